Context: an optimization exercise on an open-source flow, tuned for small area. The choices shown serve that exercise and are no tape-out recipe.
The RTL was checked by simulation tests, not by an equivalence proof against the original design.
Runs are listed by start time; runs that overlapped did not see each other's results, and the first one shown may already differ from the original design.
Not every run is shown, and edits may drop behaviour that the tests do not exercise.

### design/flow/config.mk
export PLATFORM = sky130hd
export DESIGN_NAME = lcdc
export DESIGN_NICKNAME = lcdc
export VERILOG_FILES = /design/flow/design.v
export SDC_FILE = /design/flow/constraint.sdc
export NUM_CORES = 4
export LEC_CHECK = 0
export CAP_MARGIN = 20
export CORE_MARGIN = 2
export CORE_UTILIZATION = 40
export SLEW_MARGIN = 20
### design/flow/constraint.sdc
create_clock -name core_clock -period 10.0 [get_ports {clk}]
set_input_delay 2.0000 -clock core_clock [delete_from_list [all_inputs] [get_ports {clk}]]
set_output_delay 2.0000 -clock core_clock [all_outputs]
set_load 0.01 [all_outputs]
### design/flow/design.v
module lcdc_encode (
    input  wire [4:0]  code,
    input  wire [15:0] arg,
    output reg         valid,      
    output reg  [15:0] bytes,      
    output reg         two_bytes,  
    output reg         to_data,    
    output reg         long_exec,  
    output reg  [2:0]  cls         
);
    localparam CLS_BASIC = 3'd0;
    localparam CLS_EXT   = 3'd1;
    localparam CLS_SELB  = 3'd2;
    localparam CLS_SELE  = 3'd3;
    localparam CLS_SELG  = 3'd4;
    always @(*) begin
        valid     = 1'b1;
        bytes     = 16'h0000;
        two_bytes = 1'b0;
        to_data   = 1'b0;
        long_exec = 1'b0;
        cls       = CLS_BASIC;
        case (code)
            5'd0: begin  
                bytes     = arg;
                two_bytes = 1'b1;
                to_data   = 1'b1;
            end
            5'd1: begin  
                bytes     = {8'h01, 8'h00};
                long_exec = 1'b1;
            end
            5'd2:  bytes = {8'h02, 8'h00};                                   
            5'd3:  bytes = {6'b000001, arg[1:0], 8'h00};                     
            5'd4:  bytes = {5'b00001, arg[2:0], 8'h00};                      
            5'd5:  bytes = {4'b0001, arg[1:0], 2'b00, 8'h00};                
            5'd6: begin  
                bytes = {8'h20, 8'h00};
                cls   = CLS_SELB;
            end
            5'd7:  bytes = {2'b01, arg[5:0], 8'h00};                         
            5'd8:  bytes = {1'b1, arg[6:0], 8'h00};                          
            5'd9: begin  
                bytes = {8'h01, 8'h00};
                cls   = CLS_EXT;
            end
            5'd10: begin  
                bytes = {8'h03, 8'h00};
                cls   = CLS_EXT;
            end
            5'd11: begin  
                bytes = {8'h02, 8'h00};
                cls   = CLS_EXT;
            end
            5'd12: begin  
                bytes = {6'b000001, arg[1:0], 8'h00};
                cls   = CLS_EXT;
            end
            5'd13: begin  
                bytes = {8'h24, 8'h00};
                cls   = CLS_SELE;
            end
            5'd14: begin  
                bytes = {8'h26, 8'h00};
                cls   = CLS_SELG;
            end
            5'd15: begin  
                bytes = {3'b010, arg[4:0], 8'h00};
                cls   = CLS_EXT;
            end
            5'd16: begin  
                bytes     = {4'b1000, arg[11:8], 2'b10, arg[5:0]};
                two_bytes = 1'b1;
                cls       = CLS_EXT;
            end
            default: valid = 1'b0;
        endcase
    end
endmodule
module lcdc (
    input  wire        clk,
    input  wire        rst,
    input  wire        tick,
    input  wire        cmd_valid,
    output wire        cmd_ready,
    input  wire [2:0]  cmd_op,
    input  wire [1:0]  cmd_line,
    input  wire [4:0]  cmd_code,
    input  wire [15:0] cmd_arg,
    output reg         done,
    output reg  [15:0] rdata,
    output reg         rs,
    output reg         rw,
    output reg  [3:0]  e,
    output reg  [3:0]  d_out,
    output reg         d_oe,
    input  wire [3:0]  d_in
);
    localparam [31:0] T_EXEC        = 32'd72;
    localparam [31:0] T_EXEC_CLEAR  = 32'd1600;
    localparam [31:0] T_READ        = 32'd72;
    localparam [31:0] T_POWERUP     = 32'd80000;
    localparam [31:0] T_INIT_SETTLE = 32'd100;
    localparam OP_EXEC = 3'd0, OP_STATUS = 3'd1, OP_RAMRD = 3'd2, OP_WAIT = 3'd3, OP_INIT = 3'd4;
    localparam [1:0] M_BASIC = 2'd0, M_EXT = 2'd1, M_GRAPH = 2'd2;
    localparam CLS_BASIC = 3'd0, CLS_EXT = 3'd1, CLS_SELB = 3'd2, CLS_SELE = 3'd3, CLS_SELG = 3'd4;
    localparam [2:0] S_IDLE   = 3'd0,
                     S_PLAN   = 3'd1,   
                     S_DWAIT  = 3'd2,   
                     S_BUS    = 3'd3,   
                     S_TWAIT  = 3'd4,   
                     S_WAITOP = 3'd5;   
    reg [31:0] now;
    reg [31:0] deadline [0:3];
    reg [1:0]  mode     [0:3];
    reg [2:0]  state;
    reg [2:0]  op_r;
    reg [1:0]  line_r;
    reg [4:0]  code_r;
    reg [15:0] arg_r;
    reg [31:0] tgt;
    reg [2:0]  init_step;
    reg [15:0] tx;           
    reg [15:0] rx;           
    reg [1:0]  nib_last;     
    reg [1:0]  nib;          
    reg [1:0]  phase;        
    reg        acc_rs;
    reg        acc_read;
    reg        acc_long;
    reg        acc_final;    
    reg        acc_setmode;  
    reg [1:0]  acc_mode;     
    assign cmd_ready = (state == S_IDLE);
    wire [1:0] cur_mode = mode[line_r];
    wire [31:0] dl_diff    = now - deadline[line_r];
    wire [31:0] tgt_diff   = now - tgt;
    wire        dl_reached  = ~dl_diff[31];
    wire        tgt_reached = ~tgt_diff[31];
    wire        enc_valid;
    wire [15:0] enc_bytes;
    wire        enc_two;
    wire        enc_data;
    wire        enc_long;
    wire [2:0]  enc_cls;
    lcdc_encode u_enc (
        .code     (code_r),
        .arg      (arg_r),
        .valid    (enc_valid),
        .bytes    (enc_bytes),
        .two_bytes(enc_two),
        .to_data  (enc_data),
        .long_exec(enc_long),
        .cls      (enc_cls)
    );
    reg        pl_cmd;       
    reg [7:0]  pl_sel;       
    reg [1:0]  pl_mode;      
    reg        pl_final;     
    always @(*) begin
        pl_cmd   = 1'b0;
        pl_sel   = 8'h24;
        pl_mode  = M_EXT;
        pl_final = 1'b0;
        case (enc_cls)
            CLS_BASIC: begin
                if (cur_mode == M_GRAPH) begin
                    pl_sel = 8'h24; pl_mode = M_EXT;
                end else if (cur_mode == M_EXT) begin
                    pl_sel = 8'h20; pl_mode = M_BASIC;
                end else begin
                    pl_cmd = 1'b1; pl_final = 1'b1;
                end
            end
            CLS_EXT: begin
                if (cur_mode == M_BASIC) begin
                    pl_sel = 8'h24; pl_mode = M_EXT;
                end else begin
                    pl_cmd = 1'b1; pl_final = 1'b1;
                end
            end
            CLS_SELB: begin
                if (cur_mode == M_GRAPH) begin
                    pl_sel = 8'h24; pl_mode = M_EXT;
                end else begin
                    pl_sel = 8'h20; pl_mode = M_BASIC; pl_final = 1'b1;
                end
            end
            CLS_SELE: begin
                pl_sel = 8'h24; pl_mode = M_EXT; pl_final = 1'b1;
            end
            default: begin  
                if (cur_mode == M_BASIC) begin
                    pl_sel = 8'h24; pl_mode = M_EXT;
                end else begin
                    pl_sel = 8'h26; pl_mode = M_GRAPH; pl_final = 1'b1;
                end
            end
        endcase
    end
    reg [7:0] init_byte;
    always @(*) begin
        case (init_step)
            3'd0:    init_byte = 8'h20;
            3'd1:    init_byte = 8'h20;
            3'd2:    init_byte = 8'h0C;
            3'd3:    init_byte = 8'h01;
            default: init_byte = 8'h06;
        endcase
    end
    integer k;
    always @(posedge clk) begin
        if (rst) begin
            now       <= 32'd0;
            for (k = 0; k < 4; k = k + 1) begin
                deadline[k] <= 32'd0;
                mode[k]     <= M_BASIC;
            end
            state       <= S_IDLE;
            op_r        <= 3'd0;
            line_r      <= 2'd0;
            code_r      <= 5'd0;
            arg_r       <= 16'd0;
            tgt         <= 32'd0;
            init_step   <= 3'd0;
            tx          <= 16'd0;
            rx          <= 16'd0;
            nib_last    <= 2'd0;
            nib         <= 2'd0;
            phase       <= 2'd0;
            acc_rs      <= 1'b0;
            acc_read    <= 1'b0;
            acc_long    <= 1'b0;
            acc_final   <= 1'b0;
            acc_setmode <= 1'b0;
            acc_mode    <= M_BASIC;
            done        <= 1'b0;
            rdata       <= 16'd0;
            rs          <= 1'b0;
            rw          <= 1'b0;
            e           <= 4'd0;
            d_out       <= 4'd0;
            d_oe        <= 1'b1;
        end else begin
            if (tick)
                now <= now + 32'd1;
            done <= 1'b0;
            case (state)
                S_IDLE: begin
                    if (cmd_valid) begin
                        op_r   <= cmd_op;
                        line_r <= cmd_line;
                        code_r <= cmd_code;
                        arg_r  <= cmd_arg;
                        case (cmd_op)
                            OP_EXEC:   state <= S_PLAN;
                            OP_STATUS: begin
                                acc_read    <= 1'b1;
                                acc_rs      <= 1'b0;
                                acc_long    <= 1'b0;
                                acc_setmode <= 1'b0;
                                acc_final   <= 1'b1;
                                nib_last    <= 2'd1;
                                state       <= S_DWAIT;
                            end
                            OP_RAMRD: begin
                                acc_read    <= 1'b1;
                                acc_rs      <= 1'b1;
                                acc_long    <= 1'b0;
                                acc_setmode <= 1'b0;
                                acc_final   <= 1'b1;
                                nib_last    <= 2'd3;
                                state       <= S_DWAIT;
                            end
                            OP_WAIT:   state <= S_WAITOP;
                            OP_INIT: begin
                                tgt       <= now + T_POWERUP;
                                init_step <= 3'd0;
                                state     <= S_TWAIT;
                            end
                            default:   done <= 1'b1;
                        endcase
                    end
                end
                S_PLAN: begin
                    if (!enc_valid) begin
                        done  <= 1'b1;
                        state <= S_IDLE;
                    end else begin
                        acc_read    <= 1'b0;
                        acc_final   <= pl_final;
                        acc_setmode <= ~pl_cmd;
                        acc_mode    <= pl_mode;
                        if (pl_cmd) begin
                            tx       <= enc_bytes;
                            nib_last <= enc_two ? 2'd3 : 2'd1;
                            acc_rs   <= enc_data;
                            acc_long <= enc_long;
                        end else begin
                            tx       <= {pl_sel, 8'h00};
                            nib_last <= 2'd1;
                            acc_rs   <= 1'b0;
                            acc_long <= 1'b0;
                        end
                        state <= S_DWAIT;
                    end
                end
                S_WAITOP: begin
                    if (dl_reached) begin
                        done  <= 1'b1;
                        state <= S_IDLE;
                    end
                end
                S_TWAIT: begin
                    if (tgt_reached) begin
                        if (init_step == 3'd0) begin
                            mode[line_r]     <= M_BASIC;
                            deadline[line_r] <= now;
                        end
                        acc_read    <= 1'b0;
                        acc_rs      <= 1'b0;
                        acc_long    <= 1'b0;
                        acc_final   <= 1'b0;
                        acc_setmode <= 1'b0;
                        tx          <= {init_byte, 8'h00};
                        nib_last    <= 2'd1;
                        state       <= S_DWAIT;
                    end
                end
                S_DWAIT: begin
                    if (dl_reached) begin
                        rs    <= acc_rs;
                        rw    <= acc_read;
                        if (acc_read)
                            d_oe <= 1'b0;
                        else
                            d_out <= tx[15:12];
                        nib   <= 2'd0;
                        phase <= 2'd0;
                        state <= S_BUS;
                    end
                end
                S_BUS: begin
                    case (phase)
                        2'd0: begin
                            e[line_r] <= 1'b1;
                            phase     <= 2'd1;
                        end
                        2'd1: phase <= 2'd2;
                        2'd2: begin
                            if (acc_read)
                                rx <= {rx[11:0], d_in};
                            e[line_r] <= 1'b0;
                            phase     <= 2'd3;
                        end
                        default: begin
                            if (nib != nib_last) begin
                                nib   <= nib + 2'd1;
                                tx    <= {tx[11:0], 4'h0};
                                if (!acc_read)
                                    d_out <= tx[11:8];
                                phase <= 2'd0;
                            end else begin
                                deadline[line_r] <= now + (acc_read ? T_READ :
                                                           acc_long ? T_EXEC_CLEAR : T_EXEC);
                                if (acc_read)
                                    d_oe <= 1'b1;
                                if (acc_setmode)
                                    mode[line_r] <= acc_mode;
                                if (op_r == OP_INIT) begin
                                    init_step <= init_step + 3'd1;
                                    case (init_step)
                                        3'd0, 3'd1: begin
                                            tgt   <= now + T_INIT_SETTLE;
                                            state <= S_TWAIT;
                                        end
                                        3'd2, 3'd3: begin
                                            tx       <= {(init_step == 3'd2) ? 8'h01 : 8'h06, 8'h00};
                                            acc_long <= (init_step == 3'd2);
                                            state    <= S_DWAIT;
                                        end
                                        default: begin
                                            done  <= 1'b1;
                                            state <= S_IDLE;
                                        end
                                    endcase
                                end else if (acc_read) begin
                                    rdata <= (op_r == OP_STATUS) ? {8'h00, rx[7:0]} : rx;
                                    done  <= 1'b1;
                                    state <= S_IDLE;
                                end else if (acc_final) begin
                                    done  <= 1'b1;
                                    state <= S_IDLE;
                                end else begin
                                    state <= S_PLAN;
                                end
                            end
                        end
                    endcase
                end
                default: state <= S_IDLE;
            endcase
        end
    end
endmodule
### design/flow/run.sh
#!/bin/bash
# synth_recipe.tcl (not shown) runs the flow's synth.tcl, then flattens the netlist and writes it again
# the make line also repeats each setting of config.mk as NAME=value (left out here)
make -C /OpenROAD-flow-scripts/flow DESIGN_CONFIG=/design/flow/config.mk WORK_HOME=/design/flow/orfs CLKGATE_MAP_FILE= SYNTH_SCRIPT=/design/flow/synth_recipe.tcl finish
==> flow_summary_export.csv, run 1 <==
group,metric,value,unit
synth,synth_top_area_cell,"edfxtp_1",
placed_design,dp_hpwl,28700,microns
cts,cts_htree_levels,2,
timing,tightest_slew,1060,ps
cts,post-cts-setup-buffer-count,0,
floorplanning,start_util,40.3,%
synth,ys_ff_latch,307,
global_route,gr-total-overflow,0,
global_route,grt_pass1_vias,12537,
synth,avgSynthCellArea,9.32,sq um
cts,cts.clk_slew.worst_paths,60,ps
detailed_routing,post_drt_wl_per_cell,18.3,microns
detailed_routing,vias,12763,
final_layout,final_cell_mix,"nand2_1 (220), dfxtp_1 (170), nor2_1 (164)",
floorplanning,rows,74,
placed_design,dp.cells,2246,
cts,cts_resized,0,
global_route,grt_pass1_wl,67600,microns
final_layout,nFillCells,3904,
setup_path,cp-endpoint,"deadline[3][3]",
synth,synth_nets,1870,
timing,fmax,214,MHz
setup_path,reg2reg_slack,5320,ps
final_layout,diodes,0,
cts,cts_tree,"done",
floorplanning,die_area,0.0426,sq mm
synth,synth_cell_types,71,
setup_path,crit_chain,"buf_4 > inv_1 > nand4_1 > a21oi_2 > buf_4 > nor2_4 > buf_4 > o21ai_4 > buf_4",
flow_run,drv_cap,0,
detailed_routing,finalWirelength,42300,microns
cts,cts_sinks,307,
setup_path,critPathLaunchType,"input port",
timing,grt_setup_unrepaired,"no",
setup_path,cp_slowest_cell,"o21ai_4",
timing,setup_viol,0,
final_layout,multi_input_area,0.00804,sq mm
detailed_routing,drt_iter0_drc,772,
timing,fin_crit,4680,ps
setup_path,crit_arrival,4900,ps
setup_path,crit_top_cell,"buf_4",
detailed_routing,viasPerCell,5.53,
setup_path,cp.required,10220,ps
cts,clock_path_buffers,3,
setup_path,cp_max_fo,71,
synth,netlist.area_leader.share,25.0,%
placed_design,gp_congestion,0.880,
detailed_routing,postRouteAntennaNets,0,
synth,async_reset_ff_share,0,%
final_layout,area_delta_synth_final,12.8,%
setup_path,reg2regPathDepth,12,
timing,tns,0,ps
synth,syn_area,0.0164,sq mm
cts,holdBufCountCts,0,
cts,cts_inserted_buffers,36,
detailed_routing,firstDrtPassIters,5,
floorplanning,die_height,206,microns
floorplanning,coreArea,0.0406,sq mm
timing,hold_viol,0,
setup_path,crit_path_end_kind,"flop",
setup_path,worstSetupPathType,"input port to flop",
detailed_routing,drc,0,
setup_path,worst_r2r_endpoint,"deadline[3][3]",
timing,finalCritPeriodShare,46.8,%
final_layout,ff_latch_area,0.00751,sq mm
timing,maxSlewHeadroom,28.9,%
synth,yosysWarningCount,2,
min_path,min_path_type,"flop to flop",
timing,fin_skew,15.1,ps
synth,synth_area_leaders,"edfxtp_1 (25%), dfxtp_1 (21%), ha_1 (6.0%)",
global_route,antenna_found_initial,0,
setup_path,crit_path_start,"rst",
final_layout,nets,1866,
final_layout,drive_gt1_share,7.49,%
synth,ys_seq_area_share,45.9,%
setup_path,crit_path_max_incr_delay,660,ps
cts,clock_latency,550,ps
cts,clk_root_buffer_cell,"clkbuf_16",
run_status,status,"timing/DRC/antenna clean",
global_route,grt_max_degree,72,
final_layout,stdcell_count,2308,
synth,syn_inst,1757,
setup_path,reg2reg_from,"now[26]",
global_route,grt_usage,20.2,%
final_layout,final_common_cell,"nand2_1",
timing,final-max-slew-violation-count,0,
floorplanning,io_pins,63,
synth,synth-edff-count,136,
placed_design,numPortBuffers,62,
synth,synth_ff_type,"dfxtp_1",
floorplanning,die_w,206,microns
## worst min-delay path by stage
| stage | from | end | slack [ps] | cells after the start |
|---|---|---|---|---|
| final | rdata[10] | rdata[10] | 450 | 2 |
| after CTS | tgt[17] | tgt[17] | 450 | 2 |
| after detailed placement | rdata[10] | rdata[10] | 440 | 2 |
| after floorplan | tgt[11] | tgt[11] | 430 | 2 |
| after global routing | arg_r[14] | arg_r[14] | 470 | 2 |
| after global placement | tgt[8] | tgt[8] | 440 | 2 |
## layout make-up
type | count | share of cell area (%)
Multi-Input combinational cell | 1226 | 43.5
Sequential cell | 307 | 40.7
Clock buffer | 56 | 5.81
Timing Repair Buffer | 82 | 4.16
Tap cell | 532 | 3.61
Inverter | 100 | 2.03
Clock inverter | 5 | 0.190
## stage by stage
step                setup slack (ps)  cell area [sq um]  hold slack [ps]  utilization (%)
global placement                4770              17300              440             42.7
detailed placement              4720              17300              443             42.7
global route                    5080              18500              473             45.4
CTS                             5220              18500              450             45.4
floorplan                       4260              16400              432                -
finish                          5320              18500              449             45.4
## metal layers
layer  track usage [%]  vias to the layer above  routed length [microns]
li1                  -                     6256                        -
met1              26.0                     6160                    18700
met5                 0                        -                        0
met4              7.24                        0                     1160
met3              3.41                       67                     2020
met2              34.2                      280                    20400
## state kept, by name, summed over array words and instances (netlist names), 2 cells and up, named ones only
signal / cells
nib: 2
phase: 2
nib_last: 2
tx: 16
code_r: 5
acc_mode: 2
op_r: 3
line_r: 2
tgt: 32
deadline: 128
init_step: 3
arg_r: 16
rx: 16
rdata: 16
mode: 8
state: 3
d_out: 4
now: 32
## critical path, delay by kind of cell
family                 cells  cell delay (ps)
AO/OA/AOI/OAI              2              800
buffers and inverters      5             1820
AND/OR/NAND/NOR            2              230
## logic make-up (layout without fill, tap and decap cells)
kind of cell / count (synthesis) / after routing / share of synthesized area [%]
xor gates and xnor gates: 92 / 92 / 4.92
muxes: 45 / 45 / 5.32
DFF: 307 / 307 / 45.9
buffers and inverters: 224 / 243 / 5.40
and+or+nand+nor: 661 / 661 / 18.8
adders and majority gates: 80 / 80 / 6.10
AOI/OAI and AO/OA: 348 / 348 / 13.6
## synthesized netlist by cell type (16+ instances only)
cell type    n
dfxtp_1    171
clkbuf_1    86
ha_1        79
and3_1      18
buf_2       25
mux4_2      33
xnor2_1     54
a21oi_1    129
a21o_1      20
nor3_1      89
or3_1       18
a211oi_1    40
nand2_1    220
nand4_1     17
xor2_1      38
o21ai_0     49
inv_1      100
edfxtp_1   136
and2_1      16
nand3_1     50
nor2_1     165
Power of run 1 is not shown: the default activity estimate is doubtful for this run.
==> run 2: changes to the inputs <==
==> design/flow/design.v (replaced) <==
module lcdc_encode (
    input  wire [4:0]  code,
    input  wire [15:0] arg,
    output reg  [15:0] bytes,      
    output reg         two_bytes,  
    output reg         long_exec,  
    output reg  [2:0]  cls         
);
    localparam [2:0] C_BASIC = 3'd0, C_EXT = 3'd1, C_SELB = 3'd2, C_SELE = 3'd3,
                     C_SELG  = 3'd4, C_NOACC = 3'd5;
    always @(*) begin
        bytes[7:0] = code[4] ? {2'b10, arg[5:0]} : arg[7:0];
        bytes[15:8] = 8'h00;
        two_bytes = 1'b0;
        long_exec = 1'b0;
        cls       = C_BASIC;
        case (code)
            5'd0: begin  
                bytes[15:8] = arg[15:8];
                two_bytes   = 1'b1;
            end
            5'd1: begin  
                bytes[15:8] = 8'h01;
                long_exec   = 1'b1;
            end
            5'd2:  bytes[15:8] = 8'h02;                           
            5'd3:  bytes[15:8] = {6'b000001, arg[1:0]};           
            5'd4:  bytes[15:8] = {5'b00001, arg[2:0]};            
            5'd5:  bytes[15:8] = {4'b0001, arg[1:0], 2'b00};      
            5'd6:  cls = C_SELB;                                  
            5'd7:  bytes[15:8] = {2'b01, arg[5:0]};               
            5'd8:  bytes[15:8] = {1'b1, arg[6:0]};                
            5'd9:  begin bytes[15:8] = 8'h01; cls = C_EXT; end    
            5'd10: begin bytes[15:8] = 8'h03; cls = C_EXT; end    
            5'd11: begin bytes[15:8] = 8'h02; cls = C_EXT; end    
            5'd12: begin bytes[15:8] = {6'b000001, arg[1:0]}; cls = C_EXT; end  
            5'd13: cls = C_SELE;                                  
            5'd14: cls = C_SELG;                                  
            5'd15: begin bytes[15:8] = {3'b010, arg[4:0]}; cls = C_EXT; end  
            5'd16: begin  
                bytes[15:8] = {4'b1000, arg[11:8]};
                two_bytes   = 1'b1;
                cls         = C_EXT;
            end
            default: cls = C_NOACC;
        endcase
    end
endmodule
module lcdc (
    input  wire        clk,
    input  wire        rst,
    input  wire        tick,
    input  wire        cmd_valid,
    output wire        cmd_ready,
    input  wire [2:0]  cmd_op,
    input  wire [1:0]  cmd_line,
    input  wire [4:0]  cmd_code,
    input  wire [15:0] cmd_arg,
    output reg         done,
    output reg  [15:0] rdata,
    output wire        rs,
    output wire        rw,
    output wire [3:0]  e,
    output wire [3:0]  d_out,
    output wire        d_oe,
    input  wire [3:0]  d_in
);
    localparam OP_EXEC = 3'd0, OP_STATUS = 3'd1, OP_RAMRD = 3'd2, OP_WAIT = 3'd3, OP_INIT = 3'd4;
    localparam [1:0] M_BASIC = 2'b00, M_EXT = 2'b10, M_GRAPH = 2'b11;
    localparam [2:0] C_BASIC = 3'd0, C_EXT = 3'd1, C_SELB = 3'd2, C_SELE = 3'd3,
                     C_SELG  = 3'd4, C_NOACC = 3'd5, C_READ = 3'd6, C_INIT = 3'd7;
    localparam [2:0] S_IDLE  = 3'd0,
                     S_PLAN  = 3'd1,   
                     S_DWAIT = 3'd2,   
                     S_BUS   = 3'd3,   
                     S_TWAIT = 3'd4;   
    reg [2:0]  state;
    reg [2:0]  opc;
    reg [1:0]  line_r;
    reg        acc_two;      
    reg        acc_long;     
    reg [2:0]  init_step;
    reg [3:0]  ctr;          
    reg [15:0] sh;           
    reg [10:0] rem [0:3];
    reg [1:0]  mode [0:3];
    wire [1:0]  phase   = ctr[1:0];
    wire        in_bus  = (state == S_BUS);
    wire [10:0] rem_cur = rem[line_r];
    wire        dl_ok   = (rem_cur == 11'd0);
    wire [1:0]  cur_mode = mode[line_r];
    wire [5:0]  rep     = sh[5:0];
    wire is_read = (opc == C_READ);
    wire is_init = (opc == C_INIT);
    reg        pl_cmd;       
    reg [1:0]  pl_mode;      
    reg        pl_final;     
    always @(*) begin
        pl_cmd   = 1'b0;
        pl_mode  = M_EXT;
        pl_final = 1'b0;
        case (opc)
            C_BASIC: begin
                if (cur_mode == M_GRAPH)      pl_mode = M_EXT;
                else if (cur_mode == M_EXT)   pl_mode = M_BASIC;
                else begin pl_cmd = 1'b1; pl_final = 1'b1; end
            end
            C_EXT: begin
                if (cur_mode == M_BASIC)      pl_mode = M_EXT;
                else begin pl_cmd = 1'b1; pl_final = 1'b1; end
            end
            C_SELB: begin
                if (cur_mode == M_GRAPH)      pl_mode = M_EXT;
                else begin pl_mode = M_BASIC; pl_final = 1'b1; end
            end
            C_SELE: pl_final = 1'b1;
            default: begin  
                if (cur_mode == M_BASIC)      pl_mode = M_EXT;
                else begin pl_mode = M_GRAPH; pl_final = 1'b1; end
            end
        endcase
    end
    wire is_exec = (opc <= C_SELG);
    wire cmd_acc = is_exec & pl_cmd;
    wire sel_acc = is_exec & ~pl_cmd;
    wire two_eff  = acc_two & (is_read | cmd_acc);
    wire long_eff = (cmd_acc & acc_long) | (is_init & (init_step == 3'd3));
    reg [3:0] init_nib;
    always @(*) begin
        if (!ctr[2])
            init_nib = (init_step[2:1] == 2'b00) ? 4'h2 : 4'h0;
        else case (init_step)
            3'd2:    init_nib = 4'hC;
            3'd3:    init_nib = 4'h1;
            3'd4:    init_nib = 4'h6;
            default: init_nib = 4'h0;
        endcase
    end
    assign cmd_ready = (state == S_IDLE);
    wire   act   = (state != S_IDLE);
    assign rw    = act & is_read;
    assign rs    = act & acc_two & (is_read | (cmd_acc & (opc == C_BASIC)));
    assign d_oe  = ~(in_bus & is_read);
    assign d_out = {4{act}} & (is_init ? init_nib :
                               sel_acc ? (ctr[2] ? {1'b0, pl_mode, 1'b0} : 4'h2) :
                               sh[15:12]);
    wire   e_on  = in_bus & (phase[1] ^ phase[0]);
    assign e = {4{e_on}} & (4'b0001 << line_r);
    wire [15:0] enc_bytes;
    wire        enc_two, enc_long;
    wire [2:0]  enc_cls;
    lcdc_encode u_enc (
        .code     (cmd_code),
        .arg      (cmd_arg),
        .bytes    (enc_bytes),
        .two_bytes(enc_two),
        .long_exec(enc_long),
        .cls      (enc_cls)
    );
    wire accept   = (state == S_IDLE) & cmd_valid;
    wire comp     = in_bus & (ctr == 4'hF);
    wire tw_zero  = (state == S_TWAIT) & dl_ok;
    wire tw_done  = tw_zero & (rep == 6'd0);
    wire reload   = tw_zero & (rep != 6'd0) & tick;
    wire init_acc = accept & (cmd_op == OP_INIT);
    wire        ld      = init_acc | reload | comp;
    wire [1:0]  ld_line = (state == S_IDLE) ? cmd_line : line_r;
    wire        sel1600 = (state != S_BUS) | long_eff;
    wire        sel100  = is_init & (init_step[2:1] == 2'b00);
    wire [10:0] ld_base = sel1600 ? 11'd1600 : sel100 ? 11'd100 : 11'd72;
    wire [10:0] ld_val  = ld_base - {10'd0, tick};
    integer k;
    always @(posedge clk) begin
        for (k = 0; k < 4; k = k + 1) begin
            if (rst)
                rem[k] <= 11'd0;
            else if (ld && ld_line == k[1:0])
                rem[k] <= ld_val;
            else if (tick && rem[k] != 11'd0)
                rem[k] <= rem[k] - 11'd1;
        end
    end
    always @(posedge clk) begin
        for (k = 0; k < 4; k = k + 1) begin
            if (rst)
                mode[k] <= M_BASIC;
            else if (line_r == k[1:0]) begin
                if (tw_done)
                    mode[k] <= M_BASIC;
                else if (comp && sel_acc)
                    mode[k] <= pl_mode;
            end
        end
    end
    always @(posedge clk) begin
        if (rst) begin
            state <= S_IDLE;
            done  <= 1'b0;
        end else begin
            done <= 1'b0;
            case (state)
                S_IDLE: if (cmd_valid) begin
                    case (cmd_op)
                        OP_EXEC:             state <= S_PLAN;
                        OP_STATUS, OP_RAMRD,
                        OP_WAIT:             state <= S_DWAIT;
                        OP_INIT:             state <= S_TWAIT;
                        default:             done  <= 1'b1;
                    endcase
                end
                S_PLAN: begin
                    if (opc == C_NOACC) begin
                        done  <= 1'b1;
                        state <= S_IDLE;
                    end else
                        state <= S_DWAIT;
                end
                S_DWAIT: if (dl_ok) begin
                    if (opc == C_NOACC) begin
                        done  <= 1'b1;
                        state <= S_IDLE;
                    end else
                        state <= S_BUS;
                end
                S_TWAIT: if (tw_done) state <= S_DWAIT;
                S_BUS: if (comp) begin
                    if (is_init) begin
                        if (init_step[2:1] == 2'b00)
                            state <= S_TWAIT;
                        else if (init_step[2]) begin
                            done  <= 1'b1;
                            state <= S_IDLE;
                        end else
                            state <= S_DWAIT;
                    end else if (is_read || pl_final) begin
                        done  <= 1'b1;
                        state <= S_IDLE;
                    end else
                        state <= S_PLAN;
                end
                default: state <= S_IDLE;
            endcase
        end
    end
    always @(posedge clk) begin
        if (rst || (accept && cmd_op == OP_STATUS))
            rdata <= 16'd0;
        else if (in_bus && is_read && phase == 2'd2)
            rdata <= {rdata[11:0], d_in};
    end
    always @(posedge clk) begin
        if (accept) begin
            line_r    <= cmd_line;
            init_step <= 3'd0;
            case (cmd_op)
                OP_EXEC: begin
                    opc      <= enc_cls;
                    acc_two  <= enc_two;
                    acc_long <= enc_long;
                    sh       <= enc_bytes;
                end
                OP_STATUS, OP_RAMRD: begin
                    opc     <= C_READ;
                    acc_two <= (cmd_op == OP_RAMRD);
                end
                OP_INIT: begin
                    opc <= C_INIT;
                    sh  <= 16'd49;
                end
                default: opc <= C_NOACC;
            endcase
        end else begin
            if (comp)
                init_step <= init_step + 3'd1;
            if (reload)
                sh[5:0] <= rep - 6'd1;
            else if (in_bus && cmd_acc && phase == 2'd3)
                sh <= {sh[11:0], 4'h0};
        end
        if (in_bus)
            ctr <= ctr + 4'd1;
        else
            ctr <= {~two_eff, 3'b000};
    end
endmodule
==> run 2 against run 1 <==
  * Clock skew fell by 6.5 ps
  * Maximum frequency decreased by 12%
  * Clock-buffer cell count fell by 46
==> flow_summary_export.csv, run 2 <==
group,metric,value,unit
run_status,status,"timing/DRC/antenna clean",
timing,final-max-slew-violation-count,0,
synth,synth_area_leaders,"dfxtp_1 (26%), edfxtp_1 (11%), nand2_1 (6.0%)",
timing,tightest_slew,892,ps
cts,cts_tree,"done",
cts,clock_latency,360,ps
timing,grt_setup_unrepaired,"no",
global_route,grt_usage,20.5,%
floorplanning,io_pins,63,
detailed_routing,finalWirelength,16600,microns
setup_path,worst_r2r_endpoint,"rem[2][3]",
final_layout,top_register,"rem",
cts,holdBufCountCts,0,
detailed_routing,post_drt_wl_per_cell,17.0,microns
cts,clock_path_buffers,2,
setup_path,crit_path_start,"line_r[0]",
setup_path,path_depth,6,
detailed_routing,drt_iter0_drc,430,
timing,fmax,188,MHz
synth,synth_cell_types,78,
setup_path,reg2regPathDepth,8,
floorplanning,start_util,40.7,%
cts,cts_sinks,102,
setup_path,critPathBufInv,1,
timing,worst_slack,4670,ps
synth,synth.most_common_cell,"nand2_1",
global_route,grt_pass1_wl,27000,microns
synth,ys_seq_area_share,36.9,%
detailed_routing,viasPerCell,5.83,
final_layout,diodes,0,
cts,cts_resized,0,
timing,hold_viol,0,
setup_path,crit_chain,"mux4_2 > and3_1 > a311oi_1 > o21a_1 > o21ai_0 > clkdlybuf4s50_1",
final_layout,utilization,47.1,%
detailed_routing,vias,5705,
setup_path,worstSetupPathType,"flop to output pin",
synth,syn_inst,753,
floorplanning,die_height,128,microns
detailed_routing,firstDrtPassIters,5,
setup_path,critPathLaunchType,"flop",
timing,fin_skew,8.57,ps
synth,async_reset_ff_share,0,%
synth,avgSynthCellArea,8.18,sq um
min_path,min_from,"rdata[13]",
placed_design,gp_congestion,0.881,
detailed_routing,drc,0,
final_layout,largestRegisters,"rem: 44 flops, rdata: 16 flops, sh: 16 flops",
detailed_routing,postRouteAntennaNets,0,
cts,cts_htree_levels,3,
cts,post-cts-setup-buffer-count,0,
synth,netlist.area_leader.share,25.7,%
setup_path,path_delay_family,"compound AO/OA/AOI/OAI gates",
min_path,min_path_type,"flop to flop",
floorplanning,die_area,0.0164,sq mm
setup_path,cp.required,8000,ps
setup_path,reg2reg_from,"line_r[0]",
cts,cts.clk_slew.worst_paths,70,ps
final_layout,largest_register_ffs,44,
final_layout,nets,831,
setup_path,crit_path_max_incr_delay,700,ps
setup_path,cp_max_fo,15,
synth,syn_area,0.00616,sq mm
final_layout,final_cell_mix,"nand2_1 (99), dfxtp_1 (79), nor2_1 (69)",
placed_design,numPortBuffers,62,
placed_design,dp_hpwl,12000,microns
setup_path,reg2reg_slack,6570,ps
global_route,grt_max_degree,45,
setup_path,crit_arrival,3330,ps
final_layout,area_delta_synth_final,15.8,%
min_path,hold_path_depth,2,
global_route,gr-total-overflow,0,
final_layout,final_common_cell,"nand2_1",
global_route,grt_pass1_vias,5346,
floorplanning,coreArea,0.0151,sq mm
timing,setup_viol,0,
synth,synth_commonest_cells,"nand2_1 (99), dfxtp_1 (79), nor2_1 (69)",
timing,tns,0,ps
min_path,hold_path_end,"rdata[13]",
placed_design,dpl_worst_slack,5160,ps
synth,ys_ff_latch,102,
timing,finalCritPeriodShare,53.3,%
final_layout,drive_gt1_share,6.20,%
synth,yosysWarningCount,4,
floorplanning,rows,45,
global_route,antenna_found_initial,0,
timing,maxSlewHeadroom,40.5,%
cts,clk_root_buffer_cell,"clkbuf_16",
timing,fin_crit,5330,ps
flow_run,drv_cap,0,
cts,cts_inserted_buffers,9,
synth,synth_ff_type,"dfxtp_1",
synth,synth_nets,799,
synth,synth-edff-count,23,
floorplanning,die_w,128,microns
synth,synth_top_area_cell,"dfxtp_1",
setup_path,cp_slowest_cell,"a311oi_1",
setup_path,crit_path_end_kind,"output pin",
run 2: cell type report:
type / count / area, sq um
clock buffer: 10 / 239
clock inverter: 6 / 47.5
fill: 1497 / 8010
inverter: 30 / 115
multi-input combinational: 578 / 3590
sequential: 102 / 2270
tap: 188 / 235
timing repair buffer: 64 / 636
run 2: logic make-up (layout without fill, tap and decap cells):
group                    Yosys count  after routing  synth area share (%)
XOR/XNOR                          39             39                  5.54
multiplexers                      14             14                  2.48
flip-flops                       102            102                  36.9
AO/OA/AOI/OAI                    194            194                  22.3
adder cells (fa/ha/maj)           13             13                  2.60
AND/OR/NAND/NOR                  318            318                  25.3
buffers and inverters             73            110                  4.83
run 2: worst max path at each step:
stage                          end  slack, ps
after global routing      d_out[2]       4560
after floorplan           d_out[2]       6010
final                     d_out[2]       4670
after CTS                 d_out[2]       4760
after global placement    d_out[2]       5210
after detailed placement  d_out[2]       5160
run 2: metrics by stage:
stage / hold WS (ps) / std cells / instance area [sq um]
3_5_place_dp: 452 / 962 / 6850
4_1_cts: 466 / 978 / 7140
3_3_place_gp: 444 / 962 / 6850
2_1_floorplan: 430 / 753 / 6160
6_report: 460 / 978 / 7140
5_1_grt: 474 / 978 / 7140
run 2: tightest hold or removal path, stage by stage (launching register included):
cell and delay (ps):
dfxtp_1 310, nand2_1 50, a21oi_1 50
run 2: layer usage:
metal	vias to the layer above	GRT usage (%)	wire [microns]
li1	2806	-	-
met1	2682	27.5	7740
met2	189	33.0	7730
met3	28	3.59	812
met4	0	7.89	352
met5	-	0	0
Power of run 2 is not shown: the default activity estimate is doubtful for this run.
==> run 3: changes to the inputs <==
--- a/design/flow/design.v
+++ b/design/flow/design.v
@@ -168,6 +168,7 @@
     wire        sel1600 = (state != S_BUS) | long_eff;
     wire        sel100  = is_init & (init_step[2:1] == 2'b00);
-    wire [10:0] ld_base = sel1600 ? 11'd1600 : sel100 ? 11'd100 : 11'd72;
-    wire [10:0] ld_val  = ld_base - {10'd0, tick};
+    wire [10:0] ld_val  = sel1600 ? (tick ? 11'h505 : 11'h282) :    
+                          sel100  ? (tick ? 11'h191 : 11'h0c8) :    
+                                    (tick ? 11'h7ab : 11'h7d5);     
     integer k;
     always @(posedge clk) begin
@@ -178,5 +179,5 @@
                 rem[k] <= ld_val;
             else if (tick && rem[k] != 11'd0)
-                rem[k] <= rem[k] - 11'd1;
+                rem[k] <= {rem[k][9:0], ~(rem[k][10] ^ rem[k][8])};
         end
     end
@@ -266,5 +267,5 @@
                 OP_INIT: begin
                     opc <= C_INIT;
-                    sh  <= 16'd49;
+                    sh[5:0] <= 6'h33;    
                 end
                 default: opc <= C_NOACC;
@@ -274,5 +275,5 @@
                 init_step <= init_step + 3'd1;
             if (reload)
-                sh[5:0] <= rep - 6'd1;
+                sh[5:0] <= {rep[4:0], ~(rep[5] ^ rep[4])};
             else if (in_bus && cmd_acc && phase == 2'd3)
                 sh <= {sh[11:0], 4'h0};
==> run 3 against run 2 <==
  * Hold slack gained 5.2 ps
  * Maximum frequency grew 4.2%
  * Die area shrank 8.3%
  * Cell count shrank 11%
  * Flip-flop and latch count is the same
  * Non-clock buffer count grew 2
  * Synthesized cell count shrank 13%
  * First-iteration DRC count grew 15%
  * Sequential share of layout area grew 2.3 points
  * Via count shrank 13%
  * Critical path type unchanged
  * Critical endpoint is now d_out[1]
  * Highest routed layer unchanged
==> flow_summary_export.csv, run 3 <==
group,metric,value,unit
timing,final-max-slew-violation-count,0,
placed_design,dp_hpwl,10500,microns
floorplanning,die_height,123,microns
synth,syn_inst,653,
final_layout,fin_area,0.00665,sq mm
cts,cts_htree_levels,3,
detailed_routing,viasPerCell,5.69,
final_layout,final_common_cell,"dfxtp_1",
final_layout,largest_register_ffs,44,
timing,fin_skew,7.83,ps
placed_design,dp.cells,858,
synth,ys_seq_area_share,40.3,%
cts,post-cts-setup-buffer-count,0,
cts,holdBufCountCts,0,
timing,tns,0,ps
final_layout,ff_latch_area,0.00227,sq mm
placed_design,gp_congestion,0.903,
final_layout,stdcell_count,874,
detailed_routing,drc,0,
synth,synth-edff-count,23,
cts,clk_root_buffer_cell,"clkbuf_16",
cts,cts_sinks,102,
min_path,min_path_type,"flop to flop",
setup_path,cp_max_fo,10,
final_layout,final_cell_mix,"dfxtp_1 (79), nor2_1 (71), clkdlybuf4s50_1 (61)",
detailed_routing,firstDrtPassIters,6,
setup_path,reg2reg_from,"state[0]",
global_route,grt_pass1_vias,4705,
placed_design,postPlaceCellArea,0.00634,sq mm
synth,synth_top_area_cell,"dfxtp_1",
timing,tightest_slew,977,ps
min_path,min_from,"mode[2][0]",
final_layout,utilization,48.1,%
placed_design,numPortBuffers,62,
global_route,grt_max_degree,46,
timing,fmax,195,MHz
synth,syn_area,0.00564,sq mm
synth,async_reset_ff_share,0,%
synth,synth_ff_type,"dfxtp_1",
floorplanning,die_area,0.0151,sq mm
setup_path,critPathLaunchType,"flop",
cts,cts_resized,0,
floorplanning,io_pins,63,
final_layout,diodes,0,
global_route,grt_usage,20.3,%
floorplanning,rows,43,
synth,yosysWarningCount,4,
global_route,gr-total-overflow,0,
cts,cts_tree,"done",
floorplanning,coreArea,0.0138,sq mm
cts,clock_latency,360,ps
final_layout,multi_input_area,0.00311,sq mm
timing,fin_crit,5120,ps
detailed_routing,finalWirelength,14700,microns
synth,netlist.area_leader.share,28.1,%
run_status,status,"timing/DRC/antenna clean",
global_route,grt_pass1_wl,23900,microns
setup_path,worstSetupPathType,"flop to output pin",
synth,synth_nets,697,
final_layout,largestRegisters,"rem: 44 flops, rdata: 16 flops, sh: 16 flops",
synth,synth_commonest_cells,"dfxtp_1 (79), nor2_1 (71), mux2i_1 (54)",
detailed_routing,postRouteAntennaNets,0,
timing,hold_viol,0,
final_layout,drive_gt1_share,5.62,%
cts,clock_path_buffers,2,
floorplanning,die_w,123,microns
global_route,antenna_found_initial,0,
setup_path,crit_chain,"mux4_2 > o31a_1 > o21a_4 > mux2i_1 > a211oi_1 > clkdlybuf4s50_1",
final_layout,area_delta_synth_final,18.0,%
final_layout,nFillCells,1299,
synth,synth_area_leaders,"dfxtp_1 (28%), edfxtp_1 (12%), mux2i_1 (9.6%)",
timing,setup_viol,0,
timing,finalCritPeriodShare,51.2,%
synth,synth_cell_types,61,
detailed_routing,post_drt_wl_per_cell,16.8,microns
setup_path,crit_path_start,"line_r[0]",
synth,ys_ff_latch,102,
synth,synth.most_common_cell,"dfxtp_1",
flow_run,drv_cap,0,
setup_path,cp.required,8000,ps
setup_path,cp_slowest_cell,"mux4_2",
cts,cts_inserted_buffers,9,
timing,maxSlewHeadroom,34.7,%
setup_path,crit_path_max_incr_delay,660,ps
detailed_routing,drt_iter0_drc,496,
timing,grt_setup_unrepaired,"no",
floorplanning,start_util,40.8,%
setup_path,crit_arrival,3120,ps
cts,cts.clk_slew.worst_paths,60,ps
setup_path,crit_path_end_kind,"output pin",
final_layout,nets,733,
final_layout,top_register,"rem",
detailed_routing,vias,4973,
synth,avgSynthCellArea,8.63,sq um
==> run 3: per-stage QoR <==
| stage | setup slack (ps) | hold WS (ps) |
|---|---|---|
| floorplan | 5990 | 426 |
| global placement | 4860 | 445 |
| detailed placement | 5140 | 453 |
| CTS | 4870 | 464 |
| global route | 4760 | 474 |
| finish | 4880 | 465 |
==> run 3: path summary, 6_finish.rpt <==
check / end / slack (ps) / cells past startpoint
max: d_out[1] / 4880 / 6
min: mode[2][0] / 470 / 2
max reg2reg: rem[0][7] / 6100 / 9
min reg2reg: mode[2][0] / 470 / 2
==> run 3: area by class of cell <==
cell class                      count  area share (%)
Inverter                           25            1.41
Tap cell                          180            3.39
Clock inverter                      3           0.395
Sequential cell                   102            34.2
Clock buffer                       13            4.23
Multi-Input combinational cell    485            46.7
Timing Repair Buffer               66            9.71
==> run 3: worst max-delay path, delay by kind of cell, from the launching register on <==
family,cells,cell delay (ps)
DFF,1,520
buffers and inverters,1,610
AOI/OAI and AO/OA,3,860
muxes,2,780
==> run 3: routing by layer <==
metal  up-vias  wire [microns]  global-route usage [%]  share of wire [%]
li1       2476               -                       -                  -
met1      2336            6860                    27.1                 47
met2       137            6740                    32.2                 46
met3        24             779                    5.20                5.3
met4         0             286                    5.82                1.9
met5         -               0                       0                  0
==> run 3: cells by family (layout without fill, tap and decap cells) <==
group	Yosys count	after routing	synth area share (%)
fa+ha+maj	11	11	2.40
xor+xnor	8	8	1.24
simple gates	224	224	19.2
compound gates	182	182	20.9
buf+inv	66	107	4.82
mux	60	60	11.2
flops	102	102	40.3
Power of run 3 is not shown: the default activity estimate is doubtful for this run.
==> run 4: changes to the inputs <==
--- a/design/flow/config.mk
+++ b/design/flow/config.mk
@@ -8,4 +8,5 @@
 export CAP_MARGIN = 20
 export CORE_MARGIN = 2
-export CORE_UTILIZATION = 40
+export CORE_UTILIZATION = 60
+export CTS_BUF_LIST = sky130_fd_sc_hd__clkbuf_8
 export SLEW_MARGIN = 20
==> run 4 against run 3 <==
  * Still clean
  * First-iteration DRC count decreased by 24%
  * Synthesized cell count did not move
  * Largest cell class unchanged
  * Maximum frequency down 2.8%
  * Hold slack worse by 4.3 ps
==> flow_summary_export.csv, run 4 <==
group,metric,value,unit
global_route,antenna_found_initial,0,
setup_path,crit_path_end_kind,"output pin",
floorplanning,coreArea,0.00920,sq mm
synth,ys_ff_latch,102,
timing,fin_crit,5260,ps
timing,grt_setup_unrepaired,"no",
final_layout,final_common_cell,"dfxtp_1",
cts,cts_htree_levels,3,
final_layout,diodes,0,
detailed_routing,postRouteAntennaNets,0,
timing,hold_viol,0,
cts,cts.clk_slew.worst_paths,100,ps
setup_path,reg2regPathDepth,9,
timing,fmax,190,MHz
setup_path,path_delay_family,"compound AO/OA/AOI/OAI gates",
setup_path,crit_arrival,3260,ps
synth,synth_cell_types,61,
cts,clk_root_buffer_cell,"clkbuf_8",
floorplanning,die_area,0.0102,sq mm
cts,cts_resized,0,
final_layout,top_register,"rem",
cts,cts_inserted_buffers,9,
synth,synth_top_area_cell,"dfxtp_1",
final_layout,nFillCells,764,
final_layout,final_cell_mix,"dfxtp_1 (79), nor2_1 (71), clkdlybuf4s50_1 (61)",
cts,post-cts-setup-buffer-count,0,
floorplanning,rows,35,
setup_path,worstSetupPathType,"flop to output pin",
cts,clock_latency,370,ps
cts,cts_sinks,102,
run_status,status,"timing/DRC/antenna clean",
timing,maxSlewHeadroom,35.9,%
timing,timing.hold.ws,461,ps
synth,synth_nets,697,
synth,synth_area_leaders,"dfxtp_1 (28%), edfxtp_1 (12%), mux2i_1 (9.6%)",
floorplanning,die_height,101,microns
final_layout,area_delta_synth_final,14.1,%
synth,async_reset_ff_share,0,%
synth,syn_area,0.00564,sq mm
placed_design,gp_congestion,0.960,
placed_design,dp_hpwl,10300,microns
synth,syn_inst,653,
setup_path,crit_path_max_incr_delay,670,ps
setup_path,crit_chain,"mux4_2 > o31a_1 > o21a_4 > mux2i_1 > a211oi_1 > clkdlybuf4s50_1",
detailed_routing,vias,5058,
placed_design,numPortBuffers,62,
synth,synth_commonest_cells,"dfxtp_1 (79), nor2_1 (71), mux2i_1 (54)",
synth,ys_seq_area_share,40.3,%
synth,avgSynthCellArea,8.63,sq um
final_layout,multi_input_area,0.00311,sq mm
final_layout,largest_register_ffs,44,
setup_path,cp_max_fo,10,
placed_design,postPlaceCellArea,0.00626,sq mm
cts,cts_tree,"done",
timing,final-max-slew-violation-count,0,
final_layout,drive_gt1_share,5.62,%
setup_path,cp_slowest_cell,"mux4_2",
detailed_routing,viasPerCell,6.28,
global_route,grt_pass1_wl,23500,microns
cts,clock_path_buffers,2,
final_layout,fin_area,0.00643,sq mm
min_path,hold_path_depth,2,
timing,tns,0,ps
synth,synth_ff_type,"dfxtp_1",
final_layout,nets,733,
setup_path,critPathBufInv,1,
detailed_routing,post_drt_wl_per_cell,17.6,microns
timing,setup_viol,0,
cts,holdBufCountCts,0,
setup_path,cp.required,8000,ps
global_route,grt_max_degree,46,
detailed_routing,drt_iter0_drc,376,
detailed_routing,drc,0,
detailed_routing,firstDrtPassIters,5,
flow_run,drv_cap,0,
global_route,grt_usage,28.8,%
timing,tightest_slew,959,ps
floorplanning,die_w,101,microns
global_route,gr-total-overflow,0,
floorplanning,start_util,61.3,%
synth,synth.most_common_cell,"dfxtp_1",
timing,fin_skew,10.2,ps
synth,synth-edff-count,23,
final_layout,largestRegisters,"rem: 44 flops, rdata: 16 flops, sh: 16 flops",
final_layout,ff_latch_area,0.00227,sq mm
floorplanning,io_pins,63,
setup_path,critPathLaunchType,"flop",
detailed_routing,finalWirelength,14200,microns
synth,yosysWarningCount,4,
global_route,grt_pass1_vias,4793,
timing,finalCritPeriodShare,52.6,%
setup_path,path_depth,6,
min_path,min_path_type,"flop to flop",
synth,netlist.area_leader.share,28.1,%
[run 4: cell types whose count changed in the layout (fill, tap and decap cells not counted), sizes merged]
| cell | before | now |
|---|---|---|
| inv | 23 | 28 |
| clkbuf | 13 | 9 |
| clkinv | 5 | 4 |
[run 4: worst paths after layout]
kind,from,endpoint,slack [ps]
setup / recovery,line_r[0],d_out[1],4740
hold / removal,mode[2][0],mode[2][0],460
setup reg to reg,state[0],rem[1][7],6150
hold reg to reg,mode[2][0],mode[2][0],460
[run 4: worst min-delay path, stage by stage (launching register included)]
cell	delay [ps]
dfxtp_1	320
inv_1	50
o22ai_1	50
[run 4: kinds of logic (layout without fill, tap and decap cells)]
| family | Yosys count | after routing | share of synthesized area (%) |
|---|---|---|---|
| flops | 102 | 102 | 40.3 |
| simple gates | 224 | 224 | 19.2 |
| xor+xnor | 8 | 8 | 1.24 |
| fa+ha+maj | 11 | 11 | 2.40 |
| buf+inv | 66 | 107 | 4.82 |
| mux | 60 | 60 | 11.2 |
| compound gates | 182 | 182 | 20.9 |
[run 4: area by class of cell]
cell class                 instances  share of cell area (%)
multi-input combinational        485                    48.3
sequential                       102                    35.3
timing repair buffer              66                    10.0
tap                              111                    2.16
clock buffer                       9                    1.93
inverter                          25                    1.46
clock inverter                     7                   0.817
[run 4: layer usage]
layer	global-route usage [%]	up-vias	routed length (microns)
met4	10.2	0	265
li1	-	2474	-
met3	4.51	18	822
met5	0	-	0
met2	48.7	187	7020
met1	37.4	2379	6070
[run 4: stage by stage]
stage | instances | util [%] | setup WS [ps]
final | 805 | 69.9 | 4740
after detailed placement | 789 | 68.0 | 5140
after CTS | 805 | 69.9 | 4780
after global routing | 805 | 69.9 | 4660
after floorplan | 653 | - | 5990
after global placement | 789 | 68.0 | 4920
Power of run 4 is not shown: the default activity estimate is doubtful for this run.
==> run 5: changes to the inputs <==
==> design/flow/flow/run.sh (new file) <==
#!/bin/bash
# Standard layout, with the port buffers made of the smallest buffer cell.
set -euo pipefail
cat >> config.mk <<'EOC'
export BUFFER_PORTS_ARGS = -buffer_cell sky130_fd_sc_hd__buf_1
EOC
bash standard.sh > standard.log 2>&1
==> design/flow/standard.sh (new file) <==
#!/bin/bash
# synth_recipe.tcl (not shown) runs the flow's synth.tcl, then flattens the netlist and writes it again
# the make line also repeats each setting of config.mk as NAME=value (left out here)
make -C /OpenROAD-flow-scripts/flow DESIGN_CONFIG=/design/flow/config.mk WORK_HOME=/design/flow/orfs CLKGATE_MAP_FILE= SYNTH_SCRIPT=/design/flow/synth_recipe.tcl "${@:-finish}"
--- a/design/flow/config.mk
+++ b/design/flow/config.mk
@@ -11,2 +11,3 @@
 export CTS_BUF_LIST = sky130_fd_sc_hd__clkbuf_8
 export SLEW_MARGIN = 20
+export BUFFER_PORTS_ARGS = -buffer_cell sky130_fd_sc_hd__buf_1
removed: design/flow/run.sh
==> run 5 against run 4 <==
  * Global-route usage fell by 0.60 points
  * Via count rose by 0.22%
  * Clock skew increased by 13 ps
  * Maximum frequency up 9.0%
  * Cell count unchanged
  * Clock-buffer cell count increased by 1
  * Still clean on timing, DRC and antenna
  * Flip-flop and latch count is the same
  * Largest cell class unchanged
  * Hold slack improved by 10 ps
  * Utilization down 3.8 points
  * Sequential share of layout area rose by 2.0 points
  * First-iteration DRC count fell by 15%
  * Cell area decreased by 5.4%
==> flow_summary_export.csv, run 5 <==
group,metric,value,unit
timing,fin_skew,23.2,ps
setup_path,crit_chain,"mux4_2 > o31a_1 > o21a_4 > mux2i_1 > a211oi_1 > buf_1",
floorplanning,die_height,101,microns
timing,finalCritPeriodShare,48.3,%
timing,grt_setup_unrepaired,"no",
cts,post-cts-setup-buffer-count,0,
global_route,grt_usage,28.2,%
synth,synth_nets,697,
setup_path,cp.required,8000,ps
global_route,grt_util_met1,35.7,%
final_layout,drive_gt1_share,5.76,%
global_route,busiest_layer,"met2",
synth,synth_area_leaders,"dfxtp_1 (28%), edfxtp_1 (12%), mux2i_1 (9.6%)",
synth,ys_seq_area_share,40.3,%
detailed_routing,drt_iter0_drc,318,
synth,syn_inst,653,
setup_path,crit_arrival,2830,ps
global_route,grt_use_met3,5.34,%
min_path,min_path_type,"flop to flop",
placed_design,numPortBuffers,62,
final_layout,final_common_cell,"dfxtp_1",
placed_design,gp_congestion,0.932,
timing,tightest_slew,1040,ps
floorplanning,coreArea,0.00920,sq mm
cts,cts_sinks,102,
synth,syn_area,0.00564,sq mm
synth,async_reset_ff_share,0,%
final_layout,area_delta_synth_final,7.90,%
timing,fmax,207,MHz
floorplanning,rows,35,
setup_path,critPathLaunchType,"flop",
timing,setup_viol,0,
synth,synth_cell_types,61,
timing,final-max-slew-violation-count,0,
global_route,grt_max_degree,46,
timing,maxSlewHeadroom,30.2,%
global_route,grt_use_met2,47.6,%
cts,cts_resized,0,
global_route,antenna_found_initial,0,
final_layout,largestRegisters,"rem: 44 flops, rdata: 16 flops, sh: 16 flops",
setup_path,worstSetupPathType,"flop to output pin",
synth,synth_commonest_cells,"dfxtp_1 (79), nor2_1 (71), mux2i_1 (54)",
cts,cts_inserted_buffers,9,
cts,cts.clk_slew.worst_paths,100,ps
synth,synth-edff-count,23,
detailed_routing,finalWirelength,14000,microns
synth,synth_top_area_cell,"dfxtp_1",
detailed_routing,drc,0,
final_layout,largest_register_ffs,44,
synth,synth.most_common_cell,"dfxtp_1",
cts,cts_tree,"done",
final_layout,top_register,"rem",
setup_path,crit_path_end_kind,"output pin",
detailed_routing,post_drt_wl_per_cell,17.4,microns
synth,yosysWarningCount,4,
setup_path,crit_path_max_incr_delay,680,ps
floorplanning,die_area,0.0102,sq mm
synth,netlist.area_leader.share,28.1,%
run_status,status,"timing/DRC/antenna clean",
placed_design,dp_hpwl,10100,microns
synth,synth_ff_type,"dfxtp_1",
cts,clk_root_buffer_cell,"clkbuf_8",
detailed_routing,firstDrtPassIters,6,
detailed_routing,viasPerCell,6.30,
floorplanning,io_pins,63,
timing,tns,0,ps
floorplanning,start_util,61.3,%
synth,avgSynthCellArea,8.63,sq um
global_route,grt_pass1_wl,22800,microns
final_layout,diodes,0,
global_route,grt_pass1_vias,4749,
setup_path,cp_slowest_cell,"mux4_2",
timing,hold_viol,0,
final_layout,utilization,66.1,%
cts,clock_path_buffers,2,
global_route,gr-total-overflow,0,
final_layout,final_cell_mix,"dfxtp_1 (79), nor2_1 (71), buf_1 (60)",
final_layout,nets,733,
flow_run,drv_cap,0,
detailed_routing,postRouteAntennaNets,0,
detailed_routing,vias,5069,
synth,ys_ff_latch,102,
cts,cts_htree_levels,3,
setup_path,cp_max_fo,10,
cts,holdBufCountCts,0,
timing,fin_crit,4830,ps
cts,clock_latency,390,ps
floorplanning,die_w,101,microns
## run 5: logic make-up after synthesis
group                      Yosys count  share of synthesized area (%)
AOI/OAI and AO/OA                  182                           20.9
muxes                               60                           11.2
adders and majority gates           11                           2.40
and+or+nand+nor                    224                           19.2
xor gates and xnor gates             8                           1.24
DFF                                102                           40.3
buffers and inverters               66                           4.82
## run 5: worst max-delay path: cells and delay by family, from the launching register on
family / cells / cell delay, ps
compound gates: 3 / 900
mux: 2 / 820
flops: 1 / 550
buf+inv: 1 / 190
## run 5: final timing paths
kind / start / to / slack, ps / depth (start not counted)
max: line_r[0] / d_out[1] / 5170 / 6
min: mode[2][0] / mode[2][0] / 470 / 2
max reg2reg: state[0] / rem[1][7] / 6430 / 10
min reg2reg: mode[2][0] / mode[2][0] / 470 / 2
## run 5: layout make-up
| type | instances | area (sq um) |
|---|---|---|
| clock buffer | 10 | 138 |
| inverter | 25 | 93.8 |
| sequential | 102 | 2270 |
| tap | 111 | 139 |
| multi-input combinational | 485 | 3100 |
| timing repair buffer | 66 | 265 |
| fill | 803 | 3110 |
| clock inverter | 6 | 73.8 |
## run 5: stage by stage
| step | worst slack (ps) | area [sq um] | hold slack (ps) | cells |
|---|---|---|---|---|
| after global routing | 5040 | 6080 | 490 | 805 |
| after floorplan | 5990 | 5640 | 426 | 653 |
| final | 5170 | 6080 | 471 | 805 |
| after global placement | 5370 | 5870 | 443 | 789 |
| after detailed placement | 5270 | 5870 | 447 | 789 |
| after CTS | 5200 | 6080 | 472 | 805 |
## run 5: routing by layer
layer  up-vias  share of wire [%]
li1       2493                  -
met1      2332                 43
met2       197                 48
met3        47                5.8
met4         0                3.1
met5         -                  0
Power of run 5 is not shown: the default activity estimate is doubtful for this run.
==> run 6: changes to the inputs <==
==> design/flow/flow/run.sh (replaced) <==
#!/bin/bash
# Standard layout, with the port buffers made of the smallest buffer cell and
# no dummy loads in the clock tree.
set -euo pipefail
cat >> config.mk <<'EOC'
export BUFFER_PORTS_ARGS = -buffer_cell sky130_fd_sc_hd__buf_1
export CTS_ARGS = -sink_clustering_enable -repair_clock_nets -buf_list sky130_fd_sc_hd__clkbuf_8 -dont_use_dummy_load
EOC
bash standard.sh > standard.log 2>&1
--- a/design/flow/config.mk
+++ b/design/flow/config.mk
@@ -12,2 +12,3 @@
 export SLEW_MARGIN = 20
 export BUFFER_PORTS_ARGS = -buffer_cell sky130_fd_sc_hd__buf_1
+export CTS_ARGS = -sink_clustering_enable -repair_clock_nets -buf_list sky130_fd_sc_hd__clkbuf_8 -dont_use_dummy_load
==> run 6 against run 5 <==
  * Die area unchanged
  * Routed wire length shrank 0.75%
  * Still clean
  * Sequential share of layout area is 0.55 points higher
  * Flip-flop and latch count unchanged
  * Hold slack hardly changed
==> flow_summary_export.csv, run 6 <==
group,metric,value,unit
run_status,status,"timing/DRC/antenna clean",
setup_path,cp_max_fo,10,
final_layout,nets,733,
floorplanning,die_height,101,microns
synth,ys_seq_area_share,40.3,%
detailed_routing,post_drt_wl_per_cell,17.5,microns
detailed_routing,postRouteAntennaNets,0,
final_layout,largestRegisters,"rem: 44 flops, rdata: 16 flops, sh: 16 flops",
global_route,gr-total-overflow,0,
setup_path,crit_path_max_incr_delay,670,ps
placed_design,dp_hpwl,10100,microns
placed_design,dp.cells,789,
timing,grt_setup_unrepaired,"no",
placed_design,gp_congestion,0.932,
cts,cts_resized,0,
cts,holdBufCountCts,0,
setup_path,cp_slowest_cell,"mux4_2",
synth,synth_nets,697,
final_layout,final_cell_mix,"dfxtp_1 (79), nor2_1 (71), buf_1 (60)",
synth,synth_top_area_cell,"dfxtp_1",
synth,synthSimpleGateAreaFrac,19.2,%
timing,tns,0,ps
cts,post-cts-setup-buffer-count,0,
floorplanning,coreArea,0.00920,sq mm
synth,avgSynthCellArea,8.63,sq um
detailed_routing,viasPerCell,6.30,
final_layout,multi_input_area,0.00310,sq mm
setup_path,crit_chain,"mux4_2 > or2_2 > a221oi_1 > a31oi_1 > a21oi_1 > buf_1",
synth,synth-edff-count,23,
synth,yosysWarningCount,4,
final_layout,largest_register_ffs,44,
synth,synth_area_leaders,"dfxtp_1 (28%), edfxtp_1 (12%), mux2i_1 (9.6%)",
setup_path,critPathLaunchType,"flop",
setup_path,cp.required,8000,ps
timing,tightest_slew,1060,ps
floorplanning,die_area,0.0102,sq mm
timing,hold_viol,0,
global_route,antenna_found_initial,0,
synth,synth_ff_type,"dfxtp_1",
synth,synth_compound_gate_area_share,20.9,%
synth,synth_mux_area_share,11.2,%
flow_run,drv_cap,0,
synth,synth_cell_types,61,
floorplanning,io_pins,63,
synth,syn_area,0.00564,sq mm
timing,finalCritPeriodShare,48.0,%
synth,synth.most_common_cell,"dfxtp_1",
synth,syn_inst,653,
timing,fmax,208,MHz
placed_design,numPortBuffers,62,
floorplanning,rows,35,
synth,netlist.area_leader.share,28.1,%
detailed_routing,firstDrtPassIters,5,
timing,fin_crit,4800,ps
timing,maxSlewHeadroom,29.3,%
detailed_routing,finalWirelength,13900,microns
final_layout,nFillCells,816,
cts,cts_inserted_buffers,9,
floorplanning,die_w,101,microns
cts,cts_htree_levels,3,
cts,cts_sinks,102,
synth,synth_fa_ha_area_share,2.40,%
final_layout,ff_latch_area,0.00227,sq mm
cts,clk_root_buffer_cell,"clkbuf_8",
detailed_routing,vias,5031,
cts,clock_latency,390,ps
synth,synth_xor_area_share,1.24,%
final_layout,drive_gt1_share,4.80,%
synth,synth_comb_area_leader,"compound AO/OA/AOI/OAI gates",
timing,final-max-slew-violation-count,0,
synth,ys_ff_latch,102,
setup_path,crit_path_end_kind,"output pin",
global_route,grt_pass1_wl,22600,microns
setup_path,worstSetupPathType,"flop to output pin",
timing,fin_skew,43.4,ps
synth,synth_commonest_cells,"dfxtp_1 (79), nor2_1 (71), mux2i_1 (54)",
global_route,grt_usage,27.9,%
timing,setup_viol,0,
final_layout,final_common_cell,"dfxtp_1",
final_layout,top_register,"rem",
final_layout,diodes,0,
final_layout,area_delta_synth_final,6.35,%
global_route,grt_pass1_vias,4716,
final_layout,stdcell_count,798,
global_route,grt_max_degree,46,
synth,async_reset_ff_share,0,%
setup_path,crit_arrival,2800,ps
cts,cts.clk_slew.worst_paths,80,ps
floorplanning,start_util,61.3,%
detailed_routing,drt_iter0_drc,256,
cts,clock_path_buffers,2,
min_path,min_path_type,"flop to flop",
cts,cts_tree,"done",
detailed_routing,drc,0,
==> run 6: cell counts after synthesis <==
Identical to the previous run, type by type.
==> run 6: per-layer routing <==
layer / global-route usage [%] / wire length, microns / vias up
li1: - / - / 2475
met1: 35.5 / 6080 / 2336
met2: 47.1 / 6730 / 185
met3: 5.13 / 728 / 35
met4: 11.0 / 398 / 0
met5: 0 / 0 / -
==> run 6: path summary, 6_finish.rpt <==
check,startpoint,end,slack [ps],cells past startpoint
max reg2reg,state[0],rem[1][7],6450,10
max,line_r[0],d_out[2],5200,6
min,mode[2][0],mode[2][0],470,2
min reg2reg,mode[2][0],mode[2][0],470,2
==> run 6: final cells by class <==
type	count	share of cell area [%]
sequential	102	37.9
tap	111	2.32
timing repair buffer	66	4.42
inverter	25	1.57
clock buffer	9	2.07
multi-input combinational	485	51.7
==> run 6: logic make-up (layout without fill, tap and decap cells) <==
group                    after synthesis  in the layout
adder cells (fa/ha/maj)               11             11
buffers and inverters                 66            100
AND/OR/NAND/NOR                      224            224
AO/OA/AOI/OAI                        182            182
multiplexers                          60             60
XOR/XNOR                               8              8
flip-flops                           102            102
==> run 6: metrics by stage <==
stage / setup WS [ps] / cell area, sq um / hold slack (ps) / util (%)
global route: 5070 / 6000 / 487 / 65.2
detailed placement: 5270 / 5870 / 447 / 63.9
floorplan: 5990 / 5640 / 426 / -
finish: 5200 / 6000 / 471 / 65.2
global placement: 5370 / 5870 / 443 / 63.9
CTS: 5220 / 6000 / 470 / 65.2
==> run 6: critical path, delay by kind of cell, from the launching register on <==
kind            cells  cell delay [ps]
mux                 1              670
compound gates      3              670
flops               1              550
simple gates        1              360
buf+inv             1              190
Power of run 6 is not shown: the default activity estimate is doubtful for this run.
==> run 7: changes to the inputs <==
==> design/flow/flow/run.sh (replaced) <==
#!/bin/bash
# Layout flow: the standard layout (standard.sh) with three changes.
#  1. Synthesis is the standard flow's synthesis script with one difference: ABC maps the
#     logic with the area-oriented script flow/area.abc instead of ORFS's speed
#     script. ABC runs after the flip-flops are mapped, so the registers, their
#     names and cells are those of the standard synthesis.
#  2. The port buffers use the smallest buffer cell (buf_1).
#  3. The clock tree uses clkbuf_8 and inserts no dummy loads.
# Each step's full output goes to a log file in this folder (synth.log,
# layout.log); ORFS's own per-step logs are under orfs/logs/.
set -euo pipefail
W=$(pwd)
F=$W/flow

# 1. synthesis script
sed "s#^source \$::env(SCRIPTS_DIR)/synth_preamble.tcl\$#&\nlset abc_args 1 $F/area.abc#" \
    "$FLOW_HOME/scripts/synth.tcl" > "$W/synth_area.tcl"
grep -q "^lset abc_args 1 " "$W/synth_area.tcl"
sed "s#^source \$::env(SCRIPTS_DIR)/synth.tcl\$#source $W/synth_area.tcl#" \
    "$W/synth_recipe.tcl" > "$W/area_synth.tcl"
grep -q "synth_area.tcl" "$W/area_synth.tcl"
sed "s#SYNTH_SCRIPT=[^ ]*#SYNTH_SCRIPT=$W/area_synth.tcl#" "$W/standard.sh" > "$W/synth_area.sh"
grep -q "SYNTH_SCRIPT=$W/area_synth.tcl" "$W/synth_area.sh"

# 2. and 3.
cat >> "$W/config.mk" <<'EOC'
export BUFFER_PORTS_ARGS = -buffer_cell sky130_fd_sc_hd__buf_1
export CTS_ARGS = -sink_clustering_enable -repair_clock_nets -buf_list sky130_fd_sc_hd__clkbuf_8 -dont_use_dummy_load
EOC

bash "$W/synth_area.sh" synth > "$W/synth.log" 2>&1
bash "$W/standard.sh" > "$W/layout.log" 2>&1
==> design/flow/flow/area.abc (new file) <==
strash
&get -n
&fraig -x
&put
scorr
dc2
strash
&get -n
&deepsyn -T 10 
&put
strash
&get -n
&dch -f
&nf -R 1000 -p -F 8 -C 32
&put
==> run 7 against run 6 <==
  * Still clean
  * Critical path depth grew 7
  * Die area fell by 15%
  * Synthesized area shrank 16%
  * Global-route usage rose by 1.5 points
  * Cell count decreased by 13%
  * Clock skew decreased by 19 ps
  * Routed wire length is 11% lower
  * Via count shrank 9.8%
  * Cell area shrank 12%
  * Non-clock buffer count shrank 1
==> flow_summary_export.csv, run 7 <==
group,metric,value,unit
setup_path,crit_path_end_kind,"output pin",
final_layout,utilization,68.3,%
cts,cts.clk_slew.worst_paths,70,ps
detailed_routing,dr_wl_met3,1040,microns
floorplanning,die_area,0.00864,sq mm
synth,avgSynthCellArea,9.18,sq um
run_status,status,"timing/DRC/antenna clean",
setup_path,cp.required,8000,ps
placed_design,postPlaceCellArea,0.00513,sq mm
detailed_routing,firstDrtPassIters,7,
placed_design,dpl_worst_slack,4480,ps
synth,synth_top_area_cell,"dfxtp_1",
global_route,grt_max_degree,23,
cts,holdBufCountCts,0,
setup_path,critPathLaunchType,"flop",
detailed_routing,vias,4540,
synth,synthSimpleGateAreaFrac,20.1,%
cts,cts_htree_levels,3,
cts,post-cts-setup-buffer-count,0,
final_layout,top_register,"rem",
synth,async_reset_ff_share,0,%
flow_run,drv_cap,0,
final_layout,fin_area,0.00525,sq mm
cts,cts_inserted_buffers,9,
floorplanning,rows,32,
placed_design,dp_hpwl,9150,microns
synth,synth_ff_type,"dfxtp_1",
final_layout,diodes,0,
synth,syn_area,0.00475,sq mm
timing,final-max-slew-violation-count,0,
setup_path,crit_arrival,3740,ps
timing,hold_viol,0,
synth,synth_commonest_cells,"dfxtp_1 (79), nor2_1 (60), nand2_1 (51)",
synth,synth_xor_area_share,0.738,%
global_route,gr-total-overflow,0,
final_layout,nets,637,
detailed_routing,drt_iter0_drc,478,
timing,grt_setup_unrepaired,"no",
global_route,antenna_found_initial,0,
detailed_routing,wl_met2,6020,microns
detailed_routing,postRouteAntennaNets,0,
timing,setup_viol,0,
synth,syn_inst,517,
synth,ys_seq_area_share,47.9,%
synth,ys_ff_latch,102,
global_route,grt_usage,29.4,%
detailed_routing,wl_met1,5120,microns
detailed_routing,post_drt_wl_per_cell,17.9,microns
setup_path,worstSetupPathType,"flop to output pin",
synth,synth_cell_types,41,
cts,clock_path_buffers,2,
setup_path,cp_max_fo,8,
floorplanning,die_height,93.0,microns
synth,netlist.area_leader.share,33.3,%
placed_design,gp_congestion,0.931,
timing,tightest_slew,1000,ps
detailed_routing,routed.top_layer,"met4",
cts,cts_resized,0,
timing,worst_slack,4260,ps
synth,synth_compound_gate_area_share,25.9,%
final_layout,final_cell_mix,"dfxtp_1 (79), buf_1 (62), nor2_1 (60)",
timing,fin_skew,24.8,ps
floorplanning,die_w,93.0,microns
synth,synth_mux_area_share,0.211,%
global_route,grt_pass1_wl,20200,microns
cts,cts_sinks,102,
detailed_routing,viasPerCell,6.55,
synth,synth_nets,561,
timing,fin_crit,5740,ps
timing,fmax,174,MHz
final_layout,area_delta_synth_final,10.7,%
floorplanning,io_pins,63,
floorplanning,coreArea,0.00769,sq mm
synth,synth_comb_area_leader,"compound AO/OA/AOI/OAI gates",
cts,clk_root_buffer_cell,"clkbuf_8",
placed_design,numPortBuffers,62,
final_layout,nFillCells,680,
synth,synth_area_leaders,"dfxtp_1 (33%), edfxtp_1 (15%), nor2_1 (4.7%)",
synth,synth_fa_ha_area_share,2.64,%
cts,clock_latency,370,ps
final_layout,final_common_cell,"dfxtp_1",
global_route,grt_pass1_vias,4143,
final_layout,largestRegisters,"rem: 44 flops, rdata: 16 flops, sh: 16 flops",
final_layout,largest_register_ffs,44,
timing,tns,0,ps
min_path,min_path_type,"flop to flop",
detailed_routing,finalWirelength,12400,microns
floorplanning,start_util,61.8,%
timing,maxSlewHeadroom,32.6,%
final_layout,drive_gt1_share,2.03,%
cts,cts_tree,"done",
synth,synth-edff-count,23,
synth,yosysWarningCount,4,
timing,finalCritPeriodShare,57.4,%
detailed_routing,drc,0,
synth,synth.most_common_cell,"dfxtp_1",
==> run 7: routing by layer <==
| layer | up-vias | global-route usage, % |
|---|---|---|
| li1 | 2141 | - |
| met1 | 2142 | 38.5 |
| met2 | 235 | 49.3 |
| met3 | 22 | 5.29 |
| met4 | 0 | 9.68 |
| met5 | - | 0 |
==> run 7: final timing paths <==
path / startpoint / end / slack, ps / cells past startpoint
worst max-delay path: line_r[0] / d_out[1] / 4260 / 13
worst min-delay path: mode[3][1] / mode[3][1] / 470 / 1
worst max register to register: state[2] / rem[3][5] / 5740 / 11
worst min register to register: mode[3][1] / mode[3][1] / 470 / 1
==> run 7: final cells by class <==
cell class	count	area, sq um	area share, %
Timing Repair Buffer	65	255	4.86
Inverter	33	124	2.36
Sequential cell	102	2270	43.2
Clock buffer	9	124	2.36
Tap cell	102	128	2.43
Multi-Input combinational cell	382	2350	44.7
==> run 7: cell families (layout without fill, tap and decap cells) <==
family,after synthesis,count (layout)
flip-flops,102,102
buffers and inverters,33,107
AND/OR/NAND/NOR,204,204
XOR/XNOR,4,4
multiplexers,1,1
AO/OA/AOI/OAI,163,163
adder cells (fa/ha/maj),10,10
==> run 7: worst max-delay path, cell delays in order, from the launching register on <==
cell,delay [ps]
edfxtp_1,480
nor2b_1,280
a222oi_1,400
a21boi_0,350
nand2_1,110
o21ai_0,90
nand2_1,70
a21oi_1,260
nor3_1,160
nand2b_1,190
a21oi_1,440
nor3_1,90
nor3_1,280
buf_1,190
==> run 7: through the flow <==
step	hold WS (ps)	instances
after floorplan	433	517
after global placement	445	684
after detailed placement	455	684
after CTS	473	693
after global routing	491	693
final	470	693
Power of run 7 is not shown: the default activity estimate is doubtful for this run.
==> run 8: changes to the inputs <==
--- a/design/flow/design.v
+++ b/design/flow/design.v
@@ -80,10 +80,14 @@
     reg        acc_two;      
     reg        acc_long;     
-    reg [2:0]  init_step;
-    reg [3:0]  ctr;          
+    reg [2:0]  init_step;    
+    reg [1:0]  nib;          
+    reg [1:0]  phase;        
     reg [15:0] sh;           
     reg [10:0] rem [0:3];
     reg [1:0]  mode [0:3];
-    wire [1:0]  phase   = ctr[1:0];
+    wire st_settle = ~init_step[1];                    
+    wire st_2      = init_step[1] & ~init_step[2];     
+    wire st_3      = init_step[2] & init_step[0];      
+    wire st_4      = init_step[2] & ~init_step[0];     
     wire        in_bus  = (state == S_BUS);
     wire [10:0] rem_cur = rem[line_r];
@@ -125,15 +129,11 @@
     wire sel_acc = is_exec & ~pl_cmd;
     wire two_eff  = acc_two & (is_read | cmd_acc);
-    wire long_eff = (cmd_acc & acc_long) | (is_init & (init_step == 3'd3));
+    wire long_eff = (cmd_acc & acc_long) | (is_init & st_3);
     reg [3:0] init_nib;
     always @(*) begin
-        if (!ctr[2])
-            init_nib = (init_step[2:1] == 2'b00) ? 4'h2 : 4'h0;
-        else case (init_step)
-            3'd2:    init_nib = 4'hC;
-            3'd3:    init_nib = 4'h1;
-            3'd4:    init_nib = 4'h6;
-            default: init_nib = 4'h0;
-        endcase
+        if (!nib[0])
+            init_nib = st_settle ? 4'h2 : 4'h0;
+        else
+            init_nib = {st_2, st_2 | st_4, st_4, st_3};
     end
     assign cmd_ready = (state == S_IDLE);
@@ -143,7 +143,7 @@
     assign d_oe  = ~(in_bus & is_read);
     assign d_out = {4{act}} & (is_init ? init_nib :
-                               sel_acc ? (ctr[2] ? {1'b0, pl_mode, 1'b0} : 4'h2) :
+                               sel_acc ? (nib[0] ? {1'b0, pl_mode, 1'b0} : 4'h2) :
                                sh[15:12]);
-    wire   e_on  = in_bus & (phase[1] ^ phase[0]);
+    wire   e_on  = in_bus & phase[0];
     assign e = {4{e_on}} & (4'b0001 << line_r);
     wire [15:0] enc_bytes;
@@ -159,5 +159,5 @@
     );
     wire accept   = (state == S_IDLE) & cmd_valid;
-    wire comp     = in_bus & (ctr == 4'hF);
+    wire comp     = in_bus & (nib == 2'd3) & (phase == 2'b10);
     wire tw_zero  = (state == S_TWAIT) & dl_ok;
     wire tw_done  = tw_zero & (rep == 6'd0);
@@ -167,5 +167,5 @@
     wire [1:0]  ld_line = (state == S_IDLE) ? cmd_line : line_r;
     wire        sel1600 = (state != S_BUS) | long_eff;
-    wire        sel100  = is_init & (init_step[2:1] == 2'b00);
+    wire        sel100  = is_init & st_settle;
     wire [10:0] ld_val  = sel1600 ? (tick ? 11'h505 : 11'h282) :    
                           sel100  ? (tick ? 11'h191 : 11'h0c8) :    
@@ -227,7 +227,7 @@
                 S_BUS: if (comp) begin
                     if (is_init) begin
-                        if (init_step[2:1] == 2'b00)
+                        if (st_settle)
                             state <= S_TWAIT;
-                        else if (init_step[2]) begin
+                        else if (st_4) begin
                             done  <= 1'b1;
                             state <= S_IDLE;
@@ -247,5 +247,5 @@
         if (rst || (accept && cmd_op == OP_STATUS))
             rdata <= 16'd0;
-        else if (in_bus && is_read && phase == 2'd2)
+        else if (in_bus && is_read && phase == 2'b11)
             rdata <= {rdata[11:0], d_in};
     end
@@ -273,14 +273,18 @@
         end else begin
             if (comp)
-                init_step <= init_step + 3'd1;
+                init_step <= {init_step[1:0], ~init_step[2]};
             if (reload)
                 sh[5:0] <= {rep[4:0], ~(rep[5] ^ rep[4])};
-            else if (in_bus && cmd_acc && phase == 2'd3)
+            else if (in_bus && cmd_acc && phase == 2'b10)
                 sh <= {sh[11:0], 4'h0};
         end
-        if (in_bus)
-            ctr <= ctr + 4'd1;
-        else
-            ctr <= {~two_eff, 3'b000};
+        if (in_bus) begin
+            phase <= {phase[0], ~phase[1]};
+            if (phase == 2'b10)
+                nib <= nib + 2'd1;
+        end else begin
+            phase <= 2'b00;
+            nib   <= {~two_eff, 1'b0};
+        end
     end
 endmodule
--- a/design/flow/flow/run.sh
+++ b/design/flow/flow/run.sh
@@ -26,5 +26,5 @@
 cat >> "$W/config.mk" <<'EOC'
 export BUFFER_PORTS_ARGS = -buffer_cell sky130_fd_sc_hd__buf_1
-export CTS_ARGS = -sink_clustering_enable -repair_clock_nets -buf_list sky130_fd_sc_hd__clkbuf_8 -dont_use_dummy_load
+export CTS_ARGS = -sink_clustering_enable -repair_clock_nets -buf_list sky130_fd_sc_hd__clkbuf_8 -sink_clustering_size 30 -sink_clustering_max_diameter 100 -dont_use_dummy_load
 EOC
 
--- a/design/flow/config.mk
+++ b/design/flow/config.mk
@@ -12,3 +12,3 @@
 export SLEW_MARGIN = 20
 export BUFFER_PORTS_ARGS = -buffer_cell sky130_fd_sc_hd__buf_1
-export CTS_ARGS = -sink_clustering_enable -repair_clock_nets -buf_list sky130_fd_sc_hd__clkbuf_8 -dont_use_dummy_load
+export CTS_ARGS = -sink_clustering_enable -repair_clock_nets -buf_list sky130_fd_sc_hd__clkbuf_8 -sink_clustering_size 30 -sink_clustering_max_diameter 100 -dont_use_dummy_load
==> run 8 against run 7 <==
  * Still clean
  * Die area decreased by 1.7%
  * Cell area shrank 1.5%
  * Synthesized area decreased by 1.7%
  * Clock-buffer cell count did not move
  * Global-route usage decreased by 0.69 points
  * Utilization decreased by 0.64 points
  * Critical endpoint is now d_out[2]
  * Largest cell class unchanged
==> flow_summary_export.csv, run 8 <==
group,metric,value,unit
run_status,status,"timing/DRC/antenna clean",
floorplanning,die_height,92.2,microns
synth,async_reset_ff_share,0,%
final_layout,diodes,0,
global_route,grt_max_degree,25,
cts,clock_path_buffers,2,
setup_path,cp.required,8000,ps
floorplanning,io_pins,63,
timing,final-max-slew-violation-count,0,
timing,tns,0,ps
setup_path,cp_slowest_cell,"edfxtp_1",
placed_design,gp_congestion,0.920,
final_layout,top_register,"rem",
setup_path,crit_path_end_kind,"output pin",
synth,synth_commonest_cells,"dfxtp_1 (78), nor2_1 (75), nand2_1 (41)",
final_layout,nFillCells,658,
cts,cts_tree,"done",
timing,maxSlewHeadroom,35.0,%
detailed_routing,vias,4404,
detailed_routing,viasPerCell,6.52,
synth,synth_cell_types,42,
detailed_routing,finalWirelength,12000,microns
final_layout,largestRegisters,"rem: 44 flops, rdata: 16 flops, sh: 16 flops",
global_route,grt_pass1_vias,4016,
synth,ys_ff_latch,102,
flow_run,drv_cap,0,
setup_path,cp_max_fo,11,
placed_design,dpl_worst_slack,4720,ps
timing,hold_viol,0,
synth,ys_seq_area_share,48.9,%
floorplanning,die_area,0.00850,sq mm
timing,fmax,181,MHz
final_layout,area_delta_synth_final,11.0,%
final_layout,drive_gt1_share,2.27,%
synth,syn_inst,499,
setup_path,worstSetupPathType,"flop to output pin",
synth,synth_ff_type,"dfxtp_1",
timing,grt_setup_unrepaired,"no",
detailed_routing,firstDrtPassIters,5,
timing,finalCritPeriodShare,55.3,%
setup_path,crit_path_max_incr_delay,550,ps
global_route,grt_pass1_wl,19400,microns
timing,worst_slack,4470,ps
floorplanning,start_util,61.0,%
synth,syn_area,0.00466,sq mm
placed_design,postPlaceCellArea,0.00505,sq mm
setup_path,crit_top_cell,"nand2_1",
cts,clock_latency,360,ps
global_route,antenna_found_initial,0,
cts,post-cts-setup-buffer-count,0,
timing,tightest_slew,967,ps
detailed_routing,postRouteAntennaNets,0,
timing,setup_viol,0,
cts,clk_root_buffer_cell,"clkbuf_8",
cts,holdBufCountCts,0,
synth,netlist.area_leader.share,33.5,%
setup_path,critPathLaunchType,"flop",
detailed_routing,drt_iter0_drc,375,
timing,fin_crit,5530,ps
floorplanning,rows,32,
final_layout,fin_area,0.00518,sq mm
synth,synth_top_area_cell,"dfxtp_1",
synth,synth-edff-count,24,
global_route,grt_usage,28.7,%
synth,synth_area_leaders,"dfxtp_1 (33%), edfxtp_1 (15%), a221o_1 (6.7%)",
final_layout,nets,614,
final_layout,final_common_cell,"dfxtp_1",
cts,cts_sinks,102,
synth,yosysWarningCount,4,
cts,cts_htree_levels,3,
cts,cts_inserted_buffers,9,
setup_path,crit_arrival,3530,ps
timing,fin_skew,20.8,ps
detailed_routing,post_drt_wl_per_cell,17.8,microns
final_layout,final_cell_mix,"dfxtp_1 (78), nor2_1 (75), buf_1 (62)",
placed_design,dp_hpwl,8720,microns
global_route,gr-total-overflow,0,
synth,synth.most_common_cell,"dfxtp_1",
cts,cts.clk_slew.worst_paths,90,ps
placed_design,numPortBuffers,62,
detailed_routing,drc,0,
synth,synth_nets,538,
floorplanning,coreArea,0.00765,sq mm
floorplanning,die_w,92.2,microns
setup_path,crit_chain,"nor2b_1 > nand2_1 > nand2_1 > a221oi_1 > a21oi_1 > a211o_1 > nor3b_1 > nand3b_1 > nand2_1 > nor2_1 > a2111oi_0 > buf_1",
min_path,min_path_type,"flop to flop",
final_layout,largest_register_ffs,44,
synth,avgSynthCellArea,9.35,sq um
cts,cts_resized,0,
==> run 8: cell types whose count changed in the layout (fill, tap and decap cells not counted), sizes merged, moves of 7 or more <==
cell,previous run,this run
o22ai,2,10
nand3,18,7
nor2,60,75
clkinv,33,17
o21ai,31,24
a221o,10,31
a222oi,22,5
nand2,51,41
==> run 8: layout make-up <==
type                       count  area [sq um]  share of cell area (%)
tap                          102           128                    2.46
sequential                   102          2280                    44.1
multi-input combinational    380          2320                    44.9
timing repair buffer          65           255                    4.93
clock buffer                   9           124                    2.39
inverter                      17          63.8                    1.23
==> run 8: metrics by stage <==
stage / util, % / hold slack, ps / std cells
floorplan: - / 437 / 499
global placement: 66.0 / 452 / 666
detailed placement: 66.0 / 458 / 666
CTS: 67.6 / 478 / 675
global route: 67.7 / 497 / 675
finish: 67.7 / 478 / 675
==> run 8: cell families (layout without fill, tap and decap cells) <==
kind of cell	after synthesis	in the layout	synth area share, %
buffers and inverters	17	91	1.37
adders and majority gates	5	5	1.34
and+or+nand+nor	208	208	20.9
DFF	102	102	48.9
AOI/OAI and AO/OA	163	163	26.7
xor gates and xnor gates	4	4	0.751
==> run 8: routing by layer <==
metal	global-route usage [%]	wire length (microns)	vias to the layer above
li1	-	-	2101
met1	39.9	5430	2071
met2	43.8	5430	200
met3	5.83	822	32
met4	12.1	321	0
met5	0	0	-
==> run 8: worst paths after layout <==
path / end / slack [ps] / cells after the start / start
setup / recovery: d_out[2] / 4470 / 12 / line_r[1]
hold / removal: mode[1][0] / 480 / 1 / mode[1][0]
setup reg to reg: rem[0][7] / 5550 / 12 / rem[1][3]
hold reg to reg: mode[1][0] / 480 / 1 / mode[1][0]
==> run 8: worst max-delay path: cells and delay by family (launching register included) <==
kind	cells	cell delay, ps
AO/OA/AOI/OAI	4	1290
flip-flops	1	550
AND/OR/NAND/NOR	7	1140
buffers and inverters	1	190
Power of run 8 is not shown: the default activity estimate is doubtful for this run.
==> run 9: changes to the inputs <==
--- a/design/flow/flow/run.sh
+++ b/design/flow/flow/run.sh
@@ -26,5 +26,5 @@
 cat >> "$W/config.mk" <<'EOC'
 export BUFFER_PORTS_ARGS = -buffer_cell sky130_fd_sc_hd__buf_1
-export CTS_ARGS = -sink_clustering_enable -repair_clock_nets -buf_list sky130_fd_sc_hd__clkbuf_8 -sink_clustering_size 30 -sink_clustering_max_diameter 100 -dont_use_dummy_load
+export CTS_ARGS = -sink_clustering_enable -repair_clock_nets -buf_list sky130_fd_sc_hd__clkbuf_8 -dont_use_dummy_load
 EOC
 
--- a/design/flow/config.mk
+++ b/design/flow/config.mk
@@ -12,3 +12,3 @@
 export SLEW_MARGIN = 20
 export BUFFER_PORTS_ARGS = -buffer_cell sky130_fd_sc_hd__buf_1
-export CTS_ARGS = -sink_clustering_enable -repair_clock_nets -buf_list sky130_fd_sc_hd__clkbuf_8 -sink_clustering_size 30 -sink_clustering_max_diameter 100 -dont_use_dummy_load
+export CTS_ARGS = -sink_clustering_enable -repair_clock_nets -buf_list sky130_fd_sc_hd__clkbuf_8 -dont_use_dummy_load
==> run 9 against run 8 <==
  * Still clean on timing, DRC and antenna
  * Via count stayed put
  * Critical path depth stayed put
  * Cell area is the same
  * Critical path type unchanged
  * Highest routed layer unchanged
==> flow_summary_export.csv, run 9 <==
group,metric,value,unit
run_status,status,"timing/DRC/antenna clean",
global_route,grt_pass1_wl,19400,microns
floorplanning,die_w,92.2,microns
setup_path,crit_chain,"nor2b_1 > nand2_1 > nand2_1 > a221oi_1 > a21oi_1 > a211o_1 > nor3b_1 > nand3b_1 > nand2_1 > nor2_1 > a2111oi_0 > buf_1",
setup_path,crit_path_max_incr_delay,550,ps
synth,synth_cell_types,42,
floorplanning,io_pins,63,
timing,final-max-slew-violation-count,0,
detailed_routing,viasPerCell,6.52,
final_layout,multi_input_area,0.00232,sq mm
timing,finalCritPeriodShare,55.3,%
synth,netlist.area_leader.share,33.5,%
setup_path,cp.required,8000,ps
cts,post-cts-setup-buffer-count,0,
synth,async_reset_ff_share,0,%
cts,cts_sinks,102,
setup_path,reg2regPathDepth,12,
synth,yosysWarningCount,4,
global_route,antenna_found_initial,0,
setup_path,crit_path_end_kind,"output pin",
floorplanning,coreArea,0.00765,sq mm
synth,synth-edff-count,24,
detailed_routing,drc,0,
setup_path,crit_arrival,3530,ps
detailed_routing,dr_wl_met3,822,microns
global_route,grt_max_degree,25,
flow_run,drv_cap,0,
detailed_routing,routed.top_layer,"met4",
setup_path,cp_max_fo,11,
synth,synth_top_area_cell,"dfxtp_1",
global_route,grt_usage,28.7,%
detailed_routing,postRouteAntennaNets,0,
global_route,gr-total-overflow,0,
floorplanning,die_area,0.00850,sq mm
cts,cts_resized,0,
detailed_routing,drt_iter0_drc,375,
final_layout,largest_register_ffs,44,
floorplanning,start_util,61.0,%
final_layout,largestRegisters,"rem: 44 flops, rdata: 16 flops, sh: 16 flops",
timing,tns,0,ps
synth,synth_ff_type,"dfxtp_1",
cts,cts_tree,"done",
timing,maxSlewHeadroom,35.0,%
timing,fin_skew,20.8,ps
final_layout,final_cell_mix,"dfxtp_1 (78), nor2_1 (75), buf_1 (62)",
setup_path,critPathLaunchType,"flop",
final_layout,nets,614,
timing,setup_viol,0,
final_layout,top_register,"rem",
final_layout,ff_latch_area,0.00228,sq mm
setup_path,crit_top_cell,"nand2_1",
cts,cts_inserted_buffers,9,
floorplanning,die_height,92.2,microns
synth,avgSynthCellArea,9.35,sq um
detailed_routing,vias,4404,
timing,fmax,181,MHz
timing,fin_crit,5530,ps
synth,synth.most_common_cell,"dfxtp_1",
min_path,hold_path_depth,1,
synth,synth_nets,538,
placed_design,dp.cells,666,
detailed_routing,wl_met2,5430,microns
min_path,min_path_type,"flop to flop",
cts,clk_root_buffer_cell,"clkbuf_8",
final_layout,drive_gt1_share,2.27,%
cts,cts.clk_slew.worst_paths,90,ps
timing,tightest_slew,967,ps
cts,clock_latency,360,ps
placed_design,numPortBuffers,62,
detailed_routing,firstDrtPassIters,5,
synth,ys_ff_latch,102,
cts,clock_path_buffers,2,
cts,holdBufCountCts,0,
placed_design,gp_congestion,0.920,
final_layout,nFillCells,658,
placed_design,dp_hpwl,8720,microns
final_layout,area_delta_synth_final,11.0,%
detailed_routing,post_drt_wl_per_cell,17.8,microns
final_layout,diodes,0,
synth,synth_area_leaders,"dfxtp_1 (33%), edfxtp_1 (15%), a221o_1 (6.7%)",
final_layout,final_common_cell,"dfxtp_1",
global_route,grt_pass1_vias,4016,
synth,syn_inst,499,
synth,syn_area,0.00466,sq mm
timing,hold_viol,0,
floorplanning,rows,32,
cts,cts_htree_levels,3,
setup_path,cp_slowest_cell,"edfxtp_1",
detailed_routing,wl_met1,5430,microns
timing,grt_setup_unrepaired,"no",
setup_path,worstSetupPathType,"flop to output pin",
synth,ys_seq_area_share,48.9,%
synth,synth_commonest_cells,"dfxtp_1 (78), nor2_1 (75), nand2_1 (41)",
setup_path,reg2reg_slack,5550,ps
detailed_routing,finalWirelength,12000,microns
final_layout,stdcell_count,675,
-- run 9: cell counts after synthesis --
Identical to the previous run, type by type.
-- run 9: final timing paths --
| kind | start | endpoint |
|---|---|---|
| min reg2reg | mode[1][0] | mode[1][0] |
| max | line_r[1] | d_out[2] |
| max reg2reg | rem[1][3] | rem[0][7] |
| min | mode[1][0] | mode[1][0] |
-- run 9: final cells by class --
type / count / share of cell area (%)
Timing Repair Buffer: 65 / 4.93
Sequential cell: 102 / 44.1
Multi-Input combinational cell: 380 / 44.9
Clock buffer: 9 / 2.39
Inverter: 17 / 1.23
Tap cell: 102 / 2.46
-- run 9: metrics by stage --
stage               setup slack (ps)  area [sq um]  hold WS [ps]  util, %
floorplan                       5240          4660           437        -
global placement                4920          5050           452     66.0
finish                          4470          5180           478     67.7
detailed placement              4720          5050           458     66.0
global route                    4200          5180           497     67.7
CTS                             4530          5170           478     67.6
-- run 9: cell families (layout without fill, tap and decap cells) --
| logic type | Yosys count | in the layout | share of synthesized area (%) |
|---|---|---|---|
| xor+xnor | 4 | 4 | 0.751 |
| simple gates | 208 | 208 | 20.9 |
| fa+ha+maj | 5 | 5 | 1.34 |
| flops | 102 | 102 | 48.9 |
| buf+inv | 17 | 91 | 1.37 |
| compound gates | 163 | 163 | 26.7 |
-- run 9: per-layer routing --
| layer | track usage, % | vias up |
|---|---|---|
| li1 | - | 2101 |
| met1 | 39.9 | 2071 |
| met2 | 43.8 | 200 |
| met3 | 5.83 | 32 |
| met4 | 12.1 | 0 |
| met5 | 0 | - |
-- run 9: critical path: cells and delay by family, from the launching register on --
family	cells	cell delay [ps]
and+or+nand+nor	7	1140
buffers and inverters	1	190
AOI/OAI and AO/OA	4	1290
DFF	1	550
Power of run 9 is not shown: the default activity estimate is doubtful for this run.
==> run 10: changes to the inputs <==
--- a/design/flow/design.v
+++ b/design/flow/design.v
@@ -70,9 +70,12 @@
     localparam [2:0] C_BASIC = 3'd0, C_EXT = 3'd1, C_SELB = 3'd2, C_SELE = 3'd3,
                      C_SELG  = 3'd4, C_NOACC = 3'd5, C_READ = 3'd6, C_INIT = 3'd7;
-    localparam [2:0] S_IDLE  = 3'd0,
-                     S_PLAN  = 3'd1,   
-                     S_DWAIT = 3'd2,   
-                     S_BUS   = 3'd3,   
-                     S_TWAIT = 3'd4;   
+    localparam [2:0] S_IDLE  = 3'b000,
+                     S_PLAN  = 3'b001,   
+                     S_DWAIT = 3'b010,   
+                     S_TWAIT = 3'b011,   
+                     S_SETUP = 3'b100,
+                     S_EN1   = 3'b101,
+                     S_EN2   = 3'b111,
+                     S_HOLD  = 3'b110;   
     reg [2:0]  state;
     reg [2:0]  opc;
@@ -82,5 +85,4 @@
     reg [2:0]  init_step;    
     reg [1:0]  nib;          
-    reg [1:0]  phase;        
     reg [15:0] sh;           
     reg [10:0] rem [0:3];
@@ -90,5 +92,6 @@
     wire st_3      = init_step[2] & init_step[0];      
     wire st_4      = init_step[2] & ~init_step[0];     
-    wire        in_bus  = (state == S_BUS);
+    wire        in_bus  = state[2];
+    wire [1:0]  phase   = state[1:0];
     wire [10:0] rem_cur = rem[line_r];
     wire        dl_ok   = (rem_cur == 11'd0);
@@ -166,5 +169,5 @@
     wire        ld      = init_acc | reload | comp;
     wire [1:0]  ld_line = (state == S_IDLE) ? cmd_line : line_r;
-    wire        sel1600 = (state != S_BUS) | long_eff;
+    wire        sel1600 = ~in_bus | long_eff;
     wire        sel100  = is_init & st_settle;
     wire [10:0] ld_val  = sel1600 ? (tick ? 11'h505 : 11'h282) :    
@@ -222,8 +225,11 @@
                         state <= S_IDLE;
                     end else
-                        state <= S_BUS;
+                        state <= S_SETUP;
                 end
                 S_TWAIT: if (tw_done) state <= S_DWAIT;
-                S_BUS: if (comp) begin
+                S_SETUP: state <= S_EN1;
+                S_EN1:   state <= S_EN2;
+                S_EN2:   state <= S_HOLD;
+                S_HOLD: if (!comp) state <= S_SETUP; else begin
                     if (is_init) begin
                         if (st_settle)
@@ -240,5 +246,4 @@
                         state <= S_PLAN;
                 end
-                default: state <= S_IDLE;
             endcase
         end
@@ -279,12 +284,8 @@
                 sh <= {sh[11:0], 4'h0};
         end
-        if (in_bus) begin
-            phase <= {phase[0], ~phase[1]};
-            if (phase == 2'b10)
-                nib <= nib + 2'd1;
-        end else begin
-            phase <= 2'b00;
-            nib   <= {~two_eff, 1'b0};
-        end
+        if (!in_bus)
+            nib <= {~two_eff, 1'b0};
+        else if (phase == 2'b10)
+            nib <= nib + 2'd1;
     end
 endmodule
==> run 10 against run 9 <==
  * Still clean
  * Global-route usage is 0.40 points lower
  * Critical path depth down 1
  * Non-clock buffer count decreased by 1
  * Routed wire length decreased by 2.9%
  * Critical endpoint is now rem[1][0]
  * Highest routed layer unchanged
==> flow_summary_export.csv, run 10 <==
group,metric,value,unit
run_status,status,"timing/DRC/antenna clean",
detailed_routing,finalWirelength,11700,microns
synth,avgSynthCellArea,9.18,sq um
placed_design,gp_congestion,0.902,
setup_path,path_delay_family,"simple AND/OR/NAND/NOR gates",
floorplanning,io_pins,63,
setup_path,reg2regPathDepth,11,
final_layout,nets,617,
final_layout,final_cell_mix,"dfxtp_1 (76), buf_1 (62), nor2_1 (61)",
synth,ys_seq_area_share,48.6,%
synth,synth_nets,542,
setup_path,critPathLaunchType,"input port",
synth,synth_cell_types,42,
synth,synth_top_area_cell,"dfxtp_1",
timing,fin_crit,5490,ps
global_route,gr-total-overflow,0,
timing,setup_viol,0,
timing,hold_viol,0,
global_route,grt_max_degree,28,
floorplanning,die_area,0.00841,sq mm
global_route,grt_pass1_vias,3866,
timing,grt_setup_unrepaired,"no",
detailed_routing,postRouteAntennaNets,0,
synth,syn_inst,503,
synth,synth_commonest_cells,"dfxtp_1 (76), nor2_1 (61), nand2_1 (50)",
detailed_routing,viasPerCell,6.41,
detailed_routing,drc,0,
cts,clk_root_buffer_cell,"clkbuf_8",
synth,synth_area_leaders,"dfxtp_1 (33%), edfxtp_1 (16%), nor2_1 (5.0%)",
detailed_routing,drt_iter0_drc,331,
final_layout,nFillCells,614,
final_layout,stdcell_count,675,
cts,holdBufCountCts,0,
timing,fmax,182,MHz
setup_path,worstSetupPathType,"input port to flop",
cts,cts_inserted_buffers,9,
placed_design,numPortBuffers,62,
cts,cts_resized,0,
timing,fin_skew,32.9,ps
global_route,grt_usage,28.3,%
setup_path,reg2reg_slack,5310,ps
setup_path,worst_r2r_endpoint,"rem[1][0]",
global_route,antenna_found_initial,0,
synth,synth_ff_type,"dfxtp_1",
cts,cts.clk_slew.worst_paths,90,ps
final_layout,largest_register_ffs,44,
cts,cts_sinks,100,
detailed_routing,vias,4326,
setup_path,cp_slowest_cell,"clkinv_1",
synth,yosysWarningCount,4,
flow_run,drv_cap,0,
synth,ys_ff_latch,100,
min_path,min_from,"mode[1][1]",
final_layout,drive_gt1_share,2.60,%
timing,finalCritPeriodShare,54.9,%
final_layout,largestRegisters,"rem: 44 flops, rdata: 16 flops, sh: 16 flops",
synth,netlist.area_leader.share,33.0,%
cts,cts_tree,"done",
placed_design,dp_hpwl,8520,microns
detailed_routing,firstDrtPassIters,5,
synth,syn_area,0.00462,sq mm
floorplanning,coreArea,0.00737,sq mm
placed_design,dp.cells,666,
setup_path,cp.required,10260,ps
global_route,grt_pass1_wl,19200,microns
final_layout,multi_input_area,0.00237,sq mm
setup_path,crit_path_max_incr_delay,770,ps
synth,async_reset_ff_share,0,%
setup_path,cp_max_fo,27,
final_layout,final_common_cell,"dfxtp_1",
detailed_routing,post_drt_wl_per_cell,17.3,microns
synth,synth-edff-count,24,
cts,post-cts-setup-buffer-count,0,
floorplanning,die_height,91.7,microns
cts,clock_latency,370,ps
cts,clock_path_buffers,2,
timing,maxSlewHeadroom,31.2,%
floorplanning,rows,31,
synth,synth.most_common_cell,"dfxtp_1",
final_layout,top_register,"rem",
final_layout,ff_latch_area,0.00224,sq mm
setup_path,crit_arrival,5740,ps
min_path,hold_path_end,"mode[1][1]",
timing,tns,0,ps
setup_path,critPathBufInv,3,
final_layout,diodes,0,
timing,tightest_slew,1030,ps
floorplanning,start_util,62.6,%
setup_path,crit_path_end_kind,"flop",
cts,cts_htree_levels,3,
min_path,min_path_type,"flop to flop",
setup_path,crit_chain,"buf_1 > nand2_1 > clkinv_1 > and3_1 > nand2_1 > o21ai_0 > nor2_1 > clkinv_1 > a31oi_1 > nor3_1 > a221o_1",
min_path,hold_path_depth,1,
floorplanning,die_w,91.7,microns
timing,final-max-slew-violation-count,0,
final_layout,area_delta_synth_final,11.5,%
setup_path,reg2reg_from,"state[2]",
-- run 10: cell types whose count changed after synthesis, moves of 7 or more --
cell	previous run	this run
nor2_1	75	61
a21oi_1	22	31
nor3_1	29	22
a221o_1	31	19
a22oi_1	12	26
o21ai_0	24	42
nand2_1	41	50
-- run 10: final cells by class --
cell class	instances	area share (%)
inverter	11	0.802
tap	99	2.41
clock buffer	9	2.41
multi-input combinational	392	46.0
timing repair buffer	64	4.81
sequential	100	43.6
-- run 10: worst register-to-register path, delay by kind of cell (launching register included) --
kind                   cells  cell delay (ps)
flip-flops                 1              620
buffers and inverters      2              880
AND/OR/NAND/NOR            6             1990
AO/OA/AOI/OAI              3             1120
-- run 10: layer usage --
layer	GRT usage, %	share of wire, %	vias up
li1	-	-	2098
met2	45.0	47	170
met5	0	0	-
met1	40.8	46	2049
met4	4.85	0.73	0
met3	5.75	6.4	9
-- run 10: cells by family after synthesis --
| family | after synthesis | synth area share (%) |
|---|---|---|
| and+or+nand+nor | 202 | 20.7 |
| DFF | 100 | 48.6 |
| AOI/OAI and AO/OA | 180 | 27.5 |
| muxes | 1 | 0.217 |
| buffers and inverters | 11 | 0.895 |
| adders and majority gates | 5 | 1.36 |
| xor gates and xnor gates | 4 | 0.759 |
-- run 10: worst max-delay path by stage --
stage	start	end	depth (start not counted)
global route	cmd_valid	rem[1][0]	11
finish	cmd_valid	rem[1][0]	11
detailed placement	cmd_valid	rem[1][0]	11
floorplan	cmd_valid	rem[1][0]	10
global placement	cmd_valid	rem[1][0]	11
CTS	tick	rem[1][0]	12
-- run 10: stage by stage --
stage	hold slack (ps)	instance area, sq um	utilization, %	setup slack [ps]
after floorplan	442	4620	-	5190
after global placement	450	5000	67.8	4460
after detailed placement	454	5000	67.8	4220
after CTS	471	5120	69.5	4600
after global routing	498	5150	69.8	4150
final	472	5150	69.8	4510
Power of run 10 is not shown: the default activity estimate is doubtful for this run.
==> run 11: changes to the inputs <==
--- a/design/flow/flow/run.sh
+++ b/design/flow/flow/run.sh
@@ -26,5 +26,5 @@
 cat >> "$W/config.mk" <<'EOC'
 export BUFFER_PORTS_ARGS = -buffer_cell sky130_fd_sc_hd__buf_1
-export CTS_ARGS = -sink_clustering_enable -repair_clock_nets -buf_list sky130_fd_sc_hd__clkbuf_8 -dont_use_dummy_load
+export CTS_ARGS = -sink_clustering_enable -repair_clock_nets -buf_list sky130_fd_sc_hd__clkbuf_16 -dont_use_dummy_load
 EOC
 
--- a/design/flow/config.mk
+++ b/design/flow/config.mk
@@ -12,3 +12,3 @@
 export SLEW_MARGIN = 20
 export BUFFER_PORTS_ARGS = -buffer_cell sky130_fd_sc_hd__buf_1
-export CTS_ARGS = -sink_clustering_enable -repair_clock_nets -buf_list sky130_fd_sc_hd__clkbuf_8 -dont_use_dummy_load
+export CTS_ARGS = -sink_clustering_enable -repair_clock_nets -buf_list sky130_fd_sc_hd__clkbuf_16 -dont_use_dummy_load
==> run 11 against run 10 <==
  * Register-to-register slack got worse by 90 ps
  * Synthesized cell count is the same
  * Critical path depth stayed put
  * Routed wire length grew 1.8%
  * Cell area increased by 2.0%
  * Maximum frequency down 2.1%
  * Cell count unchanged
  * Setup slack worse by 120 ps
==> flow_summary_export.csv, run 11 <==
group,metric,value,unit
run_status,status,"timing/DRC/antenna clean",
synth,synth-edff-count,24,
cts,clock_latency,340,ps
floorplanning,io_pins,63,
synth,syn_area,0.00462,sq mm
detailed_routing,vias,4343,
flow_run,drv_cap,0,
synth,synth_nets,542,
final_layout,ff_latch_area,0.00224,sq mm
final_layout,top_register,"rem",
global_route,grt_pass1_vias,3856,
final_layout,drive_gt1_share,2.60,%
detailed_routing,firstDrtPassIters,5,
detailed_routing,viasPerCell,6.43,
synth,avgSynthCellArea,9.18,sq um
placed_design,dp_hpwl,8520,microns
final_layout,final_cell_mix,"dfxtp_1 (76), buf_1 (62), nor2_1 (61)",
global_route,grt_usage,28.5,%
cts,clk_root_buffer_cell,"clkbuf_16",
detailed_routing,postRouteAntennaNets,0,
placed_design,numPortBuffers,62,
detailed_routing,routed.top_layer,"met4",
setup_path,crit_path_end_kind,"flop",
timing,maxSlewHeadroom,32.0,%
detailed_routing,drt_iter0_drc,336,
synth,synth_top_area_cell,"dfxtp_1",
cts,cts_resized,0,
setup_path,critPathLaunchType,"input port",
detailed_routing,finalWirelength,11900,microns
detailed_routing,post_drt_wl_per_cell,17.6,microns
placed_design,gp_congestion,0.902,
cts,cts_inserted_buffers,9,
detailed_routing,drc,0,
floorplanning,die_height,91.7,microns
cts,holdBufCountCts,0,
synth,synth_cell_types,42,
setup_path,cp.required,10220,ps
synth,syn_inst,503,
final_layout,largest_register_ffs,44,
synth,netlist.area_leader.share,33.0,%
global_route,grt_max_degree,28,
floorplanning,start_util,62.6,%
synth,synth.most_common_cell,"dfxtp_1",
timing,fin_crit,5600,ps
floorplanning,die_area,0.00841,sq mm
detailed_routing,wl_met1,5360,microns
final_layout,nets,617,
synth,synth_ff_type,"dfxtp_1",
final_layout,area_delta_synth_final,13.7,%
synth,ys_ff_latch,100,
setup_path,cp_max_fo,27,
cts,clock_path_buffers,2,
setup_path,crit_arrival,5830,ps
timing,tightest_slew,1010,ps
synth,synth_commonest_cells,"dfxtp_1 (76), nor2_1 (61), nand2_1 (50)",
timing,fmax,178,MHz
global_route,antenna_found_initial,0,
timing,hold_viol,0,
setup_path,reg2reg_slack,5220,ps
final_layout,nFillCells,588,
timing,final-max-slew-violation-count,0,
cts,cts_tree,"done",
setup_path,worstSetupPathType,"input port to flop",
min_path,min_path_type,"flop to flop",
cts,post-cts-setup-buffer-count,0,
final_layout,final_common_cell,"dfxtp_1",
timing,grt_setup_unrepaired,"no",
synth,async_reset_ff_share,0,%
cts,cts.clk_slew.worst_paths,60,ps
final_layout,diodes,0,
synth,yosysWarningCount,4,
final_layout,multi_input_area,0.00237,sq mm
floorplanning,die_w,91.7,microns
global_route,grt_pass1_wl,19300,microns
floorplanning,coreArea,0.00737,sq mm
detailed_routing,dr_wl_met3,840,microns
final_layout,largestRegisters,"rem: 44 flops, rdata: 16 flops, sh: 16 flops",
timing,setup_viol,0,
timing,finalCritPeriodShare,56.0,%
timing,fin_skew,21.7,ps
floorplanning,rows,31,
timing,tns,0,ps
cts,cts_htree_levels,3,
global_route,gr-total-overflow,0,
detailed_routing,wl_met2,5530,microns
synth,synth_area_leaders,"dfxtp_1 (33%), edfxtp_1 (16%), nor2_1 (5.0%)",
synth,ys_seq_area_share,48.6,%
cts,cts_sinks,100,
-- run 11: cell count changes in the layout (fill, tap and decap cells not counted) --
cell	delta
clkbuf_8	-9
clkbuf_16	+9
-- run 11: critical path: stages --
cell and delay [ps]:
buf_1 100, nand2_1 410, clkinv_1 780, and3_1 550, nand2_1 90, o21ai_0 210
nor2_1 350, clkinv_1 110, a31oi_1 530, nor3_1 290, a221o_1 400
-- run 11: cell families (layout without fill, tap and decap cells) --
kind of cell               Yosys count  count (layout)  share of synthesized area, %
and+or+nand+nor                    202             202                          20.7
AOI/OAI and AO/OA                  180             180                          27.5
DFF                                100             100                          48.6
buffers and inverters               11              84                         0.895
adders and majority gates            5               5                          1.36
xor gates and xnor gates             4               4                         0.759
muxes                                1               1                         0.217
-- run 11: layout make-up --
cell class              count  share of cell area (%)
clock buffers               9                    4.29
inverters                  11                   0.787
well taps                  99                    2.36
flip-flops and latches    100                    42.7
repair buffers             64                    4.72
multi-input cells         392                    45.1
-- run 11: final timing paths --
| check | from | end | cells past startpoint |
|---|---|---|---|
| max reg2reg | state[2] | rem[1][0] | 11 |
| min reg2reg | mode[1][1] | mode[1][1] | 1 |
| max | cmd_valid | rem[1][0] | 11 |
| min | mode[1][1] | mode[1][1] | 1 |
-- run 11: metrics by stage --
stage / util [%] / std cells / cell area (sq um) / hold slack, ps / worst slack, ps
final: 71.2 / 675 / 5250 / 468 / 4400
after floorplan: - / 503 / 4620 / 442 / 5190
after detailed placement: 67.8 / 666 / 5000 / 454 / 4220
after global routing: 71.2 / 675 / 5250 / 493 / 4070
after global placement: 67.8 / 666 / 5000 / 450 / 4460
after CTS: 70.9 / 675 / 5220 / 467 / 4500
-- run 11: routing by layer --
metal	up-vias	track usage, %
li1	2100	-
met1	2052	41.0
met2	178	45.8
met3	13	5.42
met4	0	4.60
met5	-	0
Power of run 11 is not shown: the default activity estimate is doubtful for this run.
==> run 12: changes to the inputs <==
--- a/design/flow/flow/run.sh
+++ b/design/flow/flow/run.sh
@@ -26,5 +26,5 @@
 cat >> "$W/config.mk" <<'EOC'
 export BUFFER_PORTS_ARGS = -buffer_cell sky130_fd_sc_hd__buf_1
-export CTS_ARGS = -sink_clustering_enable -repair_clock_nets -buf_list sky130_fd_sc_hd__clkbuf_16 -dont_use_dummy_load
+export CTS_ARGS = -sink_clustering_enable -repair_clock_nets -buf_list sky130_fd_sc_hd__clkbuf_8 -dont_use_dummy_load
 EOC
 
==> design/flow/config.mk (replaced) <==
export PLATFORM = sky130hd
export DESIGN_NAME = lcdc
export DESIGN_NICKNAME = lcdc
export VERILOG_FILES = /design/flow/design.v
export SDC_FILE = /design/flow/constraint.sdc
export NUM_CORES = 4
export LEC_CHECK = 0
export CAP_MARGIN = 0
export CORE_MARGIN = 2
export CORE_UTILIZATION = 80
export CTS_BUF_LIST = sky130_fd_sc_hd__clkbuf_8
export SLEW_MARGIN = 0
export BUFFER_PORTS_ARGS = -buffer_cell sky130_fd_sc_hd__buf_1
export CTS_ARGS = -sink_clustering_enable -repair_clock_nets -buf_list sky130_fd_sc_hd__clkbuf_8 -dont_use_dummy_load
==> run 12 against run 11 <==
  * The flow now stops in global placement
  * Synthesized area did not move
  * Synthesized cell count did not move
==> flow_summary_export.csv, run 12 <==
group,metric,value,unit
run_status,status,"did not finish",
run_status,lastStage,"global placement",
run_status,first-error,"[ERROR GPL-0301] Utilization 100.884 % exceeds 100%.",
synth,syn_area,0.00462,sq mm
placed_design,numPortBuffers,62,
floorplanning,die_height,80.0,microns
synth,synth.most_common_cell,"dfxtp_1",
floorplanning,io_pins,63,
synth,synth_nets,542,
synth,synth_ff_type,"dfxtp_1",
floorplanning,rows,27,
floorplanning,die_w,80.0,microns
synth,yosysWarningCount,4,
synth,netlist.area_leader.share,33.0,%
synth,syn_inst,503,
synth,async_reset_ff_share,0,%
synth,synth_area_leaders,"dfxtp_1 (33%), edfxtp_1 (16%), nor2_1 (5.0%)",
synth,synth-edff-count,24,
synth,ys_ff_latch,100,
synth,avgSynthCellArea,9.18,sq um
synth,synth_top_area_cell,"dfxtp_1",
synth,synth_commonest_cells,"dfxtp_1 (76), nor2_1 (61), nand2_1 (50)",
floorplanning,start_util,83.3,%
synth,ys_seq_area_share,48.6,%
synth,synth_cell_types,42,
-- run 12: cells by family after synthesis --
family,after synthesis,synth area share [%]
simple gates,202,20.7
compound gates,180,27.5
flops,100,48.6
buf+inv,11,0.895
fa+ha+maj,5,1.36
xor+xnor,4,0.759
mux,1,0.217
==> run 13: changes to the inputs <==
--- a/design/flow/config.mk
+++ b/design/flow/config.mk
@@ -8,5 +8,5 @@
 export CAP_MARGIN = 0
 export CORE_MARGIN = 2
-export CORE_UTILIZATION = 80
+export CORE_UTILIZATION = 60
 export CTS_BUF_LIST = sky130_fd_sc_hd__clkbuf_8
 export SLEW_MARGIN = 0
==> run 13 against run 12 <==
  * Now clean on timing, DRC and antenna
  * Synthesized area unchanged
  * Synthesized cell count did not move
==> flow_summary_export.csv, run 13 <==
group,metric,value,unit
run_status,status,"timing/DRC/antenna clean",
final_layout,fin_area,0.00512,sq mm
setup_path,reg2regPathDepth,15,
global_route,antenna_found_initial,0,
flow_run,drv_cap,0,
timing,setup_viol,0,
floorplanning,rows,31,
synth,synth_ff_type,"dfxtp_1",
placed_design,dpl_worst_slack,4220,ps
setup_path,crit_arrival,5860,ps
synth,netlist.area_leader.share,33.0,%
final_layout,nFillCells,614,
floorplanning,io_pins,63,
synth,avgSynthCellArea,9.18,sq um
detailed_routing,firstDrtPassIters,5,
placed_design,numPortBuffers,62,
detailed_routing,post_drt_wl_per_cell,17.2,microns
global_route,grt_pass1_vias,3866,
floorplanning,die_height,91.7,microns
final_layout,largest_register_ffs,44,
final_layout,top_register,"rem",
final_layout,diodes,0,
synth,synth_commonest_cells,"dfxtp_1 (76), nor2_1 (61), nand2_1 (50)",
final_layout,final_cell_mix,"dfxtp_1 (76), buf_1 (62), nor2_1 (61)",
synth,synth_top_area_cell,"dfxtp_1",
timing,tns,0,ps
setup_path,critPathLaunchType,"input port",
setup_path,reg2reg_slack,5270,ps
detailed_routing,viasPerCell,6.42,
timing,maxSlewHeadroom,16.1,%
final_layout,drive_gt1_share,2.26,%
detailed_routing,postRouteAntennaNets,0,
cts,holdBufCountCts,0,
setup_path,worstSetupPathType,"input port to flop",
detailed_routing,drt_iter0_drc,310,
placed_design,gp_congestion,0.902,
detailed_routing,vias,4332,
final_layout,multi_input_area,0.00234,sq mm
synth,synth_nets,542,
timing,grt_setup_unrepaired,"no",
timing,tightest_slew,1250,ps
synth,synth_cell_types,42,
synth,async_reset_ff_share,0,%
cts,clk_root_buffer_cell,"clkbuf_8",
floorplanning,die_w,91.7,microns
global_route,grt_max_degree,28,
detailed_routing,drc,0,
synth,synth-edff-count,24,
global_route,grt_pass1_wl,19200,microns
setup_path,cp_max_fo,11,
cts,clock_path_buffers,2,
final_layout,largestRegisters,"rem: 44 flops, rdata: 16 flops, sh: 16 flops",
cts,cts_resized,0,
cts,cts.clk_slew.worst_paths,90,ps
setup_path,worst_r2r_endpoint,"rem[1][0]",
setup_path,crit_path_end_kind,"flop",
cts,post-cts-setup-buffer-count,0,
timing,fin_crit,5550,ps
setup_path,crit_path_start,"tick",
cts,cts_tree,"done",
setup_path,reg2reg_from,"rem[0][3]",
min_path,hold_path_end,"mode[1][1]",
timing,worst_slack,4450,ps
floorplanning,start_util,62.6,%
placed_design,dp_hpwl,8520,microns
min_path,min_path_type,"flop to flop",
setup_path,cp.required,10310,ps
timing,fin_skew,34.5,ps
synth,synth.most_common_cell,"dfxtp_1",
detailed_routing,finalWirelength,11600,microns
final_layout,final_common_cell,"dfxtp_1",
final_layout,ff_latch_area,0.00224,sq mm
timing,hold_viol,0,
synth,yosysWarningCount,4,
final_layout,area_delta_synth_final,11.0,%
synth,ys_seq_area_share,48.6,%
timing,fmax,180,MHz
floorplanning,die_area,0.00841,sq mm
placed_design,postPlaceCellArea,0.00500,sq mm
cts,clock_latency,380,ps
synth,syn_area,0.00462,sq mm
synth,ys_ff_latch,100,
cts,cts_sinks,100,
timing,finalCritPeriodShare,55.5,%
timing,final-max-slew-violation-count,0,
synth,syn_inst,503,
floorplanning,coreArea,0.00737,sq mm
cts,cts_inserted_buffers,9,
final_layout,nets,617,
synth,synth_area_leaders,"dfxtp_1 (33%), edfxtp_1 (16%), nor2_1 (5.0%)",
global_route,grt_usage,28.3,%
min_path,hold_path_depth,1,
cts,cts_htree_levels,3,
min_path,min_from,"mode[1][1]",
global_route,gr-total-overflow,0,
run 13: worst max path at each step:
stage	to	slack [ps]	cells after the start
floorplan	rem[1][0]	5190	10
global placement	rem[1][0]	4460	11
detailed placement	rem[1][0]	4220	11
CTS	rem[1][0]	4600	12
global route	rem[1][0]	3980	12
finish	rem[1][0]	4450	12
run 13: logic make-up (layout without fill, tap and decap cells):
family	Yosys count	after routing	synth area share (%)
AND/OR/NAND/NOR	202	202	20.7
AO/OA/AOI/OAI	180	180	27.5
flip-flops	100	100	48.6
buffers and inverters	11	84	0.895
adder cells (fa/ha/maj)	5	5	1.36
XOR/XNOR	4	4	0.759
multiplexers	1	1	0.217
run 13: worst max-delay path: stages:
cell	delay (ps)
buf_1	400
clkinv_1	300
nor4_1	960
clkinv_1	270
nor2_1	230
o21ai_0	110
o21ai_0	290
nor2_1	220
clkinv_1	80
a31oi_1	110
nor3_1	640
a221o_1	260
run 13: area by class of cell:
type	count	share of cell area (%)
multi-input combinational	392	45.7
sequential	100	43.8
timing repair buffer	64	4.84
clock buffer	9	2.42
tap	99	2.42
inverter	11	0.806
run 13: per-stage QoR:
stage	std cells	hold slack (ps)	utilization (%)
2_1_floorplan	503	442	-
3_3_place_gp	666	450	67.8
3_5_place_dp	666	454	67.8
4_1_cts	675	471	69.5
5_1_grt	675	498	69.5
6_report	675	472	69.5
run 13: layer usage:
layer	part of all wire [%]	track usage, %	wire length [microns]	vias to the layer above
met5	0	0	0	-
met2	46	45.0	5380	167
met3	6.4	5.75	745	13
met4	0.85	4.85	99	0
met1	46	40.8	5360	2050
li1	-	-	-	2102
Power of run 13 is not shown: the default activity estimate is doubtful for this run.
==> run 14: changes to the inputs <==
--- a/design/flow/design.v
+++ b/design/flow/design.v
@@ -111,9 +111,9 @@
                 if (cur_mode == M_GRAPH)      pl_mode = M_EXT;
                 else if (cur_mode == M_EXT)   pl_mode = M_BASIC;
-                else begin pl_cmd = 1'b1; pl_final = 1'b1; end
+                else begin pl_cmd = 1'b1; pl_final = 1'b1; pl_mode = cur_mode; end
             end
             C_EXT: begin
                 if (cur_mode == M_BASIC)      pl_mode = M_EXT;
-                else begin pl_cmd = 1'b1; pl_final = 1'b1; end
+                else begin pl_cmd = 1'b1; pl_final = 1'b1; pl_mode = cur_mode; end
             end
             C_SELB: begin
@@ -122,8 +122,9 @@
             end
             C_SELE: pl_final = 1'b1;
-            default: begin  
+            C_SELG: begin
                 if (cur_mode == M_BASIC)      pl_mode = M_EXT;
                 else begin pl_mode = M_GRAPH; pl_final = 1'b1; end
             end
+            default: pl_mode = M_BASIC;   
         endcase
     end
@@ -190,7 +191,5 @@
                 mode[k] <= M_BASIC;
             else if (line_r == k[1:0]) begin
-                if (tw_done)
-                    mode[k] <= M_BASIC;
-                else if (comp && sel_acc)
+                if (tw_done || (comp && is_exec))
                     mode[k] <= pl_mode;
             end
==> run 14 against run 13 <==
  * Non-clock buffer count up 1
  * Register-to-register slack improved by 450 ps
  * First-iteration DRC count is 3.5% lower
  * Cell area shrank 0.32%
  * Via count is 0.62% higher
  * Sequential share of layout area rose by 0.14 points
  * Clock skew down 1.3 ps
  * Cell count down 1.8%
  * Still clean on timing, DRC and antenna
  * Flip-flop and latch count unchanged
  * Clock-buffer cell count unchanged
  * Critical path depth down 4
  * Synthesized area fell by 0.41%
==> flow_summary_export.csv, run 14 <==
group,metric,value,unit
synth,synth_mux_area_share,0.435,%
cts,clock_latency,370,ps
synth,netlist.area_leader.share,33.1,%
setup_path,cp_max_fo,15,
cts,clk_root_buffer_cell,"clkbuf_8",
final_layout,nFillCells,624,
timing,finalCritPeriodShare,51.5,%
placed_design,dp_hpwl,8780,microns
synth,syn_area,0.00460,sq mm
timing,final-max-slew-violation-count,0,
synth,synth_fa_ha_area_share,1.36,%
cts,cts.clk_slew.worst_paths,110,ps
timing,timing.hold.ws,482,ps
synth,synthSimpleGateAreaFrac,20.3,%
synth,synth.most_common_cell,"dfxtp_1",
setup_path,crit_top_cell,"clkinv_1",
placed_design,numPortBuffers,62,
floorplanning,coreArea,0.00733,sq mm
synth,synth_xor_area_share,1.33,%
final_layout,area_delta_synth_final,11.1,%
synth,async_reset_ff_share,0,%
timing,maxSlewHeadroom,23.0,%
synth,yosysWarningCount,4,
min_path,min_from,"rdata[14]",
detailed_routing,drc,0,
final_layout,drive_gt1_share,2.30,%
cts,holdBufCountCts,0,
final_layout,largestRegisters,"rem: 44 flops, rdata: 16 flops, sh: 16 flops",
run_status,status,"timing/DRC/antenna clean",
setup_path,reg2reg_from,"state[2]",
synth,synth-edff-count,24,
final_layout,nets,605,
cts,post-cts-setup-buffer-count,0,
synth,synth_comb_area_leader,"compound AO/OA/AOI/OAI gates",
synth,synth_cell_types,41,
floorplanning,io_pins,63,
detailed_routing,viasPerCell,6.57,
floorplanning,die_height,91.5,microns
global_route,grt_pass1_wl,19500,microns
setup_path,reg2regPathDepth,9,
timing,setup_viol,0,
synth,synth_commonest_cells,"dfxtp_1 (76), nor2_1 (66), nand2_1 (39)",
setup_path,worstSetupPathType,"input port to flop",
timing,tightest_slew,1150,ps
detailed_routing,postRouteAntennaNets,0,
synth,synth_nets,529,
synth,syn_inst,490,
detailed_routing,firstDrtPassIters,5,
synth,synth_top_area_cell,"dfxtp_1",
setup_path,crit_path_max_incr_delay,910,ps
floorplanning,die_w,91.5,microns
timing,fin_skew,33.3,ps
setup_path,worst_r2r_endpoint,"rem[3][3]",
synth,ys_ff_latch,100,
final_layout,diodes,0,
timing,hold_viol,0,
final_layout,ff_latch_area,0.00224,sq mm
min_path,hold_path_depth,1,
global_route,antenna_found_initial,0,
detailed_routing,vias,4359,
setup_path,cp_slowest_cell,"nor4_1",
global_route,grt_usage,29.1,%
setup_path,crit_arrival,5410,ps
min_path,hold_path_end,"rdata[14]",
synth,avgSynthCellArea,9.38,sq um
cts,cts_resized,0,
floorplanning,rows,31,
cts,clock_path_buffers,2,
synth,ys_seq_area_share,48.8,%
global_route,grt_pass1_vias,4031,
floorplanning,die_area,0.00838,sq mm
final_layout,final_common_cell,"dfxtp_1",
timing,tns,0,ps
detailed_routing,finalWirelength,11900,microns
placed_design,gp_congestion,0.931,
cts,cts_tree,"done",
cts,cts_htree_levels,3,
synth,synth_area_leaders,"dfxtp_1 (33%), edfxtp_1 (16%), a221o_1 (5.7%)",
global_route,grt_max_degree,24,
setup_path,crit_chain,"buf_1 > clkinv_1 > nor4_1 > a21oi_1 > o21ai_0 > nor3_1 > a222oi_1 > clkinv_1",
setup_path,critPathLaunchType,"input port",
floorplanning,start_util,62.7,%
min_path,min_path_type,"flop to flop",
setup_path,reg2reg_slack,5720,ps
flow_run,drv_cap,0,
final_layout,multi_input_area,0.00232,sq mm
synth,synth_ff_type,"dfxtp_1",
cts,cts_sinks,100,
setup_path,cp.required,10260,ps
detailed_routing,post_drt_wl_per_cell,18.0,microns
detailed_routing,drt_iter0_drc,299,
setup_path,crit_path_end_kind,"flop",
final_layout,final_cell_mix,"dfxtp_1 (76), nor2_1 (66), buf_1 (62)",
timing,grt_setup_unrepaired,"no",
synth,synth_compound_gate_area_share,26.9,%
final_layout,top_register,"rem",
timing,fin_crit,5150,ps
cts,cts_inserted_buffers,9,
timing,fmax,194,MHz
final_layout,largest_register_ffs,44,
global_route,gr-total-overflow,0,
==> run 14: stage by stage <==
stage | instance area, sq um | setup WS, ps | utilization [%] | instances
2_1_floorplan | 4600 | 5630 | - | 490
3_5_place_dp | 4980 | 4590 | 68.0 | 654
4_1_cts | 5110 | 4950 | 69.7 | 663
5_1_grt | 5110 | 4570 | 69.7 | 663
3_3_place_gp | 4980 | 4650 | 68.0 | 654
6_report | 5110 | 4850 | 69.7 | 663
==> run 14: cell type report <==
cell class | instances | area share [%]
Multi-Input combinational cell | 379 | 45.4
Sequential cell | 100 | 43.9
Clock buffer | 9 | 2.43
Timing Repair Buffer | 65 | 5.00
Inverter | 11 | 0.809
Tap cell | 99 | 2.43
==> run 14: worst max-delay path by stage <==
stage	start	end	depth (start not counted)	slack (ps)
floorplan	cmd_valid	rem[3][1]	8	5630
global placement	tick	rem[1][6]	8	4650
detailed placement	tick	rem[1][6]	8	4590
CTS	tick	rem[1][6]	8	4950
global route	tick	rem[1][6]	8	4570
finish	tick	rem[1][6]	8	4850
==> run 14: routing by layer <==
layer	vias to the layer above	part of all wire [%]	routed length (microns)	GRT usage, %
met2	206	48	5690	48.2
met3	19	7.7	916	6.06
met5	-	0	0	0
met4	0	1.8	220	9.09
met1	2058	43	5090	38.2
li1	2076	-	-	-
==> run 14: critical path: cells and delay by family <==
family / cells / cell delay [ps]
simple gates: 2 / 1240
compound gates: 3 / 1240
buf+inv: 3 / 910
==> run 14: kinds of logic after synthesis <==
family | after synthesis
and+or+nand+nor | 199
AOI/OAI and AO/OA | 166
DFF | 100
buffers and inverters | 11
xor gates and xnor gates | 7
adders and majority gates | 5
muxes | 2
Power of run 14 is not shown: the default activity estimate is doubtful for this run.
==> run 15: changes to the inputs <==
--- a/design/flow/flow/run.sh
+++ b/design/flow/flow/run.sh
@@ -26,5 +26,5 @@
 cat >> "$W/config.mk" <<'EOC'
 export BUFFER_PORTS_ARGS = -buffer_cell sky130_fd_sc_hd__buf_1
-export CTS_ARGS = -sink_clustering_enable -repair_clock_nets -buf_list sky130_fd_sc_hd__clkbuf_8 -dont_use_dummy_load
+export CTS_ARGS = -repair_clock_nets -buf_list sky130_fd_sc_hd__clkbuf_8 -dont_use_dummy_load
 EOC
 
--- a/design/flow/config.mk
+++ b/design/flow/config.mk
@@ -12,3 +12,3 @@
 export SLEW_MARGIN = 0
 export BUFFER_PORTS_ARGS = -buffer_cell sky130_fd_sc_hd__buf_1
-export CTS_ARGS = -sink_clustering_enable -repair_clock_nets -buf_list sky130_fd_sc_hd__clkbuf_8 -dont_use_dummy_load
+export CTS_ARGS = -repair_clock_nets -buf_list sky130_fd_sc_hd__clkbuf_8 -dont_use_dummy_load
==> run 15 against run 14 <==
  * Critical path type unchanged
  * Flip-flop and latch count did not move
  * Highest routed layer unchanged
  * Non-clock buffer count unchanged
  * Cell area unchanged
==> flow_summary_export.csv, run 15 <==
group,metric,value,unit
cts,cts_htree_levels,3,
synth,netlist.area_leader.share,33.1,%
timing,tns,0,ps
setup_path,reg2reg_slack,5720,ps
final_layout,largestRegisters,"rem: 44 flops, rdata: 16 flops, sh: 16 flops",
final_layout,area_delta_synth_final,11.1,%
floorplanning,die_area,0.00838,sq mm
setup_path,worstSetupPathType,"input port to flop",
synth,synth_cell_types,41,
cts,clock_path_buffers,2,
setup_path,crit_path_end_kind,"flop",
placed_design,dp.cells,654,
final_layout,final_cell_mix,"dfxtp_1 (76), nor2_1 (66), buf_1 (62)",
cts,cts.clk_slew.worst_paths,110,ps
cts,post-cts-setup-buffer-count,0,
final_layout,nets,605,
cts,cts_sinks,100,
placed_design,numPortBuffers,62,
placed_design,dp_hpwl,8780,microns
cts,clock_latency,370,ps
synth,synth.most_common_cell,"dfxtp_1",
cts,cts_inserted_buffers,9,
cts,cts_resized,0,
global_route,grt_max_degree,24,
placed_design,gp_congestion,0.931,
floorplanning,io_pins,63,
timing,maxSlewHeadroom,23.0,%
detailed_routing,vias,4359,
cts,cts_tree,"done",
detailed_routing,post_drt_wl_per_cell,18.0,microns
global_route,grt_pass1_vias,4031,
detailed_routing,postRouteAntennaNets,0,
synth,syn_inst,490,
synth,synth_area_leaders,"dfxtp_1 (33%), edfxtp_1 (16%), a221o_1 (5.7%)",
final_layout,largest_register_ffs,44,
setup_path,cp.required,10260,ps
timing,fin_skew,33.3,ps
timing,finalCritPeriodShare,51.5,%
final_layout,drive_gt1_share,2.30,%
placed_design,postPlaceCellArea,0.00498,sq mm
synth,synth_commonest_cells,"dfxtp_1 (76), nor2_1 (66), nand2_1 (39)",
setup_path,worst_r2r_endpoint,"rem[3][3]",
setup_path,crit_path_start,"tick",
timing,tightest_slew,1150,ps
floorplanning,die_height,91.5,microns
synth,ys_ff_latch,100,
timing,fmax,194,MHz
synth,synth-edff-count,24,
detailed_routing,finalWirelength,11900,microns
timing,grt_setup_unrepaired,"no",
synth,synth_nets,529,
detailed_routing,viasPerCell,6.57,
cts,holdBufCountCts,0,
detailed_routing,firstDrtPassIters,5,
synth,async_reset_ff_share,0,%
min_path,min_path_type,"flop to flop",
timing,hold_viol,0,
global_route,antenna_found_initial,0,
setup_path,reg2regPathDepth,9,
global_route,grt_usage,29.1,%
floorplanning,die_w,91.5,microns
synth,yosysWarningCount,4,
synth,ys_seq_area_share,48.8,%
detailed_routing,drt_iter0_drc,299,
global_route,gr-total-overflow,0,
synth,avgSynthCellArea,9.38,sq um
detailed_routing,drc,0,
setup_path,cp_max_fo,15,
setup_path,cp-endpoint,"rem[1][6]",
final_layout,top_register,"rem",
final_layout,ff_latch_area,0.00224,sq mm
timing,fin_crit,5150,ps
timing,setup_viol,0,
floorplanning,start_util,62.7,%
final_layout,multi_input_area,0.00232,sq mm
synth,syn_area,0.00460,sq mm
final_layout,fin_area,0.00511,sq mm
setup_path,critPathLaunchType,"input port",
setup_path,reg2reg_from,"state[2]",
final_layout,final_common_cell,"dfxtp_1",
cts,clk_root_buffer_cell,"clkbuf_8",
flow_run,drv_cap,0,
final_layout,diodes,0,
floorplanning,rows,31,
synth,synth_ff_type,"dfxtp_1",
timing,final-max-slew-violation-count,0,
run_status,status,"timing/DRC/antenna clean",
setup_path,crit_arrival,5410,ps
final_layout,nFillCells,624,
global_route,grt_pass1_wl,19500,microns
floorplanning,coreArea,0.00733,sq mm
synth,synth_top_area_cell,"dfxtp_1",
final_layout,stdcell_count,663,
[run 15: cell counts after synthesis]
Identical to the previous run, type by type.
[run 15: metrics by stage]
stage               hold WS (ps)  utilization (%)  setup WS [ps]
global placement             458             68.0           4650
global route                 495             69.7           4570
finish                       482             69.7           4850
detailed placement           460             68.0           4590
floorplan                    443                -           5630
CTS                          479             69.7           4950
[run 15: routing by layer]
metal | up-vias | share of wire, % | GRT usage, %
met3 | 19 | 7.7 | 6.06
met5 | - | 0 | 0
li1 | 2076 | - | -
met4 | 0 | 1.8 | 9.09
met2 | 206 | 48 | 48.2
met1 | 2058 | 43 | 38.2
[run 15: worst min-delay path by stage]
| stage | cells past startpoint | slack [ps] | to | start |
|---|---|---|---|---|
| 2_1_floorplan | 1 | 440 | mode[1][0] | mode[1][0] |
| 3_3_place_gp | 1 | 460 | mode[1][0] | mode[1][0] |
| 3_5_place_dp | 1 | 460 | mode[1][0] | mode[1][0] |
| 4_1_cts | 1 | 480 | mode[1][0] | mode[1][0] |
| 5_1_grt | 1 | 490 | mode[2][0] | mode[2][0] |
| 6_report | 1 | 480 | rdata[14] | rdata[14] |
[run 15: worst max-delay path: stages]
cell and delay [ps]:
buf_1 540, clkinv_1 280, nor4_1 910, a21oi_1 290
o21ai_0 580, nor3_1 330, a222oi_1 370, clkinv_1 90
[run 15: layout make-up]
cell class,instances,share of cell area [%]
multi-input combinational,379,45.4
sequential,100,43.9
timing repair buffer,65,5.00
clock buffer,9,2.43
tap,99,2.43
inverter,11,0.809
[run 15: logic make-up (layout without fill, tap and decap cells)]
family                     count (synthesis)  count (layout)  share of synthesized area [%]
DFF                                      100             100                           48.8
xor gates and xnor gates                   7               7                           1.33
buffers and inverters                     11              85                          0.898
muxes                                      2               2                          0.436
and+or+nand+nor                          199             199                           20.3
adders and majority gates                  5               5                           1.36
AOI/OAI and AO/OA                        166             166                           26.9
Power of run 15 is not shown: the default activity estimate is doubtful for this run.
==> run 16: changes to the inputs <==
--- a/design/flow/flow/run.sh
+++ b/design/flow/flow/run.sh
@@ -26,5 +26,5 @@
 cat >> "$W/config.mk" <<'EOC'
 export BUFFER_PORTS_ARGS = -buffer_cell sky130_fd_sc_hd__buf_1
-export CTS_ARGS = -repair_clock_nets -buf_list sky130_fd_sc_hd__clkbuf_8 -dont_use_dummy_load
+export CTS_ARGS = -sink_clustering_enable -repair_clock_nets -buf_list sky130_fd_sc_hd__clkbuf_8 -dont_use_dummy_load
 EOC
 
--- a/design/flow/config.mk
+++ b/design/flow/config.mk
@@ -8,7 +8,7 @@
 export CAP_MARGIN = 0
 export CORE_MARGIN = 2
-export CORE_UTILIZATION = 60
+export CORE_UTILIZATION = 70
 export CTS_BUF_LIST = sky130_fd_sc_hd__clkbuf_8
 export SLEW_MARGIN = 0
 export BUFFER_PORTS_ARGS = -buffer_cell sky130_fd_sc_hd__buf_1
-export CTS_ARGS = -repair_clock_nets -buf_list sky130_fd_sc_hd__clkbuf_8 -dont_use_dummy_load
+export CTS_ARGS = -sink_clustering_enable -repair_clock_nets -buf_list sky130_fd_sc_hd__clkbuf_8 -dont_use_dummy_load
==> run 16 against run 15 <==
  * Still clean on timing, DRC and antenna
  * Global-route usage increased by 4.4 points
  * Utilization increased by 10 points
  * Maximum frequency increased by 1.2%
  * Synthesized cell count unchanged
  * Cell area decreased by 0.39%
  * Cell count decreased by 3.2%
  * Hold slack improved by 8.5 ps
  * Synthesized area unchanged
  * Setup slack improved by 62 ps
  * Flip-flop and latch count unchanged
  * Via count increased by 1.1%
  * First-iteration DRC count increased by 44%
  * Critical path type unchanged
  * Highest routed layer unchanged
==> flow_summary_export.csv, run 16 <==
group,metric,value,unit
timing,tns,0,ps
setup_path,crit_path_start,"tick",
cts,cts_tree,"done",
final_layout,final_cell_mix,"dfxtp_1 (76), nor2_1 (66), buf_1 (62)",
setup_path,crit_arrival,5330,ps
setup_path,cp.required,10240,ps
detailed_routing,drc,0,
placed_design,gp_congestion,0.986,
floorplanning,die_w,85.0,microns
cts,holdBufCountCts,0,
cts,cts_sinks,100,
flow_run,drv_cap,0,
detailed_routing,viasPerCell,6.87,
final_layout,stdcell_count,642,
final_layout,nets,606,
cts,clock_path_buffers,2,
floorplanning,rows,29,
global_route,antenna_found_initial,0,
timing,tightest_slew,1120,ps
final_layout,nFillCells,471,
detailed_routing,postRouteAntennaNets,0,
setup_path,crit_path_end_kind,"flop",
synth,ys_ff_latch,100,
cts,cts.clk_slew.worst_paths,80,ps
detailed_routing,finalWirelength,11900,microns
timing,final-max-slew-violation-count,0,
detailed_routing,firstDrtPassIters,9,
floorplanning,io_pins,63,
placed_design,numPortBuffers,62,
detailed_routing,vias,4409,
setup_path,cp_max_fo,15,
detailed_routing,post_drt_wl_per_cell,18.5,microns
synth,syn_area,0.00460,sq mm
synth,synth-edff-count,24,
setup_path,reg2reg_slack,5780,ps
setup_path,reg2reg_from,"state[2]",
setup_path,worstSetupPathType,"input port to flop",
timing,setup_viol,0,
timing,finalCritPeriodShare,50.9,%
cts,cts_resized,0,
final_layout,largest_register_ffs,44,
min_path,min_from,"mode[0][1]",
synth,synth_nets,529,
detailed_routing,drt_iter0_drc,431,
final_layout,top_register,"rem",
cts,clock_latency,370,ps
floorplanning,die_height,85.0,microns
timing,maxSlewHeadroom,24.9,%
synth,netlist.area_leader.share,33.1,%
final_layout,area_delta_synth_final,10.6,%
final_layout,diodes,0,
final_layout,drive_gt1_share,2.48,%
synth,synth_top_area_cell,"dfxtp_1",
global_route,grt_pass1_wl,19500,microns
synth,synth_commonest_cells,"dfxtp_1 (76), nor2_1 (66), nand2_1 (39)",
setup_path,critPathLaunchType,"input port",
timing,grt_setup_unrepaired,"no",
floorplanning,coreArea,0.00635,sq mm
synth,async_reset_ff_share,0,%
setup_path,reg2regPathDepth,9,
synth,ys_seq_area_share,48.8,%
placed_design,dp.cells,633,
cts,cts_inserted_buffers,9,
setup_path,worst_r2r_endpoint,"rem[3][3]",
global_route,gr-total-overflow,0,
final_layout,fin_area,0.00509,sq mm
placed_design,dp_hpwl,8610,microns
global_route,grt_pass1_vias,4124,
min_path,min_path_type,"flop to flop",
synth,syn_inst,490,
timing,hold_viol,0,
final_layout,largestRegisters,"rem: 44 flops, rdata: 16 flops, sh: 16 flops",
synth,synth_cell_types,41,
timing,fin_skew,23.2,ps
run_status,status,"timing/DRC/antenna clean",
synth,synth_area_leaders,"dfxtp_1 (33%), edfxtp_1 (16%), a221o_1 (5.7%)",
cts,cts_htree_levels,3,
global_route,grt_usage,33.5,%
synth,yosysWarningCount,4,
synth,avgSynthCellArea,9.38,sq um
synth,synth.most_common_cell,"dfxtp_1",
synth,synth_ff_type,"dfxtp_1",
floorplanning,start_util,72.4,%
global_route,grt_max_degree,24,
cts,clk_root_buffer_cell,"clkbuf_8",
placed_design,postPlaceCellArea,0.00496,sq mm
setup_path,cp-endpoint,"rem[0][6]",
floorplanning,die_area,0.00723,sq mm
timing,fin_crit,5090,ps
final_layout,final_common_cell,"dfxtp_1",
cts,post-cts-setup-buffer-count,0,
timing,fmax,197,MHz
-- run 16: changes by cell type in the layout (fill, tap and decap cells not counted), sizes merged --
cell,before,now
buf,65,66
-- run 16: metal layers --
metal  wire (microns)  global-route usage (%)  vias up
li1                 -                       -     2077
met1             4940                    43.8     2058
met2             5680                    54.0      238
met3              860                    5.84       36
met4              427                    16.0        0
met5                0                       0        -
-- run 16: how the worst min path moves through the flow --
stage	end	slack, ps	cells after the start
after CTS	mode[0][1]	490	1
after detailed placement	mode[2][0]	470	1
final	mode[0][1]	490	1
after global placement	mode[3][0]	460	1
after global routing	mode[2][0]	500	1
after floorplan	mode[1][0]	440	1
-- run 16: layout make-up --
cell class              count  area [sq um]  share of cell area (%)
clock buffers               9           124                    2.44
multi-input cells         379          2320                    45.6
repair buffers             66           263                    5.17
well taps                  77          96.3                    1.89
inverters                  11          41.3                   0.812
flip-flops and latches    100          2240                    44.1
-- run 16: cell families after synthesis --
kind of cell    after synthesis  synth area share [%]
compound gates              166                  26.9
xor+xnor                      7                  1.33
fa+ha+maj                     5                  1.36
buf+inv                      11                 0.898
flops                       100                  48.8
mux                           2                 0.436
simple gates                199                  20.3
-- run 16: stage by stage --
stage | worst slack [ps] | hold slack (ps) | util (%)
3_5_place_dp | 4630 | 466 | 78.1
4_1_cts | 4990 | 490 | 80.1
3_3_place_gp | 4830 | 459 | 78.1
2_1_floorplan | 5630 | 443 | -
6_report | 4910 | 491 | 80.1
5_1_grt | 4620 | 504 | 80.1
-- run 16: critical path, cell delays in order --
cell,delay (ps)
buf_1,550
clkinv_1,270
nor4_1,930
a21oi_1,270
o32ai_1,410
nor3_1,340
a222oi_1,440
clkinv_1,110
Power of run 16 is not shown: the default activity estimate is doubtful for this run.

what the ideal ports hide:
The results above use ideal ports. As a check the final layouts listed here were re-extracted and re-timed, cells and wires unchanged. Step 1, drivers: a clkbuf_16 drives clk and a buf_2 each remaining input, both assumed. Step 2 adds t to the input delays and takes it off the output delays; t is the mean of the earliest and latest rising clock arrival at the registers after step 1. Input paths then give back, and output paths get back, about the clock's delay inside the block. Slacks: ideal ports / drivers / drivers and shift; pairs: ideal ports / drivers.
run	shift t [ns]	setup slack, ns	hold slack, ns	worst setup path after step 2	worst register clock-pin slew, ns
run 1	0.597	5.320 / 5.323 / 4.753	0.449 / 0.449 / 0.449	input to register	0.06 / 0.06
run 2	0.405	4.671 / 4.626 / 5.031	0.460 / 0.460 / 0.460	register to output	0.07 / 0.07
run 3	0.393	4.884 / 4.844 / 5.107	0.465 / 0.465 / 0.465	input to register	0.07 / 0.07
run 4	0.406	4.737 / 4.702 / 5.052	0.461 / 0.461 / 0.461	input to register	0.11 / 0.11
run 5	0.412	5.173 / 5.139 / 5.300	0.471 / 0.471 / 0.471	input to register	0.11 / 0.11
run 6	0.398	5.196 / 5.161 / 5.256	0.471 / 0.471 / 0.471	input to register	0.11 / 0.11
run 7	0.390	4.260 / 4.225 / 4.424	0.470 / 0.470 / 0.470	input to register	0.10 / 0.10
run 8	0.388	4.469 / 4.436 / 4.602	0.478 / 0.478 / 0.478	input to register	0.09 / 0.09
run 9	0.388	4.469 / 4.436 / 4.602	0.478 / 0.478 / 0.478	input to register	0.09 / 0.09
run 10	0.387	4.513 / 4.515 / 4.128	0.472 / 0.472 / 0.472	input to register	0.11 / 0.11
run 11	0.368	4.395 / 4.404 / 4.036	0.468 / 0.468 / 0.468	input to register	0.08 / 0.08
run 13	0.389	4.451 / 4.447 / 4.058	0.472 / 0.472 / 0.472	input to register	0.11 / 0.11
run 14	0.387	4.851 / 4.860 / 4.474	0.482 / 0.482 / 0.482	input to register	0.11 / 0.11
run 15	0.387	4.851 / 4.860 / 4.474	0.482 / 0.482 / 0.482	input to register	0.11 / 0.11
run 16	0.391	4.913 / 4.913 / 4.523	0.491 / 0.491 / 0.491	input to register	0.10 / 0.10
After both steps setup and hold are still met in every run listed. The setup slack of run 1, which loses most, moves by +0.003 ns with the drivers and by -0.567 ns with both steps.
